This is an optimization exercise on Yosys and OpenROAD, whose aim is small area, not a production implementation. RTL that was checked went through simulation tests only; none was proved equivalent to the original. Runs are listed by start time; runs that overlapped did not see each other's results, and the first one shown may already differ from the original design. Not every run is shown, and edits may drop behaviour that the tests do not exercise. The RTL of runs 4 to 6 was laid out without a check of its function. Power figures rest on the tool's default switching activity, not on a simulated workload.

`flow/config.mk`:
```
export PLATFORM = sky130hd
export DESIGN_NAME = grbl_stepper
export DESIGN_NICKNAME = grbl_stepper
export VERILOG_FILES = /design/flow/design.v
export SDC_FILE = /design/flow/constraint.sdc
export NUM_CORES = 4
export LEC_CHECK = 0
export CAP_MARGIN = 20
export CORE_MARGIN = 2
export CORE_UTILIZATION = 40
export SLEW_MARGIN = 20
```
`flow/constraint.sdc`:
```
create_clock -name core_clock -period 12.5 [get_ports {clk}]
set_input_delay 2.5000 -clock core_clock [delete_from_list [all_inputs] [get_ports {clk}]]
set_output_delay 2.5000 -clock core_clock [all_outputs]
set_load 0.01 [all_outputs]
```
`flow/design.v`:
```
module grbl_stepper (
    input  wire        clk,
    input  wire        rst,
    input  wire [5:0]  cfg_invert_mask,
    input  wire        cfg_invert_enable,
    input  wire [15:0] cfg_accel_period,
    input  wire [31:0] cfg_min_rate,
    input  wire        tick,
    input  wire        pulse_reset,
    input  wire        cmd_valid,
    input  wire [7:0]  cmd,
    input  wire [3:0]  seg_head,
    input  wire [2:0]  blk_head,
    output wire [6:0]  mem_addr,
    input  wire [31:0] mem_rdata,
    output reg  [5:0]  pins,
    output reg         disable_line,
    output reg         tick_enabled,
    output reg  [1:0]  run_state,
    output reg         cycle_stop,
    output reg  [3:0]  fault,
    output reg  [3:0]  seg_tail,
    output reg  [2:0]  blk_tail,
    output reg  [31:0] pos_x,
    output reg  [31:0] pos_y,
    output reg  [31:0] pos_z
);
    localparam N = 10;
    localparam RS_IDLE = 2'd0, RS_QUEUED = 2'd1, RS_RUNNING = 2'd2, RS_HOLD = 2'd3;
    localparam RAMP_CRUISE = 2'd0, RAMP_ACCEL = 2'd1, RAMP_DECEL = 2'd2;
    localparam LOAD_NONE = 2'd0, LOAD_SEGMENT = 2'd1, LOAD_BLOCK = 2'd2;
    localparam F_NONE = 4'd0, F_ZERO_STEP = 4'd2, F_BAD_INDEX = 4'd3,
               F_RESERVED = 4'd4, F_NO_BLOCK = 4'd5, F_BAD_BLOCK = 4'd6,
               F_RESET_RUN = 4'd7, F_CONFIG = 4'd9;
    localparam C_INIT = 8'h01, C_RESET = 8'h02, C_WAKE_UP = 8'h03,
               C_GO_IDLE = 8'h04, C_CYCLE_START = 8'h05, C_FEED_HOLD = 8'h06,
               C_REINIT = 8'h07, C_QUEUE = 8'h09, C_CLEAR_STOP = 8'h0A;
    localparam S_IDLE  = 3'd0,   
               S_START = 3'd1,   
               S_SEG   = 3'd2,   
               S_FETCH = 3'd3,   
               S_APPLY = 3'd4,   
               S_CALC  = 3'd5;   
    reg [2:0]  state;
    reg [3:0]  fidx;
    reg signed [31:0] counter_x, counter_y, counter_z;
    reg signed [31:0] counter_d;
    reg [31:0] rate;
    reg [7:0]  segment_steps;
    reg [1:0]  cur_flag;       
    reg [3:0]  cur_data;
    reg [1:0]  load_state;
    reg [1:0]  ramp_state;
    reg [15:0] ramp_count;
    reg [5:0]  out_bits;
    reg        staged;
    reg        pulse_armed;
    reg        block_load;     
    reg [31:0] b_steps_x, b_steps_y, b_steps_z, b_events;
    reg [2:0]  b_dir;
    reg [31:0] d_step_dist, d_init_rate, d_nominal, d_delta;
    reg [31:0] b_dir_word;
    wire cfg_bad = (cfg_accel_period < 16'd2) | cfg_min_rate[31];
    wire [3:0] fetch_nblk = block_load ? 4'd5 : 4'd0;
    wire [3:0] fetch_end  = fetch_nblk + 4'd4;    
    wire [1:0] fetch_data_f = fidx[1:0] - fetch_nblk[1:0];
    reg [6:0] addr_c;
    always @(*) begin
        addr_c = {3'b000, seg_tail};
        if (state == S_FETCH) begin
            if (fidx < fetch_nblk)
                addr_c = {1'b1, blk_tail, fidx[2:0]};
            else
                addr_c = 7'h10 + {1'b0, cur_data, 2'b00} + {5'd0, fetch_data_f};
        end
    end
    assign mem_addr = addr_c;
    wire [15:0] seg_w = mem_rdata[15:0];
    wire [3:0]  seg_fault = (seg_w[15:14] != 2'b00) ? F_RESERVED :
                            (seg_w[11:8] >= N)      ? F_BAD_INDEX :
                            (seg_w[7:0] == 8'd0)    ? F_ZERO_STEP : F_NONE;
    wire blk_bad = (b_events == 32'd0) | b_events[31] |
                   (b_steps_x > b_events) | (b_steps_y > b_events) |
                   (b_steps_z > b_events) | ((b_dir_word & ~32'h38) != 32'd0);
    wire [31:0] init_rate_fl = (d_init_rate > cfg_min_rate) ? d_init_rate : cfg_min_rate;
    wire [1:0]  ld_ramp_state = block_load ? RAMP_ACCEL : ramp_state;
    wire [15:0] ld_ramp_count = block_load ? {1'b0, cfg_accel_period[15:1]} : ramp_count;
    reg [1:0]  ap_ramp_state;
    reg [15:0] ap_ramp_count;
    always @(*) begin
        ap_ramp_state = ld_ramp_state;
        ap_ramp_count = ld_ramp_count;
        if (cur_flag[1]) begin
            if (ld_ramp_state == RAMP_CRUISE)
                ap_ramp_count = {1'b0, cfg_accel_period[15:1]};
            else if (ld_ramp_state == RAMP_ACCEL)
                ap_ramp_count = cfg_accel_period - ld_ramp_count;
            ap_ramp_state = RAMP_DECEL;
        end
    end
    wire [15:0] rc_dec = (ramp_count == 16'd0) ? 16'd0 : ramp_count - 16'd1;
    wire        accel_tick = (ramp_state != RAMP_CRUISE) && (rc_dec == 16'd0);
    wire [32:0] rate_sum = {1'b0, rate} + {1'b0, d_delta};
    reg [31:0] rate_adj;
    reg [1:0]  calc_ramp_state;
    always @(*) begin
        rate_adj = rate;
        calc_ramp_state = ramp_state;
        if (ramp_state == RAMP_ACCEL) begin
            if (rate_sum >= {1'b0, d_nominal}) begin
                rate_adj = d_nominal;
                calc_ramp_state = RAMP_CRUISE;
            end else begin
                rate_adj = rate_sum[31:0];
            end
        end else begin
            if (rate > d_delta)
                rate_adj = rate - d_delta;
            else
                rate_adj = rate >> 1;
        end
    end
    wire [31:0] rate_fl  = (rate_adj > cfg_min_rate) ? rate_adj : cfg_min_rate;
    wire [31:0] rate_new = accel_tick ? rate_fl : rate;
    wire [1:0]  ramp_state_new = accel_tick ? calc_ramp_state : ramp_state;
    wire [15:0] ramp_count_new = (ramp_state == RAMP_CRUISE) ? ramp_count :
                                 accel_tick ? cfg_accel_period : rc_dec;
    wire signed [31:0] cd_sub = counter_d - $signed(rate_new);
    wire step_event = cd_sub[31];
    wire signed [31:0] cx_sub = counter_x - $signed(b_steps_x);
    wire signed [31:0] cy_sub = counter_y - $signed(b_steps_y);
    wire signed [31:0] cz_sub = counter_z - $signed(b_steps_z);
    wire step_x = cx_sub[31];
    wire step_y = cy_sub[31];
    wire step_z = cz_sub[31];
    wire [7:0] seg_steps_dec = segment_steps - 8'd1;
    wire [5:0] ob = {b_dir, step_z, step_y, step_x};
    wire [3:0] seg_tail_inc = (seg_tail == N - 1) ? 4'd0 : seg_tail + 4'd1;
    wire tick_ok = tick && tick_enabled && (fault == F_NONE) && !pulse_armed &&
                   (state == S_IDLE);
    task automatic do_init;
        begin
            counter_x <= 32'sd0; counter_y <= 32'sd0; counter_z <= 32'sd0;
            segment_steps <= 8'd0; counter_d <= 32'sd0; rate <= 32'd0;
            out_bits <= 6'd0; staged <= 1'b0;
            ramp_state <= RAMP_CRUISE; ramp_count <= 16'd0;
            cur_flag <= 2'd0; cur_data <= 4'd0; load_state <= LOAD_BLOCK;
            seg_tail <= 4'd0; blk_tail <= 3'd0;
            pos_x <= 32'd0; pos_y <= 32'd0; pos_z <= 32'd0;
            run_state <= RS_IDLE;
            tick_enabled <= 1'b0; pulse_armed <= 1'b0;
            pins <= cfg_invert_mask;
            disable_line <= ~cfg_invert_enable;
            cycle_stop <= 1'b0;
            fault <= F_NONE;
            state <= S_IDLE;
            fidx <= 4'd0;
            block_load <= 1'b0;
        end
    endtask
    task automatic go_idle;
        begin
            tick_enabled <= 1'b0;
            disable_line <= ~cfg_invert_enable;
            state <= S_IDLE;
        end
    endtask
    always @(posedge clk) begin
        if (rst) begin
            do_init;
            if (cfg_bad)
                fault <= F_CONFIG;
        end else if (cmd_valid && cmd == C_INIT) begin
            if (cfg_bad)
                fault <= F_CONFIG;
            else
                do_init;
        end else if (fault == F_NONE) begin
            if (pulse_reset && pulse_armed) begin
                pins <= {pins[5:3], cfg_invert_mask[2:0]};
                pulse_armed <= 1'b0;
            end
            if (cmd_valid) begin
                case (cmd)
                    C_RESET: begin
                        if (tick_enabled) begin
                            fault <= F_RESET_RUN;
                        end else begin
                            counter_x <= 32'sd0; counter_y <= 32'sd0; counter_z <= 32'sd0;
                            segment_steps <= 8'd0; counter_d <= 32'sd0; rate <= 32'd0;
                            out_bits <= 6'd0; staged <= 1'b0;
                            ramp_state <= RAMP_CRUISE; ramp_count <= 16'd0;
                            cur_flag <= 2'd0; cur_data <= 4'd0;
                            load_state <= LOAD_BLOCK;
                            seg_tail <= 4'd0;
                        end
                    end
                    C_WAKE_UP: begin
                        disable_line <= cfg_invert_enable;
                        if (run_state == RS_RUNNING && !tick_enabled) begin
                            staged <= 1'b0;
                            out_bits <= cfg_invert_mask;
                            tick_enabled <= 1'b1;
                        end
                    end
                    C_GO_IDLE: go_idle;
                    C_CYCLE_START: begin
                        if (run_state == RS_QUEUED) begin
                            run_state <= RS_RUNNING;
                            disable_line <= cfg_invert_enable;
                            if (!tick_enabled) begin
                                staged <= 1'b0;
                                out_bits <= cfg_invert_mask;
                                tick_enabled <= 1'b1;
                            end
                        end
                    end
                    C_FEED_HOLD: begin
                        if (run_state == RS_RUNNING)
                            run_state <= RS_HOLD;
                    end
                    C_REINIT: begin
                        if (run_state == RS_HOLD && !tick_enabled)
                            run_state <= RS_IDLE;
                    end
                    C_QUEUE: begin
                        if (run_state == RS_IDLE)
                            run_state <= RS_QUEUED;
                    end
                    C_CLEAR_STOP: begin
                        cycle_stop <= 1'b0;
                        if (run_state == RS_RUNNING && !tick_enabled)
                            run_state <= RS_IDLE;
                    end
                    default: ;
                endcase
            end
            case (state)
                S_IDLE: begin
                    if (tick_ok) begin
                        if (staged) begin
                            pins <= out_bits;
                            pulse_armed <= 1'b1;
                            staged <= 1'b0;
                        end
                        state <= S_START;
                    end
                end
                S_START: begin
                    if (load_state != LOAD_NONE) begin
                        if (run_state == RS_HOLD) begin
                            go_idle;
                        end else if (seg_tail == seg_head) begin
                            go_idle;
                            cycle_stop <= 1'b1;
                        end else begin
                            state <= S_SEG;
                        end
                    end else begin
                        state <= S_CALC;
                    end
                end
                S_SEG: begin
                    if (seg_fault != F_NONE) begin
                        fault <= seg_fault;
                        state <= S_IDLE;
                    end else if (load_state == LOAD_BLOCK && blk_tail == blk_head) begin
                        fault <= F_NO_BLOCK;
                        state <= S_IDLE;
                    end else begin
                        segment_steps <= seg_w[7:0];
                        cur_flag <= seg_w[13:12];
                        cur_data <= seg_w[11:8];
                        block_load <= (load_state == LOAD_BLOCK);
                        fidx <= 4'd0;
                        state <= S_FETCH;
                    end
                end
                S_FETCH: begin
                    if (fidx != 4'd0) begin
                        if (fidx - 4'd1 < fetch_nblk) begin
                            case (fidx - 4'd1)
                                4'd0: b_steps_x <= mem_rdata;
                                4'd1: b_steps_y <= mem_rdata;
                                4'd2: b_steps_z <= mem_rdata;
                                4'd3: b_events  <= mem_rdata;
                                default: b_dir_word <= mem_rdata;
                            endcase
                        end else begin
                            case (fidx - 4'd1 - fetch_nblk)
                                4'd0: d_step_dist <= mem_rdata;
                                4'd1: d_init_rate <= mem_rdata;
                                4'd2: d_nominal   <= mem_rdata;
                                default: d_delta  <= mem_rdata;
                            endcase
                        end
                    end
                    if (fidx == fetch_end)
                        state <= S_APPLY;
                    fidx <= fidx + 4'd1;
                end
                S_APPLY: begin
                    if (block_load && blk_bad) begin
                        fault <= F_BAD_BLOCK;
                        state <= S_IDLE;
                    end else begin
                        if (block_load) begin
                            b_dir <= b_dir_word[5:3];
                            out_bits <= {b_dir_word[5:3], 3'b000} ^ cfg_invert_mask;
                            staged <= 1'b1;
                            counter_x <= $signed({1'b0, b_events[31:1]});
                            counter_y <= $signed({1'b0, b_events[31:1]});
                            counter_z <= $signed({1'b0, b_events[31:1]});
                            counter_d <= $signed(d_step_dist);
                            rate <= init_rate_fl;
                        end
                        ramp_state <= ap_ramp_state;
                        ramp_count <= ap_ramp_count;
                        load_state <= LOAD_NONE;
                        state <= S_CALC;
                    end
                end
                S_CALC: begin
                    rate <= rate_new;
                    ramp_state <= ramp_state_new;
                    ramp_count <= ramp_count_new;
                    if (step_event) begin
                        counter_d <= cd_sub + $signed(d_step_dist);
                        counter_x <= step_x ? cx_sub + $signed(b_events) : cx_sub;
                        counter_y <= step_y ? cy_sub + $signed(b_events) : cy_sub;
                        counter_z <= step_z ? cz_sub + $signed(b_events) : cz_sub;
                        if (step_x) pos_x <= b_dir[0] ? pos_x - 32'd1 : pos_x + 32'd1;
                        if (step_y) pos_y <= b_dir[1] ? pos_y - 32'd1 : pos_y + 32'd1;
                        if (step_z) pos_z <= b_dir[2] ? pos_z - 32'd1 : pos_z + 32'd1;
                        segment_steps <= seg_steps_dec;
                        if (seg_steps_dec == 8'd0) begin
                            if (cur_flag[0]) begin
                                blk_tail <= blk_tail + 3'd1;
                                load_state <= LOAD_BLOCK;
                            end else begin
                                load_state <= LOAD_SEGMENT;
                            end
                            seg_tail <= seg_tail_inc;
                        end
                        out_bits <= ob ^ cfg_invert_mask;
                        staged <= 1'b1;
                    end else begin
                        counter_d <= cd_sub;
                    end
                    state <= S_IDLE;
                end
                default: state <= S_IDLE;
            endcase
        end
    end
endmodule
```
`flow/run.sh`:
```
#!/bin/bash
# synth_recipe.tcl (not shown) runs the flow's synth.tcl, then flattens the netlist and writes it again
# the make line also repeats each setting of config.mk as NAME=value (left out here)
make -C /OpenROAD-flow-scripts/flow DESIGN_CONFIG=/design/flow/config.mk WORK_HOME=/design/flow/orfs CLKGATE_MAP_FILE= SYNTH_SCRIPT=/design/flow/synth_recipe.tcl finish
```
==> implementation parameters, run 1 <==
Parameter                              Value

Route
  M1 wire length ... 96,600 µm
  Met3 wire len ... 20,960 µm
  Count of TritonRoute iterations in the first routing pass ... 7
  Antenna violation net count after detailed routing ... 0
  Sum of met2 wire segment lengths after detailed routing ... 99,060 µm
  Vias after detailed routing ... 55,820
  Average vias per placed instance ... 6.179
  Remaining routing DRC violations ... 0
  Sum of routed wire length over all layers ... 227,900 µm
  Uppermost layer routed ... met5
  Detail-routed net length per standard cell ... 25.22 µm
  1st-iter DRT viols ... 6,392

Synthesis
  Synth async-reset ratio ... 0
  Ranking of synthesized cells by area ... sky130_fd_sc_hd__edfxtp_1 (16%), sky130_fd_sc_hd__ha_1 (14%), sky130_fd_sc_hd__dfxtp_1 (11%), sky130_fd_sc_hd__a21oi_1 (5.7%), sky130_fd_sc_hd__o21ai_0 (4.6%)
  Net Count, Synth ... 7,536
  Yosys warning count ... 1
  Mapped Area ... 55,830 µm²
  Synth Register Bits ... 619
  Cell type contributing the most total cell area after synthesis ... sky130_fd_sc_hd__edfxtp_1
  Most used flip-flop cell after synthesis ... sky130_fd_sc_hd__dfxtp_1
  Post-synthesis average cell area ... 8.227 µm²
  Sequential cell area fraction in the yosys report ... 0.2761
  Post-synthesis cell count ... 6,786
  Area share of the largest cell type after synthesis ... 0.1624
  Number of synthesized flops with an enable pin ... 302
  Library cells used by synthesis ... 101

CTS
  Clock buffers created by TritonCTS ... 79
  Clock transition at the registers of the reported paths ... 0.06 ns
  Largest buffer count on any clock path ... 3
  Clock network latency to the later pin of the worst-skew pair ... 0.71 ns
  Root Buffer ... sky130_fd_sc_hd__clkbuf_16
  TritonCTS clock tree ... built
  Count of hold buffers inserted by post-cts repair ... 0
  Sink Count ... 619
  Max H-tree Level ... 3

Worst setup path
  Critical path's most frequent cell ... sky130_fd_sc_hd__buf_4
  Maximum cell stage delay along the critical path ... 0.47 ns
  Category of the critical setup timing path ... reg -> reg
  Critical path launch point type ... flip-flop
  Critical Path End Type ... flip-flop
  Data arrival time of the critical path ... 12.30 ns
  CP max stage cell ... sky130_fd_sc_hd__o41a_1
  Data required time at the worst endpoint ... 13.04 ns
  Startpoint of the most critical register-to-register path ... rate[4]
  Critical R2R Capture ... counter_d[29]
  Maximum fanout count along the critical path ... 11
  Critical path endpoint ... counter_d[29]
  Worst reg-to-reg path cell count ... 55
  Setup slack of the most critical reg-to-reg path ... 0.73 ns
  Launching element of the worst setup path ... rate[4]

Pwr
  Static power due to leakage ... 27.65 nW
  Clk pwr share ... 0.508
  Share of power burned in registers ... 0.436
  Peak supply drop ... 0.09437 mV
  Total net switching power ... 1.223 mW
  Internal ... 3.669 mW
  Portion of total power attributed to combinational logic ... 0.056
  Power consumption ... 4.892 mW
  Pwr Density ... 75.53 nW/µm²
  Switching power as a share of total power ... 0.2501

Floorplan
  Total die area ... 142,600 µm²
  Die boundary height ... 377.6 µm
  Number of primary I/O pins ... 232
  Effective utilization at floorplan ... 0.4016
  Die Width ... 377.6 µm
  Standard-cell row count ... 137
  Core outline area ... 139,000 µm²

Placement
  Port Buf Inserts ... 231
  Dpl ws ... 0.1848 ns
  Dpl cells ... 8,881
  Last weighted congestion value of the routability-driven placer ... 1.005
  Placed wire-length estimate after detailed placement ... 169,600 µm
  DP Area ... 61,850 µm²

GRT
  Largest net degree at the start of global routing ... 64
  Gr usage total ... 0.3091
  Initial antenna violation count ... 14
  Via count of the first global-routing pass ... 52,630
  Global-route wire length before repair ... 334,800 µm
  Global route overflow ... 0

STA
  Slew at the pin closest to its max-slew limit ... 1.206 ns
  Remaining max-slew budget at the tightest pin ... 0.1887
  Fmax ... 84.99 MHz
  Worst hold slack across all endpoints ... 0.4651 ns
  Slew Viols, Final ... 0
  Period utilization ... 0.9413
  Setup slack after layout ... 0.7343 ns
  Final TNS setup ... 0 ns
  Clock tree skew after final layout ... 0.05400 ns
  Hold Vio Cnt, Final ... 0
  Final worst path period need ... 11.77 ns
  Finish-stage setup viols ... 0

Final layout
  Post-Layout Cell Count ... 9,034
  Finished Cell Area ... 64,770 µm²
  Final nets ... 7,838
  Number of inserted filler cells in the final layout ... 13,600
  Final Util ... 0.4659
  Signed area change from the synthesized netlist to the final layout ... 16.02%
  Proportion of layout cells with a drive suffix above 1 ... 0.08387

Outcome
  Run status ... complete, no violations

Run
  Max-cap check violation count ... 0

Hold path
  Type of the tightest min-delay check ... reg -> reg
-- power groups by stage --
stage / Sequential (mW) / Combinational [mW] / Clock (mW)
after global routing: 2.13 / 0.287 / 2.59
after detailed placement: 2.18 / 0.269 / 0
after global placement: 2.18 / 0.268 / 0
after floorplan: 2.18 / 0.106 / 0
final: 2.13 / 0.276 / 2.48
after CTS: 2.13 / 0.270 / 2.51
-- synth_stat cells (117+ instances only) --
| cell | instances |
|---|---|
| sky130_fd_sc_hd__nand3_1 | 134 |
| sky130_fd_sc_hd__inv_1 | 406 |
| sky130_fd_sc_hd__ha_1 | 629 |
| sky130_fd_sc_hd__clkbuf_1 | 222 |
| sky130_fd_sc_hd__edfxtp_1 | 302 |
| sky130_fd_sc_hd__dfxtp_1 | 317 |
| sky130_fd_sc_hd__a21oi_1 | 636 |
| sky130_fd_sc_hd__o21ai_0 | 511 |
| sky130_fd_sc_hd__xnor2_1 | 266 |
| sky130_fd_sc_hd__xor2_1 | 117 |
| sky130_fd_sc_hd__nand2_1 | 565 |
| sky130_fd_sc_hd__nor2_1 | 497 |
| sky130_fd_sc_hd__mux2i_1 | 131 |
| sky130_fd_sc_hd__nor3_1 | 124 |
| sky130_fd_sc_hd__a211oi_1 | 162 |
| sky130_fd_sc_hd__a21o_1 | 231 |
-- placed cells by master (no fill, tap or decap), types with 24 or more instances in the layout --
cell / instances
sky130_fd_sc_hd__a211o_1: 41
sky130_fd_sc_hd__a211oi_1: 157
sky130_fd_sc_hd__a21o_1: 230
sky130_fd_sc_hd__a21oi_1: 630
sky130_fd_sc_hd__a221oi_1: 35
sky130_fd_sc_hd__a22o_1: 57
sky130_fd_sc_hd__a22oi_1: 34
sky130_fd_sc_hd__a31o_2: 24
sky130_fd_sc_hd__a31oi_1: 80
sky130_fd_sc_hd__and2_1: 32
sky130_fd_sc_hd__and3_1: 65
sky130_fd_sc_hd__buf_4: 277
sky130_fd_sc_hd__clkbuf_16: 83
sky130_fd_sc_hd__clkdlybuf4s50_1: 230
sky130_fd_sc_hd__dfxtp_1: 316
sky130_fd_sc_hd__edfxtp_1: 302
sky130_fd_sc_hd__ha_1: 629
sky130_fd_sc_hd__inv_1: 406
sky130_fd_sc_hd__mux2_2: 37
sky130_fd_sc_hd__mux2i_1: 130
sky130_fd_sc_hd__nand2_1: 561
sky130_fd_sc_hd__nand2b_1: 68
sky130_fd_sc_hd__nand3_1: 133
sky130_fd_sc_hd__nand4_1: 85
sky130_fd_sc_hd__nor2_1: 486
sky130_fd_sc_hd__nor2b_1: 55
sky130_fd_sc_hd__nor3_1: 120
sky130_fd_sc_hd__nor4_1: 58
sky130_fd_sc_hd__o211ai_1: 80
sky130_fd_sc_hd__o21a_1: 93
sky130_fd_sc_hd__o21ai_0: 506
sky130_fd_sc_hd__o21bai_1: 51
sky130_fd_sc_hd__o22ai_1: 62
sky130_fd_sc_hd__o31ai_1: 45
sky130_fd_sc_hd__or3_1: 41
sky130_fd_sc_hd__xnor2_1: 263
sky130_fd_sc_hd__xor2_1: 117
-- routing by layer --
| layer | global-route usage | up-vias |
|---|---|---|
| met5 | 0 | - |
| met2 | 0.4843 | 2582 |
| li1 | - | 25940 |
| met1 | 0.4102 | 26730 |
| met3 | 0.06305 | 552 |
| met4 | 0.1340 | 18 |
-- logic make-up after synthesis --
group / after synthesis / synth area share
simple gates: 1834 / 0.1547
compound gates: 2426 / 0.2826
mux: 168 / 0.03095
buf+inv: 713 / 0.04960
xor+xnor: 383 / 0.06009
flops: 619 / 0.2761
fa+ha+maj: 643 / 0.1460
-- how the worst min path moves through the flow --
| stage | to | depth (start not counted) | from | slack (ns) |
|---|---|---|---|---|
| floorplan | counter_x[10] | 2 | counter_x[10] | 0.43 |
| global placement | counter_z[24] | 2 | counter_z[24] | 0.45 |
| detailed placement | counter_x[15] | 2 | counter_x[15] | 0.45 |
| CTS | counter_z[24] | 2 | counter_z[24] | 0.46 |
| global route | counter_z[24] | 2 | counter_z[24] | 0.48 |
| finish | counter_x[15] | 2 | counter_x[15] | 0.47 |
-- critical path: cells and delay by family, from the launching register on --
family | cells | cell delay, ns
muxes | 4 | 0.82
buffers and inverters | 9 | 1.34
and+or+nand+nor | 13 | 2.50
xor gates and xnor gates | 3 | 0.72
DFF | 1 | 0.39
adders and majority gates | 5 | 1.40
AOI/OAI and AO/OA | 21 | 4.44
-- what timing repair did --
action,4_1_cts,5_1_grt
setup buffers,0,1
gates resized for setup,0,29
endpoints found under the setup margin,0,248
-- layout make-up --
cell class,count,area [µm²],share of cell area
Clock buffer,96,2176,0.03359
Antenna cell,4,10.01,0.0001545
Tap cell,1876,2347,0.03624
Multi-Input combinational cell,5454,38020,0.5870
Sequential cell,619,15420,0.2380
Timing Repair Buffer,524,4698,0.07253
Inverter,410,1539,0.02376
Clock inverter,51,563.0,0.008692
==> run 2: changes to the inputs <==
==> flow/design.v (replaced) <==
module grbl_stepper (
    input  wire        clk,
    input  wire        rst,
    input  wire [5:0]  cfg_invert_mask,
    input  wire        cfg_invert_enable,
    input  wire [15:0] cfg_accel_period,
    input  wire [31:0] cfg_min_rate,
    input  wire        tick,
    input  wire        pulse_reset,
    input  wire        cmd_valid,
    input  wire [7:0]  cmd,
    input  wire [3:0]  seg_head,
    input  wire [2:0]  blk_head,
    output reg  [6:0]  mem_addr,
    input  wire [31:0] mem_rdata,
    output reg  [5:0]  pins,
    output reg         disable_line,
    output reg         tick_enabled,
    output reg  [1:0]  run_state,
    output reg         cycle_stop,
    output reg  [3:0]  fault,
    output reg  [3:0]  seg_tail,
    output reg  [2:0]  blk_tail,
    output reg  [31:0] pos_x,
    output reg  [31:0] pos_y,
    output reg  [31:0] pos_z
);
    localparam N = 10;
    localparam RS_IDLE = 2'd0, RS_QUEUED = 2'd1, RS_RUNNING = 2'd2, RS_HOLD = 2'd3;
    localparam RAMP_CRUISE = 2'd0, RAMP_ACCEL = 2'd1, RAMP_DECEL = 2'd2;
    localparam F_NONE = 4'd0, F_ZERO_STEP = 4'd2, F_BAD_INDEX = 4'd3,
               F_RESERVED = 4'd4, F_NO_BLOCK = 4'd5, F_BAD_BLOCK = 4'd6,
               F_RESET_RUN = 4'd7, F_CONFIG = 4'd9;
    localparam C_INIT = 8'h01, C_RESET = 8'h02, C_WAKE_UP = 8'h03,
               C_GO_IDLE = 8'h04, C_CYCLE_START = 8'h05, C_FEED_HOLD = 8'h06,
               C_REINIT = 8'h07, C_QUEUE = 8'h09, C_CLEAR_STOP = 8'h0A;
    localparam ST_IDLE = 3'd0,   
               ST_SEG  = 3'd1,   
               ST_BLK  = 3'd2,   
               ST_RAMP = 3'd3,   
               ST_RATE = 3'd4,   
               ST_WAIT = 3'd5,   
               ST_STEP = 3'd6;   
    reg [2:0]  state;
    reg [2:0]  sub;
    reg [1:0]  ph;
    reg [31:0] r0, r1, r2, r3;
    reg [31:0] rate;
    reg [15:0] ramp_count;
    reg [1:0]  ramp_state;
    reg [7:0]  segment_steps;
    reg        cur_eob, cur_decel;
    reg [3:0]  cur_data;
    reg        load_pend, load_blk;
    reg [2:0]  b_dir;
    reg [2:0]  sf;             
    reg        staged;
    reg        pulse_armed;
    reg        blk_tick;       
    reg        bad;            
    reg        flag;           
    wire cfg_bad = (cfg_accel_period < 16'd2) | cfg_min_rate[31];
    localparam A_ZERO = 2'd0, A_RATE = 2'd1, A_RING = 2'd2, A_MEM = 2'd3;
    localparam B_ZERO = 2'd0, B_MEM = 2'd1, B_RATE = 2'd2, B_MIN = 2'd3;
    localparam O_SUM = 2'd0, O_B = 2'd1, O_HALF = 2'd2;
    reg [1:0] a_sel, b_sel, o_sel;
    reg       sub_op;          
    reg       cin0;            
    reg       wr_ring, wr_rate;
    reg [31:0] op_a, op_b;
    always @(*) begin
        case (a_sel)
            A_RATE:  op_a = rate;
            A_RING:  op_a = r0;
            A_MEM:   op_a = mem_rdata;
            default: op_a = 32'd0;
        endcase
        case (b_sel)
            B_MEM:   op_b = mem_rdata;
            B_RATE:  op_b = rate;
            B_MIN:   op_b = cfg_min_rate;
            default: op_b = 32'd0;
        endcase
    end
    wire [32:0] alu_s = {1'b0, op_a} + {1'b0, op_b ^ {32{sub_op}}} + {32'd0, sub_op & ~cin0};
    wire        cout = alu_s[32];
    reg  [31:0] alu_out;
    always @(*) begin
        case (o_sel)
            O_B:     alu_out = op_b;
            O_HALF:  alu_out = {1'b0, op_a[31:1]};
            default: alu_out = alu_s[31:0];
        endcase
    end
    function [6:0] blk_a(input [2:0] j, input [2:0] f);
        blk_a = {1'b1, j, f};
    endfunction
    wire [3:0] dat_base = cur_data + 4'd4;
    wire [6:0] dat_dist  = {1'b0, dat_base, 2'd0};
    wire [6:0] dat_init  = {1'b0, dat_base, 2'd1};
    wire [6:0] dat_nom   = {1'b0, dat_base, 2'd2};
    wire [6:0] dat_delta = {1'b0, dat_base, 2'd3};
    wire [15:0] seg_w = mem_rdata[15:0];
    wire [3:0]  seg_fault = (seg_w[15:14] != 2'b00) ? F_RESERVED :
                            (seg_w[11:8] >= N)      ? F_BAD_INDEX :
                            (seg_w[7:0] == 8'd0)    ? F_ZERO_STEP : F_NONE;
    wire [15:0] ap_half = {1'b0, cfg_accel_period[15:1]};
    wire [1:0]  ld_ramp_state = load_blk ? RAMP_ACCEL : ramp_state;
    wire [15:0] ld_ramp_count = load_blk ? ap_half : ramp_count;
    reg  [1:0]  ap_ramp_state;
    reg  [15:0] ap_ramp_count;
    always @(*) begin
        ap_ramp_state = ld_ramp_state;
        ap_ramp_count = ld_ramp_count;
        if (seg_w[13]) begin
            if (ld_ramp_state == RAMP_CRUISE)
                ap_ramp_count = ap_half;
            else if (ld_ramp_state == RAMP_ACCEL)
                ap_ramp_count = cfg_accel_period - ld_ramp_count;
            ap_ramp_state = RAMP_DECEL;
        end
    end
    wire accel_tick = (ramp_state != RAMP_CRUISE) && (ramp_count[15:1] == 15'd0);
    wire is_accel = (ramp_state == RAMP_ACCEL);
    wire [7:0] seg_steps_dec = segment_steps - 8'd1;
    wire [3:0] seg_tail_inc = (seg_tail == N - 1) ? 4'd0 : seg_tail + 4'd1;
    always @(*) begin
        a_sel = A_ZERO; b_sel = B_MEM; o_sel = O_SUM;
        sub_op = 1'b1; cin0 = 1'b0;
        wr_ring = 1'b0; wr_rate = 1'b0;
        mem_addr = {3'b000, seg_tail};
        case (state)
            ST_SEG: mem_addr = blk_a(blk_tail, 3'd3);
            ST_BLK: begin
                case (sub)
                    3'd0: begin                
                        o_sel = O_B; wr_rate = 1'b1;
                        mem_addr = blk_a(blk_tail, 3'd0);
                    end
                    3'd1, 3'd2, 3'd3, 3'd4: begin   
                        a_sel = A_RATE; o_sel = O_HALF;
                        wr_ring = (ph != 2'd0);
                        mem_addr = (sub == 3'd1) ? blk_a(blk_tail, 3'd1) :
                                   (sub == 3'd2) ? blk_a(blk_tail, 3'd2) :
                                   (sub == 3'd3) ? blk_a(blk_tail, 3'd4) : dat_init;
                    end
                    default: begin             
                        o_sel = O_B; wr_rate = 1'b1;
                    end
                endcase
            end
            ST_RAMP: begin
                a_sel = A_RATE; b_sel = B_MIN; o_sel = O_B;
                wr_rate = ~cout;
                mem_addr = accel_tick ? dat_delta : dat_dist;
            end
            ST_RATE: begin
                a_sel = A_RATE;
                case (sub)
                    3'd0: begin
                        sub_op = ~is_accel; cin0 = 1'b1;
                        wr_rate = is_accel;
                        mem_addr = is_accel ? dat_nom : dat_delta;
                    end
                    3'd1: begin
                        if (is_accel) begin
                            o_sel = O_B; wr_rate = cout | flag;
                        end else begin
                            o_sel = flag ? O_SUM : O_HALF; wr_rate = 1'b1;
                        end
                        mem_addr = dat_dist;
                    end
                    default: begin
                        b_sel = B_MIN; o_sel = O_B; wr_rate = ~cout;
                        mem_addr = dat_dist;
                    end
                endcase
            end
            ST_WAIT: begin
                a_sel = blk_tick ? A_MEM : A_RING; b_sel = B_RATE;
                wr_ring = (ph == 2'd0);
                mem_addr = (ph == 2'd0) ? blk_a(blk_tail, 3'd0) : dat_dist;
            end
            ST_STEP: begin
                a_sel = A_RING;
                sub_op = ~sub[2];
                case (sub)
                    3'd1, 3'd2, 3'd3: wr_ring = 1'b1;
                    3'd4: wr_ring = 1'b1;
                    3'd5: wr_ring = sf[0];
                    3'd6: wr_ring = sf[1];
                    default: wr_ring = sf[2];
                endcase
                case (sub)
                    3'd1: mem_addr = blk_a(blk_tail, 3'd1);
                    3'd2: mem_addr = blk_a(blk_tail, 3'd2);
                    3'd3: mem_addr = dat_dist;
                    default: mem_addr = blk_a(blk_tail, 3'd3);
                endcase
            end
            default: ;
        endcase
    end
    always @(posedge clk) begin
        r0 <= r1;
        r1 <= r2;
        r2 <= r3;
        r3 <= wr_ring ? alu_out : r0;
    end
    always @(posedge clk) begin
        if (wr_rate)
            rate <= alu_out;
    end
    wire tick_ok = tick && tick_enabled && (fault == F_NONE) && !pulse_armed &&
                   (state == ST_IDLE);
    task automatic do_init;
        begin
            staged <= 1'b0;
            load_pend <= 1'b1; load_blk <= 1'b1;
            seg_tail <= 4'd0; blk_tail <= 3'd0;
            pos_x <= 32'd0; pos_y <= 32'd0; pos_z <= 32'd0;
            run_state <= RS_IDLE;
            tick_enabled <= 1'b0; pulse_armed <= 1'b0;
            pins <= cfg_invert_mask;
            disable_line <= ~cfg_invert_enable;
            cycle_stop <= 1'b0;
            fault <= F_NONE;
            state <= ST_IDLE;
        end
    endtask
    task automatic go_idle;
        begin
            tick_enabled <= 1'b0;
            disable_line <= ~cfg_invert_enable;
            state <= ST_IDLE;
        end
    endtask
    always @(posedge clk) begin
        if (rst)
            ph <= 2'd0;
        else
            ph <= ph + 2'd1;
    end
    always @(posedge clk) begin
        if (rst) begin
            do_init;
            if (cfg_bad)
                fault <= F_CONFIG;
        end else if (cmd_valid && cmd == C_INIT) begin
            if (cfg_bad)
                fault <= F_CONFIG;
            else
                do_init;
        end else if (fault == F_NONE) begin
            if (pulse_reset && pulse_armed) begin
                pins <= {pins[5:3], cfg_invert_mask[2:0]};
                pulse_armed <= 1'b0;
            end
            if (cmd_valid) begin
                case (cmd)
                    C_RESET: begin
                        if (tick_enabled) begin
                            fault <= F_RESET_RUN;
                        end else begin
                            staged <= 1'b0;
                            load_pend <= 1'b1; load_blk <= 1'b1;
                            seg_tail <= 4'd0;
                        end
                    end
                    C_WAKE_UP: begin
                        disable_line <= cfg_invert_enable;
                        if (run_state == RS_RUNNING && !tick_enabled) begin
                            staged <= 1'b0;
                            tick_enabled <= 1'b1;
                        end
                    end
                    C_GO_IDLE: go_idle;
                    C_CYCLE_START: begin
                        if (run_state == RS_QUEUED) begin
                            run_state <= RS_RUNNING;
                            disable_line <= cfg_invert_enable;
                            if (!tick_enabled) begin
                                staged <= 1'b0;
                                tick_enabled <= 1'b1;
                            end
                        end
                    end
                    C_FEED_HOLD: begin
                        if (run_state == RS_RUNNING)
                            run_state <= RS_HOLD;
                    end
                    C_REINIT: begin
                        if (run_state == RS_HOLD && !tick_enabled)
                            run_state <= RS_IDLE;
                    end
                    C_QUEUE: begin
                        if (run_state == RS_IDLE)
                            run_state <= RS_QUEUED;
                    end
                    C_CLEAR_STOP: begin
                        cycle_stop <= 1'b0;
                        if (run_state == RS_RUNNING && !tick_enabled)
                            run_state <= RS_IDLE;
                    end
                    default: ;
                endcase
            end
            case (state)
                ST_IDLE: begin
                    if (tick_ok) begin
                        if (staged) begin
                            pins <= {b_dir, sf} ^ cfg_invert_mask;
                            pulse_armed <= 1'b1;
                            staged <= 1'b0;
                        end
                        blk_tick <= 1'b0;
                        state <= load_pend ? ST_SEG : ST_RAMP;
                    end
                end
                ST_SEG: begin
                    if (run_state == RS_HOLD) begin
                        go_idle;
                    end else if (seg_tail == seg_head) begin
                        go_idle;
                        cycle_stop <= 1'b1;
                    end else if (seg_fault != F_NONE) begin
                        fault <= seg_fault;
                        state <= ST_IDLE;
                    end else if (load_blk && blk_tail == blk_head) begin
                        fault <= F_NO_BLOCK;
                        state <= ST_IDLE;
                    end else begin
                        segment_steps <= seg_w[7:0];
                        cur_eob <= seg_w[12];
                        cur_decel <= seg_w[13];
                        cur_data <= seg_w[11:8];
                        ramp_state <= ap_ramp_state;
                        ramp_count <= ap_ramp_count;
                        load_pend <= 1'b0;
                        load_blk <= 1'b0;
                        blk_tick <= load_blk;
                        sub <= 3'd0;
                        state <= load_blk ? ST_BLK : ST_RAMP;
                    end
                end
                ST_BLK: begin
                    case (sub)
                        3'd0: bad <= cout | mem_rdata[31];
                        3'd1, 3'd2, 3'd3: bad <= bad | ~cout;
                        3'd4: begin
                            bad <= bad | ((mem_rdata & ~32'h38) != 32'd0);
                            b_dir <= mem_rdata[5:3];
                        end
                        default: ;
                    endcase
                    sub <= sub + 3'd1;
                    if (sub == 3'd5) begin
                        if (bad) begin
                            fault <= F_BAD_BLOCK;
                            state <= ST_IDLE;
                        end else begin
                            sf <= 3'b000;
                            staged <= 1'b1;
                            state <= ST_RAMP;
                        end
                    end
                end
                ST_RAMP: begin
                    if (ramp_state != RAMP_CRUISE)
                        ramp_count <= accel_tick ? cfg_accel_period : ramp_count - 16'd1;
                    sub <= 3'd0;
                    state <= accel_tick ? ST_RATE : ST_WAIT;
                end
                ST_RATE: begin
                    case (sub)
                        3'd0: flag <= cout;
                        3'd1: if (is_accel && (cout | flag)) ramp_state <= RAMP_CRUISE;
                        default: ;
                    endcase
                    sub <= sub + 3'd1;
                    if (sub == 3'd2)
                        state <= ST_WAIT;
                end
                ST_WAIT: begin
                    if (ph == 2'd0) begin
                        if (alu_s[31]) begin
                            segment_steps <= seg_steps_dec;
                            staged <= 1'b1;
                            sub <= 3'd1;
                            state <= ST_STEP;
                        end else begin
                            state <= ST_IDLE;
                        end
                    end
                end
                ST_STEP: begin
                    case (sub)
                        3'd1: begin
                            sf[0] <= alu_s[31];
                            if (alu_s[31]) pos_x <= b_dir[0] ? pos_x - 32'd1 : pos_x + 32'd1;
                        end
                        3'd2: begin
                            sf[1] <= alu_s[31];
                            if (alu_s[31]) pos_y <= b_dir[1] ? pos_y - 32'd1 : pos_y + 32'd1;
                        end
                        3'd3: begin
                            sf[2] <= alu_s[31];
                            if (alu_s[31]) pos_z <= b_dir[2] ? pos_z - 32'd1 : pos_z + 32'd1;
                        end
                        default: ;
                    endcase
                    sub <= sub + 3'd1;
                    if (sub == 3'd7) begin
                        if (segment_steps == 8'd0) begin
                            if (cur_eob) begin
                                blk_tail <= blk_tail + 3'd1;
                                load_blk <= 1'b1;
                            end
                            load_pend <= 1'b1;
                            seg_tail <= seg_tail_inc;
                        end
                        state <= ST_IDLE;
                    end
                end
                default: state <= ST_IDLE;
            endcase
        end
    end
endmodule
==> implementation parameters, run 2 <==
Parameter                              Value

Outcome
  Run status ... complete, no violations

GRT
  Global route overflow ... 0
  Global-route wire length before repair ... 107,000 µm
  Via count of the first global-routing pass ... 19,650
  Largest net degree at the start of global routing ... 75
  Initial antenna violation count ... 3
  Gr usage total ... 0.2353

CTS
  Largest buffer count on any clock path ... 3
  Gates resized, CTS repair ... 0
  Clock transition at the registers of the reported paths ... 0.06 ns
  Buffers inserted by post-CTS timing repair ... 0
  Root Buffer ... sky130_fd_sc_hd__clkbuf_16
  Clock network latency to the later pin of the worst-skew pair ... 0.59 ns
  Sink Count ... 330
  TritonCTS clock tree ... built
  Max H-tree Level ... 2
  Clock buffers created by TritonCTS ... 40
  Count of hold buffers inserted by post-cts repair ... 0

STA
  Remaining max-slew budget at the tightest pin ... 0.2843
  Worst hold slack across all endpoints ... 0.3170 ns
  Finish-stage setup viols ... 0
  Hold Vio Cnt, Final ... 0
  Final worst path period need ... 8.197 ns
  Final TNS setup ... 0 ns
  Unrepaired setup endpoints after global routing ... false
  Clock tree skew after final layout ... 0.03579 ns
  Fmax ... 122.0 MHz
  Slew Viols, Final ... 0
  Period utilization ... 0.6558
  Slew at the pin closest to its max-slew limit ... 1.067 ns

Pwr
  Internal ... 1.942 mW
  Pwr Density ... 97.35 nW/µm²
  Switching power as a share of total power ... 0.2345
  Static power due to leakage ... 10.49 nW
  Peak supply drop ... 0.09082 mV
  Share of power burned in registers ... 0.439
  Total net switching power ... 0.5949 mW
  Clk pwr share ... 0.486
  Portion of total power attributed to combinational logic ... 0.074

Hold path
  Hold-critical path endpoint ... r0[20]
  Type of the tightest min-delay check ... reg -> reg
  HP Start ... r1[20]
  WHS Path Cells ... 0

Worst setup path
  Maximum fanout count along the critical path ... 35
  Critical Path End Type ... flip-flop
  Worst reg-to-reg path cell count ... 25
  Data arrival time of the critical path ... 8.40 ns
  Startpoint of the most critical register-to-register path ... state[2]
  Critical R2R Capture ... rate[3]
  Critical path launch point type ... flip-flop
  Setup slack of the most critical reg-to-reg path ... 4.30 ns
  Data required time at the worst endpoint ... 12.71 ns
  Category of the critical setup timing path ... reg -> reg

Route
  Count of TritonRoute iterations in the first routing pass ... 6
  Detail-routed net length per standard cell ... 19.42 µm
  Antenna violation net count after detailed routing ... 0
  Remaining routing DRC violations ... 0
  1st-iter DRT viols ... 1,418
  Sum of routed wire length over all layers ... 67,960 µm
  Vias after detailed routing ... 20,410
  Average vias per placed instance ... 5.830

Placement
  DP Area ... 24,640 µm²
  Last weighted congestion value of the routability-driven placer ... 0.9057
  Placed wire-length estimate after detailed placement ... 48,300 µm
  Port Buf Inserts ... 231

Final layout
  Final Util ... 0.4862
  Final nets ... 3,033
  Number of inserted filler cells in the final layout ... 5,192
  Leading cell types in the layout, fill and taps excluded ... sky130_fd_sc_hd__a21oi_1 (279), sky130_fd_sc_hd__dfxtp_1 (244), sky130_fd_sc_hd__clkdlybuf4s50_1 (230), sky130_fd_sc_hd__nand2_1 (222), sky130_fd_sc_hd__nor2_1 (193)
  Proportion of layout cells with a drive suffix above 1 ... 0.06031
  Signed area change from the synthesized netlist to the final layout ... 20.43%
  Most common cell after layout, fill and taps aside ... sky130_fd_sc_hd__a21oi_1
  Finished Cell Area ... 26,060 µm²

Floorplan
  Die boundary height ... 236.6 µm
  Effective utilization at floorplan ... 0.4037
  Total die area ... 55,970 µm²
  Core outline area ... 53,600 µm²
  Die Width ... 236.6 µm
  Standard-cell row count ... 85
  Number of primary I/O pins ... 232

Synthesis
  Post-synthesis cell count ... 2,597
  Synth async-reset ratio ... 0
  Cell type contributing the most total cell area after synthesis ... sky130_fd_sc_hd__dfxtp_1
  Most used flip-flop cell after synthesis ... sky130_fd_sc_hd__dfxtp_1
  Top cells by count, synth ... sky130_fd_sc_hd__a21oi_1 (283), sky130_fd_sc_hd__dfxtp_1 (244), sky130_fd_sc_hd__nand2_1 (222)
  Yosys warning count ... 1
  Area share of the largest cell type after synthesis ... 0.2257
  Sequential cell area fraction in the yosys report ... 0.3451
  Mapped Area ... 21,640 µm²
  Synth Register Bits ... 330
  Library cells used by synthesis ... 80
  Most numerous cell in the Yosys netlist ... sky130_fd_sc_hd__a21oi_1
  Net Count, Synth ... 2,860
  Post-synthesis average cell area ... 8.333 µm²
  Number of synthesized flops with an enable pin ... 86
  Ranking of synthesized cells by area ... sky130_fd_sc_hd__dfxtp_1 (23%), sky130_fd_sc_hd__edfxtp_1 (12%), sky130_fd_sc_hd__ha_1 (8.7%), sky130_fd_sc_hd__a21oi_1 (6.5%), sky130_fd_sc_hd__xnor2_1 (4.3%)

Run
  Max-cap check violation count ... 0
-- run 2: worst max-delay path by stage --
stage,endpoint,depth (start not counted),from,slack (ns)
2_1_floorplan,rate[0],16,cfg_min_rate[0],4.28
3_3_place_gp,rate[18],17,mem_rdata[0],3.92
3_5_place_dp,rate[20],17,mem_rdata[0],3.82
4_1_cts,rate[3],25,state[2],4.35
5_1_grt,rate[3],25,state[2],3.73
6_report,rate[3],25,state[2],4.30
-- run 2: worst max-delay path: stages (launching register included) --
cell,delay (ns)
sky130_fd_sc_hd__dfxtp_1,0.67
sky130_fd_sc_hd__buf_4,0.33
sky130_fd_sc_hd__nand2b_1,0.22
sky130_fd_sc_hd__nor2_1,0.06
sky130_fd_sc_hd__buf_4,0.23
sky130_fd_sc_hd__a21oi_4,0.13
sky130_fd_sc_hd__buf_4,0.38
sky130_fd_sc_hd__inv_1,0.13
sky130_fd_sc_hd__nor2_2,0.09
sky130_fd_sc_hd__buf_4,0.39
sky130_fd_sc_hd__a221oi_1,0.19
sky130_fd_sc_hd__xor2_1,0.20
sky130_fd_sc_hd__fa_1,0.46
sky130_fd_sc_hd__fa_1,0.47
sky130_fd_sc_hd__a21oi_1,0.21
sky130_fd_sc_hd__o21ai_0,0.13
sky130_fd_sc_hd__a2111oi_0,0.63
sky130_fd_sc_hd__o31ai_1,0.16
sky130_fd_sc_hd__a21oi_1,0.30
sky130_fd_sc_hd__o21ai_0,0.28
sky130_fd_sc_hd__a21oi_1,0.20
sky130_fd_sc_hd__o21ai_0,0.18
sky130_fd_sc_hd__a211oi_1,0.89
sky130_fd_sc_hd__a21oi_1,0.24
sky130_fd_sc_hd__a21oi_4,0.15
sky130_fd_sc_hd__buf_4,0.44
-- run 2: cell families after synthesis --
family                   synth area share
AND/OR/NAND/NOR                    0.2041
AO/OA/AOI/OAI                      0.2286
flip-flops                         0.3451
buffers and inverters             0.03463
XOR/XNOR                          0.06597
adder cells (fa/ha/maj)           0.09228
multiplexers                      0.02931
-- run 2: per-stage QoR --
stage / std cells / setup WS [ns] / power (mW)
global route: 3499 / 3.727 / 2.631
floorplan: 2597 / 4.281 / 1.242
CTS: 3498 / 4.354 / 2.574
finish: 3500 / 4.303 / 2.537
global placement: 3424 / 3.920 / 1.321
detailed placement: 3424 / 3.817 / 1.325
-- run 2: layout make-up --
type,instances,area (µm²),share of cell area
diodes,2,5.005,0.0001920
clock buffers,54,1166,0.04475
clock inverters,20,235.2,0.009026
inverters,68,255.2,0.009794
multi-input cells,2070,13530,0.5193
flip-flops and latches,330,7467,0.2865
well taps,696,870.8,0.03342
repair buffers,260,2527,0.09698
-- run 2: power groups by stage --
| stage | Combinational, mW | Sequential [mW] | Clock [mW] |
|---|---|---|---|
| 2_1_floorplan | 0.104 | 1.14 | 0 |
| 3_3_place_gp | 0.184 | 1.14 | 0 |
| 3_5_place_dp | 0.187 | 1.14 | 0 |
| 4_1_cts | 0.188 | 1.11 | 1.27 |
| 5_1_grt | 0.206 | 1.12 | 1.31 |
| 6_report | 0.189 | 1.11 | 1.23 |
-- run 2: routing by layer --
metal  GRT usage  up-vias  wire, µm
li1            -     9923         -
met1      0.3168     9682     30910
met2      0.3869      703     30850
met3     0.03614       96      4571
met4     0.07461        2      1621
met5           0        -        10
==> run 3: changes to the inputs <==
--- a/flow/design.v
+++ b/flow/design.v
@@ -122,6 +122,17 @@
     end
     wire accel_tick = (ramp_state != RAMP_CRUISE) && (ramp_count[15:1] == 15'd0);
     wire is_accel = (ramp_state == RAMP_ACCEL);
+    wire        do_init = rst | (cmd_valid && cmd == C_INIT && !cfg_bad);
+    wire [31:0] pos_sel = (sub[1:0] == 2'd1) ? pos_x : (sub[1:0] == 2'd2) ? pos_y : pos_z;
+    wire        pos_dir = (sub[1:0] == 2'd1) ? b_dir[0] : (sub[1:0] == 2'd2) ? b_dir[1] : b_dir[2];
+    wire [31:0] pos_nxt = pos_sel + {{31{pos_dir}}, 1'b1};
+    wire [31:0] pos_d = pos_nxt & {32{~do_init}};
+    wire        pos_step = (state == ST_STEP) && alu_s[31] && (fault == F_NONE);
+    always @(posedge clk) begin
+        if (do_init | (pos_step && sub == 3'd1)) pos_x <= pos_d;
+        if (do_init | (pos_step && sub == 3'd2)) pos_y <= pos_d;
+        if (do_init | (pos_step && sub == 3'd3)) pos_z <= pos_d;
+    end
     wire [7:0] seg_steps_dec = segment_steps - 8'd1;
     wire [3:0] seg_tail_inc = (seg_tail == N - 1) ? 4'd0 : seg_tail + 4'd1;
     always @(*) begin
@@ -213,12 +224,11 @@
     end
     wire tick_ok = tick && tick_enabled && (fault == F_NONE) && !pulse_armed &&
                    (state == ST_IDLE);
-    task automatic do_init;
+    task automatic init_regs;
         begin
             staged <= 1'b0;
             load_pend <= 1'b1; load_blk <= 1'b1;
             seg_tail <= 4'd0; blk_tail <= 3'd0;
-            pos_x <= 32'd0; pos_y <= 32'd0; pos_z <= 32'd0;
             run_state <= RS_IDLE;
             tick_enabled <= 1'b0; pulse_armed <= 1'b0;
             pins <= cfg_invert_mask;
@@ -243,14 +253,14 @@
     end
     always @(posedge clk) begin
         if (rst) begin
-            do_init;
+            init_regs;
             if (cfg_bad)
                 fault <= F_CONFIG;
         end else if (cmd_valid && cmd == C_INIT) begin
             if (cfg_bad)
                 fault <= F_CONFIG;
             else
-                do_init;
+                init_regs;
         end else if (fault == F_NONE) begin
             if (pulse_reset && pulse_armed) begin
                 pins <= {pins[5:3], cfg_invert_mask[2:0]};
@@ -397,15 +407,12 @@
                     case (sub)
                         3'd1: begin
                             sf[0] <= alu_s[31];
-                            if (alu_s[31]) pos_x <= b_dir[0] ? pos_x - 32'd1 : pos_x + 32'd1;
                         end
                         3'd2: begin
                             sf[1] <= alu_s[31];
-                            if (alu_s[31]) pos_y <= b_dir[1] ? pos_y - 32'd1 : pos_y + 32'd1;
                         end
                         3'd3: begin
                             sf[2] <= alu_s[31];
-                            if (alu_s[31]) pos_z <= b_dir[2] ? pos_z - 32'd1 : pos_z + 32'd1;
                         end
                         default: ;
                     endcase
==> implementation parameters, run 3 <==
Parameter                              Value

Route
  Sum of routed wire length over all layers ... 62,140 µm
  Average vias per placed instance ... 5.848
  Detail-routed net length per standard cell ... 21.28 µm
  Vias after detailed routing ... 17,080
  Count of TritonRoute iterations in the first routing pass ... 6
  Antenna violation net count after detailed routing ... 0
  Remaining routing DRC violations ... 0
  1st-iter DRT viols ... 1,511

STA
  Period utilization ... 0.5891
  Hold Vio Cnt, Final ... 0
  Fmax ... 135.8 MHz
  Clock tree skew after final layout ... 0.02443 ns
  Finish-stage setup viols ... 0
  Slew at the pin closest to its max-slew limit ... 1.176 ns
  Slew Viols, Final ... 0
  Final worst path period need ... 7.363 ns
  Final TNS setup ... 0 ns
  Remaining max-slew budget at the tightest pin ... 0.2056
  Unrepaired setup endpoints after global routing ... false

Synthesis
  Library cells used by synthesis ... 92
  Fraction of synthesized area in multiplexers ... 0.05738
  Post-synthesis cell count ... 2,083
  Synth Register Bits ... 330
  Yosys warning count ... 1
  Area share of the largest cell type after synthesis ... 0.2794
  Most used flip-flop cell after synthesis ... sky130_fd_sc_hd__edfxtp_1
  Simple-gate share of the synthesized area ... 0.1491
  Main combinational cell family by area after synthesis ... compound AO/OA/AOI/OAI gates
  Net Count, Synth ... 2,284
  Share of the synthesized area in compound gates (AO/OA/AOI/OAI) ... 0.2075
  Sequential cell area fraction in the yosys report ... 0.4309
  Post-synthesis average cell area ... 9.390 µm²
  Xor and xnor area share after synthesis ... 0.05150
  Post-synthesis share of cell area spent on full adders, half adders and majority gates ... 0.06167
  Cell type contributing the most total cell area after synthesis ... sky130_fd_sc_hd__edfxtp_1
  Ranking of synthesized cells by area ... sky130_fd_sc_hd__edfxtp_1 (28%), sky130_fd_sc_hd__dfxtp_1 (15%), sky130_fd_sc_hd__ha_1 (5.8%), sky130_fd_sc_hd__o21ai_0 (4.5%), sky130_fd_sc_hd__mux2i_1 (4.3%)
  Mapped Area ... 19,560 µm²
  Number of synthesized flops with an enable pin ... 182
  Top cells by count, synth ... sky130_fd_sc_hd__nand2_1 (218), sky130_fd_sc_hd__edfxtp_1 (182), sky130_fd_sc_hd__nor2_1 (182)
  Most numerous cell in the Yosys netlist ... sky130_fd_sc_hd__nand2_1
  Synth async-reset ratio ... 0

Floorplan
  Die Width ... 225.1 µm
  Core outline area ... 48,650 µm²
  Effective utilization at floorplan ... 0.4021
  Total die area ... 50,680 µm²
  Standard-cell row count ... 81
  Die boundary height ... 225.1 µm
  Number of primary I/O pins ... 232

Pwr
  Power consumption ... 2.736 mW
  Total net switching power ... 0.6807 mW
  Share of power burned in registers ... 0.445
  Pwr Density ... 115.8 nW/µm²
  Peak supply drop ... 0.09984 mV
  Static power due to leakage ... 9.092 nW
  Portion of total power attributed to combinational logic ... 0.140
  Clk pwr share ... 0.415
  Internal ... 2.055 mW
  Switching power as a share of total power ... 0.2488

Placement
  Last weighted congestion value of the routability-driven placer ... 0.9223
  Port Buf Inserts ... 231
  Dpl cells ... 2,851
  Placed wire-length estimate after detailed placement ... 44,850 µm

CTS
  Count of hold buffers inserted by post-cts repair ... 0
  Clock transition at the registers of the reported paths ... 0.06 ns
  Buffers inserted by post-CTS timing repair ... 0
  Max H-tree Level ... 2
  Clock buffers created by TritonCTS ... 37
  Gates resized, CTS repair ... 0
  Clock network latency to the later pin of the worst-skew pair ... 0.56 ns
  Largest buffer count on any clock path ... 3
  TritonCTS clock tree ... built
  Sink Count ... 330
  Root Buffer ... sky130_fd_sc_hd__clkbuf_16

GRT
  Via count of the first global-routing pass ... 16,680
  Met2 Track Usage GR ... 0.3839
  Met1 demand-to-capacity share in global routing ... 0.3321
  Initial antenna violation count ... 3
  Gr usage total ... 0.2417
  Global-route wire length before repair ... 95,700 µm
  Largest net degree at the start of global routing ... 81
  Most congested layer reported by global routing ... met2
  Global route overflow ... 0
  Met3 global-route usage ... 0.03807

Final layout
  Final nets ... 2,469
  Number of inserted filler cells in the final layout ... 4,605
  Signed area change from the synthesized netlist to the final layout ... 20.82%
  Proportion of layout cells with a drive suffix above 1 ... 0.06402
  Area occupied by registers ... 8428 µm²
  Most common cell after layout, fill and taps aside ... sky130_fd_sc_hd__clkdlybuf4s50_1
  Leading cell types in the layout, fill and taps excluded ... sky130_fd_sc_hd__clkdlybuf4s50_1 (231), sky130_fd_sc_hd__nand2_1 (218), sky130_fd_sc_hd__nor2_1 (182), sky130_fd_sc_hd__edfxtp_1 (182), sky130_fd_sc_hd__o21ai_0 (174)
  Post-Layout Cell Count ... 2,920
  Footprint of the multi-input gates ... 10,370 µm²

Hold path
  Type of the tightest min-delay check ... reg -> reg

Worst setup path
  Critical Path End Type ... flip-flop
  Category of the critical setup timing path ... reg -> reg
  Data required time at the worst endpoint ... 12.68 ns
  Critical path launch point type ... flip-flop
  Maximum fanout count along the critical path ... 34
  Data arrival time of the critical path ... 7.54 ns

Run
  Max-cap check violation count ... 0

Outcome
  Run status ... complete, no violations
## run 3: final timing paths
path / start / end / slack (ns) / cells after the start
worst max-delay path: state[1] / rate[8] / 5.14 / 20
worst min-delay path: r2[23] / r1[23] / 0.32 / 0
worst max register to register: state[1] / rate[8] / 5.14 / 20
worst min register to register: r2[23] / r1[23] / 0.32 / 0
## run 3: critical path, stage by stage, from the launching register on
cell and delay, ns:
sky130_fd_sc_hd__dfxtp_1 0.74, sky130_fd_sc_hd__nor2b_1 0.41, sky130_fd_sc_hd__nand2_1 0.61, sky130_fd_sc_hd__o21ai_4 0.21, sky130_fd_sc_hd__buf_4 0.60, sky130_fd_sc_hd__mux2i_1 0.15
sky130_fd_sc_hd__o21ai_0 0.30, sky130_fd_sc_hd__xnor2_1 0.14, sky130_fd_sc_hd__fa_1 0.46, sky130_fd_sc_hd__fa_1 0.41, sky130_fd_sc_hd__nand2b_1 0.18, sky130_fd_sc_hd__a21oi_1 0.23
sky130_fd_sc_hd__o21ai_1 0.15, sky130_fd_sc_hd__a211oi_2 0.24, sky130_fd_sc_hd__o21ai_0 0.23, sky130_fd_sc_hd__o41a_1 0.41, sky130_fd_sc_hd__a21oi_1 0.27, sky130_fd_sc_hd__a31oi_1 0.28
sky130_fd_sc_hd__nor4b_1 0.26, sky130_fd_sc_hd__o31ai_4 0.17, sky130_fd_sc_hd__buf_4 0.50
## run 3: final cells by class
type                            instances  share of cell area
Multi-Input combinational cell       1569              0.4387
Clock buffer                           54             0.04622
Timing Repair Buffer                  256              0.1058
Tap cell                              622             0.03293
Inverter                               74             0.01175
Clock inverter                         13            0.007731
Antenna cell                            2           0.0002118
Sequential cell                       330              0.3567
## run 3: power by group through the flow
stage / Clock (mW) / Sequential, mW / Combinational [mW]
floorplan: 0 / 1.25 / 0.189
global placement: 0 / 1.24 / 0.375
detailed placement: 0 / 1.24 / 0.381
CTS: 1.16 / 1.22 / 0.383
global route: 1.20 / 1.22 / 0.418
finish: 1.14 / 1.22 / 0.383
## run 3: metrics by stage
stage               hold WS (ns)  utilization  worst slack (ns)  cell area [µm²]
finish                    0.3220       0.4858             5.137            23630
global route              0.3240       0.4858             4.696            23630
CTS                       0.3209       0.4856             5.191            23630
detailed placement        0.3121       0.4594             4.758            22350
global placement          0.3099       0.4593             4.816            22350
floorplan                 0.3096            -             4.126            19560
## run 3: kinds of logic after synthesis
kind of cell | after synthesis
AO/OA/AOI/OAI | 624
multiplexers | 108
XOR/XNOR | 115
adder cells (fa/ha/maj) | 94
buffers and inverters | 184
flip-flops | 330
AND/OR/NAND/NOR | 628
## run 3: layer usage
layer  part of all wire  up-vias
met5            0.00021        -
met4              0.030        2
met3              0.071      102
met2               0.45      736
met1               0.45     8161
li1                   -     8074
==> run 4: changes to the inputs <==
--- a/flow/design.v
+++ b/flow/design.v
@@ -60,35 +60,58 @@
     reg        bad;            
     reg        flag;           
     wire cfg_bad = (cfg_accel_period < 16'd2) | cfg_min_rate[31];
-    localparam A_ZERO = 2'd0, A_RATE = 2'd1, A_RING = 2'd2, A_MEM = 2'd3;
-    localparam B_ZERO = 2'd0, B_MEM = 2'd1, B_RATE = 2'd2, B_MIN = 2'd3;
-    localparam O_SUM = 2'd0, O_B = 2'd1, O_HALF = 2'd2;
-    reg [1:0] a_sel, b_sel, o_sel;
+    localparam A_ZERO = 3'd0, A_RATE = 3'd1, A_RING = 3'd2, A_MEM = 3'd3,
+               A_AP = 3'd4, A_CNT = 3'd5;
+    localparam B_ZERO = 3'd0, B_MEM = 3'd1, B_RATE = 3'd2, B_MIN = 3'd3,
+               B_CNT = 3'd4, B_APH = 3'd5;
+    localparam O_SUM = 2'd0, O_B = 2'd1, O_HALF = 2'd2, O_A = 2'd3;
+    reg [2:0] a_sel, b_sel;
+    reg [1:0] o_sel;
     reg       sub_op;          
     reg       cin0;            
-    reg       wr_ring, wr_rate;
+    reg       wr_ring, wr_rate, wr_cnt;
     reg [31:0] op_a, op_b;
     always @(*) begin
         case (a_sel)
             A_RATE:  op_a = rate;
             A_RING:  op_a = r0;
             A_MEM:   op_a = mem_rdata;
+            A_AP:    op_a = {16'd0, cfg_accel_period};
+            A_CNT:   op_a = {16'd0, ramp_count};
             default: op_a = 32'd0;
         endcase
         case (b_sel)
             B_MEM:   op_b = mem_rdata;
             B_RATE:  op_b = rate;
             B_MIN:   op_b = cfg_min_rate;
+            B_CNT:   op_b = {16'd0, ramp_count};
+            B_APH:   op_b = {17'd0, cfg_accel_period[15:1]};
             default: op_b = 32'd0;
         endcase
     end
-    wire [32:0] alu_s = {1'b0, op_a} + {1'b0, op_b ^ {32{sub_op}}} + {32'd0, sub_op & ~cin0};
+    wire [31:0] add_b = op_b ^ {32{sub_op}};
+    wire [31:0] add_g = op_a & add_b;
+    wire [31:0] add_p = op_a ^ add_b;
+    wire [16:0] add_c;
+    wire [31:0] add_cb;
+    assign add_c[0] = sub_op & ~cin0;
+    genvar gi;
+    generate
+        for (gi = 0; gi < 16; gi = gi + 1) begin : g_add
+            assign add_cb[2*gi]   = add_c[gi];
+            assign add_cb[2*gi+1] = add_g[2*gi] | (add_p[2*gi] & add_c[gi]);
+            assign add_c[gi+1] = add_g[2*gi+1] | (add_p[2*gi+1] & add_g[2*gi]) |
+                                 (add_p[2*gi+1] & add_p[2*gi] & add_c[gi]);
+        end
+    endgenerate
+    wire [32:0] alu_s = {add_c[16], add_p ^ add_cb};
     wire        cout = alu_s[32];
     reg  [31:0] alu_out;
     always @(*) begin
         case (o_sel)
             O_B:     alu_out = op_b;
             O_HALF:  alu_out = {1'b0, op_a[31:1]};
+            O_A:     alu_out = op_a;
             default: alu_out = alu_s[31:0];
         endcase
     end
@@ -104,28 +127,24 @@
     wire [3:0]  seg_fault = (seg_w[15:14] != 2'b00) ? F_RESERVED :
                             (seg_w[11:8] >= N)      ? F_BAD_INDEX :
                             (seg_w[7:0] == 8'd0)    ? F_ZERO_STEP : F_NONE;
-    wire [15:0] ap_half = {1'b0, cfg_accel_period[15:1]};
     wire [1:0]  ld_ramp_state = load_blk ? RAMP_ACCEL : ramp_state;
-    wire [15:0] ld_ramp_count = load_blk ? ap_half : ramp_count;
-    reg  [1:0]  ap_ramp_state;
-    reg  [15:0] ap_ramp_count;
-    always @(*) begin
-        ap_ramp_state = ld_ramp_state;
-        ap_ramp_count = ld_ramp_count;
-        if (seg_w[13]) begin
-            if (ld_ramp_state == RAMP_CRUISE)
-                ap_ramp_count = ap_half;
-            else if (ld_ramp_state == RAMP_ACCEL)
-                ap_ramp_count = cfg_accel_period - ld_ramp_count;
-            ap_ramp_state = RAMP_DECEL;
-        end
-    end
+    wire [1:0]  ap_ramp_state = seg_w[13] ? RAMP_DECEL : ld_ramp_state;
+    wire seg_ok = (run_state != RS_HOLD) && (seg_tail != seg_head) &&
+                  (seg_fault == F_NONE) && !(load_blk && blk_tail == blk_head);
     wire accel_tick = (ramp_state != RAMP_CRUISE) && (ramp_count[15:1] == 15'd0);
     wire is_accel = (ramp_state == RAMP_ACCEL);
     wire        do_init = rst | (cmd_valid && cmd == C_INIT && !cfg_bad);
     wire [31:0] pos_sel = (sub[1:0] == 2'd1) ? pos_x : (sub[1:0] == 2'd2) ? pos_y : pos_z;
     wire        pos_dir = (sub[1:0] == 2'd1) ? b_dir[0] : (sub[1:0] == 2'd2) ? b_dir[1] : b_dir[2];
-    wire [31:0] pos_nxt = pos_sel + {{31{pos_dir}}, 1'b1};
+    wire [31:0] pos_q = pos_sel ^ {32{pos_dir}};
+    wire [32:0] pos_t;
+    assign pos_t[0] = 1'b1;
+    generate
+        for (gi = 0; gi < 32; gi = gi + 1) begin : g_pos
+            assign pos_t[gi+1] = pos_t[gi] & pos_q[gi];
+        end
+    endgenerate
+    wire [31:0] pos_nxt = pos_sel ^ pos_t[31:0];
     wire [31:0] pos_d = pos_nxt & {32{~do_init}};
     wire        pos_step = (state == ST_STEP) && alu_s[31] && (fault == F_NONE);
     always @(posedge clk) begin
@@ -138,10 +157,22 @@
     always @(*) begin
         a_sel = A_ZERO; b_sel = B_MEM; o_sel = O_SUM;
         sub_op = 1'b1; cin0 = 1'b0;
-        wr_ring = 1'b0; wr_rate = 1'b0;
+        wr_ring = 1'b0; wr_rate = 1'b0; wr_cnt = 1'b0;
         mem_addr = {3'b000, seg_tail};
         case (state)
-            ST_SEG: mem_addr = blk_a(blk_tail, 3'd3);
+            ST_SEG: begin
+                mem_addr = blk_a(blk_tail, 3'd3);
+                a_sel = A_AP;
+                if (load_blk) begin
+                    if (seg_w[13]) b_sel = B_APH;
+                    else o_sel = O_HALF;
+                    wr_cnt = seg_ok;
+                end else if (seg_w[13]) begin
+                    if (ramp_state == RAMP_CRUISE) o_sel = O_HALF;
+                    else b_sel = B_CNT;
+                    wr_cnt = seg_ok && (ramp_state != RAMP_DECEL);
+                end
+            end
             ST_BLK: begin
                 case (sub)
                     3'd0: begin                
@@ -156,13 +187,19 @@
                                    (sub == 3'd3) ? blk_a(blk_tail, 3'd4) : dat_init;
                     end
                     default: begin             
-                        o_sel = O_B; wr_rate = 1'b1;
+                        a_sel = A_MEM; b_sel = B_MIN;
+                        o_sel = cout ? O_A : O_B; wr_rate = 1'b1;
                     end
                 endcase
             end
             ST_RAMP: begin
-                a_sel = A_RATE; b_sel = B_MIN; o_sel = O_B;
-                wr_rate = ~cout;
+                b_sel = B_ZERO;
+                if (accel_tick) begin
+                    a_sel = A_AP; sub_op = 1'b0;
+                end else begin
+                    a_sel = A_CNT; cin0 = 1'b1;
+                end
+                wr_cnt = (ramp_state != RAMP_CRUISE);
                 mem_addr = accel_tick ? dat_delta : dat_dist;
             end
             ST_RATE: begin
@@ -221,6 +258,8 @@
     always @(posedge clk) begin
         if (wr_rate)
             rate <= alu_out;
+        if (wr_cnt)
+            ramp_count <= alu_out[15:0];
     end
     wire tick_ok = tick && tick_enabled && (fault == F_NONE) && !pulse_armed &&
                    (state == ST_IDLE);
@@ -345,7 +384,6 @@
                         cur_decel <= seg_w[13];
                         cur_data <= seg_w[11:8];
                         ramp_state <= ap_ramp_state;
-                        ramp_count <= ap_ramp_count;
                         load_pend <= 1'b0;
                         load_blk <= 1'b0;
                         blk_tick <= load_blk;
@@ -376,8 +414,6 @@
                     end
                 end
                 ST_RAMP: begin
-                    if (ramp_state != RAMP_CRUISE)
-                        ramp_count <= accel_tick ? cfg_accel_period : ramp_count - 16'd1;
                     sub <= 3'd0;
                     state <= accel_tick ? ST_RATE : ST_WAIT;
                 end
--- a/flow/config.mk
+++ b/flow/config.mk
@@ -5,7 +5,9 @@
 export SDC_FILE = /design/flow/constraint.sdc
 export NUM_CORES = 4
 export LEC_CHECK = 0
+export ABC_AREA = 1
 export CAP_MARGIN = 20
 export CORE_MARGIN = 2
 export CORE_UTILIZATION = 40
+export CTS_BUF_LIST = sky130_fd_sc_hd__clkbuf_2 sky130_fd_sc_hd__clkbuf_4
 export SLEW_MARGIN = 20
==> implementation parameters, run 4 <==
Parameter                              Value

Outcome
  Run status ... complete, no violations

STA
  Slew at the pin closest to its max-slew limit ... 1.120 ns
  Worst hold slack across all endpoints ... 0.3050 ns
  Final worst path period need ... 9.487 ns
  Period utilization ... 0.7590
  Fmax ... 105.4 MHz
  Unrepaired setup endpoints after global routing ... false
  Slew Viols, Final ... 0
  Finish-stage setup viols ... 0
  Clock tree skew after final layout ... 0.05388 ns
  Final TNS setup ... 0 ns
  Remaining max-slew budget at the tightest pin ... 0.2506
  Hold Vio Cnt, Final ... 0

GRT
  Via count of the first global-routing pass ... 16,220
  Global route overflow ... 0
  Global-route wire length before repair ... 93,920 µm
  Initial antenna violation count ... 2
  Largest net degree at the start of global routing ... 65
  Gr usage total ... 0.2607

Pwr
  Power consumption ... 2.413 mW
  Peak supply drop ... 0.06616 mV
  Pwr Density ... 109.8 nW/µm²
  Static power due to leakage ... 9.016 nW

Synthesis
  Number of synthesized flops with an enable pin ... 182
  Cell type contributing the most total cell area after synthesis ... sky130_fd_sc_hd__edfxtp_1
  Area share of the largest cell type after synthesis ... 0.3067
  Synth async-reset ratio ... 0
  Mapped Area ... 17,820 µm²
  Yosys warning count ... 1
  Most numerous cell in the Yosys netlist ... sky130_fd_sc_hd__nand2_1
  Ranking of synthesized cells by area ... sky130_fd_sc_hd__edfxtp_1 (31%), sky130_fd_sc_hd__dfxtp_1 (17%), sky130_fd_sc_hd__nand2_1 (8.1%), sky130_fd_sc_hd__inv_1 (5.2%), sky130_fd_sc_hd__nand3_1 (4.7%)
  Sequential cell area fraction in the yosys report ... 0.4730
  Post-synthesis average cell area ... 8.603 µm²
  Net Count, Synth ... 2,237
  Most used flip-flop cell after synthesis ... sky130_fd_sc_hd__edfxtp_1
  Post-synthesis cell count ... 2,071
  Top cells by count, synth ... sky130_fd_sc_hd__nand2_1 (386), sky130_fd_sc_hd__inv_1 (248), sky130_fd_sc_hd__edfxtp_1 (182)
  Library cells used by synthesis ... 63
  Synth Register Bits ... 330

Final layout
  Signed area change from the synthesized netlist to the final layout ... 23.39%
  Proportion of layout cells with a drive suffix above 1 ... 0.1077
  Area occupied by registers ... 8428 µm²
  Most common cell after layout, fill and taps aside ... sky130_fd_sc_hd__nand2_1
  Number of inserted filler cells in the final layout ... 4,293
  Footprint of the multi-input gates ... 8084 µm²
  Leading cell types in the layout, fill and taps excluded ... sky130_fd_sc_hd__nand2_1 (386), sky130_fd_sc_hd__inv_1 (247), sky130_fd_sc_hd__clkdlybuf4s50_1 (231), sky130_fd_sc_hd__edfxtp_1 (182), sky130_fd_sc_hd__nand3_1 (166)
  Final nets ... 2,500

Worst setup path
  Launching element of the worst setup path ... mem_rdata[13]
  Cell family with most CP delay ... simple AND/OR/NAND/NOR gates
  Data arrival time of the critical path ... 9.99 ns
  Maximum fanout count along the critical path ... 64
  CP max stage cell ... sky130_fd_sc_hd__nor2_1
  Startpoint of the most critical register-to-register path ... sub[0]
  Critical path launch point type ... input pin
  Critical path's most frequent cell ... sky130_fd_sc_hd__nand2_1
  Critical path buffers and inverters ... 5
  Critical Path End Type ... flip-flop
  Data required time at the worst endpoint ... 13.00 ns
  Category of the critical setup timing path ... in -> reg
  Maximum cell stage delay along the critical path ... 0.86 ns
  Setup slack of the most critical reg-to-reg path ... 3.08 ns

Route
  Vias after detailed routing ... 16,530
  Detail-routed net length per standard cell ... 20.40 µm
  Count of TritonRoute iterations in the first routing pass ... 6
  Average vias per placed instance ... 5.499
  Sum of routed wire length over all layers ... 61,330 µm
  1st-iter DRT viols ... 1,358
  Remaining routing DRC violations ... 0
  Antenna violation net count after detailed routing ... 0

CTS
  Root Buffer ... sky130_fd_sc_hd__clkbuf_4
  Clock buffers created by TritonCTS ... 91
  Count of hold buffers inserted by post-cts repair ... 0
  TritonCTS clock tree ... built
  Clock network latency to the later pin of the worst-skew pair ... 0.80 ns
  Gates resized, CTS repair ... 0
  Sink Count ... 330
  Buffers inserted by post-CTS timing repair ... 0
  Max H-tree Level ... 3
  Clock transition at the registers of the reported paths ... 0.06 ns
  Largest buffer count on any clock path ... 3

Floorplan
  Core outline area ... 44,120 µm²
  Die Width ... 215.1 µm
  Die boundary height ... 215.1 µm
  Number of primary I/O pins ... 232
  Total die area ... 46,250 µm²
  Standard-cell row count ... 77
  Effective utilization at floorplan ... 0.4038

Hold path
  HP Start ... r3[12]
  Type of the tightest min-delay check ... reg -> reg

Placement
  Last weighted congestion value of the routability-driven placer ... 0.9295
  Placed wire-length estimate after detailed placement ... 43,280 µm
  Port Buf Inserts ... 231

Run
  Max-cap check violation count ... 0
run 4: changes by cell type after synthesis, sizes merged, moves of 41 or more:
cell,before,now
mux2i,84,0
xnor2,75,11
inv,72,257
nand4,9,50
a21oi,157,73
o21ai,184,102
nand3,31,172
ha,90,43
nand2,218,407
run 4: final timing paths:
path                                       to  cells past startpoint
worst max-delay path            ramp_count[3]                     48
worst min-delay path                   r2[12]                      0
worst max register to register      pos_x[12]                     57
worst min register to register         r2[12]                      0
run 4: cell type report:
type                       count  area share
inverter                     260     0.04445
antenna                        1   0.0001138
sequential                   330      0.3834
tap                          592     0.03369
clock inverter                52     0.01508
clock buffer                 120     0.04098
multi-input combinational   1395      0.3677
timing repair buffer         256      0.1146
run 4: report_power, final:
group | internal, mW | switching [mW]
registers | 1.17 | 0.0152
clock network | 0.541 | 0.484
logic | 0.0977 | 0.107
run 4: cell families after synthesis:
kind of cell    synth area share
xor+xnor                 0.03834
flops                     0.4730
buf+inv                  0.07725
simple gates              0.2310
fa+ha+maj                0.04817
compound gates            0.1322
run 4: metal layers:
layer	track usage	wire [µm]	up-vias
met1	0.3399	25870	7782
met4	0.1234	2571	0
met5	0	0	-
met2	0.4168	27930	848
met3	0.05152	4962	183
li1	-	-	7718
run 4: per-stage QoR:
step / setup slack, ns / cells / instance area [µm²] / util
after global placement: 2.373 / 2832 / 20720 / 0.4696
after global routing: 2.034 / 3006 / 21980 / 0.4982
after floorplan: 2.847 / 2071 / 17820 / -
final: 3.013 / 3006 / 21980 / 0.4982
after CTS: 3.137 / 3005 / 21980 / 0.4982
after detailed placement: 2.411 / 2833 / 20750 / 0.4703
==> run 5: changes to the inputs <==
==> flow/config.mk (replaced) <==
export PLATFORM = sky130hd
export DESIGN_NAME = grbl_stepper
export DESIGN_NICKNAME = grbl_stepper
export VERILOG_FILES = /design/flow/design.v
export SDC_FILE = /design/flow/constraint.sdc
export NUM_CORES = 4
export LEC_CHECK = 0
export CAP_MARGIN = 20
export CORE_MARGIN = 2
export CORE_UTILIZATION = 40
export SLEW_MARGIN = 20
==> implementation parameters, run 5 <==
Parameter                              Value

STA
  Remaining max-slew budget at the tightest pin ... 0.2547
  Final worst path period need ... 9.801 ns
  Slew at the pin closest to its max-slew limit ... 1.118 ns
  Unrepaired setup endpoints after global routing ... false
  Period utilization ... 0.7841
  Finish-stage setup viols ... 0
  Slew Viols, Final ... 0
  Clock tree skew after final layout ... 0.01775 ns
  Fmax ... 102.0 MHz
  Final TNS setup ... 0 ns
  Hold Vio Cnt, Final ... 0

Synthesis
  Cell type contributing the most total cell area after synthesis ... sky130_fd_sc_hd__edfxtp_1
  Area share of the largest cell type after synthesis ... 0.3056
  Net Count, Synth ... 1,930
  Synth Register Bits ... 330
  Post-synthesis average cell area ... 10.14 µm²
  Ranking of synthesized cells by area ... sky130_fd_sc_hd__edfxtp_1 (31%), sky130_fd_sc_hd__dfxtp_1 (17%), sky130_fd_sc_hd__mux2i_1 (6.8%), sky130_fd_sc_hd__nand2_1 (3.9%), sky130_fd_sc_hd__nor2_1 (3.3%)
  Library cells used by synthesis ... 86
  Sequential cell area fraction in the yosys report ... 0.4713
  Mapped Area ... 17,880 µm²
  Synth async-reset ratio ... 0
  Top cells by count, synth ... sky130_fd_sc_hd__nand2_1 (188), sky130_fd_sc_hd__edfxtp_1 (182), sky130_fd_sc_hd__nor2_1 (157)
  Post-synthesis cell count ... 1,764
  Yosys warning count ... 1
  Most used flip-flop cell after synthesis ... sky130_fd_sc_hd__edfxtp_1
  Most numerous cell in the Yosys netlist ... sky130_fd_sc_hd__nand2_1
  Number of synthesized flops with an enable pin ... 182

CTS
  Clock buffers created by TritonCTS ... 38
  Root Buffer ... sky130_fd_sc_hd__clkbuf_16
  Buffers inserted by post-CTS timing repair ... 0
  Clock network latency to the later pin of the worst-skew pair ... 0.56 ns
  TritonCTS clock tree ... built
  Largest buffer count on any clock path ... 3
  Gates resized, CTS repair ... 0
  Sink Count ... 330
  Count of hold buffers inserted by post-cts repair ... 0
  Max H-tree Level ... 2
  Clock transition at the registers of the reported paths ... 0.06 ns

GRT
  Initial antenna violation count ... 0
  Via count of the first global-routing pass ... 14,170
  Gr usage total ... 0.2272
  Met1 demand-to-capacity share in global routing ... 0.3082
  Met3 global-route usage ... 0.04299
  Largest net degree at the start of global routing ... 56
  Most congested layer reported by global routing ... met2
  Met2 Track Usage GR ... 0.3644
  Global-route wire length before repair ... 82,700 µm
  Global route overflow ... 0

Worst setup path
  Data required time at the worst endpoint ... 12.67 ns
  Data arrival time of the critical path ... 9.97 ns
  Startpoint of the most critical register-to-register path ... state[1]
  Maximum fanout count along the critical path ... 32
  List of cells traversed by the critical path ... clkdlybuf4s50_1, o31ai_1, or2_1, and4_4, a221oi_4, buf_4, nor3_2, a221oi_1, inv_1, ha_1, and3_1, and3_1, nor2b_1, a311oi_2, a21oi_1, nor2_1, o21bai_1, a21oi_1, fa_1, xor2_1, nor2_1, a31o_2
  Cell family with most CP delay ... compound AO/OA/AOI/OAI gates
  Critical path launch point type ... input pin
  Category of the critical setup timing path ... in -> reg
  Critical Path End Type ... flip-flop
  Maximum cell stage delay along the critical path ... 0.89 ns
  Setup slack of the most critical reg-to-reg path ... 4.54 ns
  Critical R2R Capture ... pos_y[19]
  CP max stage cell ... sky130_fd_sc_hd__a31o_2
  Critical path buffers and inverters ... 3
  Worst reg-to-reg path cell count ... 21

Route
  Sum of routed wire length over all layers ... 54,030 µm
  1st-iter DRT viols ... 1,148
  Remaining routing DRC violations ... 0
  Average vias per placed instance ... 5.614
  Vias after detailed routing ... 14,550
  Detail-routed net length per standard cell ... 20.85 µm
  Count of TritonRoute iterations in the first routing pass ... 6
  Antenna violation net count after detailed routing ... 0

Final layout
  Most common cell after layout, fill and taps aside ... sky130_fd_sc_hd__clkdlybuf4s50_1
  Final Util ... 0.5006
  Proportion of layout cells with a drive suffix above 1 ... 0.08804
  Number of antenna cells inserted ... 0
  Finished Cell Area ... 22,140 µm²
  Signed area change from the synthesized netlist to the final layout ... 23.77%
  Final nets ... 2,135
  Leading cell types in the layout, fill and taps excluded ... sky130_fd_sc_hd__clkdlybuf4s50_1 (231), sky130_fd_sc_hd__nand2_1 (188), sky130_fd_sc_hd__edfxtp_1 (182), sky130_fd_sc_hd__nor2_1 (157), sky130_fd_sc_hd__dfxtp_1 (148)

Hold path
  WHS Path Cells ... 0
  Hold-critical path endpoint ... r1[18]
  HP Start ... r2[18]
  Type of the tightest min-delay check ... reg -> reg

Placement
  Last weighted congestion value of the routability-driven placer ... 0.8886
  Placed wire-length estimate after detailed placement ... 39,090 µm
  DP Area ... 20,830 µm²
  Port Buf Inserts ... 231

Floorplan
  Standard-cell row count ... 77
  Effective utilization at floorplan ... 0.4044
  Number of primary I/O pins ... 232
  Die boundary height ... 215.4 µm
  Die Width ... 215.4 µm
  Core outline area ... 44,220 µm²
  Total die area ... 46,420 µm²

Outcome
  Run status ... complete, no violations

Pwr
  Pwr Density ... 117.4 nW/µm²
  Static power due to leakage ... 8.586 nW
  Peak supply drop ... 0.08988 mV

Run
  Max-cap check violation count ... 0
[run 5: cell count changes after synthesis, sizes merged, moves of 20 or more]
cell / change
inv: -177
nand3: -151
o211ai: -28
mux2: +53
nand4: -37
nand2b: +20
mux2i: +122
xnor2: +33
nand2: -218
[run 5: worst reg2reg max path, stage by stage, from the launching register on]
cell,delay (ns)
sky130_fd_sc_hd__dfxtp_1,0.52
sky130_fd_sc_hd__or3b_4,0.54
sky130_fd_sc_hd__or2_1,0.54
sky130_fd_sc_hd__and4_4,0.42
sky130_fd_sc_hd__a221oi_4,0.60
sky130_fd_sc_hd__buf_4,0.50
sky130_fd_sc_hd__nor3_2,0.24
sky130_fd_sc_hd__a221oi_1,0.49
sky130_fd_sc_hd__inv_1,0.13
sky130_fd_sc_hd__ha_1,0.31
sky130_fd_sc_hd__and3_1,0.20
sky130_fd_sc_hd__and3_1,0.20
sky130_fd_sc_hd__nor2b_1,0.14
sky130_fd_sc_hd__a311oi_2,0.51
sky130_fd_sc_hd__a21oi_1,0.14
sky130_fd_sc_hd__nor2_1,0.22
sky130_fd_sc_hd__o21bai_1,0.10
sky130_fd_sc_hd__a21oi_1,0.21
sky130_fd_sc_hd__fa_1,0.22
sky130_fd_sc_hd__xor2_1,0.14
sky130_fd_sc_hd__nor2_1,0.30
sky130_fd_sc_hd__a31o_2,0.89
[run 5: layer usage]
metal	vias to the layer above	wire length, µm	part of all wire
met2	590	24510	0.45
met3	102	3687	0.068
met1	7007	24250	0.45
li1	6847	-	-
met4	0	1582	0.029
met5	-	0	0
[run 5: metrics by stage]
step,total power [mW],cells,worst slack (ns),hold WS [ns]
final,2.600,2591,2.699,0.3157
after global routing,2.692,2591,2.345,0.3236
after CTS,2.625,2591,2.794,0.3180
after detailed placement,1.470,2521,2.231,0.3121
after global placement,1.465,2520,2.194,0.3098
after floorplan,1.330,1764,2.641,0.3096
[run 5: worst max path at each step]
stage                              from   endpoint  slack (ns)  depth (start not counted)
after global placement    mem_rdata[13]  pos_x[19]        2.19                         23
after floorplan           mem_rdata[13]   pos_x[0]        2.64                         25
after CTS                 mem_rdata[13]  pos_y[24]        2.79                         22
after global routing      mem_rdata[13]  pos_y[24]        2.35                         22
after detailed placement  mem_rdata[13]  pos_y[19]        2.23                         22
final                     mem_rdata[13]  pos_y[19]        2.70                         22
[run 5: cell type report]
cell class	instances	area, µm²
fillers	4030	22090
multi-input cells	1264	8848
flip-flops and latches	330	8428
repair buffers	255	2512
clock buffers	55	1130
well taps	592	740.7
inverters	80	300.3
clock inverters	15	175.2
[run 5: power breakdown]
part / switching (mW) / total (mW) / internal (mW) / leakage (nW)
Combinational: 0.124 / 0.246 / 0.123 / 4.91
Clock: 0.456 / 1.15 / 0.697 / 0.644
Sequential: 0.0208 / 1.20 / 1.18 / 3.03
[run 5: cells by family (layout without fill, tap and decap cells)]
logic type	Yosys count	in the layout	share of synthesized area
xor gates and xnor gates	103	103	0.05044
and+or+nand+nor	534	534	0.1380
buffers and inverters	170	405	0.03939
DFF	330	330	0.4713
adders and majority gates	59	59	0.04800
muxes	175	175	0.1019
AOI/OAI and AO/OA	393	393	0.1510
==> run 6: changes to the inputs <==
==> flow/flow/run.sh (new file) <==
#!/bin/bash
# Standard ORFS layout with two changes: the port buffers are the smallest
# buffer cell (repair may still upsize them), and the clock tree is built
# from small clock buffers with larger sink clusters and no dummy loads.
set -euo pipefail
export BUFFER_PORTS_ARGS="-buffer_cell sky130_fd_sc_hd__buf_1"
export CTS_ARGS="-sink_clustering_enable -repair_clock_nets -buf_list {sky130_fd_sc_hd__clkbuf_4 sky130_fd_sc_hd__clkbuf_8} -sink_clustering_size 20 -sink_clustering_max_diameter 80 -dont_use_dummy_load"
bash standard.sh > standard.log 2>&1
==> flow/standard.sh (new file) <==
#!/bin/bash
# synth_recipe.tcl (not shown) runs the flow's synth.tcl, then flattens the netlist and writes it again
# the make line also repeats each setting of config.mk as NAME=value (left out here)
make -C /OpenROAD-flow-scripts/flow DESIGN_CONFIG=/design/flow/config.mk WORK_HOME=/design/flow/orfs CLKGATE_MAP_FILE= SYNTH_SCRIPT=/design/flow/synth_recipe.tcl "${@:-finish}"
removed: flow/run.sh
==> implementation parameters, run 6 <==
Parameter                              Value

Synthesis
  Sequential cell area fraction in the yosys report ... 0.4713
  Library cells used by synthesis ... 86
  Synth async-reset ratio ... 0
  Synth Register Bits ... 330
  Post-synthesis cell count ... 1,764
  Most numerous cell in the Yosys netlist ... sky130_fd_sc_hd__nand2_1
  Area share of the largest cell type after synthesis ... 0.3056
  Cell type contributing the most total cell area after synthesis ... sky130_fd_sc_hd__edfxtp_1
  Mapped Area ... 17,880 µm²
  Post-synthesis average cell area ... 10.14 µm²
  Top cells by count, synth ... sky130_fd_sc_hd__nand2_1 (188), sky130_fd_sc_hd__edfxtp_1 (182), sky130_fd_sc_hd__nor2_1 (157)
  Ranking of synthesized cells by area ... sky130_fd_sc_hd__edfxtp_1 (31%), sky130_fd_sc_hd__dfxtp_1 (17%), sky130_fd_sc_hd__mux2i_1 (6.8%), sky130_fd_sc_hd__nand2_1 (3.9%), sky130_fd_sc_hd__nor2_1 (3.3%)
  Yosys warning count ... 1
  Net Count, Synth ... 1,930
  Number of synthesized flops with an enable pin ... 182
  Most used flip-flop cell after synthesis ... sky130_fd_sc_hd__edfxtp_1

GRT
  Largest net degree at the start of global routing ... 56
  Gr usage total ... 0.2184
  Global route overflow ... 0
  Global-route wire length before repair ... 79,640 µm
  Via count of the first global-routing pass ... 13,780
  Initial antenna violation count ... 3

Worst setup path
  Critical R2R Capture ... pos_x[10]
  Critical path launch point type ... input pin
  Launching element of the worst setup path ... mem_rdata[13]
  Category of the critical setup timing path ... in -> reg
  Startpoint of the most critical register-to-register path ... state[1]
  Maximum fanout count along the critical path ... 27
  Setup slack of the most critical reg-to-reg path ... 4.51 ns
  Worst reg-to-reg path cell count ... 23
  Critical Path End Type ... flip-flop
  Data required time at the worst endpoint ... 12.82 ns
  Data arrival time of the critical path ... 9.70 ns

Floorplan
  Die Width ... 215.4 µm
  Standard-cell row count ... 77
  Number of primary I/O pins ... 232
  Core outline area ... 44,220 µm²
  Die boundary height ... 215.4 µm
  Total die area ... 46,420 µm²
  Effective utilization at floorplan ... 0.4044

CTS
  TritonCTS clock tree ... built
  Largest buffer count on any clock path ... 3
  Buffers inserted by post-CTS timing repair ... 0
  Gates resized, CTS repair ... 0
  Clock transition at the registers of the reported paths ... 0.11 ns
  Clock network latency to the later pin of the worst-skew pair ... 0.62 ns
  Root Buffer ... sky130_fd_sc_hd__clkbuf_8
  Count of hold buffers inserted by post-cts repair ... 0
  Sink Count ... 330
  Clock buffers created by TritonCTS ... 22
  Max H-tree Level ... 1

Route
  Detail-routed net length per standard cell ... 20.59 µm
  M1 wire length ... 22,850 µm
  Sum of routed wire length over all layers ... 52,410 µm
  Uppermost layer routed ... met4
  Average vias per placed instance ... 5.625
  Antenna violation net count after detailed routing ... 0
  Sum of met2 wire segment lengths after detailed routing ... 24,150 µm
  1st-iter DRT viols ... 1,200
  Vias after detailed routing ... 14,320
  Count of TritonRoute iterations in the first routing pass ... 6
  Remaining routing DRC violations ... 0
  Met3 wire len ... 3877 µm

Final layout
  Finished Cell Area ... 19,710 µm²
  Final nets ... 2,119
  Most common cell after layout, fill and taps aside ... sky130_fd_sc_hd__buf_1
  Proportion of layout cells with a drive suffix above 1 ... 0.07125
  Signed area change from the synthesized netlist to the final layout ... 10.19%
  Number of inserted filler cells in the final layout ... 4,326
  Leading cell types in the layout, fill and taps excluded ... sky130_fd_sc_hd__buf_1 (231), sky130_fd_sc_hd__nand2_1 (188), sky130_fd_sc_hd__edfxtp_1 (182), sky130_fd_sc_hd__nor2_1 (157), sky130_fd_sc_hd__dfxtp_1 (148)

Placement
  Last weighted congestion value of the routability-driven placer ... 0.8996
  Placed wire-length estimate after detailed placement ... 38,250 µm
  DP Area ... 19,380 µm²
  Port Buf Inserts ... 231

Hold path
  Hold-critical path endpoint ... r2[1]
  HP Start ... r3[1]
  WHS Path Cells ... 0
  Type of the tightest min-delay check ... reg -> reg

STA
  Hold Vio Cnt, Final ... 0
  Remaining max-slew budget at the tightest pin ... 0.3508
  Finish-stage setup viols ... 0
  Period utilization ... 0.7505
  Clock tree skew after final layout ... 0.06517 ns
  Unrepaired setup endpoints after global routing ... false
  Final worst path period need ... 9.382 ns
  Final TNS setup ... 0 ns
  Fmax ... 106.6 MHz
  Slew Viols, Final ... 0
  Slew at the pin closest to its max-slew limit ... 0.9738 ns

Pwr
  Peak supply drop ... 0.1019 mV
  Pwr Density ... 95.01 nW/µm²
  Static power due to leakage ... 7.500 nW

Run
  Max-cap check violation count ... 0

Outcome
  Run status ... complete, no violations
==> run 6: cell counts after synthesis <==
Identical to the previous run, type by type.
==> run 6: routing by layer <==
metal | vias up | GRT usage
met2 | 576 | 0.3561
met4 | 0 | 0.06644
met3 | 92 | 0.03834
li1 | 6766 | -
met1 | 6881 | 0.2968
met5 | - | 0
==> run 6: stage by stage <==
stage / util / hold slack (ns) / instances / power [mW] / worst slack, ns
floorplan: - / 0.3096 / 1764 / 1.330 / 2.641
global placement: 0.4376 / 0.3099 / 2519 / 1.405 / 2.649
detailed placement: 0.4382 / 0.3121 / 2520 / 1.411 / 2.578
CTS: 0.4450 / 0.3012 / 2542 / 1.894 / 3.235
global route: 0.4456 / 0.2874 / 2545 / 1.948 / 2.625
finish: 0.4456 / 0.3109 / 2545 / 1.872 / 3.118
==> run 6: critical path, stage by stage <==
cell                       delay, ns
sky130_fd_sc_hd__buf_1          0.38
sky130_fd_sc_hd__o31ai_1        0.17
sky130_fd_sc_hd__or2_1          0.56
sky130_fd_sc_hd__and4_4         0.43
sky130_fd_sc_hd__a221oi_4       0.61
sky130_fd_sc_hd__buf_4          0.49
sky130_fd_sc_hd__nor3_2         0.24
sky130_fd_sc_hd__a221oi_1       0.53
sky130_fd_sc_hd__inv_1          0.12
sky130_fd_sc_hd__ha_1           0.31
sky130_fd_sc_hd__and3_1         0.20
sky130_fd_sc_hd__and3_1         0.19
sky130_fd_sc_hd__nor2b_1        0.14
sky130_fd_sc_hd__a311oi_2       0.49
sky130_fd_sc_hd__a21oi_1        0.13
sky130_fd_sc_hd__nor2_1         0.22
sky130_fd_sc_hd__o21bai_1       0.11
sky130_fd_sc_hd__a21oi_1        0.21
sky130_fd_sc_hd__fa_1           0.22
sky130_fd_sc_hd__xor2_1         0.13
sky130_fd_sc_hd__nor2_1         0.29
sky130_fd_sc_hd__nand2_1        0.21
sky130_fd_sc_hd__o21ai_4        0.55
sky130_fd_sc_hd__buf_16         0.24
==> run 6: cell families after synthesis <==
group / Yosys count / synth area share
AOI/OAI and AO/OA: 393 / 0.1510
xor gates and xnor gates: 103 / 0.05044
adders and majority gates: 59 / 0.04800
buffers and inverters: 170 / 0.03939
DFF: 330 / 0.4713
muxes: 175 / 0.1019
and+or+nand+nor: 534 / 0.1380
==> run 6: how the worst max path moves through the flow <==
stage	to	slack, ns	depth (start not counted)
floorplan	pos_x[0]	2.64	25
global placement	pos_x[19]	2.65	23
detailed placement	pos_x[28]	2.58	24
CTS	pos_x[10]	3.24	24
global route	pos_x[10]	2.62	24
finish	pos_x[10]	3.12	24
==> run 6: layout make-up <==
cell class | count | area (µm²) | share of cell area
Tap cell | 592 | 740.7 | 0.03759
Timing Repair Buffer | 255 | 1080 | 0.05480
Inverter | 80 | 300.3 | 0.01524
Clock buffer | 22 | 302.8 | 0.01537
Sequential cell | 330 | 8428 | 0.4277
Antenna cell | 2 | 5.005 | 0.0002540
Multi-Input combinational cell | 1264 | 8848 | 0.4490
==> run 6: power by group <==
part | internal [mW] | switching, mW
clock network | 0.159 | 0.327
logic | 0.0664 | 0.124
registers | 1.18 | 0.0178
==> run 7: changes to the inputs <==
--- a/flow/design.v
+++ b/flow/design.v
@@ -64,7 +64,7 @@
                A_AP = 3'd4, A_CNT = 3'd5;
     localparam B_ZERO = 3'd0, B_MEM = 3'd1, B_RATE = 3'd2, B_MIN = 3'd3,
                B_CNT = 3'd4, B_APH = 3'd5;
-    localparam O_SUM = 2'd0, O_B = 2'd1, O_HALF = 2'd2, O_A = 2'd3;
+    localparam O_SUM = 2'd0, O_B = 2'd1, O_HALF = 2'd2;
     reg [2:0] a_sel, b_sel;
     reg [1:0] o_sel;
     reg       sub_op;          
@@ -111,7 +111,6 @@
         case (o_sel)
             O_B:     alu_out = op_b;
             O_HALF:  alu_out = {1'b0, op_a[31:1]};
-            O_A:     alu_out = op_a;
             default: alu_out = alu_s[31:0];
         endcase
     end
@@ -186,9 +185,12 @@
                                    (sub == 3'd2) ? blk_a(blk_tail, 3'd2) :
                                    (sub == 3'd3) ? blk_a(blk_tail, 3'd4) : dat_init;
                     end
+                    3'd5: begin                
+                        o_sel = O_B; wr_rate = 1'b1;
+                    end
                     default: begin             
-                        a_sel = A_MEM; b_sel = B_MIN;
-                        o_sel = cout ? O_A : O_B; wr_rate = 1'b1;
+                        a_sel = A_RATE; b_sel = B_MIN; o_sel = O_B;
+                        wr_rate = ~cout;
                     end
                 endcase
             end
@@ -409,9 +411,10 @@
                         end else begin
                             sf <= 3'b000;
                             staged <= 1'b1;
-                            state <= ST_RAMP;
                         end
                     end
+                    if (sub == 3'd6)
+                        state <= ST_RAMP;
                 end
                 ST_RAMP: begin
                     sub <= 3'd0;
==> flow/flow/run.sh (replaced) <==
#!/bin/bash
# Standard ORFS layout with two changes: the port buffers are the smallest
# buffer cell (repair may still upsize them), and the clock tree is built
# from smaller clock buffers with larger sink clusters and no dummy loads.
set -euo pipefail
export BUFFER_PORTS_ARGS="-buffer_cell sky130_fd_sc_hd__buf_1"
export CTS_ARGS="-sink_clustering_enable -repair_clock_nets -buf_list {sky130_fd_sc_hd__clkbuf_8} -sink_clustering_size 12 -sink_clustering_max_diameter 60 -dont_use_dummy_load"
bash standard.sh > standard.log 2>&1
==> implementation parameters, run 7 <==
Parameter                              Value

Synthesis
  Share of the synthesized area in compound gates (AO/OA/AOI/OAI) ... 0.1457
  Mapped Area ... 17,200 µm²
  Post-synthesis cell count ... 1,677
  Top cells by count, synth ... sky130_fd_sc_hd__edfxtp_1 (182), sky130_fd_sc_hd__nand2_1 (158), sky130_fd_sc_hd__nor2_1 (152)
  Cell type contributing the most total cell area after synthesis ... sky130_fd_sc_hd__edfxtp_1
  Xor and xnor area share after synthesis ... 0.05194
  Synth Register Bits ... 330
  Most numerous cell in the Yosys netlist ... sky130_fd_sc_hd__edfxtp_1
  Synth async-reset ratio ... 0
  Net Count, Synth ... 1,845
  Main combinational cell family by area after synthesis ... simple AND/OR/NAND/NOR gates
  Post-synthesis average cell area ... 10.26 µm²
  Library cells used by synthesis ... 77
  Ranking of synthesized cells by area ... sky130_fd_sc_hd__edfxtp_1 (32%), sky130_fd_sc_hd__dfxtp_1 (17%), sky130_fd_sc_hd__mux2_2 (3.7%), sky130_fd_sc_hd__mux2i_1 (3.6%), sky130_fd_sc_hd__nand2_1 (3.4%)
  Fraction of synthesized area in multiplexers ... 0.08235
  Most used flip-flop cell after synthesis ... sky130_fd_sc_hd__edfxtp_1
  Sequential cell area fraction in the yosys report ... 0.4900
  Simple-gate share of the synthesized area ... 0.1482
  Number of synthesized flops with an enable pin ... 182
  Area share of the largest cell type after synthesis ... 0.3178
  Post-synthesis share of cell area spent on full adders, half adders and majority gates ... 0.05136
  Yosys warning count ... 1

Final layout
  Finished Cell Area ... 19,150 µm²
  Footprint of the multi-input gates ... 8314 µm²
  Most common cell after layout, fill and taps aside ... sky130_fd_sc_hd__buf_1
  Signed area change from the synthesized netlist to the final layout ... 11.33%
  Leading cell types in the layout, fill and taps excluded ... sky130_fd_sc_hd__buf_1 (231), sky130_fd_sc_hd__edfxtp_1 (182), sky130_fd_sc_hd__nand2_1 (158), sky130_fd_sc_hd__nor2_1 (151), sky130_fd_sc_hd__dfxtp_1 (148)
  Number of inserted filler cells in the final layout ... 4,006
  Proportion of layout cells with a drive suffix above 1 ... 0.07803
  Final nets ... 2,054
  Number of antenna cells inserted ... 0
  Area occupied by registers ... 8428 µm²

Worst setup path
  Category of the critical setup timing path ... in -> reg
  CP max stage cell ... sky130_fd_sc_hd__and2_1
  Critical path buffers and inverters ... 2
  Critical path launch point type ... input pin
  Data required time at the worst endpoint ... 12.71 ns
  Maximum cell stage delay along the critical path ... 0.75 ns
  Setup slack of the most critical reg-to-reg path ... 4.64 ns
  Critical Path End Type ... flip-flop
  List of cells traversed by the critical path ... buf_1, nand2b_1, o21ai_0, nand3_1, and2_1, a222oi_1, xor2_1, ha_1, a21o_1, a21oi_1, nor2b_1, or4_1, o2111a_1, o211ai_1, nand2b_1, fa_1, xor2_1, and3_1, nand2_1, o21ai_4, buf_4
  Cell family with most CP delay ... simple AND/OR/NAND/NOR gates
  Maximum fanout count along the critical path ... 32
  Data arrival time of the critical path ... 9.37 ns

STA
  Remaining max-slew budget at the tightest pin ... 0.2806
  Clock tree skew after final layout ... 0.1042 ns
  Hold Vio Cnt, Final ... 0
  Slew Viols, Final ... 0
  Final worst path period need ... 9.165 ns
  Slew at the pin closest to its max-slew limit ... 1.069 ns
  Unrepaired setup endpoints after global routing ... false
  Fmax ... 109.1 MHz
  Worst hold slack across all endpoints ... 0.2888 ns
  Finish-stage setup viols ... 0
  Final TNS setup ... 0 ns
  Period utilization ... 0.7332

Placement
  Placed wire-length estimate after detailed placement ... 37,970 µm
  Last weighted congestion value of the routability-driven placer ... 0.9542
  DP Area ... 18,610 µm²
  Port Buf Inserts ... 231

Run
  Max-cap check violation count ... 0

GRT
  Global-route wire length before repair ... 81,520 µm
  Met3 global-route usage ... 0.03857
  Global route overflow ... 0
  Most congested layer reported by global routing ... met2
  Largest net degree at the start of global routing ... 54
  Gr usage total ... 0.2376
  Met2 Track Usage GR ... 0.3703
  Met1 demand-to-capacity share in global routing ... 0.3333
  Initial antenna violation count ... 1
  Via count of the first global-routing pass ... 13,780

Route
  Average vias per placed instance ... 5.872
  Antenna violation net count after detailed routing ... 0
  Vias after detailed routing ... 14,230
  Remaining routing DRC violations ... 0
  Detail-routed net length per standard cell ... 22.21 µm
  Sum of routed wire length over all layers ... 53,810 µm
  Count of TritonRoute iterations in the first routing pass ... 9
  1st-iter DRT viols ... 1,517

Floorplan
  Number of primary I/O pins ... 232
  Core outline area ... 42,230 µm²
  Standard-cell row count ... 75
  Total die area ... 44,670 µm²
  Die boundary height ... 211.4 µm
  Effective utilization at floorplan ... 0.4073
  Die Width ... 211.4 µm

CTS
  Clock buffers created by TritonCTS ... 37
  Count of hold buffers inserted by post-cts repair ... 0
  Gates resized, CTS repair ... 0
  Buffers inserted by post-CTS timing repair ... 0
  Root Buffer ... sky130_fd_sc_hd__clkbuf_8
  Max H-tree Level ... 2
  TritonCTS clock tree ... built
  Clock transition at the registers of the reported paths ... 0.07 ns
  Clock network latency to the later pin of the worst-skew pair ... 0.63 ns
  Sink Count ... 330
  Largest buffer count on any clock path ... 3

Pwr
  Peak supply drop ... 0.09293 mV
  Power consumption ... 1.982 mW
  Static power due to leakage ... 7.360 nW
  Pwr Density ... 103.5 nW/µm²

Hold path
  Type of the tightest min-delay check ... reg -> reg

Outcome
  Run status ... complete, no violations
## run 7: cell count changes in the layout (fill, tap and decap cells not counted), moves of 27 or more
cell,before,now
sky130_fd_sc_hd__inv_1,80,35
sky130_fd_sc_hd__nand2_1,188,158
sky130_fd_sc_hd__o21ai_0,80,111
sky130_fd_sc_hd__a222oi_1,1,31
sky130_fd_sc_hd__a22oi_1,40,5
sky130_fd_sc_hd__a21oi_1,89,116
sky130_fd_sc_hd__mux2i_1,122,61
## run 7: final timing paths
check / cells after the start / end / from
setup / recovery: 21 / pos_y[29] / mem_rdata[13]
hold / removal: 0 / r1[3] / r2[3]
setup reg to reg: 24 / pos_y[29] / sub[1]
hold reg to reg: 0 / r1[3] / r2[3]
## run 7: logic make-up after synthesis
| family | count (synthesis) |
|---|---|
| AO/OA/AOI/OAI | 394 |
| XOR/XNOR | 102 |
| adder cells (fa/ha/maj) | 61 |
| buffers and inverters | 124 |
| flip-flops | 330 |
| multiplexers | 131 |
| AND/OR/NAND/NOR | 535 |
## run 7: through the flow
| stage | instances | worst slack, ns | util |
|---|---|---|---|
| finish | 2423 | 3.335 | 0.4534 |
| global route | 2423 | 2.923 | 0.4534 |
| CTS | 2422 | 3.137 | 0.4528 |
| detailed placement | 2385 | 2.521 | 0.4407 |
| global placement | 2385 | 2.639 | 0.4407 |
| floorplan | 1677 | 3.057 | - |
## run 7: power by group
part	internal, mW	switching, mW	total, mW	leakage [nW]
clock network	0.263	0.361	0.625	0.266
logic	0.0594	0.114	0.174	4.12
registers	1.17	0.0132	1.18	2.97
total	1.49	0.488	1.98	7.36
## run 7: worst register-to-register path: cells and delay by family, from the launching register on
| family | cells | cell delay, ns |
|---|---|---|
| mux | 1 | 0.15 |
| buf+inv | 4 | 1.06 |
| flops | 1 | 0.45 |
| fa+ha+maj | 3 | 1.68 |
| compound gates | 8 | 2.09 |
| xor+xnor | 1 | 0.36 |
| simple gates | 7 | 1.63 |
## run 7: final cells by class
class | instances | area share
repair buffers | 257 | 0.05653
clock buffers | 37 | 0.02660
flip-flops and latches | 330 | 0.4402
well taps | 539 | 0.03522
inverters | 37 | 0.007253
multi-input cells | 1223 | 0.4342
## run 7: metal layers
metal,vias to the layer above,wire [µm],part of all wire
met1,6848,23530,0.44
met3,108,4673,0.087
met2,743,24070,0.45
met4,0,1530,0.028
li1,6529,-,-
met5,-,0,0
==> run 8: changes to the inputs <==
==> flow/flow/run.sh (replaced) <==
#!/bin/bash
# Standard ORFS layout with two changes: the port buffers are the smallest
# buffer cell (repair may still upsize them), and the clock tree is built
# from smaller clock buffers with larger sink clusters and no dummy loads.
set -euo pipefail
export BUFFER_PORTS_ARGS="-buffer_cell sky130_fd_sc_hd__buf_1"
export CTS_ARGS="-sink_clustering_enable -repair_clock_nets -buf_list {sky130_fd_sc_hd__clkbuf_4 sky130_fd_sc_hd__clkbuf_8} -sink_clustering_size 16 -sink_clustering_max_diameter 50 -dont_use_dummy_load"
bash standard.sh > standard.log 2>&1
==> implementation parameters, run 8 <==
Parameter                              Value

Outcome
  Run status ... complete, no violations

Worst setup path
  Critical path launch point type ... input pin
  List of cells traversed by the critical path ... buf_1, nand2b_1, o21ai_0, nand3_1, and2_1, a222oi_1, xor2_1, ha_1, a21o_1, a21oi_1, nor2b_1, or4_1, o2111a_1, o211ai_1, nand2b_1, fa_1, xor2_1, and3_1, nand2_1, o21ai_4, buf_16
  Category of the critical setup timing path ... in -> reg
  Critical Path End Type ... flip-flop
  CP max stage cell ... sky130_fd_sc_hd__nand3_1
  Data arrival time of the critical path ... 9.51 ns
  Maximum fanout count along the critical path ... 23
  Maximum cell stage delay along the critical path ... 0.76 ns
  Worst reg-to-reg path cell count ... 24
  Data required time at the worst endpoint ... 12.79 ns

CTS
  Count of hold buffers inserted by post-cts repair ... 0
  Buffers inserted by post-CTS timing repair ... 0
  Clock network latency to the later pin of the worst-skew pair ... 0.64 ns
  Clock transition at the registers of the reported paths ... 0.09 ns
  Gates resized, CTS repair ... 0
  Clock buffers created by TritonCTS ... 38
  Root Buffer ... sky130_fd_sc_hd__clkbuf_8
  TritonCTS clock tree ... built
  Sink Count ... 330
  Max H-tree Level ... 2
  Largest buffer count on any clock path ... 3

Run
  Max-cap check violation count ... 0

Route
  1st-iter DRT viols ... 1,521
  Sum of met2 wire segment lengths after detailed routing ... 23,800 µm
  Antenna violation net count after detailed routing ... 0
  Average vias per placed instance ... 5.869
  Vias after detailed routing ... 14,230
  Sum of routed wire length over all layers ... 53,460 µm
  Remaining routing DRC violations ... 0
  Count of TritonRoute iterations in the first routing pass ... 6
  M1 wire length ... 23,500 µm
  Detail-routed net length per standard cell ... 22.06 µm
  Met3 wire len ... 4710 µm
  Uppermost layer routed ... met4

Synthesis
  Library cells used by synthesis ... 77
  Mapped Area ... 17,200 µm²
  Yosys warning count ... 1
  Post-synthesis cell count ... 1,677
  Cell type contributing the most total cell area after synthesis ... sky130_fd_sc_hd__edfxtp_1
  Top cells by count, synth ... sky130_fd_sc_hd__edfxtp_1 (182), sky130_fd_sc_hd__nand2_1 (158), sky130_fd_sc_hd__nor2_1 (152)
  Area share of the largest cell type after synthesis ... 0.3178
  Synth Register Bits ... 330
  Ranking of synthesized cells by area ... sky130_fd_sc_hd__edfxtp_1 (32%), sky130_fd_sc_hd__dfxtp_1 (17%), sky130_fd_sc_hd__mux2_2 (3.7%), sky130_fd_sc_hd__mux2i_1 (3.6%), sky130_fd_sc_hd__nand2_1 (3.4%)
  Synth async-reset ratio ... 0
  Number of synthesized flops with an enable pin ... 182
  Net Count, Synth ... 1,845
  Sequential cell area fraction in the yosys report ... 0.4900
  Most numerous cell in the Yosys netlist ... sky130_fd_sc_hd__edfxtp_1
  Post-synthesis average cell area ... 10.26 µm²
  Most used flip-flop cell after synthesis ... sky130_fd_sc_hd__edfxtp_1

Floorplan
  Die Width ... 211.4 µm
  Total die area ... 44,670 µm²
  Core outline area ... 42,230 µm²
  Standard-cell row count ... 75
  Die boundary height ... 211.4 µm
  Effective utilization at floorplan ... 0.4073
  Number of primary I/O pins ... 232

STA
  Worst hold slack across all endpoints ... 0.3114 ns
  Final TNS setup ... 0 ns
  Finish-stage setup viols ... 0
  Final worst path period need ... 9.222 ns
  Slew Viols, Final ... 0
  Period utilization ... 0.7378
  Remaining max-slew budget at the tightest pin ... 0.2557
  Clock tree skew after final layout ... 0.1033 ns
  Unrepaired setup endpoints after global routing ... false
  Fmax ... 108.4 MHz
  Slew at the pin closest to its max-slew limit ... 1.106 ns
  Hold Vio Cnt, Final ... 0

Placement
  Last weighted congestion value of the routability-driven placer ... 0.9542
  Port Buf Inserts ... 231
  Placed wire-length estimate after detailed placement ... 37,970 µm

Final layout
  Proportion of layout cells with a drive suffix above 1 ... 0.07851
  Most common cell after layout, fill and taps aside ... sky130_fd_sc_hd__buf_1
  Leading cell types in the layout, fill and taps excluded ... sky130_fd_sc_hd__buf_1 (231), sky130_fd_sc_hd__edfxtp_1 (182), sky130_fd_sc_hd__nand2_1 (158), sky130_fd_sc_hd__nor2_1 (151), sky130_fd_sc_hd__dfxtp_1 (148)
  Number of antenna cells inserted ... 0
  Final nets ... 2,055
  Signed area change from the synthesized netlist to the final layout ... 11.41%

Hold path
  WHS Path Cells ... 0
  Type of the tightest min-delay check ... reg -> reg

Pwr
  Pwr Density ... 103.5 nW/µm²
  Static power due to leakage ... 7.368 nW
  Peak supply drop ... 0.09821 mV

GRT
  Global route overflow ... 0
  Gr usage total ... 0.2369
  Via count of the first global-routing pass ... 13,740
  Global-route wire length before repair ... 81,160 µm
  Initial antenna violation count ... 1
  Largest net degree at the start of global routing ... 54
## run 8: cell counts after synthesis
No cell type changed its count.
## run 8: stage by stage
stage / setup slack, ns / area (µm²) / std cells / power (mW) / utilization
after floorplan: 3.057 / 17200 / 1677 / 1.304 / -
after global placement: 2.639 / 18610 / 2385 / 1.375 / 0.4407
after detailed placement: 2.521 / 18610 / 2385 / 1.379 / 0.4407
after CTS: 3.163 / 19130 / 2423 / 2.004 / 0.4531
after global routing: 2.932 / 19160 / 2424 / 2.064 / 0.4537
final: 3.278 / 19160 / 2424 / 1.983 / 0.4537
## run 8: where the power goes
part	internal [mW]	switching, mW	total, mW
combinational	0.0594	0.114	0.173
clock	0.270	0.356	0.626
sequential	1.17	0.0132	1.18
## run 8: path summary, 6_finish.rpt
path,from,end,slack [ns]
setup / recovery,mem_rdata[13],pos_x[24],3.28
hold / removal,r2[26],r1[26],0.31
setup reg to reg,sub[1],pos_x[24],4.68
hold reg to reg,r2[26],r1[26],0.31
## run 8: area by class of cell
class                   count  area [µm²]
well taps                 539       674.4
clock buffers              38       523.0
fillers                  4038       23070
repair buffers            257        1082
inverters                  37       138.9
multi-input cells        1223        8314
flip-flops and latches    330        8428
## run 8: routing by layer
| metal | up-vias | global-route usage |
|---|---|---|
| met5 | - | 0 |
| met4 | 0 | 0.07334 |
| met3 | 101 | 0.04436 |
| met2 | 745 | 0.3718 |
| met1 | 6851 | 0.3319 |
| li1 | 6530 | - |
## run 8: cells by family after synthesis
logic type / Yosys count / synth area share
buf+inv: 124 / 0.03041
xor+xnor: 102 / 0.05194
fa+ha+maj: 61 / 0.05136
compound gates: 394 / 0.1457
mux: 131 / 0.08235
flops: 330 / 0.4900
simple gates: 535 / 0.1482
## run 8: critical path, delay by kind of cell
family	cells	cell delay [ns]
AND/OR/NAND/NOR	8	2.89
adder cells (fa/ha/maj)	2	0.83
buffers and inverters	2	0.70
XOR/XNOR	2	0.51
AO/OA/AOI/OAI	7	2.06
==> run 9: changes to the inputs <==
--- a/flow/config.mk
+++ b/flow/config.mk
@@ -5,6 +5,7 @@
 export SDC_FILE = /design/flow/constraint.sdc
 export NUM_CORES = 4
 export LEC_CHECK = 0
+export ABC_AREA = 1
 export CAP_MARGIN = 20
 export CORE_MARGIN = 2
 export CORE_UTILIZATION = 40
==> implementation parameters, run 9 <==
Parameter                              Value

Outcome
  Run status ... complete, no violations

Floorplan
  Total die area ... 44,140 µm²
  Number of primary I/O pins ... 232
  Standard-cell row count ... 75
  Effective utilization at floorplan ... 0.4050
  Die Width ... 210.1 µm
  Core outline area ... 41,950 µm²
  Die boundary height ... 210.1 µm

CTS
  Max H-tree Level ... 2
  Clock network latency to the later pin of the worst-skew pair ... 0.64 ns
  Clock transition at the registers of the reported paths ... 0.08 ns
  Clock buffers created by TritonCTS ... 38
  Gates resized, CTS repair ... 0
  TritonCTS clock tree ... built
  Root Buffer ... sky130_fd_sc_hd__clkbuf_8
  Sink Count ... 330
  Buffers inserted by post-CTS timing repair ... 0
  Count of hold buffers inserted by post-cts repair ... 0
  Largest buffer count on any clock path ... 3

GRT
  Global route overflow ... 0
  Met2 Track Usage GR ... 0.3920
  Met3 global-route usage ... 0.04350
  Gr usage total ... 0.2452
  Most congested layer reported by global routing ... met2
  Met1 demand-to-capacity share in global routing ... 0.3287
  Global-route wire length before repair ... 83,630 µm
  Via count of the first global-routing pass ... 14,570
  Largest net degree at the start of global routing ... 65
  Initial antenna violation count ... 0

STA
  Period utilization ... 0.7610
  Final worst path period need ... 9.512 ns
  Slew at the pin closest to its max-slew limit ... 1.137 ns
  Final TNS setup ... 0 ns
  Hold Vio Cnt, Final ... 0
  Unrepaired setup endpoints after global routing ... false
  Remaining max-slew budget at the tightest pin ... 0.2400
  Fmax ... 105.1 MHz
  Clock tree skew after final layout ... 0.1100 ns
  Worst hold slack across all endpoints ... 0.2692 ns
  Slew Viols, Final ... 0
  Finish-stage setup viols ... 0

Synthesis
  Area share of the largest cell type after synthesis ... 0.3217
  Yosys warning count ... 1
  Sequential cell area fraction in the yosys report ... 0.4961
  Mapped Area ... 16,990 µm²
  Top cells by count, synth ... sky130_fd_sc_hd__nand2_1 (325), sky130_fd_sc_hd__inv_1 (253), sky130_fd_sc_hd__edfxtp_1 (182)
  Ranking of synthesized cells by area ... sky130_fd_sc_hd__edfxtp_1 (32%), sky130_fd_sc_hd__dfxtp_1 (17%), sky130_fd_sc_hd__nand2_1 (7.2%), sky130_fd_sc_hd__inv_1 (5.6%), sky130_fd_sc_hd__o21ai_0 (4.4%)
  Most numerous cell in the Yosys netlist ... sky130_fd_sc_hd__nand2_1
  Post-synthesis cell count ... 1,915
  Library cells used by synthesis ... 63
  Most used flip-flop cell after synthesis ... sky130_fd_sc_hd__edfxtp_1
  Synth async-reset ratio ... 0
  Post-synthesis average cell area ... 8.871 µm²
  Synth Register Bits ... 330
  Net Count, Synth ... 2,083
  Cell type contributing the most total cell area after synthesis ... sky130_fd_sc_hd__edfxtp_1
  Number of synthesized flops with an enable pin ... 182

Worst setup path
  Critical Path End Type ... flip-flop
  Critical path launch point type ... input pin
  Maximum cell stage delay along the critical path ... 0.57 ns
  CP max stage cell ... sky130_fd_sc_hd__inv_1
  Critical path's most frequent cell ... sky130_fd_sc_hd__nand2_1
  Critical R2R Capture ... pos_x[10]
  Data arrival time of the critical path ... 9.81 ns
  Data required time at the worst endpoint ... 12.80 ns
  Setup slack of the most critical reg-to-reg path ... 3.27 ns
  Worst reg-to-reg path cell count ... 54
  Maximum fanout count along the critical path ... 17
  Category of the critical setup timing path ... in -> reg
  Startpoint of the most critical register-to-register path ... sub[0]

Final layout
  Number of inserted filler cells in the final layout ... 4,117
  Most common cell after layout, fill and taps aside ... sky130_fd_sc_hd__nand2_1
  Signed area change from the synthesized netlist to the final layout ... 12.17%
  Area occupied by registers ... 8428 µm²
  Leading cell types in the layout, fill and taps excluded ... sky130_fd_sc_hd__nand2_1 (325), sky130_fd_sc_hd__inv_1 (253), sky130_fd_sc_hd__buf_1 (231), sky130_fd_sc_hd__edfxtp_1 (182), sky130_fd_sc_hd__dfxtp_1 (148)
  Proportion of layout cells with a drive suffix above 1 ... 0.06355
  Number of antenna cells inserted ... 0
  Footprint of the multi-input gates ... 7331 µm²
  Post-Layout Cell Count ... 2,679
  Final nets ... 2,310

Pwr
  Switching power as a share of total power ... 0.2445
  Share of power burned in registers ... 0.600
  Static power due to leakage ... 7.764 nW
  Pwr Density ... 103.4 nW/µm²
  Total net switching power ... 0.4815 mW
  Clk pwr share ... 0.321
  Internal ... 1.488 mW
  Peak supply drop ... 0.08974 mV
  Power consumption ... 1.970 mW
  Portion of total power attributed to combinational logic ... 0.079

Hold path
  Hold-critical path endpoint ... r0[11]
  WHS Path Cells ... 0
  Type of the tightest min-delay check ... reg -> reg
  HP Start ... r1[11]

Route
  Sum of routed wire length over all layers ... 54,750 µm
  1st-iter DRT viols ... 1,360
  Remaining routing DRC violations ... 0
  Detail-routed net length per standard cell ... 20.44 µm
  Antenna violation net count after detailed routing ... 0
  Count of TritonRoute iterations in the first routing pass ... 5
  Vias after detailed routing ... 15,010
  Average vias per placed instance ... 5.604

Placement
  Last weighted congestion value of the routability-driven placer ... 0.9360
  Placed wire-length estimate after detailed placement ... 39,740 µm
  Port Buf Inserts ... 231
  Dpl cells ... 2,641

Run
  Max-cap check violation count ... 0
run 9: area by class of cell:
class	count	share of cell area
clock buffer	38	0.02745
multi-input combinational	1249	0.3847
sequential	330	0.4423
timing repair buffer	258	0.05778
inverter	265	0.05240
tap	539	0.03539
run 9: worst max-delay path, delay by kind of cell:
kind | cells | cell delay, ns
buffers and inverters | 7 | 1.66
AO/OA/AOI/OAI | 5 | 1.31
AND/OR/NAND/NOR | 31 | 3.17
XOR/XNOR | 2 | 0.37
adder cells (fa/ha/maj) | 2 | 0.79
run 9: per-layer routing:
layer  vias to the layer above  part of all wire
met2                       675              0.45
met1                      7172              0.43
met4                         0             0.037
met5                         -                 0
li1                       7027                 -
met3                       139             0.077
run 9: cells by family after synthesis:
family / after synthesis / synth area share
AND/OR/NAND/NOR: 654 / 0.1683
buffers and inverters: 336 / 0.07623
AO/OA/AOI/OAI: 466 / 0.1723
XOR/XNOR: 68 / 0.03506
flip-flops: 330 / 0.4961
adder cells (fa/ha/maj): 61 / 0.05200
run 9: power groups by stage:
| stage | combinational [mW] | clock, mW | sequential (mW) |
|---|---|---|---|
| 2_1_floorplan | 0.0768 | 0 | 1.21 |
| 3_3_place_gp | 0.150 | 0 | 1.21 |
| 3_5_place_dp | 0.154 | 0 | 1.21 |
| 4_1_cts | 0.155 | 0.653 | 1.18 |
| 5_1_grt | 0.172 | 0.686 | 1.18 |
| 6_report | 0.155 | 0.632 | 1.18 |
run 9: through the flow:
stage / util / instance area (µm²) / worst slack (ns)
finish: 0.4543 / 19060 / 2.988
floorplan: - / 16990 / 2.366
global placement: 0.4404 / 18470 / 2.402
CTS: 0.4542 / 19050 / 3.089
global route: 0.4543 / 19060 / 2.126
detailed placement: 0.4417 / 18530 / 2.461
run 9: worst max path at each step:
| stage | from | endpoint | slack [ns] | cells past startpoint |
|---|---|---|---|---|
| finish | mem_rdata[13] | pos_x[10] | 2.99 | 47 |
| global placement | mem_rdata[13] | pos_x[15] | 2.40 | 45 |
| detailed placement | mem_rdata[13] | segment_steps[7] | 2.46 | 45 |
| CTS | mem_rdata[13] | segment_steps[5] | 3.09 | 45 |
| global route | mem_rdata[13] | sub[1] | 2.13 | 45 |
| floorplan | mem_rdata[13] | pos_x[0] | 2.37 | 44 |
==> run 10: changes to the inputs <==
--- a/flow/config.mk
+++ b/flow/config.mk
@@ -6,7 +6,7 @@
 export NUM_CORES = 4
 export LEC_CHECK = 0
 export ABC_AREA = 1
-export CAP_MARGIN = 20
+export CAP_MARGIN = 0
 export CORE_MARGIN = 2
 export CORE_UTILIZATION = 40
-export SLEW_MARGIN = 20
+export SLEW_MARGIN = 0
==> implementation parameters, run 10 <==
Parameter                              Value

Outcome
  Run status ... complete, no violations

CTS
  Count of hold buffers inserted by post-cts repair ... 0
  Buffers inserted by post-CTS timing repair ... 0
  Clock network latency to the later pin of the worst-skew pair ... 0.64 ns
  Largest buffer count on any clock path ... 3
  Max H-tree Level ... 2
  Clock transition at the registers of the reported paths ... 0.10 ns
  TritonCTS clock tree ... built
  Root Buffer ... sky130_fd_sc_hd__clkbuf_8
  Sink Count ... 330
  Gates resized, CTS repair ... 0
  Clock buffers created by TritonCTS ... 38

Synthesis
  Most used flip-flop cell after synthesis ... sky130_fd_sc_hd__edfxtp_1
  Top cells by count, synth ... sky130_fd_sc_hd__nand2_1 (325), sky130_fd_sc_hd__inv_1 (253), sky130_fd_sc_hd__edfxtp_1 (182)
  Post-synthesis cell count ... 1,915
  Mapped Area ... 16,990 µm²
  Number of synthesized flops with an enable pin ... 182
  Synth async-reset ratio ... 0
  Yosys warning count ... 1
  Library cells used by synthesis ... 63
  Area share of the largest cell type after synthesis ... 0.3217
  Post-synthesis average cell area ... 8.871 µm²
  Sequential cell area fraction in the yosys report ... 0.4961
  Ranking of synthesized cells by area ... sky130_fd_sc_hd__edfxtp_1 (32%), sky130_fd_sc_hd__dfxtp_1 (17%), sky130_fd_sc_hd__nand2_1 (7.2%), sky130_fd_sc_hd__inv_1 (5.6%), sky130_fd_sc_hd__o21ai_0 (4.4%)
  Synth Register Bits ... 330
  Cell type contributing the most total cell area after synthesis ... sky130_fd_sc_hd__edfxtp_1
  Net Count, Synth ... 2,083
  Most numerous cell in the Yosys netlist ... sky130_fd_sc_hd__nand2_1

Final layout
  Leading cell types in the layout, fill and taps excluded ... sky130_fd_sc_hd__nand2_1 (325), sky130_fd_sc_hd__inv_1 (253), sky130_fd_sc_hd__buf_1 (231), sky130_fd_sc_hd__edfxtp_1 (182), sky130_fd_sc_hd__dfxtp_1 (148)
  Most common cell after layout, fill and taps aside ... sky130_fd_sc_hd__nand2_1
  Footprint of the multi-input gates ... 7326 µm²
  Post-Layout Cell Count ... 2,676
  Final nets ... 2,307
  Number of inserted filler cells in the final layout ... 4,148
  Proportion of layout cells with a drive suffix above 1 ... 0.06177
  Number of antenna cells inserted ... 0
  Finished Cell Area ... 19,000 µm²
  Signed area change from the synthesized netlist to the final layout ... 11.82%
  Area occupied by registers ... 8428 µm²

Worst setup path
  Critical R2R Capture ... pos_x[10]
  Critical Path End Type ... flip-flop
  Startpoint of the most critical register-to-register path ... sub[0]
  Maximum fanout count along the critical path ... 32
  Data arrival time of the critical path ... 9.94 ns
  Critical path launch point type ... input pin
  Category of the critical setup timing path ... in -> reg
  Setup slack of the most critical reg-to-reg path ... 3.06 ns
  Worst reg-to-reg path cell count ... 52
  Data required time at the worst endpoint ... 12.69 ns
  Critical path's most frequent cell ... sky130_fd_sc_hd__nand2_1
  Maximum cell stage delay along the critical path ... 0.96 ns
  CP max stage cell ... sky130_fd_sc_hd__o21ai_4

Run
  Max-cap check violation count ... 0

Placement
  Dpl cells ... 2,638
  Placed wire-length estimate after detailed placement ... 39,480 µm
  Last weighted congestion value of the routability-driven placer ... 0.9360
  Port Buf Inserts ... 231
  DP Area ... 18,470 µm²

Route
  1st-iter DRT viols ... 1,281
  Average vias per placed instance ... 5.571
  Antenna violation net count after detailed routing ... 0
  Detail-routed net length per standard cell ... 20.34 µm
  Remaining routing DRC violations ... 0
  Vias after detailed routing ... 14,910
  Count of TritonRoute iterations in the first routing pass ... 5
  Sum of routed wire length over all layers ... 54,430 µm

GRT
  Global route overflow ... 0
  Initial antenna violation count ... 0
  Largest net degree at the start of global routing ... 65
  Gr usage total ... 0.2446
  Via count of the first global-routing pass ... 14,530
  Global-route wire length before repair ... 83,550 µm

STA
  Final worst path period need ... 9.744 ns
  Slew at the pin closest to its max-slew limit ... 1.169 ns
  Final TNS setup ... 0 ns
  Period utilization ... 0.7795
  Finish-stage setup viols ... 0
  Hold Vio Cnt, Final ... 0
  Remaining max-slew budget at the tightest pin ... 0.2174
  Slew Viols, Final ... 0
  Fmax ... 102.6 MHz
  Unrepaired setup endpoints after global routing ... false
  Clock tree skew after final layout ... 0.09367 ns

Floorplan
  Die boundary height ... 210.1 µm
  Die Width ... 210.1 µm
  Number of primary I/O pins ... 232
  Core outline area ... 41,950 µm²
  Standard-cell row count ... 75
  Effective utilization at floorplan ... 0.4050
  Total die area ... 44,140 µm²

Hold path
  WHS Path Cells ... 0
  HP Start ... r2[31]
  Hold-critical path endpoint ... r1[31]
  Type of the tightest min-delay check ... reg -> reg

Pwr
  Pwr Density ... 103.8 nW/µm²
  Peak supply drop ... 0.08072 mV
  Static power due to leakage ... 7.737 nW
==> run 10: cell counts after synthesis <==
No cell type changed its count.
==> run 10: how the worst max path moves through the flow <==
stage                     cells past startpoint           from   endpoint
after detailed placement                     45  mem_rdata[13]  pos_x[12]
after CTS                                    45  mem_rdata[13]   pos_x[1]
after global placement                       45  mem_rdata[13]  pos_x[15]
after floorplan                              44  mem_rdata[13]   pos_x[0]
final                                        45  mem_rdata[13]  pos_x[10]
after global routing                         45  mem_rdata[13]   pos_x[1]
==> run 10: power breakdown <==
part / internal, mW / switching (mW)
combinational: 0.0488 / 0.105
sequential: 1.17 / 0.0138
clock: 0.270 / 0.366
==> run 10: worst max-delay path, delay by kind of cell <==
kind	cells	cell delay (ns)
adder cells (fa/ha/maj)	2	0.81
buffers and inverters	5	1.25
XOR/XNOR	2	0.34
AO/OA/AOI/OAI	5	1.81
AND/OR/NAND/NOR	31	3.18
==> run 10: kinds of logic after synthesis <==
group                      after synthesis  synth area share
DFF                                    330            0.4961
AOI/OAI and AO/OA                      466            0.1723
adders and majority gates               61           0.05200
buffers and inverters                  336           0.07623
and+or+nand+nor                        654            0.1683
xor gates and xnor gates                68           0.03506
==> run 10: layer usage <==
metal	GRT usage	wire (µm)	vias up
met2	0.3883	24610	664
met1	0.3300	23450	7081
met4	0.1015	2176	0
met5	0	0	-
met3	0.04455	4196	126
li1	-	-	7038
==> run 10: area by class of cell <==
cell class,count,area share
Timing Repair Buffer,255,0.05513
Inverter,265,0.05256
Tap cell,539,0.03550
Sequential cell,330,0.4437
Multi-Input combinational cell,1249,0.3856
Clock buffer,38,0.02753
==> run 10: per-stage QoR <==
step / util / setup WS, ns / power [mW] / hold WS [ns]
4_1_cts: 0.4529 / 2.799 / 1.990 / 0.2804
5_1_grt: 0.4529 / 1.852 / 2.045 / 0.2829
2_1_floorplan: - / 2.366 / 1.290 / 0.3096
3_3_place_gp: 0.4404 / 2.402 / 1.356 / 0.3106
6_report: 0.4529 / 2.756 / 1.972 / 0.2646
3_5_place_dp: 0.4404 / 2.210 / 1.359 / 0.3121
==> run 11: changes to the inputs <==
--- a/flow/design.v
+++ b/flow/design.v
@@ -40,7 +40,8 @@
                ST_RAMP = 3'd3,   
                ST_RATE = 3'd4,   
                ST_WAIT = 3'd5,   
-               ST_STEP = 3'd6;   
+               ST_STEP = 3'd6,   
+               ST_PEND = 3'd7;   
     reg [2:0]  state;
     reg [2:0]  sub;
     reg [1:0]  ph;
@@ -59,11 +60,12 @@
     reg        blk_tick;       
     reg        bad;            
     reg        flag;           
+    reg        pend;           
     wire cfg_bad = (cfg_accel_period < 16'd2) | cfg_min_rate[31];
     localparam A_ZERO = 3'd0, A_RATE = 3'd1, A_RING = 3'd2, A_MEM = 3'd3,
-               A_AP = 3'd4, A_CNT = 3'd5;
+               A_AP = 3'd4, A_CNT = 3'd5, A_POS = 3'd6;
     localparam B_ZERO = 3'd0, B_MEM = 3'd1, B_RATE = 3'd2, B_MIN = 3'd3,
-               B_CNT = 3'd4, B_APH = 3'd5;
+               B_CNT = 3'd4, B_APH = 3'd5, B_ONE = 3'd6;
     localparam O_SUM = 2'd0, O_B = 2'd1, O_HALF = 2'd2;
     reg [2:0] a_sel, b_sel;
     reg [1:0] o_sel;
@@ -78,6 +80,7 @@
             A_MEM:   op_a = mem_rdata;
             A_AP:    op_a = {16'd0, cfg_accel_period};
             A_CNT:   op_a = {16'd0, ramp_count};
+            A_POS:   op_a = (sub[1:0] == 2'd1) ? pos_x : (sub[1:0] == 2'd2) ? pos_y : pos_z;
             default: op_a = 32'd0;
         endcase
         case (b_sel)
@@ -86,6 +89,7 @@
             B_MIN:   op_b = cfg_min_rate;
             B_CNT:   op_b = {16'd0, ramp_count};
             B_APH:   op_b = {17'd0, cfg_accel_period[15:1]};
+            B_ONE:   op_b = 32'd1;
             default: op_b = 32'd0;
         endcase
     end
@@ -133,23 +137,11 @@
     wire accel_tick = (ramp_state != RAMP_CRUISE) && (ramp_count[15:1] == 15'd0);
     wire is_accel = (ramp_state == RAMP_ACCEL);
     wire        do_init = rst | (cmd_valid && cmd == C_INIT && !cfg_bad);
-    wire [31:0] pos_sel = (sub[1:0] == 2'd1) ? pos_x : (sub[1:0] == 2'd2) ? pos_y : pos_z;
-    wire        pos_dir = (sub[1:0] == 2'd1) ? b_dir[0] : (sub[1:0] == 2'd2) ? b_dir[1] : b_dir[2];
-    wire [31:0] pos_q = pos_sel ^ {32{pos_dir}};
-    wire [32:0] pos_t;
-    assign pos_t[0] = 1'b1;
-    generate
-        for (gi = 0; gi < 32; gi = gi + 1) begin : g_pos
-            assign pos_t[gi+1] = pos_t[gi] & pos_q[gi];
-        end
-    endgenerate
-    wire [31:0] pos_nxt = pos_sel ^ pos_t[31:0];
-    wire [31:0] pos_d = pos_nxt & {32{~do_init}};
-    wire        pos_step = (state == ST_STEP) && alu_s[31] && (fault == F_NONE);
+    wire        pos_slot = (state == ST_STEP) && (sub[2] == 1'b1) && (sub[1:0] != 2'd0);
     always @(posedge clk) begin
-        if (do_init | (pos_step && sub == 3'd1)) pos_x <= pos_d;
-        if (do_init | (pos_step && sub == 3'd2)) pos_y <= pos_d;
-        if (do_init | (pos_step && sub == 3'd3)) pos_z <= pos_d;
+        if (do_init | (pos_slot && sub[1:0] == 2'd1 && sf[0])) pos_x <= alu_out;
+        if (do_init | (pos_slot && sub[1:0] == 2'd2 && sf[1])) pos_y <= alu_out;
+        if (do_init | (pos_slot && sub[1:0] == 2'd3 && sf[2])) pos_z <= alu_out;
     end
     wire [7:0] seg_steps_dec = segment_steps - 8'd1;
     wire [3:0] seg_tail_inc = (seg_tail == N - 1) ? 4'd0 : seg_tail + 4'd1;
@@ -227,29 +219,52 @@
                 endcase
             end
             ST_WAIT: begin
-                a_sel = blk_tick ? A_MEM : A_RING; b_sel = B_RATE;
-                wr_ring = (ph == 2'd0);
-                mem_addr = (ph == 2'd0) ? blk_a(blk_tail, 3'd0) : dat_dist;
+                if (pend) begin
+                    mem_addr = blk_a(blk_tail, 3'd3);
+                end else begin
+                    a_sel = blk_tick ? A_MEM : A_RING; b_sel = B_RATE;
+                    wr_ring = (ph == 2'd0);
+                    mem_addr = (ph == 2'd0) ? blk_a(blk_tail, 3'd0) : dat_dist;
+                end
+            end
+            ST_PEND: begin
+                a_sel = A_RING; sub_op = 1'b0;
+                case (sub[1:0])
+                    2'd1: wr_ring = sf[0];
+                    2'd2: wr_ring = sf[1];
+                    default: wr_ring = sf[2];
+                endcase
+                mem_addr = (sub[1:0] == 2'd3) ? dat_dist : blk_a(blk_tail, 3'd3);
             end
             ST_STEP: begin
-                a_sel = A_RING;
-                sub_op = ~sub[2];
                 case (sub)
-                    3'd1, 3'd2, 3'd3: wr_ring = 1'b1;
-                    3'd4: wr_ring = 1'b1;
-                    3'd5: wr_ring = sf[0];
-                    3'd6: wr_ring = sf[1];
-                    default: wr_ring = sf[2];
+                    3'd1, 3'd2, 3'd3: begin      
+                        a_sel = A_RING; wr_ring = 1'b1;
+                    end
+                    3'd4: begin                  
+                        a_sel = A_RING; sub_op = 1'b0; wr_ring = 1'b1;
+                    end
+                    default: begin               
+                        a_sel = A_POS;
+                        if ((sub[1:0] == 2'd1) ? b_dir[0] :
+                            (sub[1:0] == 2'd2) ? b_dir[1] : b_dir[2]) begin
+                            b_sel = B_ZERO; cin0 = 1'b1;
+                        end else begin
+                            b_sel = B_ONE; sub_op = 1'b0;
+                        end
+                    end
                 endcase
                 case (sub)
                     3'd1: mem_addr = blk_a(blk_tail, 3'd1);
                     3'd2: mem_addr = blk_a(blk_tail, 3'd2);
-                    3'd3: mem_addr = dat_dist;
-                    default: mem_addr = blk_a(blk_tail, 3'd3);
+                    default: mem_addr = dat_dist;
                 endcase
             end
             default: ;
         endcase
+        if (do_init) begin
+            a_sel = A_ZERO; b_sel = B_ZERO; sub_op = 1'b0; o_sel = O_SUM;
+        end
     end
     always @(posedge clk) begin
         r0 <= r1;
@@ -267,7 +282,7 @@
                    (state == ST_IDLE);
     task automatic init_regs;
         begin
-            staged <= 1'b0;
+            staged <= 1'b0; pend <= 1'b0;
             load_pend <= 1'b1; load_blk <= 1'b1;
             seg_tail <= 4'd0; blk_tail <= 3'd0;
             run_state <= RS_IDLE;
@@ -410,6 +425,7 @@
                             state <= ST_IDLE;
                         end else begin
                             sf <= 3'b000;
+                            pend <= 1'b0;
                             staged <= 1'b1;
                         end
                     end
@@ -432,16 +448,26 @@
                 end
                 ST_WAIT: begin
                     if (ph == 2'd0) begin
-                        if (alu_s[31]) begin
+                        sub <= 3'd1;
+                        if (pend) begin
+                            state <= ST_PEND;
+                        end else if (alu_s[31]) begin
                             segment_steps <= seg_steps_dec;
                             staged <= 1'b1;
-                            sub <= 3'd1;
+                            pend <= 1'b1;
                             state <= ST_STEP;
                         end else begin
                             state <= ST_IDLE;
                         end
                     end
                 end
+                ST_PEND: begin
+                    sub <= sub + 3'd1;
+                    if (sub[1:0] == 2'd3) begin
+                        pend <= 1'b0;
+                        state <= ST_WAIT;
+                    end
+                end
                 ST_STEP: begin
                     case (sub)
                         3'd1: begin
==> implementation parameters, run 11 <==
Parameter                              Value

STA
  Unrepaired setup endpoints after global routing ... false
  Fmax ... 97.50 MHz
  Final TNS setup ... 0 ns
  Finish-stage setup viols ... 0
  Slew Viols, Final ... 0
  Hold Vio Cnt, Final ... 0
  Final worst path period need ... 10.26 ns
  Slew at the pin closest to its max-slew limit ... 1.218 ns
  Clock tree skew after final layout ... 0.08534 ns
  Remaining max-slew budget at the tightest pin ... 0.1775
  Period utilization ... 0.8205

Worst setup path
  CP max stage cell ... sky130_fd_sc_hd__nor3_1
  Category of the critical setup timing path ... in -> reg
  Data required time at the worst endpoint ... 12.72 ns
  Data arrival time of the critical path ... 10.48 ns
  Critical path launch point type ... input pin
  Maximum fanout count along the critical path ... 11
  Critical path's most frequent cell ... sky130_fd_sc_hd__nand2_2
  Maximum cell stage delay along the critical path ... 0.93 ns
  Critical Path End Type ... flip-flop

Synthesis
  Mapped Area ... 16,400 µm²
  Top cells by count, synth ... sky130_fd_sc_hd__nand2_1 (319), sky130_fd_sc_hd__inv_1 (241), sky130_fd_sc_hd__edfxtp_1 (182)
  Synth async-reset ratio ... 0
  Library cells used by synthesis ... 60
  Cell type contributing the most total cell area after synthesis ... sky130_fd_sc_hd__edfxtp_1
  Net Count, Synth ... 2,007
  Most numerous cell in the Yosys netlist ... sky130_fd_sc_hd__nand2_1
  Post-synthesis average cell area ... 8.925 µm²
  Number of synthesized flops with an enable pin ... 182
  Most used flip-flop cell after synthesis ... sky130_fd_sc_hd__edfxtp_1
  Synth Register Bits ... 331
  Post-synthesis cell count ... 1,838
  Yosys warning count ... 1
  Sequential cell area fraction in the yosys report ... 0.5150
  Area share of the largest cell type after synthesis ... 0.3332
  Ranking of synthesized cells by area ... sky130_fd_sc_hd__edfxtp_1 (33%), sky130_fd_sc_hd__dfxtp_1 (18%), sky130_fd_sc_hd__nand2_1 (7.3%), sky130_fd_sc_hd__inv_1 (5.5%), sky130_fd_sc_hd__o21ai_0 (4.6%)

Pwr
  Peak supply drop ... 0.06165 mV
  Switching power as a share of total power ... 0.2595
  Total net switching power ... 0.5399 mW
  Portion of total power attributed to combinational logic ... 0.107
  Clk pwr share ... 0.300
  Share of power burned in registers ... 0.593
  Internal ... 1.541 mW
  Pwr Density ... 112.8 nW/µm²
  Static power due to leakage ... 7.547 nW
  Power consumption ... 2.081 mW

CTS
  TritonCTS clock tree ... built
  Max H-tree Level ... 2
  Root Buffer ... sky130_fd_sc_hd__clkbuf_8
  Count of hold buffers inserted by post-cts repair ... 0
  Sink Count ... 331
  Largest buffer count on any clock path ... 3
  Clock transition at the registers of the reported paths ... 0.09 ns
  Clock network latency to the later pin of the worst-skew pair ... 0.62 ns
  Clock buffers created by TritonCTS ... 37
  Gates resized, CTS repair ... 0
  Buffers inserted by post-CTS timing repair ... 0

Route
  Sum of routed wire length over all layers ... 57,320 µm
  Antenna violation net count after detailed routing ... 0
  1st-iter DRT viols ... 1,219
  Count of TritonRoute iterations in the first routing pass ... 8
  Remaining routing DRC violations ... 0
  Detail-routed net length per standard cell ... 22.03 µm
  Vias after detailed routing ... 14,400
  Average vias per placed instance ... 5.534

Final layout
  Final nets ... 2,238
  Signed area change from the synthesized netlist to the final layout ... 12.42%
  Most common cell after layout, fill and taps aside ... sky130_fd_sc_hd__nand2_1
  Leading cell types in the layout, fill and taps excluded ... sky130_fd_sc_hd__nand2_1 (319), sky130_fd_sc_hd__inv_1 (241), sky130_fd_sc_hd__buf_1 (231), sky130_fd_sc_hd__edfxtp_1 (182), sky130_fd_sc_hd__dfxtp_1 (149)
  Footprint of the multi-input gates ... 6815 µm²
  Area occupied by registers ... 8448 µm²
  Proportion of layout cells with a drive suffix above 1 ... 0.05612
  Number of inserted filler cells in the final layout ... 4,050

Placement
  Port Buf Inserts ... 231
  Last weighted congestion value of the routability-driven placer ... 0.9269
  Placed wire-length estimate after detailed placement ... 41,830 µm

Floorplan
  Effective utilization at floorplan ... 0.4036
  Total die area ... 42,650 µm²
  Die Width ... 206.5 µm
  Die boundary height ... 206.5 µm
  Standard-cell row count ... 74
  Number of primary I/O pins ... 232
  Core outline area ... 40,650 µm²

GRT
  Largest net degree at the start of global routing ... 64
  Via count of the first global-routing pass ... 14,140
  Global route overflow ... 0
  Initial antenna violation count ... 4
  Gr usage total ... 0.2680
  Global-route wire length before repair ... 85,000 µm

Hold path
  Type of the tightest min-delay check ... reg -> reg

Run
  Max-cap check violation count ... 0

Outcome
  Run status ... complete, no violations
## run 11: layout make-up
| class | count | area share |
|---|---|---|
| antenna | 3 | 0.0004071 |
| multi-input combinational | 1190 | 0.3695 |
| clock buffer | 37 | 0.02761 |
| inverter | 255 | 0.05190 |
| timing repair buffer | 254 | 0.05638 |
| sequential | 331 | 0.4581 |
| tap | 532 | 0.03609 |
## run 11: worst max-delay path, delay by kind of cell
kind            cells  cell delay (ns)
compound gates      3             0.44
xor+xnor            2             0.55
simple gates       42             5.29
buf+inv             5             0.88
fa+ha+maj           2             0.78
## run 11: per-layer routing
layer / track usage / wire [µm] / vias up
met3: 0.04494 / 3850 / 131
met2: 0.4480 / 27050 / 593
met5: 0 / 12 / -
li1: - / - / 6770
met1: 0.3398 / 23960 / 6903
met4: 0.1222 / 2451 / 2
## run 11: worst paths after layout
check / endpoint / slack (ns) / cells past startpoint / start
worst max-delay path: segment_steps[7] / 2.24 / 54 / cfg_accel_period[14]
worst min-delay path: r0[16] / 0.28 / 0 / r1[16]
worst max register to register: segment_steps[7] / 2.93 / 53 / sub[0]
worst min register to register: r0[16] / 0.28 / 0 / r1[16]
## run 11: cell families (layout without fill, tap and decap cells)
family | Yosys count | in the layout | synth area share
AOI/OAI and AO/OA | 454 | 454 | 0.1662
and+or+nand+nor | 623 | 623 | 0.1635
muxes | 1 | 1 | 0.0006864
xor gates and xnor gates | 50 | 50 | 0.02670
adders and majority gates | 62 | 62 | 0.05461
buffers and inverters | 317 | 546 | 0.07330
DFF | 331 | 331 | 0.5150
other | 0 | 3 | 0
## run 11: power by group through the flow
stage / Combinational [mW] / Sequential [mW] / Clock, mW
after detailed placement: 0.223 / 1.26 / 0
after global placement: 0.219 / 1.26 / 0
final: 0.223 / 1.23 / 0.623
after global routing: 0.247 / 1.24 / 0.672
after floorplan: 0.109 / 1.27 / 0
after CTS: 0.224 / 1.23 / 0.641
## run 11: stage by stage
stage	util	instances	instance area (µm²)	setup WS [ns]	hold slack (ns)
3_5_place_dp	0.4410	2562	17930	1.729	0.3121
4_1_cts	0.4535	2599	18440	2.376	0.2796
6_report	0.4537	2602	18440	2.243	0.2799
3_3_place_gp	0.4410	2562	17930	1.936	0.3100
5_1_grt	0.4537	2601	18440	1.443	0.2975
2_1_floorplan	-	1838	16400	3.713	0.3096
==> run 12: changes to the inputs <==
==> flow/flow/run.sh (replaced) <==
#!/bin/bash
# Standard ORFS layout with three changes:
# - after synthesis, OpenROAD's restructure re-maps the combinational logic
#   for area (with a copy of the library that leaves out the don't-use cells);
# - the port buffers are the smallest buffer cell (repair may upsize them);
# - the clock tree uses smaller buffers, larger sink clusters, no dummy loads.
set -euo pipefail
export BUFFER_PORTS_ARGS="-buffer_cell sky130_fd_sc_hd__buf_1"
export CTS_ARGS="-sink_clustering_enable -repair_clock_nets -buf_list {sky130_fd_sc_hd__clkbuf_4 sky130_fd_sc_hd__clkbuf_8} -sink_clustering_size 16 -sink_clustering_max_diameter 50 -dont_use_dummy_load"
bash standard.sh synth > synth.log 2>&1
python3 flow/filter_lib.py "$FLOW_HOME/platforms/sky130hd/lib/sky130_fd_sc_hd__tt_025C_1v80.lib" \
    restructure.lib 'sky130_fd_sc_hd__lpflow_*' 'sky130_fd_sc_hd__probe*' > filter_lib.log 2>&1
mkdir -p restructure_work
openroad -no_init -exit flow/restructure.tcl > restructure.log 2>&1
touch "orfs/results/$FLOW_PLATFORM/grbl_stepper/base/1_synth.sdc"
bash standard.sh > standard.log 2>&1
==> flow/flow/filter_lib.py (new file) <==
#!/usr/bin/env python3
# Copy a liberty file without the named cells (shell-style patterns).
import fnmatch, re, sys
src, dst = sys.argv[1], sys.argv[2]
pats = sys.argv[3:]
text = open(src).read()
out = []
pos = 0
for m in re.finditer(r'\n\s*cell\s*\(\s*"?([\w]+)"?\s*\)\s*\{', text):
    if m.start() < pos:
        continue
    name = m.group(1)
    if not any(fnmatch.fnmatch(name, p) for p in pats):
        continue
    # find the matching closing brace
    depth = 0
    i = m.end() - 1
    while True:
        c = text[i]
        if c == '{':
            depth += 1
        elif c == '}':
            depth -= 1
            if depth == 0:
                break
        i += 1
    out.append(text[pos:m.start()])
    pos = i + 1
out.append(text[pos:])
open(dst, 'w').write(''.join(out))
==> flow/flow/restructure.tcl (new file) <==
# Area recovery on the synthesized netlist: OpenROAD's restructure re-maps
# the combinational logic with ABC for area (registers are kept as they are).
set res orfs/results/$::env(FLOW_PLATFORM)/grbl_stepper/base
read_liberty $::env(FLOW_HOME)/platforms/sky130hd/lib/sky130_fd_sc_hd__tt_025C_1v80.lib
read_db $res/1_synth.odb
read_sdc $res/1_synth.sdc
source $::env(FLOW_HOME)/platforms/sky130hd/setRC.tcl
report_design_area
restructure -target area -liberty_file restructure.lib \
    -tielo_port sky130_fd_sc_hd__conb_1/LO -tiehi_port sky130_fd_sc_hd__conb_1/HI \
    -work_dir restructure_work -abc_logfile restructure_abc.log
report_design_area
report_wns
write_db $res/1_synth.odb
--- a/flow/config.mk
+++ b/flow/config.mk
@@ -5,7 +5,6 @@
 export SDC_FILE = /design/flow/constraint.sdc
 export NUM_CORES = 4
 export LEC_CHECK = 0
-export ABC_AREA = 1
 export CAP_MARGIN = 0
 export CORE_MARGIN = 2
 export CORE_UTILIZATION = 40
==> implementation parameters, run 12 <==
Parameter                              Value

Worst setup path
  Critical R2R Capture ... rate[6]
  Category of the critical setup timing path ... in -> reg
  Maximum cell stage delay along the critical path ... 0.58 ns
  Maximum fanout count along the critical path ... 32
  Worst reg-to-reg path cell count ... 35
  Critical path endpoint ... rate[6]
  Data arrival time of the critical path ... 11.31 ns
  Data required time at the worst endpoint ... 12.83 ns
  Startpoint of the most critical register-to-register path ... state[0]
  Launching element of the worst setup path ... cfg_accel_period[3]
  Setup slack of the most critical reg-to-reg path ... 2.22 ns
  Critical path launch point type ... input pin
  CP max stage cell ... sky130_fd_sc_hd__nor4b_1
  Critical path's most frequent cell ... sky130_fd_sc_hd__nor2_1
  Critical Path End Type ... flip-flop

Placement
  DP Area ... 17,220 µm²
  Dpl cells ... 2,275
  Port Buf Inserts ... 231
  Dpl ws ... 1.176 ns
  Placed wire-length estimate after detailed placement ... 40,970 µm
  Last weighted congestion value of the routability-driven placer ... 0.9309

GRT
  Initial antenna violation count ... 2
  Via count of the first global-routing pass ... 13,630
  Global route overflow ... 0
  Largest net degree at the start of global routing ... 50
  Global-route wire length before repair ... 84,660 µm
  Gr usage total ... 0.2839

Floorplan
  Die Width ... 200.0 µm
  Total die area ... 40,000 µm²
  Core outline area ... 37,760 µm²
  Standard-cell row count ... 71
  Die boundary height ... 200.0 µm
  Effective utilization at floorplan ... 0.4070
  Number of primary I/O pins ... 232

STA
  Final worst path period need ... 10.98 ns
  Slew Viols, Final ... 0
  Clock tree skew after final layout ... 0.07800 ns
  Setup slack after layout ... 1.520 ns
  Slew at the pin closest to its max-slew limit ... 1.080 ns
  Remaining max-slew budget at the tightest pin ... 0.2776
  Finish-stage setup viols ... 0
  Period utilization ... 0.8784
  Fmax ... 91.07 MHz
  Hold Vio Cnt, Final ... 0
  Unrepaired setup endpoints after global routing ... false
  Final TNS setup ... 0 ns

Pwr
  Pwr Density ... 116.5 nW/µm²
  Peak supply drop ... 0.09134 mV
  Clk pwr share ... 0.313
  Internal ... 1.549 mW
  Switching power as a share of total power ... 0.2517
  Total net switching power ... 0.5209 mW
  Static power due to leakage ... 5.586 nW
  Portion of total power attributed to combinational logic ... 0.096
  Share of power burned in registers ... 0.591

Route
  Sum of routed wire length over all layers ... 57,440 µm
  Antenna violation net count after detailed routing ... 0
  Detail-routed net length per standard cell ... 24.81 µm
  Count of TritonRoute iterations in the first routing pass ... 9
  1st-iter DRT viols ... 1,760
  Average vias per placed instance ... 6.238
  Remaining routing DRC violations ... 0
  Vias after detailed routing ... 14,440

CTS
  Gates resized, CTS repair ... 0
  Sink Count ... 331
  TritonCTS clock tree ... built
  Root Buffer ... sky130_fd_sc_hd__clkbuf_8
  Buffers inserted by post-CTS timing repair ... 0
  Clock buffers created by TritonCTS ... 40
  Count of hold buffers inserted by post-cts repair ... 0
  Largest buffer count on any clock path ... 3
  Max H-tree Level ... 2
  Clock network latency to the later pin of the worst-skew pair ... 0.62 ns
  Clock transition at the registers of the reported paths ... 0.10 ns

Final layout
  Post-Layout Cell Count ... 2,315
  Finished Cell Area ... 17,770 µm²
  Leading cell types in the layout, fill and taps excluded ... sky130_fd_sc_hd__buf_1 (231), sky130_fd_sc_hd__edfxtp_1 (182), sky130_fd_sc_hd__clkinv_1 (175), sky130_fd_sc_hd__nor2_1 (174), sky130_fd_sc_hd__dfxtp_1 (149)
  Number of antenna cells inserted ... 0
  Most common cell after layout, fill and taps aside ... sky130_fd_sc_hd__buf_1
  Proportion of layout cells with a drive suffix above 1 ... 0.04933
  Final Util ... 0.4706
  Signed area change from the synthesized netlist to the final layout ... 15.64%
  Final nets ... 1,913

Outcome
  Run status ... complete, no violations

Synthesis
  Net Count, Synth ... 1,607
  Mapped Area ... 15,360 µm²
  Yosys warning count ... 1
  Post-synthesis average cell area ... 10.24 µm²
  Post-synthesis cell count ... 1,500

Run
  Max-cap check violation count ... 0

Hold path
  WHS Path Cells ... 0
  Type of the tightest min-delay check ... reg -> reg
-- run 12: layer usage --
layer  track usage  wire [µm]  vias to the layer above
li1              -          -                     6598
met4       0.09465       1727                        4
met3       0.04688       4589                      111
met1        0.4001      25150                     6972
met2        0.4456      25950                      757
met5             0         27                        -
-- run 12: power groups by stage --
| stage | Clock (mW) | Sequential [mW] | Combinational [mW] |
|---|---|---|---|
| after floorplan | 0 | 1.26 | 0.0963 |
| after global placement | 0 | 1.24 | 0.195 |
| after detailed placement | 0 | 1.25 | 0.195 |
| after CTS | 0.664 | 1.22 | 0.196 |
| after global routing | 0.703 | 1.23 | 0.217 |
| final | 0.649 | 1.22 | 0.198 |
-- run 12: worst min-delay path by stage --
stage / startpoint / endpoint / slack (ns)
6_report: r2[8] / r1[8] / 0.27
5_1_grt: r2[8] / r1[8] / 0.28
4_1_cts: r2[8] / r1[8] / 0.27
3_5_place_dp: r1[25] / r0[25] / 0.31
3_3_place_gp: r2[30] / r1[30] / 0.31
2_1_floorplan: r1[0] / r0[0] / 0.31
-- run 12: cell type report --
cell class / instances / area (µm²)
clock buffers: 40 / 550.5
flip-flops and latches: 331 / 8448
multi-input cells: 993 / 6355
inverters: 176 / 660.6
fillers: 3644 / 19990
well taps: 511 / 639.4
repair buffers: 264 / 1115
-- run 12: worst max-delay path: cells and delay by family --
kind            cells  cell delay [ns]
simple gates       15             4.11
compound gates     14             3.19
buf+inv             7             1.46
-- run 12: through the flow --
step	power [mW]	hold WS (ns)
global route	2.147	0.2787
CTS	2.082	0.2722
finish	2.069	0.2664
detailed placement	1.441	0.3121
floorplan	1.352	0.3096
global placement	1.439	0.3099
==> run 13: changes to the inputs <==
--- a/flow/config.mk
+++ b/flow/config.mk
@@ -5,6 +5,7 @@
 export SDC_FILE = /design/flow/constraint.sdc
 export NUM_CORES = 4
 export LEC_CHECK = 0
+export ABC_AREA = 1
 export CAP_MARGIN = 0
 export CORE_MARGIN = 2
 export CORE_UTILIZATION = 40
==> implementation parameters, run 13 <==
Parameter                              Value

CTS
  Clock buffers created by TritonCTS ... 36
  Buffers inserted by post-CTS timing repair ... 0
  Clock network latency to the later pin of the worst-skew pair ... 0.61 ns
  Max H-tree Level ... 2
  Root Buffer ... sky130_fd_sc_hd__clkbuf_8
  Largest buffer count on any clock path ... 3
  Sink Count ... 331
  Clock transition at the registers of the reported paths ... 0.08 ns
  TritonCTS clock tree ... built

Synthesis
  Net Count, Synth ... 1,573
  Post-synthesis average cell area ... 10.32 µm²
  Mapped Area ... 15,120 µm²
  Post-synthesis cell count ... 1,466
  Yosys warning count ... 1

Route
  Vias after detailed routing ... 13,940
  Antenna violation net count after detailed routing ... 0
  Count of TritonRoute iterations in the first routing pass ... 6
  Detail-routed net length per standard cell ... 23.38 µm
  Average vias per placed instance ... 6.010
  Sum of routed wire length over all layers ... 54,210 µm
  1st-iter DRT viols ... 1,431
  Remaining routing DRC violations ... 0

Final layout
  Final nets ... 1,916
  Final Util ... 0.4763
  Signed area change from the synthesized netlist to the final layout ... 18.05%
  Leading cell types in the layout, fill and taps excluded ... sky130_fd_sc_hd__clkinv_1 (256), sky130_fd_sc_hd__buf_1 (231), sky130_fd_sc_hd__edfxtp_1 (182), sky130_fd_sc_hd__dfxtp_1 (149), sky130_fd_sc_hd__nor2_1 (146)
  Most common cell after layout, fill and taps aside ... sky130_fd_sc_hd__clkinv_1
  Number of inserted filler cells in the final layout ... 3,612
  Proportion of layout cells with a drive suffix above 1 ... 0.07692

Floorplan
  Core outline area ... 37,490 µm²
  Number of primary I/O pins ... 232
  Standard-cell row count ... 71
  Effective utilization at floorplan ... 0.4034
  Total die area ... 39,380 µm²
  Die Width ... 198.5 µm
  Die boundary height ... 198.5 µm

STA
  Slew Viols, Final ... 0
  Final worst path period need ... 11.85 ns
  Finish-stage setup viols ... 0
  Slew at the pin closest to its max-slew limit ... 1.179 ns
  Fmax ... 84.38 MHz
  Remaining max-slew budget at the tightest pin ... 0.2115
  Hold Vio Cnt, Final ... 0
  Clock tree skew after final layout ... 0.07121 ns
  Period utilization ... 0.9481

Worst setup path
  Critical path launch point type ... input pin
  Startpoint of the most critical register-to-register path ... state[0]
  Data required time at the worst endpoint ... 12.79 ns
  Maximum fanout count along the critical path ... 25
  Data arrival time of the critical path ... 12.14 ns
  CP max stage cell ... sky130_fd_sc_hd__or4_1
  Category of the critical setup timing path ... in -> reg
  Launching element of the worst setup path ... cmd[4]
  Maximum cell stage delay along the critical path ... 0.54 ns
  Critical R2R Capture ... rate[31]
  Critical Path End Type ... flip-flop
  Critical path's most frequent cell ... sky130_fd_sc_hd__clkinv_1
  Worst reg-to-reg path cell count ... 49
  Setup slack of the most critical reg-to-reg path ... 1.61 ns

Outcome
  Run status ... complete, no violations

Pwr
  Peak supply drop ... 0.07804 mV
  Power consumption ... 2.026 mW
  Static power due to leakage ... 5.709 nW
  Pwr Density ... 113.4 nW/µm²

GRT
  Via count of the first global-routing pass ... 13,530
  Initial antenna violation count ... 2
  Global route overflow ... 0
  Global-route wire length before repair ... 80,090 µm
  Largest net degree at the start of global routing ... 58
  Gr usage total ... 0.2713

Placement
  Port Buf Inserts ... 231
  Last weighted congestion value of the routability-driven placer ... 0.9598
  Placed wire-length estimate after detailed placement ... 39,010 µm

Hold path
  HP Start ... r2[29]
  Type of the tightest min-delay check ... reg -> reg
  WHS Path Cells ... 0
  Hold-critical path endpoint ... r1[29]

Run
  Max-cap check violation count ... 0
==> run 13: worst max-delay path by stage <==
| stage | cells after the start | slack (ns) | endpoint |
|---|---|---|---|
| 6_report | 51 | 0.65 | rate[31] |
| 4_1_cts | 52 | 0.24 | rate[31] |
| 5_1_grt | 51 | -0.09 | rate[31] |
| 3_3_place_gp | 52 | 0.01 | rate[26] |
| 2_1_floorplan | 50 | 0.02 | rate[0] |
| 3_5_place_dp | 52 | -0.29 | rate[27] |
==> run 13: cell type report <==
| cell class | instances | area [µm²] | share of cell area |
|---|---|---|---|
| timing repair buffer | 305 | 1435 | 0.08038 |
| clock buffer | 36 | 495.5 | 0.02775 |
| antenna | 1 | 2.502 | 0.0001402 |
| inverter | 257 | 964.7 | 0.05403 |
| tap | 511 | 639.4 | 0.03581 |
| sequential | 331 | 8448 | 0.4732 |
| multi-input combinational | 878 | 5869 | 0.3287 |
==> run 13: layer usage <==
layer / share of wire / vias up / routed length, µm / track usage
li1: - / 6448 / - / -
met1: 0.42 / 6714 / 22930 / 0.3550
met2: 0.46 / 639 / 24940 / 0.4350
met3: 0.075 / 135 / 4056 / 0.05036
met4: 0.042 / 2 / 2275 / 0.1307
met5: 0.00030 / - / 16 / 0
==> run 13: critical path: cells and delay by family <==
kind	cells	cell delay, ns
buffers and inverters	20	2.70
AND/OR/NAND/NOR	12	2.60
AO/OA/AOI/OAI	19	4.31
==> run 13: where the power goes <==
part           total [mW]  internal [mW]  switching (mW)
clock network       0.609          0.257           0.352
logic               0.192         0.0634           0.128
registers            1.22           1.21          0.0192
total                2.03           1.53           0.500
==> run 13: repair_timing <==
action,CTS,global route
endpoints found under the setup margin,0,56
resized for setup,0,16
hold buffers,0,0
==> run 13: metrics by stage <==
step	setup slack, ns	TNS, ns	cell area, µm²	instances	hold slack [ns]
floorplan	0.01705	0	15140	1466	0.3096
global placement	0.01132	0	17280	2282	0.3102
detailed placement	-0.2858	-10.65	17280	2282	0.3121
CTS	0.2431	0	17770	2318	0.3047
global route	-0.08547	-0.4866	17850	2318	0.3038
finish	0.6491	0	17850	2319	0.3066
==> run 14: changes to the inputs <==
--- a/flow/design.v
+++ b/flow/design.v
@@ -62,7 +62,7 @@
     reg        flag;           
     reg        pend;           
     wire cfg_bad = (cfg_accel_period < 16'd2) | cfg_min_rate[31];
-    localparam A_ZERO = 3'd0, A_RATE = 3'd1, A_RING = 3'd2, A_MEM = 3'd3,
+    localparam A_ZERO = 3'd0, A_RATE = 3'd1, A_RING = 3'd2,
                A_AP = 3'd4, A_CNT = 3'd5, A_POS = 3'd6;
     localparam B_ZERO = 3'd0, B_MEM = 3'd1, B_RATE = 3'd2, B_MIN = 3'd3,
                B_CNT = 3'd4, B_APH = 3'd5, B_ONE = 3'd6;
@@ -77,7 +77,6 @@
         case (a_sel)
             A_RATE:  op_a = rate;
             A_RING:  op_a = r0;
-            A_MEM:   op_a = mem_rdata;
             A_AP:    op_a = {16'd0, cfg_accel_period};
             A_CNT:   op_a = {16'd0, ramp_count};
             A_POS:   op_a = (sub[1:0] == 2'd1) ? pos_x : (sub[1:0] == 2'd2) ? pos_y : pos_z;
@@ -222,7 +221,11 @@
                 if (pend) begin
                     mem_addr = blk_a(blk_tail, 3'd3);
                 end else begin
-                    a_sel = blk_tick ? A_MEM : A_RING; b_sel = B_RATE;
+                    if (blk_tick) begin
+                        a_sel = A_RATE; cin0 = 1'b1;
+                    end else begin
+                        a_sel = A_RING; b_sel = B_RATE; sub_op = 1'b0;
+                    end
                     wr_ring = (ph == 2'd0);
                     mem_addr = (ph == 2'd0) ? blk_a(blk_tail, 3'd0) : dat_dist;
                 end
@@ -242,7 +245,7 @@
                         a_sel = A_RING; wr_ring = 1'b1;
                     end
                     3'd4: begin                  
-                        a_sel = A_RING; sub_op = 1'b0; wr_ring = 1'b1;
+                        a_sel = A_RING; wr_ring = 1'b1;
                     end
                     default: begin               
                         a_sel = A_POS;
@@ -451,7 +454,7 @@
                         sub <= 3'd1;
                         if (pend) begin
                             state <= ST_PEND;
-                        end else if (alu_s[31]) begin
+                        end else if (!alu_s[31]) begin
                             segment_steps <= seg_steps_dec;
                             staged <= 1'b1;
                             pend <= 1'b1;
--- a/flow/config.mk
+++ b/flow/config.mk
@@ -5,7 +5,6 @@
 export SDC_FILE = /design/flow/constraint.sdc
 export NUM_CORES = 4
 export LEC_CHECK = 0
-export ABC_AREA = 1
 export CAP_MARGIN = 0
 export CORE_MARGIN = 2
 export CORE_UTILIZATION = 40
==> implementation parameters, run 14 <==
Parameter                              Value

Outcome
  Run status ... complete, no violations

Route
  Remaining routing DRC violations ... 0
  Count of TritonRoute iterations in the first routing pass ... 8
  1st-iter DRT viols ... 1,626
  Antenna violation net count after detailed routing ... 0
  Detail-routed net length per standard cell ... 24.59 µm
  Sum of routed wire length over all layers ... 55,610 µm
  Vias after detailed routing ... 13,800
  Average vias per placed instance ... 6.105

CTS
  Buffers inserted by post-CTS timing repair ... 0
  Largest buffer count on any clock path ... 3
  TritonCTS clock tree ... built
  Count of hold buffers inserted by post-cts repair ... 0
  Sink Count ... 331
  Gates resized, CTS repair ... 0
  Root Buffer ... sky130_fd_sc_hd__clkbuf_8
  Clock buffers created by TritonCTS ... 34
  Clock network latency to the later pin of the worst-skew pair ... 0.59 ns
  Clock transition at the registers of the reported paths ... 0.09 ns
  Max H-tree Level ... 2

Floorplan
  Die boundary height ... 198.2 µm
  Core outline area ... 37,400 µm²
  Number of primary I/O pins ... 232
  Effective utilization at floorplan ... 0.4035
  Die Width ... 198.2 µm
  Total die area ... 39,290 µm²
  Standard-cell row count ... 71

Worst setup path
  Critical Path End Type ... flip-flop
  CP max stage cell ... sky130_fd_sc_hd__nor4_1
  Cell family with most CP delay ... compound AO/OA/AOI/OAI gates
  Critical path's most frequent cell ... sky130_fd_sc_hd__clkinv_1
  Maximum fanout count along the critical path ... 32
  Category of the critical setup timing path ... in -> reg
  Critical path buffers and inverters ... 10
  Data required time at the worst endpoint ... 12.71 ns
  Maximum cell stage delay along the critical path ... 0.68 ns
  Critical path launch point type ... input pin
  Data arrival time of the critical path ... 10.95 ns

Synthesis
  Net Count, Synth ... 1,565
  Post-synthesis average cell area ... 10.35 µm²
  Mapped Area ... 15,090 µm²
  Yosys warning count ... 1
  Post-synthesis cell count ... 1,458

STA
  Final worst path period need ... 10.74 ns
  Finish-stage setup viols ... 0
  Worst hold slack across all endpoints ... 0.2715 ns
  Remaining max-slew budget at the tightest pin ... 0.2033
  Unrepaired setup endpoints after global routing ... false
  Final TNS setup ... 0 ns
  Slew Viols, Final ... 0
  Period utilization ... 0.8594
  Fmax ... 93.09 MHz
  Setup slack after layout ... 1.757 ns
  Clock tree skew after final layout ... 0.1048 ns
  Hold Vio Cnt, Final ... 0
  Slew at the pin closest to its max-slew limit ... 1.186 ns

Final layout
  Leading cell types in the layout, fill and taps excluded ... sky130_fd_sc_hd__buf_1 (231), sky130_fd_sc_hd__clkinv_1 (198), sky130_fd_sc_hd__edfxtp_1 (182), sky130_fd_sc_hd__nor2_1 (155), sky130_fd_sc_hd__dfxtp_1 (149)
  Proportion of layout cells with a drive suffix above 1 ... 0.04114
  Final Util ... 0.4627
  Post-Layout Cell Count ... 2,261
  Most common cell after layout, fill and taps aside ... sky130_fd_sc_hd__buf_1
  Number of antenna cells inserted ... 0
  Final nets ... 1,859
  Signed area change from the synthesized netlist to the final layout ... 14.68%

GRT
  Via count of the first global-routing pass ... 13,280
  Largest net degree at the start of global routing ... 41
  Gr usage total ... 0.2775
  Initial antenna violation count ... 1
  Global route overflow ... 0
  Global-route wire length before repair ... 81,770 µm

Placement
  Dpl cells ... 2,227
  Placed wire-length estimate after detailed placement ... 40,460 µm
  Port Buf Inserts ... 231
  Last weighted congestion value of the routability-driven placer ... 0.9712
  Dpl ws ... 1.443 ns

Run
  Max-cap check violation count ... 0

Hold path
  Type of the tightest min-delay check ... reg -> reg

Pwr
  Static power due to leakage ... 5.451 nW
  Peak supply drop ... 0.1064 mV
  Pwr Density ... 114.8 nW/µm²
==> run 14: per-layer routing <==
| metal | track usage | routed length [µm] | vias up |
|---|---|---|---|
| li1 | - | - | 6317 |
| met1 | 0.3548 | 22570 | 6658 |
| met2 | 0.4632 | 26400 | 704 |
| met3 | 0.04871 | 4474 | 122 |
| met4 | 0.1167 | 2151 | 2 |
| met5 | 0 | 13 | - |
==> run 14: path summary, 6_finish.rpt <==
| kind | start | end | slack, ns | depth (start not counted) |
|---|---|---|---|---|
| min reg2reg | r1[20] | r0[20] | 0.27 | 0 |
| min | r1[20] | r0[20] | 0.27 | 0 |
| max | cmd[4] | rate[3] | 1.76 | 33 |
| max reg2reg | state[0] | rate[3] | 3.56 | 33 |
==> run 14: through the flow <==
stage               power, mW  area [µm²]
floorplan               1.337       15090
global placement        1.420       16840
detailed placement      1.422       16840
CTS                     2.003       17300
global route            2.058       17300
finish                  1.987       17300
==> run 14: power by group <==
group          leakage (nW)  switching, mW  total [mW]  internal [mW]
Combinational          2.28          0.128       0.189         0.0615
Clock                 0.244          0.344       0.587          0.243
Sequential             2.93         0.0179        1.21           1.19
Total                  5.45          0.490        1.99           1.50
==> run 14: layout make-up <==
type / count / area, µm²
clock buffers: 34 / 467.9
fillers: 3646 / 20100
inverters: 199 / 747.0
multi-input cells: 928 / 5932
flip-flops and latches: 331 / 8448
well taps: 511 / 639.4
repair buffers: 258 / 1070
==> run 14: worst reg2reg max path, delay by kind of cell, from the launching register on <==
family	cells	cell delay [ns]
compound gates	12	3.21
flops	1	0.63
buf+inv	12	2.93
simple gates	9	1.84
==> run 15: changes to the inputs <==
--- a/flow/design.v
+++ b/flow/design.v
@@ -79,7 +79,7 @@
             A_RING:  op_a = r0;
             A_AP:    op_a = {16'd0, cfg_accel_period};
             A_CNT:   op_a = {16'd0, ramp_count};
-            A_POS:   op_a = (sub[1:0] == 2'd1) ? pos_x : (sub[1:0] == 2'd2) ? pos_y : pos_z;
+            A_POS:   op_a = pos_x;
             default: op_a = 32'd0;
         endcase
         case (b_sel)
@@ -137,10 +137,13 @@
     wire is_accel = (ramp_state == RAMP_ACCEL);
     wire        do_init = rst | (cmd_valid && cmd == C_INIT && !cfg_bad);
     wire        pos_slot = (state == ST_STEP) && (sub[2] == 1'b1) && (sub[1:0] != 2'd0);
+    wire [31:0] pos_keep = {32{~do_init}};
     always @(posedge clk) begin
-        if (do_init | (pos_slot && sub[1:0] == 2'd1 && sf[0])) pos_x <= alu_out;
-        if (do_init | (pos_slot && sub[1:0] == 2'd2 && sf[1])) pos_y <= alu_out;
-        if (do_init | (pos_slot && sub[1:0] == 2'd3 && sf[2])) pos_z <= alu_out;
+        if (do_init | pos_slot) begin
+            pos_x <= pos_y & pos_keep;
+            pos_y <= pos_z & pos_keep;
+            pos_z <= alu_out;
+        end
     end
     wire [7:0] seg_steps_dec = segment_steps - 8'd1;
     wire [3:0] seg_tail_inc = (seg_tail == N - 1) ? 4'd0 : seg_tail + 4'd1;
@@ -249,8 +252,10 @@
                     end
                     default: begin               
                         a_sel = A_POS;
-                        if ((sub[1:0] == 2'd1) ? b_dir[0] :
-                            (sub[1:0] == 2'd2) ? b_dir[1] : b_dir[2]) begin
+                        if (!((sub[1:0] == 2'd1) ? sf[0] : (sub[1:0] == 2'd2) ? sf[1] : sf[2])) begin
+                            b_sel = B_ZERO; sub_op = 1'b0;
+                        end else if ((sub[1:0] == 2'd1) ? b_dir[0] :
+                                     (sub[1:0] == 2'd2) ? b_dir[1] : b_dir[2]) begin
                             b_sel = B_ZERO; cin0 = 1'b1;
                         end else begin
                             b_sel = B_ONE; sub_op = 1'b0;
==> implementation parameters, run 15 <==
Parameter                              Value

STA
  Final worst path period need ... 11.18 ns
  Fmax ... 89.45 MHz
  Slew Viols, Final ... 0
  Period utilization ... 0.8943
  Slew at the pin closest to its max-slew limit ... 1.139 ns
  Finish-stage setup viols ... 0
  Clock tree skew after final layout ... 0.09777 ns
  Remaining max-slew budget at the tightest pin ... 0.2385
  Unrepaired setup endpoints after global routing ... false
  Final TNS setup ... 0 ns
  Hold Vio Cnt, Final ... 0
  Setup slack after layout ... 1.321 ns

Pwr
  Total net switching power ... 0.5024 mW
  Switching power as a share of total power ... 0.2479
  Clk pwr share ... 0.310
  Internal ... 1.524 mW
  Static power due to leakage ... 5.615 nW
  Pwr Density ... 117.8 nW/µm²
  Portion of total power attributed to combinational logic ... 0.094
  Share of power burned in registers ... 0.596
  Peak supply drop ... 0.09062 mV

Worst setup path
  CP max stage cell ... sky130_fd_sc_hd__nor2_1
  Critical path launch point type ... input pin
  Critical path's most frequent cell ... sky130_fd_sc_hd__clkinv_1
  Data required time at the worst endpoint ... 12.83 ns
  Category of the critical setup timing path ... in -> reg
  Maximum cell stage delay along the critical path ... 0.60 ns
  Data arrival time of the critical path ... 11.51 ns
  Startpoint of the most critical register-to-register path ... state[1]
  Setup slack of the most critical reg-to-reg path ... 1.80 ns
  Worst reg-to-reg path cell count ... 35
  Critical Path End Type ... flip-flop
  Maximum fanout count along the critical path ... 14
  Critical R2R Capture ... rate[26]

Final layout
  Number of inserted filler cells in the final layout ... 3,551
  Number of antenna cells inserted ... 0
  Post-Layout Cell Count ... 2,185
  Proportion of layout cells with a drive suffix above 1 ... 0.05358
  Most common cell after layout, fill and taps aside ... sky130_fd_sc_hd__buf_1
  Final nets ... 1,826
  Leading cell types in the layout, fill and taps excluded ... sky130_fd_sc_hd__buf_1 (231), sky130_fd_sc_hd__edfxtp_1 (182), sky130_fd_sc_hd__nor2_1 (168), sky130_fd_sc_hd__dfxtp_1 (149), sky130_fd_sc_hd__clkinv_1 (142)
  Signed area change from the synthesized netlist to the final layout ... 16.02%
  Final Util ... 0.4710

CTS
  Clock transition at the registers of the reported paths ... 0.10 ns
  Largest buffer count on any clock path ... 3
  Sink Count ... 331
  Gates resized, CTS repair ... 0
  Buffers inserted by post-CTS timing repair ... 0
  Root Buffer ... sky130_fd_sc_hd__clkbuf_8
  Clock buffers created by TritonCTS ... 38
  TritonCTS clock tree ... built
  Clock network latency to the later pin of the worst-skew pair ... 0.62 ns
  Max H-tree Level ... 2
  Count of hold buffers inserted by post-cts repair ... 0

Placement
  Dpl ws ... 0.8586 ns
  Port Buf Inserts ... 231
  Last weighted congestion value of the routability-driven placer ... 0.9593
  Placed wire-length estimate after detailed placement ... 38,740 µm
  Dpl cells ... 2,147

Route
  1st-iter DRT viols ... 1,712
  Count of TritonRoute iterations in the first routing pass ... 9
  Sum of met2 wire segment lengths after detailed routing ... 24,520 µm
  M1 wire length ... 22,330 µm
  Vias after detailed routing ... 13,350
  Antenna violation net count after detailed routing ... 0
  Average vias per placed instance ... 6.111
  Met3 wire len ... 4235 µm
  Detail-routed net length per standard cell ... 24.18 µm
  Remaining routing DRC violations ... 0
  Sum of routed wire length over all layers ... 52,830 µm
  Uppermost layer routed ... met5

GRT
  Initial antenna violation count ... 1
  Global route overflow ... 0
  Via count of the first global-routing pass ... 12,630
  Largest net degree at the start of global routing ... 53
  Global-route wire length before repair ... 77,720 µm
  Gr usage total ... 0.2675

Run
  Max-cap check violation count ... 0

Synthesis
  Net Count, Synth ... 1,512
  Yosys warning count ... 1
  Post-synthesis average cell area ... 10.55 µm²
  Mapped Area ... 14,830 µm²
  Post-synthesis cell count ... 1,405

Floorplan
  Total die area ... 38,620 µm²
  Die boundary height ... 196.5 µm
  Number of primary I/O pins ... 232
  Standard-cell row count ... 70
  Effective utilization at floorplan ... 0.4060
  Core outline area ... 36,520 µm²
  Die Width ... 196.5 µm

Hold path
  Type of the tightest min-delay check ... reg -> reg
  Hold-critical path endpoint ... r1[20]
  WHS Path Cells ... 0
  HP Start ... r2[20]

Outcome
  Run status ... complete, no violations
[run 15: per-layer routing]
layer  GRT usage  up-vias
met5           0        -
met4      0.1024        2
met3     0.03919      111
met2      0.4353      696
met1      0.3623     6415
li1            -     6128
[run 15: stage by stage]
| step | hold slack [ns] | power, mW | instance area, µm² |
|---|---|---|---|
| finish | 0.2890 | 2.027 | 17200 |
| global route | 0.2910 | 2.103 | 17200 |
| detailed placement | 0.3121 | 1.421 | 16680 |
| CTS | 0.2917 | 2.048 | 17200 |
| floorplan | 0.3096 | 1.338 | 14830 |
| global placement | 0.3099 | 1.420 | 16680 |
[run 15: power groups by stage]
stage / logic, mW / clock network (mW) / registers (mW)
3_3_place_gp: 0.189 / 0 / 1.23
2_1_floorplan: 0.0968 / 0 / 1.24
3_5_place_dp: 0.189 / 0 / 1.23
6_report: 0.190 / 0.628 / 1.21
4_1_cts: 0.190 / 0.649 / 1.21
5_1_grt: 0.207 / 0.684 / 1.21
[run 15: worst max path at each step]
stage,from,endpoint,slack (ns),depth (start not counted)
CTS,cmd[4],rate[26],1.47,38
detailed placement,cmd[4],rate[26],0.86,38
global placement,cmd[4],rate[27],1.02,37
finish,cmd[4],rate[26],1.32,38
global route,cmd[4],rate[26],0.47,38
floorplan,cfg_accel_period[7],rate[0],0.29,29
[run 15: cell type report]
type                       count  area (µm²)  area share
inverter                     143       536.8     0.03120
sequential                   331        8448      0.4911
multi-input combinational    931        5918      0.3441
clock buffer                  38       523.0     0.03040
timing repair buffer         274        1190     0.06917
tap                          468       585.6     0.03404
[run 15: critical path, delay by kind of cell]
family | cells | cell delay [ns]
compound gates | 12 | 3.41
buf+inv | 12 | 2.16
simple gates | 14 | 3.43
==> run 16: changes to the inputs <==
--- a/flow/config.mk
+++ b/flow/config.mk
@@ -7,5 +7,6 @@
 export LEC_CHECK = 0
 export CAP_MARGIN = 0
 export CORE_MARGIN = 2
-export CORE_UTILIZATION = 40
+export CORE_UTILIZATION = 65
+export PLACE_DENSITY = 0.75
 export SLEW_MARGIN = 0
==> implementation parameters, run 16 <==
Parameter                              Value

Outcome
  Run status ... complete, no violations

Worst setup path
  Critical path launch point type ... input pin
  Maximum cell stage delay along the critical path ... 0.63 ns
  Worst reg-to-reg path cell count ... 36
  CP max stage cell ... sky130_fd_sc_hd__a2111oi_0
  Category of the critical setup timing path ... in -> reg
  Critical Path End Type ... flip-flop
  Data arrival time of the critical path ... 11.57 ns
  Maximum fanout count along the critical path ... 21
  Critical path's most frequent cell ... sky130_fd_sc_hd__clkinv_1
  Data required time at the worst endpoint ... 12.76 ns

STA
  Slew at the pin closest to its max-slew limit ... 1.209 ns
  Unrepaired setup endpoints after global routing ... false
  Hold Vio Cnt, Final ... 0
  Final worst path period need ... 11.31 ns
  Final TNS setup ... 0 ns
  Remaining max-slew budget at the tightest pin ... 0.1889
  Finish-stage setup viols ... 0
  Worst hold slack across all endpoints ... 0.3191 ns
  Clock tree skew after final layout ... 0.06454 ns
  Slew Viols, Final ... 0
  Period utilization ... 0.9048
  Fmax ... 88.41 MHz

Final layout
  Most common cell after layout, fill and taps aside ... sky130_fd_sc_hd__buf_1
  Leading cell types in the layout, fill and taps excluded ... sky130_fd_sc_hd__buf_1 (231), sky130_fd_sc_hd__edfxtp_1 (182), sky130_fd_sc_hd__nor2_1 (168), sky130_fd_sc_hd__dfxtp_1 (149), sky130_fd_sc_hd__clkinv_1 (142)
  Footprint of the multi-input gates ... 5918 µm²
  Signed area change from the synthesized netlist to the final layout ... 13.57%
  Final Util ... 0.7483
  Post-Layout Cell Count ... 1,985
  Area occupied by registers ... 8448 µm²
  Final nets ... 1,809
  Number of antenna cells inserted ... 0
  Proportion of layout cells with a drive suffix above 1 ... 0.04412
  Number of inserted filler cells in the final layout ... 1,539

Synthesis
  Post-synthesis average cell area ... 10.55 µm²
  Post-synthesis cell count ... 1,405
  Net Count, Synth ... 1,512
  Mapped Area ... 14,830 µm²
  Yosys warning count ... 1

Route
  Sum of routed wire length over all layers ... 48,440 µm
  Remaining routing DRC violations ... 0
  Antenna violation net count after detailed routing ... 0
  Count of TritonRoute iterations in the first routing pass ... 15
  Vias after detailed routing ... 13,810
  Detail-routed net length per standard cell ... 24.41 µm
  Average vias per placed instance ... 6.958
  1st-iter DRT viols ... 2,534

Pwr
  Pwr Density ... 118.4 nW/µm²
  Static power due to leakage ... 5.528 nW
  Peak supply drop ... 0.1429 mV

CTS
  Max H-tree Level ... 2
  Clock network latency to the later pin of the worst-skew pair ... 0.56 ns
  Gates resized, CTS repair ... 0
  Root Buffer ... sky130_fd_sc_hd__clkbuf_8
  Sink Count ... 331
  Clock transition at the registers of the reported paths ... 0.09 ns
  Buffers inserted by post-CTS timing repair ... 0
  Clock buffers created by TritonCTS ... 35
  Count of hold buffers inserted by post-cts repair ... 0
  TritonCTS clock tree ... built
  Largest buffer count on any clock path ... 3

Run
  Max-cap check violation count ... 0

Hold path
  Type of the tightest min-delay check ... reg -> reg
  WHS Path Cells ... 0

GRT
  Largest net degree at the start of global routing ... 76
  Initial antenna violation count ... 1
  Gr usage total ... 0.3914
  Global route overflow ... 0
  Via count of the first global-routing pass ... 13,040
  Global-route wire length before repair ... 72,680 µm

Floorplan
  Effective utilization at floorplan ... 0.6589
  Standard-cell row count ... 55
  Die Width ... 155.0 µm
  Die boundary height ... 155.0 µm
  Number of primary I/O pins ... 232
  Total die area ... 24,030 µm²
  Core outline area ... 22,500 µm²

Placement
  Last weighted congestion value of the routability-driven placer ... 1.008
  Dpl cells ... 1,950
  Port Buf Inserts ... 231
  Placed wire-length estimate after detailed placement ... 34,990 µm
[run 16: cell count changes in the layout (fill, tap and decap cells not counted), sizes merged]
cell / delta
clkbuf: -3
buf: -14
[run 16: worst max-delay path, delay by kind of cell]
kind / cells / cell delay, ns
simple gates: 12 / 3.51
compound gates: 15 / 4.09
buf+inv: 8 / 1.47
[run 16: worst paths after layout]
| path | startpoint | endpoint | slack, ns |
|---|---|---|---|
| setup / recovery | cmd[4] | rate[30] | 1.19 |
| hold / removal | r3[28] | r2[28] | 0.32 |
| setup reg to reg | state[1] | rate[30] | 1.72 |
| hold reg to reg | r3[28] | r2[28] | 0.32 |
[run 16: stage by stage]
step                power [mW]  cell area (µm²)  setup WS [ns]
floorplan                1.338            14830         0.2903
finish                   1.993            16840          1.190
detailed placement       1.414            16360          1.054
global placement         1.408            16360          1.232
CTS                      1.986            16840          1.532
global route             2.044            16840         0.4279
[run 16: metal layers]
| metal | vias to the layer above | track usage | routed length (µm) |
|---|---|---|---|
| li1 | 6111 | - | - |
| met1 | 6386 | 0.5289 | 18200 |
| met2 | 1126 | 0.6256 | 22380 |
| met3 | 189 | 0.07939 | 5892 |
| met4 | 0 | 0.1583 | 1973 |
| met5 | - | 0 | 0 |
[run 16: layout make-up]
type | count | share of cell area
timing repair buffer | 260 | 0.06517
inverter | 143 | 0.03188
clock buffer | 35 | 0.02861
tap | 285 | 0.02118
multi-input combinational | 931 | 0.3515
sequential | 331 | 0.5017
[run 16: power by group]
part           internal (mW)  switching (mW)
Sequential              1.19          0.0202
Clock                  0.250           0.346
Combinational         0.0650           0.123
Total                   1.50           0.489
==> run 17: changes to the inputs <==
--- a/flow/flow/run.sh
+++ b/flow/flow/run.sh
@@ -6,7 +6,7 @@
 # - the clock tree uses smaller buffers, larger sink clusters, no dummy loads.
 set -euo pipefail
 export BUFFER_PORTS_ARGS="-buffer_cell sky130_fd_sc_hd__buf_1"
-export CTS_ARGS="-sink_clustering_enable -repair_clock_nets -buf_list {sky130_fd_sc_hd__clkbuf_4 sky130_fd_sc_hd__clkbuf_8} -sink_clustering_size 16 -sink_clustering_max_diameter 50 -dont_use_dummy_load"
+export CTS_ARGS="-sink_clustering_enable -repair_clock_nets -buf_list {sky130_fd_sc_hd__clkbuf_4 sky130_fd_sc_hd__clkbuf_8} -sink_clustering_size 20 -sink_clustering_max_diameter 60 -dont_use_dummy_load"
 bash standard.sh synth > synth.log 2>&1
 python3 flow/filter_lib.py "$FLOW_HOME/platforms/sky130hd/lib/sky130_fd_sc_hd__tt_025C_1v80.lib" \
     restructure.lib 'sky130_fd_sc_hd__lpflow_*' 'sky130_fd_sc_hd__probe*' > filter_lib.log 2>&1
==> implementation parameters, run 17 <==
Parameter                              Value

STA
  Hold Vio Cnt, Final ... 0
  Period utilization ... 0.8862
  Remaining max-slew budget at the tightest pin ... 0.1569
  Final TNS setup ... 0 ns
  Finish-stage setup viols ... 0
  Unrepaired setup endpoints after global routing ... false
  Slew at the pin closest to its max-slew limit ... 1.257 ns
  Fmax ... 90.27 MHz
  Slew Viols, Final ... 0
  Final worst path period need ... 11.08 ns
  Clock tree skew after final layout ... 0.1308 ns

Route
  Count of TritonRoute iterations in the first routing pass ... 9
  Sum of routed wire length over all layers ... 48,060 µm
  Average vias per placed instance ... 6.948
  Remaining routing DRC violations ... 0
  Vias after detailed routing ... 13,730
  Antenna violation net count after detailed routing ... 0
  Detail-routed net length per standard cell ... 24.32 µm
  1st-iter DRT viols ... 2,265

Worst setup path
  Maximum cell stage delay along the critical path ... 0.59 ns
  Data arrival time of the critical path ... 11.40 ns
  Category of the critical setup timing path ... in -> reg
  Maximum fanout count along the critical path ... 21
  Cell family with most CP delay ... compound AO/OA/AOI/OAI gates
  Critical path launch point type ... input pin
  Critical R2R Capture ... rate[31]
  Critical Path End Type ... flip-flop
  Critical path's most frequent cell ... sky130_fd_sc_hd__clkinv_1
  Critical path buffers and inverters ... 8
  Setup slack of the most critical reg-to-reg path ... 1.91 ns
  Worst reg-to-reg path cell count ... 36
  Startpoint of the most critical register-to-register path ... state[1]
  CP max stage cell ... sky130_fd_sc_hd__nor3_1
  Data required time at the worst endpoint ... 12.83 ns

Final layout
  Final nets ... 1,799
  Proportion of layout cells with a drive suffix above 1 ... 0.03846
  Most common cell after layout, fill and taps aside ... sky130_fd_sc_hd__buf_1
  Leading cell types in the layout, fill and taps excluded ... sky130_fd_sc_hd__buf_1 (231), sky130_fd_sc_hd__edfxtp_1 (182), sky130_fd_sc_hd__nor2_1 (168), sky130_fd_sc_hd__dfxtp_1 (149), sky130_fd_sc_hd__clkinv_1 (142)
  Signed area change from the synthesized netlist to the final layout ... 12.66%

Pwr
  Pwr Density ... 113.6 nW/µm²
  Peak supply drop ... 0.1524 mV
  Static power due to leakage ... 5.456 nW
  Power consumption ... 1.898 mW

CTS
  Largest buffer count on any clock path ... 3
  Max H-tree Level ... 1
  Root Buffer ... sky130_fd_sc_hd__clkbuf_8
  Sink Count ... 331
  TritonCTS clock tree ... built
  Gates resized, CTS repair ... 0
  Count of hold buffers inserted by post-cts repair ... 0
  Clock buffers created by TritonCTS ... 25
  Clock transition at the registers of the reported paths ... 0.11 ns
  Buffers inserted by post-CTS timing repair ... 0
  Clock network latency to the later pin of the worst-skew pair ... 0.62 ns

Floorplan
  Die Width ... 155.0 µm
  Number of primary I/O pins ... 232
  Standard-cell row count ... 55
  Die boundary height ... 155.0 µm
  Core outline area ... 22,500 µm²
  Total die area ... 24,030 µm²
  Effective utilization at floorplan ... 0.6589

Synthesis
  Net Count, Synth ... 1,512
  Yosys warning count ... 1
  Post-synthesis average cell area ... 10.55 µm²
  Mapped Area ... 14,830 µm²
  Post-synthesis cell count ... 1,405

Hold path
  HP Start ... r1[2]
  Type of the tightest min-delay check ... reg -> reg
  Hold-critical path endpoint ... r0[2]
  WHS Path Cells ... 0

Placement
  Placed wire-length estimate after detailed placement ... 34,990 µm
  Last weighted congestion value of the routability-driven placer ... 1.008
  Port Buf Inserts ... 231

GRT
  Gr usage total ... 0.3878
  Global-route wire length before repair ... 72,440 µm
  Global route overflow ... 0
  Via count of the first global-routing pass ... 12,900
  Initial antenna violation count ... 1
  Largest net degree at the start of global routing ... 76

Run
  Max-cap check violation count ... 0

Outcome
  Run status ... complete, no violations
==> run 17: per-layer routing <==
metal	vias up	routed length (µm)	GRT usage
met5	-	0	0
met4	0	1842	0.1451
met3	175	5844	0.07242
met2	1072	22210	0.6267
met1	6385	18160	0.5271
li1	6098	-	-
==> run 17: worst max path at each step <==
stage                         from  endpoint  cells after the start
6_report                    cmd[4]  rate[31]                     35
5_1_grt                     cmd[4]  rate[31]                     35
4_1_cts                     cmd[4]  rate[30]                     35
3_5_place_dp                cmd[4]  rate[21]                     35
3_3_place_gp                cmd[4]  rate[22]                     34
2_1_floorplan  cfg_accel_period[7]   rate[0]                     29
==> run 17: cell type report <==
| class | count | area (µm²) |
|---|---|---|
| Timing Repair Buffer | 260 | 1097 |
| Sequential cell | 331 | 8448 |
| Tap cell | 285 | 356.6 |
| Multi-Input combinational cell | 931 | 5918 |
| Clock buffer | 25 | 344.1 |
| Antenna cell | 1 | 2.502 |
| Fill cell | 1562 | 5799 |
| Inverter | 143 | 536.8 |
==> run 17: through the flow <==
step | setup slack, ns | utilization | instances | hold WS, ns | instance area [µm²]
floorplan | 0.2903 | - | 1405 | 0.3096 | 14830
global placement | 1.232 | 0.7269 | 1950 | 0.3100 | 16360
detailed placement | 1.054 | 0.7269 | 1950 | 0.3121 | 16360
CTS | 1.626 | 0.7422 | 1975 | 0.3106 | 16700
global route | 0.4880 | 0.7422 | 1975 | 0.3153 | 16700
finish | 1.422 | 0.7423 | 1976 | 0.3016 | 16700
==> run 17: worst register-to-register path, delay by kind of cell (launching register included) <==
family          cells  cell delay, ns
flops               1            0.79
compound gates     15            4.30
buf+inv            11            2.80
simple gates       10            2.50
==> run 17: power by group <==
part / switching, mW / internal (mW)
Clock: 0.323 / 0.179
Combinational: 0.123 / 0.0650
Sequential: 0.0202 / 1.19
==> run 18: changes to the inputs <==
--- a/flow/flow/run.sh
+++ b/flow/flow/run.sh
@@ -6,7 +6,7 @@
 # - the clock tree uses smaller buffers, larger sink clusters, no dummy loads.
 set -euo pipefail
 export BUFFER_PORTS_ARGS="-buffer_cell sky130_fd_sc_hd__buf_1"
-export CTS_ARGS="-sink_clustering_enable -repair_clock_nets -buf_list {sky130_fd_sc_hd__clkbuf_4 sky130_fd_sc_hd__clkbuf_8} -sink_clustering_size 20 -sink_clustering_max_diameter 60 -dont_use_dummy_load"
+export CTS_ARGS="-sink_clustering_enable -repair_clock_nets -buf_list {sky130_fd_sc_hd__clkbuf_4 sky130_fd_sc_hd__clkbuf_8} -sink_clustering_size 16 -sink_clustering_max_diameter 50 -dont_use_dummy_load"
 bash standard.sh synth > synth.log 2>&1
 python3 flow/filter_lib.py "$FLOW_HOME/platforms/sky130hd/lib/sky130_fd_sc_hd__tt_025C_1v80.lib" \
     restructure.lib 'sky130_fd_sc_hd__lpflow_*' 'sky130_fd_sc_hd__probe*' > filter_lib.log 2>&1
--- a/flow/config.mk
+++ b/flow/config.mk
@@ -7,6 +7,6 @@
 export LEC_CHECK = 0
 export CAP_MARGIN = 0
 export CORE_MARGIN = 2
-export CORE_UTILIZATION = 65
-export PLACE_DENSITY = 0.75
+export CORE_UTILIZATION = 75
+export PLACE_DENSITY = 0.85
 export SLEW_MARGIN = 0
==> implementation parameters, run 18 <==
Parameter                              Value

Pwr
  Total net switching power ... 0.4668 mW
  Pwr Density ... 114.9 nW/µm²
  Portion of total power attributed to combinational logic ... 0.099
  Clk pwr share ... 0.269
  Peak supply drop ... 0.1210 mV
  Internal ... 1.445 mW
  Static power due to leakage ... 5.437 nW
  Power consumption ... 1.912 mW
  Share of power burned in registers ... 0.632
  Switching power as a share of total power ... 0.2441

Final layout
  Leading cell types in the layout, fill and taps excluded ... sky130_fd_sc_hd__buf_1 (231), sky130_fd_sc_hd__edfxtp_1 (182), sky130_fd_sc_hd__nor2_1 (168), sky130_fd_sc_hd__dfxtp_1 (149), sky130_fd_sc_hd__clkinv_1 (142)
  Post-Layout Cell Count ... 1,952
  Signed area change from the synthesized netlist to the final layout ... 12.29%
  Most common cell after layout, fill and taps aside ... sky130_fd_sc_hd__buf_1
  Proportion of layout cells with a drive suffix above 1 ... 0.03618
  Number of inserted filler cells in the final layout ... 1,086
  Final nets ... 1,795

Placement
  Port Buf Inserts ... 231
  Dpl ws ... 0.9452 ns
  Last weighted congestion value of the routability-driven placer ... 1.169
  Dpl cells ... 1,924
  Placed wire-length estimate after detailed placement ... 32,660 µm

CTS
  Max H-tree Level ... 1
  Count of hold buffers inserted by post-cts repair ... 0
  Buffers inserted by post-CTS timing repair ... 0
  Sink Count ... 331
  Largest buffer count on any clock path ... 3
  TritonCTS clock tree ... built
  Clock network latency to the later pin of the worst-skew pair ... 0.62 ns
  Clock buffers created by TritonCTS ... 27
  Root Buffer ... sky130_fd_sc_hd__clkbuf_8
  Clock transition at the registers of the reported paths ... 0.09 ns
  Gates resized, CTS repair ... 0

Route
  Vias after detailed routing ... 14,150
  1st-iter DRT viols ... 3,238
  Sum of routed wire length over all layers ... 46,150 µm
  Remaining routing DRC violations ... 0
  Average vias per placed instance ... 7.251
  Detail-routed net length per standard cell ... 23.64 µm
  Antenna violation net count after detailed routing ... 0
  Count of TritonRoute iterations in the first routing pass ... 15

STA
  Final worst path period need ... 11.44 ns
  Clock tree skew after final layout ... 0.07622 ns
  Unrepaired setup endpoints after global routing ... false
  Fmax ... 87.40 MHz
  Remaining max-slew budget at the tightest pin ... 0.1361
  Finish-stage setup viols ... 0
  Setup slack after layout ... 1.058 ns
  Worst hold slack across all endpoints ... 0.3000 ns
  Hold Vio Cnt, Final ... 0
  Final TNS setup ... 0 ns
  Slew Viols, Final ... 0
  Slew at the pin closest to its max-slew limit ... 1.296 ns
  Period utilization ... 0.9153

Worst setup path
  Data required time at the worst endpoint ... 12.66 ns
  Category of the critical setup timing path ... in -> reg
  Critical path buffers and inverters ... 10
  Data arrival time of the critical path ... 11.60 ns
  CP max stage cell ... sky130_fd_sc_hd__o21ai_4
  Maximum cell stage delay along the critical path ... 0.58 ns
  Critical path's most frequent cell ... sky130_fd_sc_hd__clkinv_1
  Critical Path End Type ... flip-flop
  Critical path launch point type ... input pin
  Cell family with most CP delay ... simple AND/OR/NAND/NOR gates
  Maximum fanout count along the critical path ... 32

GRT
  Most congested layer reported by global routing ... met2
  Via count of the first global-routing pass ... 13,300
  Gr usage total ... 0.4326
  Met2 Track Usage GR ... 0.6610
  Largest net degree at the start of global routing ... 82
  Global route overflow ... 0
  Initial antenna violation count ... 0
  Met1 demand-to-capacity share in global routing ... 0.5618
  Global-route wire length before repair ... 69,610 µm
  Met3 global-route usage ... 0.1159

Synthesis
  Post-synthesis average cell area ... 10.55 µm²
  Net Count, Synth ... 1,512
  Yosys warning count ... 1
  Mapped Area ... 14,830 µm²
  Post-synthesis cell count ... 1,405

Floorplan
  Total die area ... 20,910 µm²
  Effective utilization at floorplan ... 0.7618
  Number of primary I/O pins ... 232
  Core outline area ... 19,460 µm²
  Die Width ... 144.6 µm
  Standard-cell row count ... 51
  Die boundary height ... 144.6 µm

Hold path
  Type of the tightest min-delay check ... reg -> reg

Run
  Max-cap check violation count ... 0

Outcome
  Run status ... complete, no violations
==> run 18: area by class of cell <==
cell class | instances | area, µm² | area share
repair buffers | 254 | 1040 | 0.06245
diodes | 1 | 2.502 | 0.0001503
inverters | 143 | 536.8 | 0.03224
well taps | 265 | 331.6 | 0.01992
multi-input cells | 931 | 5918 | 0.3555
flip-flops and latches | 331 | 8448 | 0.5074
clock buffers | 27 | 371.6 | 0.02232
==> run 18: power by group through the flow <==
stage	Combinational, mW	Sequential, mW	Clock, mW
2_1_floorplan	0.0968	1.24	0
3_3_place_gp	0.174	1.23	0
3_5_place_dp	0.181	1.23	0
4_1_cts	0.183	1.21	0.508
5_1_grt	0.202	1.21	0.549
6_report	0.189	1.21	0.515
==> run 18: routing by layer <==
metal / wire, µm / up-vias
met5: 0 / -
met4: 3275 / 0
met3: 7010 / 363
met2: 19970 / 1422
met1: 15890 / 6294
li1: - / 6075
==> run 18: worst reg2reg max path, delay by kind of cell (launching register included) <==
kind,cells,cell delay [ns]
AO/OA/AOI/OAI,14,3.70
flip-flops,1,0.79
AND/OR/NAND/NOR,11,2.84
buffers and inverters,12,3.05
==> run 18: stage by stage <==
step	utilization	instance area, µm²
6_report	0.8554	16650
5_1_grt	0.8553	16650
2_1_floorplan	-	14830
4_1_cts	0.8553	16650
3_3_place_gp	0.8362	16270
3_5_place_dp	0.8362	16270
==> run 18: final timing paths <==
check	slack [ns]	depth (start not counted)	end	from
worst max-delay path	1.06	35	rate[11]	cmd[4]
worst min-delay path	0.30	0	r2[12]	r3[12]
worst min register to register	0.30	0	r2[12]	r3[12]
worst max register to register	1.72	37	rate[11]	state[0]
==> run 19: changes to the inputs <==
--- a/flow/design.v
+++ b/flow/design.v
@@ -50,7 +50,7 @@
     reg [15:0] ramp_count;
     reg [1:0]  ramp_state;
     reg [7:0]  segment_steps;
-    reg        cur_eob, cur_decel;
+    reg        cur_eob;
     reg [3:0]  cur_data;
     reg        load_pend, load_blk;
     reg [2:0]  b_dir;
@@ -406,7 +406,6 @@
                     end else begin
                         segment_steps <= seg_w[7:0];
                         cur_eob <= seg_w[12];
-                        cur_decel <= seg_w[13];
                         cur_data <= seg_w[11:8];
                         ramp_state <= ap_ramp_state;
                         load_pend <= 1'b0;
--- a/flow/config.mk
+++ b/flow/config.mk
@@ -7,6 +7,6 @@
 export LEC_CHECK = 0
 export CAP_MARGIN = 0
 export CORE_MARGIN = 2
-export CORE_UTILIZATION = 75
-export PLACE_DENSITY = 0.85
+export CORE_UTILIZATION = 65
+export PLACE_DENSITY = 0.75
 export SLEW_MARGIN = 0
==> implementation parameters, run 19 <==
Parameter                              Value

CTS
  Max H-tree Level ... 1
  Sink Count ... 331
  Gates resized, CTS repair ... 0
  TritonCTS clock tree ... built
  Root Buffer ... sky130_fd_sc_hd__clkbuf_8
  Largest buffer count on any clock path ... 3
  Buffers inserted by post-CTS timing repair ... 0
  Clock network latency to the later pin of the worst-skew pair ... 0.60 ns
  Clock buffers created by TritonCTS ... 28
  Count of hold buffers inserted by post-cts repair ... 0
  Clock transition at the registers of the reported paths ... 0.09 ns

Pwr
  Switching power as a share of total power ... 0.2380
  Clk pwr share ... 0.273
  Total net switching power ... 0.4513 mW
  Static power due to leakage ... 5.476 nW
  Share of power burned in registers ... 0.632
  Internal ... 1.445 mW
  Portion of total power attributed to combinational logic ... 0.095
  Pwr Density ... 113.4 nW/µm²
  Peak supply drop ... 0.1380 mV

Synthesis
  Yosys warning count ... 1
  Post-synthesis cell count ... 1,408
  Post-synthesis average cell area ... 10.55 µm²
  Mapped Area ... 14,850 µm²
  Net Count, Synth ... 1,515

Route
  1st-iter DRT viols ... 2,163
  Count of TritonRoute iterations in the first routing pass ... 13
  Vias after detailed routing ... 13,570
  Remaining routing DRC violations ... 0
  Antenna violation net count after detailed routing ... 0
  Sum of routed wire length over all layers ... 46,170 µm
  Average vias per placed instance ... 6.860
  Detail-routed net length per standard cell ... 23.34 µm

STA
  Slew Viols, Final ... 0
  Hold Vio Cnt, Final ... 0
  Unrepaired setup endpoints after global routing ... false
  Setup slack after layout ... 1.920 ns
  Finish-stage setup viols ... 0
  Final TNS setup ... 0 ns
  Clock tree skew after final layout ... 0.07150 ns
  Final worst path period need ... 10.58 ns
  Period utilization ... 0.8464
  Slew at the pin closest to its max-slew limit ... 1.348 ns
  Remaining max-slew budget at the tightest pin ... 0.09600
  Fmax ... 94.52 MHz

Final layout
  Proportion of layout cells with a drive suffix above 1 ... 0.03669
  Finished Cell Area ... 16,720 µm²
  Leading cell types in the layout, fill and taps excluded ... sky130_fd_sc_hd__buf_1 (231), sky130_fd_sc_hd__edfxtp_1 (182), sky130_fd_sc_hd__clkinv_1 (167), sky130_fd_sc_hd__nor2_1 (153), sky130_fd_sc_hd__dfxtp_1 (149)
  Most common cell after layout, fill and taps aside ... sky130_fd_sc_hd__buf_1
  Post-Layout Cell Count ... 1,978
  Final nets ... 1,799
  Signed area change from the synthesized netlist to the final layout ... 12.59%

Hold path
  WHS Path Cells ... 0
  Type of the tightest min-delay check ... reg -> reg
  HP Start ... r3[30]
  Hold-critical path endpoint ... r2[30]

Worst setup path
  Data required time at the worst endpoint ... 12.66 ns
  Critical Path End Type ... flip-flop
  Category of the critical setup timing path ... in -> reg
  Maximum cell stage delay along the critical path ... 0.85 ns
  Critical path launch point type ... input pin
  Critical R2R Capture ... rate[30]
  Data arrival time of the critical path ... 10.74 ns
  Critical path's most frequent cell ... sky130_fd_sc_hd__nor2_1
  Startpoint of the most critical register-to-register path ... state[1]
  Setup slack of the most critical reg-to-reg path ... 2.00 ns
  Worst reg-to-reg path cell count ... 33
  CP max stage cell ... sky130_fd_sc_hd__nor2_1
  Maximum fanout count along the critical path ... 32

Floorplan
  Standard-cell row count ... 55
  Effective utilization at floorplan ... 0.6598
  Total die area ... 24,070 µm²
  Core outline area ... 22,500 µm²
  Die boundary height ... 155.1 µm
  Number of primary I/O pins ... 232
  Die Width ... 155.1 µm

GRT
  Initial antenna violation count ... 3
  Via count of the first global-routing pass ... 12,760
  Global-route wire length before repair ... 70,010 µm
  Gr usage total ... 0.3742
  Global route overflow ... 0
  Largest net degree at the start of global routing ... 69

Placement
  Placed wire-length estimate after detailed placement ... 33,170 µm
  Dpl cells ... 1,947
  Port Buf Inserts ... 231
  Dpl ws ... 1.690 ns
  DP Area ... 16,320 µm²
  Last weighted congestion value of the routability-driven placer ... 1.066

Run
  Max-cap check violation count ... 0

Outcome
  Run status ... complete, no violations
-- run 19: final cells by class --
type,count,area [µm²]
Multi-Input combinational cell,909,5849
Timing Repair Buffer,254,1040
Fill cell,1590,5786
Sequential cell,331,8448
Antenna cell,3,7.507
Clock buffer,28,385.4
Inverter,168,630.6
Tap cell,285,356.6
-- run 19: worst max-delay path by stage --
stage | startpoint | to | cells past startpoint
floorplan | cmd[5] | rate[0] | 30
global placement | cfg_accel_period[10] | rate[9] | 32
detailed placement | cfg_accel_period[10] | rate[9] | 32
CTS | cfg_accel_period[14] | rate[30] | 32
global route | state[1] | rate[30] | 33
finish | cfg_accel_period[14] | rate[30] | 32
-- run 19: critical path: cells and delay by family --
kind	cells	cell delay (ns)
AO/OA/AOI/OAI	16	3.72
buffers and inverters	9	1.79
AND/OR/NAND/NOR	7	2.73
-- run 19: power by group through the flow --
stage	combinational, mW	clock [mW]	sequential, mW
final	0.179	0.517	1.20
after global routing	0.194	0.556	1.20
after CTS	0.176	0.522	1.20
after detailed placement	0.174	0	1.22
after global placement	0.170	0	1.22
after floorplan	0.0922	0	1.23
-- run 19: layer usage --
layer	track usage	part of all wire	vias to the layer above
li1	-	-	6069
met1	0.5029	0.39	6338
met2	0.5903	0.45	986
met3	0.08022	0.11	176
met4	0.1671	0.050	0
met5	0	0	-
-- run 19: stage by stage --
step	util	hold slack, ns	total power, mW
6_report	0.7429	0.2982	1.896
5_1_grt	0.7427	0.3071	1.952
4_1_cts	0.7426	0.3058	1.897
3_5_place_dp	0.7254	0.3121	1.398
3_3_place_gp	0.7254	0.3101	1.392
2_1_floorplan	-	0.3096	1.327
==> run 20: changes to the inputs <==
--- a/flow/config.mk
+++ b/flow/config.mk
@@ -7,6 +7,6 @@
 export LEC_CHECK = 0
 export CAP_MARGIN = 0
 export CORE_MARGIN = 2
-export CORE_UTILIZATION = 65
-export PLACE_DENSITY = 0.75
+export CORE_UTILIZATION = 75
+export PLACE_DENSITY = 0.85
 export SLEW_MARGIN = 0
==> implementation parameters, run 20 <==
Parameter                              Value

Outcome
  Run status ... complete, no violations

Worst setup path
  CP max stage cell ... sky130_fd_sc_hd__buf_4
  Critical path launch point type ... input pin
  Critical path's most frequent cell ... sky130_fd_sc_hd__nor2_1
  Data required time at the worst endpoint ... 12.77 ns
  Category of the critical setup timing path ... in -> reg
  Data arrival time of the critical path ... 11.07 ns
  Maximum fanout count along the critical path ... 68
  Critical Path End Type ... flip-flop
  Maximum cell stage delay along the critical path ... 0.69 ns

CTS
  Clock network latency to the later pin of the worst-skew pair ... 0.61 ns
  Clock transition at the registers of the reported paths ... 0.09 ns
  Buffers inserted by post-CTS timing repair ... 0
  Sink Count ... 331
  Root Buffer ... sky130_fd_sc_hd__clkbuf_8
  Largest buffer count on any clock path ... 3
  Max H-tree Level ... 1
  Clock buffers created by TritonCTS ... 28
  Gates resized, CTS repair ... 0
  Count of hold buffers inserted by post-cts repair ... 0
  TritonCTS clock tree ... built

Floorplan
  Die boundary height ... 144.7 µm
  Core outline area ... 19,460 µm²
  Die Width ... 144.7 µm
  Standard-cell row count ... 51
  Total die area ... 20,940 µm²
  Effective utilization at floorplan ... 0.7629
  Number of primary I/O pins ... 232

STA
  Slew at the pin closest to its max-slew limit ... 1.301 ns
  Period utilization ... 0.8639
  Worst hold slack across all endpoints ... 0.3120 ns
  Finish-stage setup viols ... 0
  Unrepaired setup endpoints after global routing ... false
  Clock tree skew after final layout ... 0.07558 ns
  Final TNS setup ... 0 ns
  Fmax ... 92.61 MHz
  Hold Vio Cnt, Final ... 0
  Slew Viols, Final ... 0
  Final worst path period need ... 10.80 ns
  Remaining max-slew budget at the tightest pin ... 0.1271

Hold path
  Type of the tightest min-delay check ... reg -> reg

Route
  Detail-routed net length per standard cell ... 25.16 µm
  Count of TritonRoute iterations in the first routing pass ... 14
  Remaining routing DRC violations ... 0
  1st-iter DRT viols ... 3,021
  Average vias per placed instance ... 7.336
  Vias after detailed routing ... 14,330
  Antenna violation net count after detailed routing ... 0
  Sum of routed wire length over all layers ... 49,140 µm

Run
  Max-cap check violation count ... 0

Final layout
  Leading cell types in the layout, fill and taps excluded ... sky130_fd_sc_hd__buf_1 (231), sky130_fd_sc_hd__edfxtp_1 (182), sky130_fd_sc_hd__clkinv_1 (167), sky130_fd_sc_hd__nor2_1 (153), sky130_fd_sc_hd__dfxtp_1 (149)
  Number of antenna cells inserted ... 0
  Most common cell after layout, fill and taps aside ... sky130_fd_sc_hd__buf_1
  Number of inserted filler cells in the final layout ... 1,041
  Proportion of layout cells with a drive suffix above 1 ... 0.03555
  Signed area change from the synthesized netlist to the final layout ... 12.27%
  Final nets ... 1,797

Synthesis
  Mapped Area ... 14,850 µm²
  Post-synthesis cell count ... 1,408
  Net Count, Synth ... 1,515
  Post-synthesis average cell area ... 10.55 µm²
  Yosys warning count ... 1

GRT
  Via count of the first global-routing pass ... 13,790
  Initial antenna violation count ... 0
  Global-route wire length before repair ... 74,380 µm
  Gr usage total ... 0.4661
  Largest net degree at the start of global routing ... 76
  Global route overflow ... 0

Pwr
  Static power due to leakage ... 5.467 nW
  Peak supply drop ... 0.1165 mV
  Pwr Density ... 114.7 nW/µm²

Placement
  Port Buf Inserts ... 231
  Last weighted congestion value of the routability-driven placer ... 1.127
  Placed wire-length estimate after detailed placement ... 33,190 µm
run 20: critical path: cells and delay by family:
| kind | cells | cell delay [ns] |
|---|---|---|
| xor gates and xnor gates | 1 | 0.29 |
| and+or+nand+nor | 13 | 3.28 |
| AOI/OAI and AO/OA | 12 | 3.06 |
| buffers and inverters | 9 | 1.90 |
run 20: layout make-up:
class,count,area (µm²),area share
timing repair buffer,252,1025,0.06147
inverter,168,630.6,0.03783
sequential,331,8448,0.5068
tap,265,331.6,0.01989
clock buffer,28,385.4,0.02312
multi-input combinational,909,5849,0.3509
run 20: path summary, 6_finish.rpt:
check,slack [ns],end,from,cells past startpoint
min,0.31,r0[12],r1[12],0
max,1.70,segment_steps[7],cmd[4],35
min reg2reg,0.31,r0[12],r1[12],0
max reg2reg,2.22,rate[31],state[1],34
run 20: routing by layer:
metal  global-route usage  up-vias  wire length [µm]
met4               0.2764        0              3974
met5                    0        -                 0
met2               0.7493     1419             22230
met1               0.5710     6441             16040
met3               0.1211      408              6898
li1                     -     6059                 -
run 20: stage by stage:
stage	utilization	power, mW	setup WS, ns	cell area (µm²)	cells
final	0.8565	1.912	1.701	16670	1953
after global routing	0.8565	1.959	1.301	16670	1953
after CTS	0.8565	1.901	2.153	16670	1953
after detailed placement	0.8367	1.397	1.778	16280	1925
after global placement	0.8367	1.388	2.096	16280	1925
after floorplan	-	1.327	0.5157	14850	1408
run 20: power by group:
part	total [mW]	leakage (nW)	switching, mW	internal (mW)
combinational	0.183	2.31	0.121	0.0628
clock	0.528	0.201	0.329	0.199
sequential	1.20	2.96	0.0180	1.18

## separate check: timing with driven ports
The flow's constraints put no driver on any port. The routed layouts listed below were extracted and timed again, unchanged, in two steps.
Step 1 (the two cells are an assumption about what drives the block):
set clk [get_ports {clk}]
set_driving_cell -lib_cell sky130_fd_sc_hd__clkbuf_16 $clk
set_driving_cell -lib_cell sky130_fd_sc_hd__buf_2 [delete_from_list [all_inputs] $clk]
Step 2, shift: input delay + t, output delay - t, t = (earliest + latest rising clock arrival at the registers) / 2. This alone moves slack from input paths to output paths.
Slacks: no drivers / after step 1 / after step 2; pairs: no drivers / after step 1.
run	t (ns)	slack for setup (ns)	slew at the worst register clock pin (ns)	worst slew at a driven data input, ns
run 1	0.750	0.734 / 0.734 / 0.734	0.07 / 0.07	0.11
run 2	0.634	4.303 / 4.303 / 3.697	0.06 / 0.06	0.10
run 3	0.609	5.137 / 5.137 / 4.665	0.07 / 0.07	0.10
run 4	0.824	3.013 / 2.998 / 2.175	0.08 / 0.08	0.06
run 5	0.604	2.699 / 2.730 / 2.126	0.06 / 0.06	0.05
run 6	0.637	3.118 / 3.102 / 2.465	0.12 / 0.12	0.10
run 7	0.623	3.335 / 3.360 / 2.737	0.09 / 0.09	0.07
run 8	0.638	3.278 / 3.305 / 2.667	0.10 / 0.10	0.07
run 9	0.641	2.988 / 3.007 / 2.366	0.10 / 0.10	0.07
run 10	0.647	2.756 / 2.770 / 2.123	0.10 / 0.10	0.08
run 11	0.635	2.243 / 2.258 / 1.623	0.10 / 0.10	0.13
run 12	0.632	1.520 / 1.542 / 0.910	0.10 / 0.10	0.09
run 13	0.623	0.649 / 0.674 / 0.051	0.10 / 0.10	0.10
run 14	0.589	1.757 / 1.784 / 1.196	0.10 / 0.10	0.10
run 15	0.625	1.321 / 1.349 / 0.724	0.10 / 0.10	0.09
run 16	0.577	1.190 / 1.215 / 0.638	0.10 / 0.10	0.08
run 17	0.600	1.422 / 1.451 / 0.852	0.12 / 0.12	0.08
run 18	0.625	1.058 / 1.086 / 0.461	0.10 / 0.10	0.09
run 19	0.604	1.920 / 1.934 / 1.330	0.10 / 0.10	0.08
run 20	0.619	1.701 / 1.726 / 1.106	0.10 / 0.10	0.09
After both steps every run listed still meets setup and hold. For run 4, which loses most, drivers alone change the setup slack by -0.015 ns; drivers and shift together by -0.838 ns.
